Context: an optimization exercise on an open-source flow, tuned for a short achievable clock period and few clock cycles. The choices shown serve that exercise and are no tape-out recipe.
The RTL was checked by simulation tests, not by an equivalence proof against the original design.
Order is by start time. A run may have started before the one above it ended, and the first run may already hold edits.
Not every run is shown, and edits may drop behaviour that the tests do not exercise.

## flow/run.sh

```bash
#!/bin/bash
# synth_recipe.tcl (not shown) runs the flow's synth.tcl, then flattens the netlist and writes it again
# the make line also repeats each setting of config.mk as NAME=value (left out here)
make -C /OpenROAD-flow-scripts/flow DESIGN_CONFIG=/design/flow/config.mk WORK_HOME=/design/flow/orfs CLKGATE_MAP_FILE= SYNTH_SCRIPT=/design/flow/synth_recipe.tcl finish
```

## flow/constraint.sdc

```tcl
create_clock -name core_clock -period 10.0 [get_ports {clk}]
set_input_delay 2.0000 -clock core_clock [delete_from_list [all_inputs] [get_ports {clk}]]
set_output_delay 2.0000 -clock core_clock [all_outputs]
set_load 0.01 [all_outputs]
```

## flow/design.v

```verilog
localparam [5:0] U_NOP            = 6'd0;
localparam [5:0] U_EXT_PC         = 6'd1;
localparam [5:0] U_PC_EXT         = 6'd2;
localparam [5:0] U_IR_EXT         = 6'd3;
localparam [5:0] U_EXT_IR         = 6'd4;
localparam [5:0] U_IB_IR          = 6'd5;
localparam [5:0] U_IR_IB          = 6'd6;
localparam [5:0] U_EXT_RRA        = 6'd7;
localparam [5:0] U_EXT_RRB        = 6'd8;
localparam [5:0] U_RRA_EXT        = 6'd9;
localparam [5:0] U_RRB_EXT        = 6'd10;
localparam [5:0] U_IA_RRA         = 6'd11;
localparam [5:0] U_IA_RRB         = 6'd12;
localparam [5:0] U_RRA_IA         = 6'd13;
localparam [5:0] U_RRB_IA         = 6'd14;
localparam [5:0] U_S0_IA          = 6'd15;
localparam [5:0] U_S0_IB          = 6'd16;
localparam [5:0] U_S1_IA          = 6'd17;
localparam [5:0] U_S1_IB          = 6'd18;
localparam [5:0] U_IA_S0          = 6'd19;
localparam [5:0] U_IA_S1          = 6'd20;
localparam [5:0] U_IB_S0          = 6'd21;
localparam [5:0] U_IB_S1          = 6'd22;
localparam [5:0] U_PC0_EXT        = 6'd23;
localparam [5:0] U_OPC_IB         = 6'd24;
localparam [5:0] U_MCNT_EXT       = 6'd25;
localparam [5:0] U_RA_EXT         = 6'd26;
localparam [5:0] U_RB_EXT         = 6'd27;
localparam [5:0] U_MSTEP          = 6'd28;
localparam [5:0] U_ADD            = 6'd29;
localparam [5:0] U_SUB            = 6'd30;
localparam [5:0] U_INC            = 6'd31;
localparam [5:0] U_CMP_EQ         = 6'd32;
localparam [5:0] U_CMP_GT         = 6'd33;
localparam [5:0] U_CMP_LT         = 6'd34;
localparam [5:0] U_FLAGS_IB       = 6'd35;
localparam [5:0] U_MREQ           = 6'd36;
localparam [5:0] U_MCAP           = 6'd37;
localparam [5:0] U_MSTORE         = 6'd38;
localparam [5:0] U_DISPATCH       = 6'd39;
localparam [5:0] U_END            = 6'd40;
localparam [5:0] U_GOTO           = 6'd41;
localparam [5:0] U_BR_ZCLR        = 6'd42;
localparam [5:0] U_BR_NCLR        = 6'd43;
localparam [5:0] U_BR_NZCLR       = 6'd44;
localparam [5:0] U_BR_CONDCLR     = 6'd45;
localparam [5:0] U_BR_MCNT_GE0    = 6'd46;
localparam [5:0] U_BR_MCNT_ZERO   = 6'd47;
localparam UPC_W = 11;
localparam [10:0] UPC_DECODE = 11'd5;   
localparam [10:0] UPC_ADDREGREG   = 11'd8;
localparam [10:0] UPC_SUBREGREG   = 11'd55;
localparam [10:0] UPC_IMULREGREG  = 11'd102;
localparam [10:0] UPC_ADDMEMREG   = 11'd165;
localparam [10:0] UPC_SUBMEMREG   = 11'd212;
localparam [10:0] UPC_IMULMEMREG  = 11'd259;
localparam [10:0] UPC_ADDREGMEM   = 11'd324;
localparam [10:0] UPC_SUBREGMEM   = 11'd376;
localparam [10:0] UPC_IMULREGMEM  = 11'd428;
localparam [10:0] UPC_ADDIMMMEM   = 11'd496;
localparam [10:0] UPC_SUBIMMMEM   = 11'd548;
localparam [10:0] UPC_MOVEREGREG  = 11'd600;
localparam [10:0] UPC_MOVEMEMREG  = 11'd638;
localparam [10:0] UPC_MOVEREGMEM  = 11'd680;
localparam [10:0] UPC_MOVEIMMREG  = 11'd718;
localparam [10:0] UPC_INCREG      = 11'd758;
localparam [10:0] UPC_INCMEM      = 11'd788;
localparam [10:0] UPC_LDI         = 11'd825;
localparam [10:0] UPC_READ        = 11'd638;
localparam [10:0] UPC_STORE       = 11'd680;
localparam [10:0] UPC_JMP         = 11'd861;
localparam [10:0] UPC_JZ          = 11'd875;
localparam [10:0] UPC_JN          = 11'd900;
localparam [10:0] UPC_JNZ         = 11'd925;
localparam [10:0] UPC_JEQ         = 11'd950;
localparam [10:0] UPC_JGT         = 11'd1006;
localparam [10:0] UPC_JLW         = 11'd1062;
module arq_ucode_rom (
    input  wire [10:0] upc,
    output reg  [5:0]  op,
    output reg  [10:0] target
);
localparam [5:0] U_NOP            = 6'd0;
localparam [5:0] U_EXT_PC         = 6'd1;
localparam [5:0] U_PC_EXT         = 6'd2;
localparam [5:0] U_IR_EXT         = 6'd3;
localparam [5:0] U_EXT_IR         = 6'd4;
localparam [5:0] U_IB_IR          = 6'd5;
localparam [5:0] U_IR_IB          = 6'd6;
localparam [5:0] U_EXT_RRA        = 6'd7;
localparam [5:0] U_EXT_RRB        = 6'd8;
localparam [5:0] U_RRA_EXT        = 6'd9;
localparam [5:0] U_RRB_EXT        = 6'd10;
localparam [5:0] U_IA_RRA         = 6'd11;
localparam [5:0] U_IA_RRB         = 6'd12;
localparam [5:0] U_RRA_IA         = 6'd13;
localparam [5:0] U_RRB_IA         = 6'd14;
localparam [5:0] U_S0_IA          = 6'd15;
localparam [5:0] U_S0_IB          = 6'd16;
localparam [5:0] U_S1_IA          = 6'd17;
localparam [5:0] U_S1_IB          = 6'd18;
localparam [5:0] U_IA_S0          = 6'd19;
localparam [5:0] U_IA_S1          = 6'd20;
localparam [5:0] U_IB_S0          = 6'd21;
localparam [5:0] U_IB_S1          = 6'd22;
localparam [5:0] U_PC0_EXT        = 6'd23;
localparam [5:0] U_OPC_IB         = 6'd24;
localparam [5:0] U_MCNT_EXT       = 6'd25;
localparam [5:0] U_RA_EXT         = 6'd26;
localparam [5:0] U_RB_EXT         = 6'd27;
localparam [5:0] U_MSTEP          = 6'd28;
localparam [5:0] U_ADD            = 6'd29;
localparam [5:0] U_SUB            = 6'd30;
localparam [5:0] U_INC            = 6'd31;
localparam [5:0] U_CMP_EQ         = 6'd32;
localparam [5:0] U_CMP_GT         = 6'd33;
localparam [5:0] U_CMP_LT         = 6'd34;
localparam [5:0] U_FLAGS_IB       = 6'd35;
localparam [5:0] U_MREQ           = 6'd36;
localparam [5:0] U_MCAP           = 6'd37;
localparam [5:0] U_MSTORE         = 6'd38;
localparam [5:0] U_DISPATCH       = 6'd39;
localparam [5:0] U_END            = 6'd40;
localparam [5:0] U_GOTO           = 6'd41;
localparam [5:0] U_BR_ZCLR        = 6'd42;
localparam [5:0] U_BR_NCLR        = 6'd43;
localparam [5:0] U_BR_NZCLR       = 6'd44;
localparam [5:0] U_BR_CONDCLR     = 6'd45;
localparam [5:0] U_BR_MCNT_GE0    = 6'd46;
localparam [5:0] U_BR_MCNT_ZERO   = 6'd47;
localparam UPC_W = 11;
localparam [10:0] UPC_DECODE = 11'd5;   
localparam [10:0] UPC_ADDREGREG   = 11'd8;
localparam [10:0] UPC_SUBREGREG   = 11'd55;
localparam [10:0] UPC_IMULREGREG  = 11'd102;
localparam [10:0] UPC_ADDMEMREG   = 11'd165;
localparam [10:0] UPC_SUBMEMREG   = 11'd212;
localparam [10:0] UPC_IMULMEMREG  = 11'd259;
localparam [10:0] UPC_ADDREGMEM   = 11'd324;
localparam [10:0] UPC_SUBREGMEM   = 11'd376;
localparam [10:0] UPC_IMULREGMEM  = 11'd428;
localparam [10:0] UPC_ADDIMMMEM   = 11'd496;
localparam [10:0] UPC_SUBIMMMEM   = 11'd548;
localparam [10:0] UPC_MOVEREGREG  = 11'd600;
localparam [10:0] UPC_MOVEMEMREG  = 11'd638;
localparam [10:0] UPC_MOVEREGMEM  = 11'd680;
localparam [10:0] UPC_MOVEIMMREG  = 11'd718;
localparam [10:0] UPC_INCREG      = 11'd758;
localparam [10:0] UPC_INCMEM      = 11'd788;
localparam [10:0] UPC_LDI         = 11'd825;
localparam [10:0] UPC_READ        = 11'd638;
localparam [10:0] UPC_STORE       = 11'd680;
localparam [10:0] UPC_JMP         = 11'd861;
localparam [10:0] UPC_JZ          = 11'd875;
localparam [10:0] UPC_JN          = 11'd900;
localparam [10:0] UPC_JNZ         = 11'd925;
localparam [10:0] UPC_JEQ         = 11'd950;
localparam [10:0] UPC_JGT         = 11'd1006;
localparam [10:0] UPC_JLW         = 11'd1062;
    always @* begin
        op     = U_NOP;
        target = 11'd0;
        case (upc)
            11'd0: op = U_EXT_PC;
            11'd1: op = U_PC0_EXT;
            11'd2: op = U_MREQ;
            11'd3: op = U_MCAP;
            11'd4: op = U_IR_EXT;
            11'd5: op = U_IB_IR;
            11'd6: op = U_OPC_IB;
            11'd7: op = U_DISPATCH;
            11'd8: op = U_EXT_PC;
            11'd9: op = U_IR_EXT;
            11'd10: op = U_IB_IR;
            11'd11: op = U_S1_IB;
            11'd12: op = U_INC;
            11'd13: op = U_IB_S1;
            11'd14: op = U_IR_IB;
            11'd15: op = U_EXT_IR;
            11'd16: op = U_PC_EXT;
            11'd17: op = U_EXT_PC;
            11'd18: op = U_MREQ;
            11'd19: op = U_MCAP;
            11'd20: op = U_RA_EXT;
            11'd21: op = U_IA_RRA;
            11'd22: op = U_S0_IA;
            11'd23: op = U_EXT_PC;
            11'd24: op = U_IR_EXT;
            11'd25: op = U_IB_IR;
            11'd26: op = U_S1_IB;
            11'd27: op = U_INC;
            11'd28: op = U_IB_S1;
            11'd29: op = U_IR_IB;
            11'd30: op = U_EXT_IR;
            11'd31: op = U_PC_EXT;
            11'd32: op = U_EXT_PC;
            11'd33: op = U_MREQ;
            11'd34: op = U_MCAP;
            11'd35: op = U_RB_EXT;
            11'd36: op = U_EXT_RRB;
            11'd37: op = U_IR_EXT;
            11'd38: op = U_IB_IR;
            11'd39: op = U_S1_IB;
            11'd40: op = U_ADD;
            11'd41: op = U_IA_S1;
            11'd42: op = U_RRA_IA;
            11'd43: op = U_IB_S1;
            11'd44: op = U_FLAGS_IB;
            11'd45: op = U_EXT_PC;
            11'd46: op = U_IR_EXT;
            11'd47: op = U_IB_IR;
            11'd48: op = U_S1_IB;
            11'd49: op = U_INC;
            11'd50: op = U_IB_S1;
            11'd51: op = U_IR_IB;
            11'd52: op = U_EXT_IR;
            11'd53: op = U_PC_EXT;
            11'd54: op = U_END;
            11'd55: op = U_EXT_PC;
            11'd56: op = U_IR_EXT;
            11'd57: op = U_IB_IR;
            11'd58: op = U_S1_IB;
            11'd59: op = U_INC;
            11'd60: op = U_IB_S1;
            11'd61: op = U_IR_IB;
            11'd62: op = U_EXT_IR;
            11'd63: op = U_PC_EXT;
            11'd64: op = U_EXT_PC;
            11'd65: op = U_MREQ;
            11'd66: op = U_MCAP;
            11'd67: op = U_RA_EXT;
            11'd68: op = U_IA_RRA;
            11'd69: op = U_S0_IA;
            11'd70: op = U_EXT_PC;
            11'd71: op = U_IR_EXT;
            11'd72: op = U_IB_IR;
            11'd73: op = U_S1_IB;
            11'd74: op = U_INC;
            11'd75: op = U_IB_S1;
            11'd76: op = U_IR_IB;
            11'd77: op = U_EXT_IR;
            11'd78: op = U_PC_EXT;
            11'd79: op = U_EXT_PC;
            11'd80: op = U_MREQ;
            11'd81: op = U_MCAP;
            11'd82: op = U_RB_EXT;
            11'd83: op = U_EXT_RRB;
            11'd84: op = U_IR_EXT;
            11'd85: op = U_IB_IR;
            11'd86: op = U_S1_IB;
            11'd87: op = U_SUB;
            11'd88: op = U_IA_S1;
            11'd89: op = U_RRA_IA;
            11'd90: op = U_IB_S1;
            11'd91: op = U_FLAGS_IB;
            11'd92: op = U_EXT_PC;
            11'd93: op = U_IR_EXT;
            11'd94: op = U_IB_IR;
            11'd95: op = U_S1_IB;
            11'd96: op = U_INC;
            11'd97: op = U_IB_S1;
            11'd98: op = U_IR_IB;
            11'd99: op = U_EXT_IR;
            11'd100: op = U_PC_EXT;
            11'd101: op = U_END;
            11'd102: op = U_EXT_PC;
            11'd103: op = U_IR_EXT;
            11'd104: op = U_IB_IR;
            11'd105: op = U_S1_IB;
            11'd106: op = U_INC;
            11'd107: op = U_IB_S1;
            11'd108: op = U_IR_IB;
            11'd109: op = U_EXT_IR;
            11'd110: op = U_PC_EXT;
            11'd111: op = U_EXT_PC;
            11'd112: op = U_MREQ;
            11'd113: op = U_MCAP;
            11'd114: op = U_RA_EXT;
            11'd115: op = U_IA_RRA;
            11'd116: op = U_S0_IA;
            11'd117: op = U_EXT_PC;
            11'd118: op = U_IR_EXT;
            11'd119: op = U_IB_IR;
            11'd120: op = U_S1_IB;
            11'd121: op = U_INC;
            11'd122: op = U_IB_S1;
            11'd123: op = U_IR_IB;
            11'd124: op = U_EXT_IR;
            11'd125: op = U_PC_EXT;
            11'd126: op = U_EXT_PC;
            11'd127: op = U_MREQ;
            11'd128: op = U_MCAP;
            11'd129: op = U_RB_EXT;
            11'd130: op = U_EXT_RRB;
            11'd131: op = U_MCNT_EXT;
            11'd132: begin op = U_BR_MCNT_GE0; target = 11'd144; end
            11'd133: op = U_IA_S0;
            11'd134: op = U_S1_IA;
            11'd135: op = U_SUB;
            11'd136: op = U_IB_S1;
            11'd137: op = U_S0_IB;
            11'd138: op = U_S1_IA;
            11'd139: op = U_SUB;
            11'd140: op = U_IA_S1;
            11'd141: op = U_S0_IA;
            11'd142: op = U_SUB;
            11'd143: begin op = U_GOTO; target = 11'd147; end
            11'd144: op = U_IA_S0;
            11'd145: op = U_S1_IA;
            11'd146: op = U_SUB;
            11'd147: begin op = U_BR_MCNT_ZERO; target = 11'd151; end
            11'd148: op = U_ADD;
            11'd149: op = U_MSTEP;
            11'd150: begin op = U_GOTO; target = 11'd147; end
            11'd151: op = U_IA_S1;
            11'd152: op = U_RRA_IA;
            11'd153: op = U_IB_S1;
            11'd154: op = U_FLAGS_IB;
            11'd155: op = U_EXT_PC;
            11'd156: op = U_IR_EXT;
            11'd157: op = U_IB_IR;
            11'd158: op = U_S1_IB;
            11'd159: op = U_INC;
            11'd160: op = U_IB_S1;
            11'd161: op = U_IR_IB;
            11'd162: op = U_EXT_IR;
            11'd163: op = U_PC_EXT;
            11'd164: op = U_END;
            11'd165: op = U_EXT_PC;
            11'd166: op = U_IR_EXT;
            11'd167: op = U_IB_IR;
            11'd168: op = U_S1_IB;
            11'd169: op = U_INC;
            11'd170: op = U_IB_S1;
            11'd171: op = U_IR_IB;
            11'd172: op = U_EXT_IR;
            11'd173: op = U_PC_EXT;
            11'd174: op = U_EXT_PC;
            11'd175: op = U_MREQ;
            11'd176: op = U_MCAP;
            11'd177: op = U_MREQ;
            11'd178: op = U_MCAP;
            11'd179: op = U_IR_EXT;
            11'd180: op = U_IB_IR;
            11'd181: op = U_S0_IB;
            11'd182: op = U_EXT_PC;
            11'd183: op = U_IR_EXT;
            11'd184: op = U_IB_IR;
            11'd185: op = U_S1_IB;
            11'd186: op = U_INC;
            11'd187: op = U_IB_S1;
            11'd188: op = U_IR_IB;
            11'd189: op = U_EXT_IR;
            11'd190: op = U_PC_EXT;
            11'd191: op = U_EXT_PC;
            11'd192: op = U_MREQ;
            11'd193: op = U_MCAP;
            11'd194: op = U_RB_EXT;
            11'd195: op = U_IA_RRB;
            11'd196: op = U_S1_IA;
            11'd197: op = U_ADD;
            11'd198: op = U_IA_S1;
            11'd199: op = U_RRB_IA;
            11'd200: op = U_IB_S1;
            11'd201: op = U_FLAGS_IB;
            11'd202: op = U_EXT_PC;
            11'd203: op = U_IR_EXT;
            11'd204: op = U_IB_IR;
            11'd205: op = U_S1_IB;
            11'd206: op = U_INC;
            11'd207: op = U_IB_S1;
            11'd208: op = U_IR_IB;
            11'd209: op = U_EXT_IR;
            11'd210: op = U_PC_EXT;
            11'd211: op = U_END;
            11'd212: op = U_EXT_PC;
            11'd213: op = U_IR_EXT;
            11'd214: op = U_IB_IR;
            11'd215: op = U_S1_IB;
            11'd216: op = U_INC;
            11'd217: op = U_IB_S1;
            11'd218: op = U_IR_IB;
            11'd219: op = U_EXT_IR;
            11'd220: op = U_PC_EXT;
            11'd221: op = U_EXT_PC;
            11'd222: op = U_MREQ;
            11'd223: op = U_MCAP;
            11'd224: op = U_MREQ;
            11'd225: op = U_MCAP;
            11'd226: op = U_IR_EXT;
            11'd227: op = U_IB_IR;
            11'd228: op = U_S0_IB;
            11'd229: op = U_EXT_PC;
            11'd230: op = U_IR_EXT;
            11'd231: op = U_IB_IR;
            11'd232: op = U_S1_IB;
            11'd233: op = U_INC;
            11'd234: op = U_IB_S1;
            11'd235: op = U_IR_IB;
            11'd236: op = U_EXT_IR;
            11'd237: op = U_PC_EXT;
            11'd238: op = U_EXT_PC;
            11'd239: op = U_MREQ;
            11'd240: op = U_MCAP;
            11'd241: op = U_RB_EXT;
            11'd242: op = U_IA_RRB;
            11'd243: op = U_S1_IA;
            11'd244: op = U_SUB;
            11'd245: op = U_IA_S1;
            11'd246: op = U_RRB_IA;
            11'd247: op = U_IB_S1;
            11'd248: op = U_FLAGS_IB;
            11'd249: op = U_EXT_PC;
            11'd250: op = U_IR_EXT;
            11'd251: op = U_IB_IR;
            11'd252: op = U_S1_IB;
            11'd253: op = U_INC;
            11'd254: op = U_IB_S1;
            11'd255: op = U_IR_IB;
            11'd256: op = U_EXT_IR;
            11'd257: op = U_PC_EXT;
            11'd258: op = U_END;
            11'd259: op = U_EXT_PC;
            11'd260: op = U_IR_EXT;
            11'd261: op = U_IB_IR;
            11'd262: op = U_S1_IB;
            11'd263: op = U_INC;
            11'd264: op = U_IB_S1;
            11'd265: op = U_IR_IB;
            11'd266: op = U_EXT_IR;
            11'd267: op = U_PC_EXT;
            11'd268: op = U_EXT_PC;
            11'd269: op = U_MREQ;
            11'd270: op = U_MCAP;
            11'd271: op = U_MREQ;
            11'd272: op = U_MCAP;
            11'd273: op = U_IR_EXT;
            11'd274: op = U_IB_IR;
            11'd275: op = U_S0_IB;
            11'd276: op = U_EXT_PC;
            11'd277: op = U_IR_EXT;
            11'd278: op = U_IB_IR;
            11'd279: op = U_S1_IB;
            11'd280: op = U_INC;
            11'd281: op = U_IB_S1;
            11'd282: op = U_IR_IB;
            11'd283: op = U_EXT_IR;
            11'd284: op = U_PC_EXT;
            11'd285: op = U_EXT_PC;
            11'd286: op = U_MREQ;
            11'd287: op = U_MCAP;
            11'd288: op = U_RB_EXT;
            11'd289: op = U_EXT_RRB;
            11'd290: op = U_MCNT_EXT;
            11'd291: begin op = U_BR_MCNT_GE0; target = 11'd303; end
            11'd292: op = U_IA_S0;
            11'd293: op = U_S1_IA;
            11'd294: op = U_SUB;
            11'd295: op = U_IB_S1;
            11'd296: op = U_S0_IB;
            11'd297: op = U_S1_IA;
            11'd298: op = U_SUB;
            11'd299: op = U_IA_S1;
            11'd300: op = U_S0_IA;
            11'd301: op = U_SUB;
            11'd302: begin op = U_GOTO; target = 11'd306; end
            11'd303: op = U_IA_S0;
            11'd304: op = U_S1_IA;
            11'd305: op = U_SUB;
            11'd306: begin op = U_BR_MCNT_ZERO; target = 11'd310; end
            11'd307: op = U_ADD;
            11'd308: op = U_MSTEP;
            11'd309: begin op = U_GOTO; target = 11'd306; end
            11'd310: op = U_IA_S1;
            11'd311: op = U_RRB_IA;
            11'd312: op = U_IB_S1;
            11'd313: op = U_FLAGS_IB;
            11'd314: op = U_EXT_PC;
            11'd315: op = U_IR_EXT;
            11'd316: op = U_IB_IR;
            11'd317: op = U_S1_IB;
            11'd318: op = U_INC;
            11'd319: op = U_IB_S1;
            11'd320: op = U_IR_IB;
            11'd321: op = U_EXT_IR;
            11'd322: op = U_PC_EXT;
            11'd323: op = U_END;
            11'd324: op = U_EXT_PC;
            11'd325: op = U_IR_EXT;
            11'd326: op = U_IB_IR;
            11'd327: op = U_S1_IB;
            11'd328: op = U_INC;
            11'd329: op = U_IB_S1;
            11'd330: op = U_IR_IB;
            11'd331: op = U_EXT_IR;
            11'd332: op = U_PC_EXT;
            11'd333: op = U_EXT_PC;
            11'd334: op = U_MREQ;
            11'd335: op = U_MCAP;
            11'd336: op = U_RA_EXT;
            11'd337: op = U_IA_RRA;
            11'd338: op = U_S0_IA;
            11'd339: op = U_EXT_PC;
            11'd340: op = U_IR_EXT;
            11'd341: op = U_IB_IR;
            11'd342: op = U_S1_IB;
            11'd343: op = U_INC;
            11'd344: op = U_IB_S1;
            11'd345: op = U_IR_IB;
            11'd346: op = U_EXT_IR;
            11'd347: op = U_PC_EXT;
            11'd348: op = U_EXT_PC;
            11'd349: op = U_MREQ;
            11'd350: op = U_MCAP;
            11'd351: op = U_MREQ;
            11'd352: op = U_MCAP;
            11'd353: op = U_IR_EXT;
            11'd354: op = U_IB_IR;
            11'd355: op = U_S1_IB;
            11'd356: op = U_ADD;
            11'd357: op = U_EXT_PC;
            11'd358: op = U_MREQ;
            11'd359: op = U_MCAP;
            11'd360: op = U_MSTORE;
            11'd361: op = U_IB_S1;
            11'd362: op = U_IR_IB;
            11'd363: op = U_EXT_IR;
            11'd364: op = U_MSTORE;
            11'd365: op = U_FLAGS_IB;
            11'd366: op = U_EXT_PC;
            11'd367: op = U_IR_EXT;
            11'd368: op = U_IB_IR;
            11'd369: op = U_S1_IB;
            11'd370: op = U_INC;
            11'd371: op = U_IB_S1;
            11'd372: op = U_IR_IB;
            11'd373: op = U_EXT_IR;
            11'd374: op = U_PC_EXT;
            11'd375: op = U_END;
            11'd376: op = U_EXT_PC;
            11'd377: op = U_IR_EXT;
            11'd378: op = U_IB_IR;
            11'd379: op = U_S1_IB;
            11'd380: op = U_INC;
            11'd381: op = U_IB_S1;
            11'd382: op = U_IR_IB;
            11'd383: op = U_EXT_IR;
            11'd384: op = U_PC_EXT;
            11'd385: op = U_EXT_PC;
            11'd386: op = U_MREQ;
            11'd387: op = U_MCAP;
            11'd388: op = U_RA_EXT;
            11'd389: op = U_IA_RRA;
            11'd390: op = U_S0_IA;
            11'd391: op = U_EXT_PC;
            11'd392: op = U_IR_EXT;
            11'd393: op = U_IB_IR;
            11'd394: op = U_S1_IB;
            11'd395: op = U_INC;
            11'd396: op = U_IB_S1;
            11'd397: op = U_IR_IB;
            11'd398: op = U_EXT_IR;
            11'd399: op = U_PC_EXT;
            11'd400: op = U_EXT_PC;
            11'd401: op = U_MREQ;
            11'd402: op = U_MCAP;
            11'd403: op = U_MREQ;
            11'd404: op = U_MCAP;
            11'd405: op = U_IR_EXT;
            11'd406: op = U_IB_IR;
            11'd407: op = U_S1_IB;
            11'd408: op = U_SUB;
            11'd409: op = U_EXT_PC;
            11'd410: op = U_MREQ;
            11'd411: op = U_MCAP;
            11'd412: op = U_MSTORE;
            11'd413: op = U_IB_S1;
            11'd414: op = U_IR_IB;
            11'd415: op = U_EXT_IR;
            11'd416: op = U_MSTORE;
            11'd417: op = U_FLAGS_IB;
            11'd418: op = U_EXT_PC;
            11'd419: op = U_IR_EXT;
            11'd420: op = U_IB_IR;
            11'd421: op = U_S1_IB;
            11'd422: op = U_INC;
            11'd423: op = U_IB_S1;
            11'd424: op = U_IR_IB;
            11'd425: op = U_EXT_IR;
            11'd426: op = U_PC_EXT;
            11'd427: op = U_END;
            11'd428: op = U_EXT_PC;
            11'd429: op = U_IR_EXT;
            11'd430: op = U_IB_IR;
            11'd431: op = U_S1_IB;
            11'd432: op = U_INC;
            11'd433: op = U_IB_S1;
            11'd434: op = U_IR_IB;
            11'd435: op = U_EXT_IR;
            11'd436: op = U_PC_EXT;
            11'd437: op = U_EXT_PC;
            11'd438: op = U_MREQ;
            11'd439: op = U_MCAP;
            11'd440: op = U_RA_EXT;
            11'd441: op = U_IA_RRA;
            11'd442: op = U_S0_IA;
            11'd443: op = U_EXT_PC;
            11'd444: op = U_IR_EXT;
            11'd445: op = U_IB_IR;
            11'd446: op = U_S1_IB;
            11'd447: op = U_INC;
            11'd448: op = U_IB_S1;
            11'd449: op = U_IR_IB;
            11'd450: op = U_EXT_IR;
            11'd451: op = U_PC_EXT;
            11'd452: op = U_EXT_PC;
            11'd453: op = U_MREQ;
            11'd454: op = U_MCAP;
            11'd455: op = U_MREQ;
            11'd456: op = U_MCAP;
            11'd457: op = U_MCNT_EXT;
            11'd458: begin op = U_BR_MCNT_GE0; target = 11'd470; end
            11'd459: op = U_IA_S0;
            11'd460: op = U_S1_IA;
            11'd461: op = U_SUB;
            11'd462: op = U_IB_S1;
            11'd463: op = U_S0_IB;
            11'd464: op = U_S1_IA;
            11'd465: op = U_SUB;
            11'd466: op = U_IA_S1;
            11'd467: op = U_S0_IA;
            11'd468: op = U_SUB;
            11'd469: begin op = U_GOTO; target = 11'd473; end
            11'd470: op = U_IA_S0;
            11'd471: op = U_S1_IA;
            11'd472: op = U_SUB;
            11'd473: begin op = U_BR_MCNT_ZERO; target = 11'd477; end
            11'd474: op = U_ADD;
            11'd475: op = U_MSTEP;
            11'd476: begin op = U_GOTO; target = 11'd473; end
            11'd477: op = U_EXT_PC;
            11'd478: op = U_MREQ;
            11'd479: op = U_MCAP;
            11'd480: op = U_MSTORE;
            11'd481: op = U_IB_S1;
            11'd482: op = U_IR_IB;
            11'd483: op = U_EXT_IR;
            11'd484: op = U_MSTORE;
            11'd485: op = U_FLAGS_IB;
            11'd486: op = U_EXT_PC;
            11'd487: op = U_IR_EXT;
            11'd488: op = U_IB_IR;
            11'd489: op = U_S1_IB;
            11'd490: op = U_INC;
            11'd491: op = U_IB_S1;
            11'd492: op = U_IR_IB;
            11'd493: op = U_EXT_IR;
            11'd494: op = U_PC_EXT;
            11'd495: op = U_END;
            11'd496: op = U_EXT_PC;
            11'd497: op = U_IR_EXT;
            11'd498: op = U_IB_IR;
            11'd499: op = U_S1_IB;
            11'd500: op = U_INC;
            11'd501: op = U_IB_S1;
            11'd502: op = U_IR_IB;
            11'd503: op = U_EXT_IR;
            11'd504: op = U_PC_EXT;
            11'd505: op = U_EXT_PC;
            11'd506: op = U_MREQ;
            11'd507: op = U_MCAP;
            11'd508: op = U_IR_EXT;
            11'd509: op = U_IB_IR;
            11'd510: op = U_S0_IB;
            11'd511: op = U_EXT_PC;
            11'd512: op = U_IR_EXT;
            11'd513: op = U_IB_IR;
            11'd514: op = U_S1_IB;
            11'd515: op = U_INC;
            11'd516: op = U_IB_S1;
            11'd517: op = U_IR_IB;
            11'd518: op = U_EXT_IR;
            11'd519: op = U_PC_EXT;
            11'd520: op = U_EXT_PC;
            11'd521: op = U_MREQ;
            11'd522: op = U_MCAP;
            11'd523: op = U_MREQ;
            11'd524: op = U_MCAP;
            11'd525: op = U_IR_EXT;
            11'd526: op = U_IB_IR;
            11'd527: op = U_S1_IB;
            11'd528: op = U_ADD;
            11'd529: op = U_EXT_PC;
            11'd530: op = U_MREQ;
            11'd531: op = U_MCAP;
            11'd532: op = U_MSTORE;
            11'd533: op = U_IB_S1;
            11'd534: op = U_IR_IB;
            11'd535: op = U_EXT_IR;
            11'd536: op = U_MSTORE;
            11'd537: op = U_FLAGS_IB;
            11'd538: op = U_EXT_PC;
            11'd539: op = U_IR_EXT;
            11'd540: op = U_IB_IR;
            11'd541: op = U_S1_IB;
            11'd542: op = U_INC;
            11'd543: op = U_IB_S1;
            11'd544: op = U_IR_IB;
            11'd545: op = U_EXT_IR;
            11'd546: op = U_PC_EXT;
            11'd547: op = U_END;
            11'd548: op = U_EXT_PC;
            11'd549: op = U_IR_EXT;
            11'd550: op = U_IB_IR;
            11'd551: op = U_S1_IB;
            11'd552: op = U_INC;
            11'd553: op = U_IB_S1;
            11'd554: op = U_IR_IB;
            11'd555: op = U_EXT_IR;
            11'd556: op = U_PC_EXT;
            11'd557: op = U_EXT_PC;
            11'd558: op = U_MREQ;
            11'd559: op = U_MCAP;
            11'd560: op = U_IR_EXT;
            11'd561: op = U_IB_IR;
            11'd562: op = U_S0_IB;
            11'd563: op = U_EXT_PC;
            11'd564: op = U_IR_EXT;
            11'd565: op = U_IB_IR;
            11'd566: op = U_S1_IB;
            11'd567: op = U_INC;
            11'd568: op = U_IB_S1;
            11'd569: op = U_IR_IB;
            11'd570: op = U_EXT_IR;
            11'd571: op = U_PC_EXT;
            11'd572: op = U_EXT_PC;
            11'd573: op = U_MREQ;
            11'd574: op = U_MCAP;
            11'd575: op = U_MREQ;
            11'd576: op = U_MCAP;
            11'd577: op = U_IR_EXT;
            11'd578: op = U_IB_IR;
            11'd579: op = U_S1_IB;
            11'd580: op = U_SUB;
            11'd581: op = U_EXT_PC;
            11'd582: op = U_MREQ;
            11'd583: op = U_MCAP;
            11'd584: op = U_MSTORE;
            11'd585: op = U_IB_S1;
            11'd586: op = U_IR_IB;
            11'd587: op = U_EXT_IR;
            11'd588: op = U_MSTORE;
            11'd589: op = U_FLAGS_IB;
            11'd590: op = U_EXT_PC;
            11'd591: op = U_IR_EXT;
            11'd592: op = U_IB_IR;
            11'd593: op = U_S1_IB;
            11'd594: op = U_INC;
            11'd595: op = U_IB_S1;
            11'd596: op = U_IR_IB;
            11'd597: op = U_EXT_IR;
            11'd598: op = U_PC_EXT;
            11'd599: op = U_END;
            11'd600: op = U_EXT_PC;
            11'd601: op = U_IR_EXT;
            11'd602: op = U_IB_IR;
            11'd603: op = U_S1_IB;
            11'd604: op = U_INC;
            11'd605: op = U_IB_S1;
            11'd606: op = U_IR_IB;
            11'd607: op = U_EXT_IR;
            11'd608: op = U_PC_EXT;
            11'd609: op = U_EXT_PC;
            11'd610: op = U_MREQ;
            11'd611: op = U_MCAP;
            11'd612: op = U_RA_EXT;
            11'd613: op = U_EXT_PC;
            11'd614: op = U_IR_EXT;
            11'd615: op = U_IB_IR;
            11'd616: op = U_S1_IB;
            11'd617: op = U_INC;
            11'd618: op = U_IB_S1;
            11'd619: op = U_IR_IB;
            11'd620: op = U_EXT_IR;
            11'd621: op = U_PC_EXT;
            11'd622: op = U_EXT_PC;
            11'd623: op = U_MREQ;
            11'd624: op = U_MCAP;
            11'd625: op = U_RB_EXT;
            11'd626: op = U_EXT_RRA;
            11'd627: op = U_RRB_EXT;
            11'd628: op = U_EXT_PC;
            11'd629: op = U_IR_EXT;
            11'd630: op = U_IB_IR;
            11'd631: op = U_S1_IB;
            11'd632: op = U_INC;
            11'd633: op = U_IB_S1;
            11'd634: op = U_IR_IB;
            11'd635: op = U_EXT_IR;
            11'd636: op = U_PC_EXT;
            11'd637: op = U_END;
            11'd638: op = U_EXT_PC;
            11'd639: op = U_IR_EXT;
            11'd640: op = U_IB_IR;
            11'd641: op = U_S1_IB;
            11'd642: op = U_INC;
            11'd643: op = U_IB_S1;
            11'd644: op = U_IR_IB;
            11'd645: op = U_EXT_IR;
            11'd646: op = U_PC_EXT;
            11'd647: op = U_EXT_PC;
            11'd648: op = U_MREQ;
            11'd649: op = U_MCAP;
            11'd650: op = U_MREQ;
            11'd651: op = U_MCAP;
            11'd652: op = U_IR_EXT;
            11'd653: op = U_IB_IR;
            11'd654: op = U_S0_IB;
            11'd655: op = U_EXT_PC;
            11'd656: op = U_IR_EXT;
            11'd657: op = U_IB_IR;
            11'd658: op = U_S1_IB;
            11'd659: op = U_INC;
            11'd660: op = U_IB_S1;
            11'd661: op = U_IR_IB;
            11'd662: op = U_EXT_IR;
            11'd663: op = U_PC_EXT;
            11'd664: op = U_EXT_PC;
            11'd665: op = U_MREQ;
            11'd666: op = U_MCAP;
            11'd667: op = U_RB_EXT;
            11'd668: op = U_IA_S0;
            11'd669: op = U_RRB_IA;
            11'd670: op = U_EXT_PC;
            11'd671: op = U_IR_EXT;
            11'd672: op = U_IB_IR;
            11'd673: op = U_S1_IB;
            11'd674: op = U_INC;
            11'd675: op = U_IB_S1;
            11'd676: op = U_IR_IB;
            11'd677: op = U_EXT_IR;
            11'd678: op = U_PC_EXT;
            11'd679: op = U_END;
            11'd680: op = U_EXT_PC;
            11'd681: op = U_IR_EXT;
            11'd682: op = U_IB_IR;
            11'd683: op = U_S1_IB;
            11'd684: op = U_INC;
            11'd685: op = U_IB_S1;
            11'd686: op = U_IR_IB;
            11'd687: op = U_EXT_IR;
            11'd688: op = U_PC_EXT;
            11'd689: op = U_EXT_PC;
            11'd690: op = U_MREQ;
            11'd691: op = U_MCAP;
            11'd692: op = U_RA_EXT;
            11'd693: op = U_EXT_PC;
            11'd694: op = U_IR_EXT;
            11'd695: op = U_IB_IR;
            11'd696: op = U_S1_IB;
            11'd697: op = U_INC;
            11'd698: op = U_IB_S1;
            11'd699: op = U_IR_IB;
            11'd700: op = U_EXT_IR;
            11'd701: op = U_PC_EXT;
            11'd702: op = U_EXT_PC;
            11'd703: op = U_MREQ;
            11'd704: op = U_MCAP;
            11'd705: op = U_MSTORE;
            11'd706: op = U_EXT_RRA;
            11'd707: op = U_MSTORE;
            11'd708: op = U_EXT_PC;
            11'd709: op = U_IR_EXT;
            11'd710: op = U_IB_IR;
            11'd711: op = U_S1_IB;
            11'd712: op = U_INC;
            11'd713: op = U_IB_S1;
            11'd714: op = U_IR_IB;
            11'd715: op = U_EXT_IR;
            11'd716: op = U_PC_EXT;
            11'd717: op = U_END;
            11'd718: op = U_EXT_PC;
            11'd719: op = U_IR_EXT;
            11'd720: op = U_IB_IR;
            11'd721: op = U_S1_IB;
            11'd722: op = U_INC;
            11'd723: op = U_IB_S1;
            11'd724: op = U_IR_IB;
            11'd725: op = U_EXT_IR;
            11'd726: op = U_PC_EXT;
            11'd727: op = U_EXT_PC;
            11'd728: op = U_MREQ;
            11'd729: op = U_MCAP;
            11'd730: op = U_IR_EXT;
            11'd731: op = U_IB_IR;
            11'd732: op = U_S0_IB;
            11'd733: op = U_EXT_PC;
            11'd734: op = U_IR_EXT;
            11'd735: op = U_IB_IR;
            11'd736: op = U_S1_IB;
            11'd737: op = U_INC;
            11'd738: op = U_IB_S1;
            11'd739: op = U_IR_IB;
            11'd740: op = U_EXT_IR;
            11'd741: op = U_PC_EXT;
            11'd742: op = U_EXT_PC;
            11'd743: op = U_MREQ;
            11'd744: op = U_MCAP;
            11'd745: op = U_RB_EXT;
            11'd746: op = U_IA_S0;
            11'd747: op = U_RRB_IA;
            11'd748: op = U_EXT_PC;
            11'd749: op = U_IR_EXT;
            11'd750: op = U_IB_IR;
            11'd751: op = U_S1_IB;
            11'd752: op = U_INC;
            11'd753: op = U_IB_S1;
            11'd754: op = U_IR_IB;
            11'd755: op = U_EXT_IR;
            11'd756: op = U_PC_EXT;
            11'd757: op = U_END;
            11'd758: op = U_EXT_PC;
            11'd759: op = U_IR_EXT;
            11'd760: op = U_IB_IR;
            11'd761: op = U_S1_IB;
            11'd762: op = U_INC;
            11'd763: op = U_IB_S1;
            11'd764: op = U_IR_IB;
            11'd765: op = U_EXT_IR;
            11'd766: op = U_PC_EXT;
            11'd767: op = U_EXT_PC;
            11'd768: op = U_MREQ;
            11'd769: op = U_MCAP;
            11'd770: op = U_RA_EXT;
            11'd771: op = U_IA_RRA;
            11'd772: op = U_S1_IA;
            11'd773: op = U_INC;
            11'd774: op = U_IA_S1;
            11'd775: op = U_RRA_IA;
            11'd776: op = U_IB_S1;
            11'd777: op = U_FLAGS_IB;
            11'd778: op = U_EXT_PC;
            11'd779: op = U_IR_EXT;
            11'd780: op = U_IB_IR;
            11'd781: op = U_S1_IB;
            11'd782: op = U_INC;
            11'd783: op = U_IB_S1;
            11'd784: op = U_IR_IB;
            11'd785: op = U_EXT_IR;
            11'd786: op = U_PC_EXT;
            11'd787: op = U_END;
            11'd788: op = U_EXT_PC;
            11'd789: op = U_IR_EXT;
            11'd790: op = U_IB_IR;
            11'd791: op = U_S1_IB;
            11'd792: op = U_INC;
            11'd793: op = U_IB_S1;
            11'd794: op = U_IR_IB;
            11'd795: op = U_EXT_IR;
            11'd796: op = U_PC_EXT;
            11'd797: op = U_EXT_PC;
            11'd798: op = U_MREQ;
            11'd799: op = U_MCAP;
            11'd800: op = U_MREQ;
            11'd801: op = U_MCAP;
            11'd802: op = U_IR_EXT;
            11'd803: op = U_IB_IR;
            11'd804: op = U_S1_IB;
            11'd805: op = U_INC;
            11'd806: op = U_EXT_PC;
            11'd807: op = U_MREQ;
            11'd808: op = U_MCAP;
            11'd809: op = U_MSTORE;
            11'd810: op = U_IB_S1;
            11'd811: op = U_IR_IB;
            11'd812: op = U_EXT_IR;
            11'd813: op = U_MSTORE;
            11'd814: op = U_FLAGS_IB;
            11'd815: op = U_EXT_PC;
            11'd816: op = U_IR_EXT;
            11'd817: op = U_IB_IR;
            11'd818: op = U_S1_IB;
            11'd819: op = U_INC;
            11'd820: op = U_IB_S1;
            11'd821: op = U_IR_IB;
            11'd822: op = U_EXT_IR;
            11'd823: op = U_PC_EXT;
            11'd824: op = U_END;
            11'd825: op = U_EXT_PC;
            11'd826: op = U_IR_EXT;
            11'd827: op = U_IB_IR;
            11'd828: op = U_S1_IB;
            11'd829: op = U_INC;
            11'd830: op = U_IB_S1;
            11'd831: op = U_IR_IB;
            11'd832: op = U_EXT_IR;
            11'd833: op = U_PC_EXT;
            11'd834: op = U_EXT_PC;
            11'd835: op = U_MREQ;
            11'd836: op = U_MCAP;
            11'd837: op = U_RA_EXT;
            11'd838: op = U_EXT_PC;
            11'd839: op = U_IR_EXT;
            11'd840: op = U_IB_IR;
            11'd841: op = U_S1_IB;
            11'd842: op = U_INC;
            11'd843: op = U_IB_S1;
            11'd844: op = U_IR_IB;
            11'd845: op = U_EXT_IR;
            11'd846: op = U_PC_EXT;
            11'd847: op = U_EXT_PC;
            11'd848: op = U_MREQ;
            11'd849: op = U_MCAP;
            11'd850: op = U_RRA_EXT;
            11'd851: op = U_EXT_PC;
            11'd852: op = U_IR_EXT;
            11'd853: op = U_IB_IR;
            11'd854: op = U_S1_IB;
            11'd855: op = U_INC;
            11'd856: op = U_IB_S1;
            11'd857: op = U_IR_IB;
            11'd858: op = U_EXT_IR;
            11'd859: op = U_PC_EXT;
            11'd860: op = U_END;
            11'd861: op = U_EXT_PC;
            11'd862: op = U_IR_EXT;
            11'd863: op = U_IB_IR;
            11'd864: op = U_S1_IB;
            11'd865: op = U_INC;
            11'd866: op = U_IB_S1;
            11'd867: op = U_IR_IB;
            11'd868: op = U_EXT_IR;
            11'd869: op = U_PC_EXT;
            11'd870: op = U_EXT_PC;
            11'd871: op = U_MREQ;
            11'd872: op = U_MCAP;
            11'd873: op = U_PC_EXT;
            11'd874: op = U_END;
            11'd875: op = U_EXT_PC;
            11'd876: op = U_IR_EXT;
            11'd877: op = U_IB_IR;
            11'd878: op = U_S1_IB;
            11'd879: op = U_INC;
            11'd880: op = U_IB_S1;
            11'd881: op = U_IR_IB;
            11'd882: op = U_EXT_IR;
            11'd883: op = U_PC_EXT;
            11'd884: op = U_EXT_PC;
            11'd885: op = U_MREQ;
            11'd886: op = U_MCAP;
            11'd887: begin op = U_BR_ZCLR; target = 11'd890; end
            11'd888: op = U_PC_EXT;
            11'd889: begin op = U_GOTO; target = 11'd899; end
            11'd890: op = U_EXT_PC;
            11'd891: op = U_IR_EXT;
            11'd892: op = U_IB_IR;
            11'd893: op = U_S1_IB;
            11'd894: op = U_INC;
            11'd895: op = U_IB_S1;
            11'd896: op = U_IR_IB;
            11'd897: op = U_EXT_IR;
            11'd898: op = U_PC_EXT;
            11'd899: op = U_END;
            11'd900: op = U_EXT_PC;
            11'd901: op = U_IR_EXT;
            11'd902: op = U_IB_IR;
            11'd903: op = U_S1_IB;
            11'd904: op = U_INC;
            11'd905: op = U_IB_S1;
            11'd906: op = U_IR_IB;
            11'd907: op = U_EXT_IR;
            11'd908: op = U_PC_EXT;
            11'd909: op = U_EXT_PC;
            11'd910: op = U_MREQ;
            11'd911: op = U_MCAP;
            11'd912: begin op = U_BR_NCLR; target = 11'd915; end
            11'd913: op = U_PC_EXT;
            11'd914: begin op = U_GOTO; target = 11'd924; end
            11'd915: op = U_EXT_PC;
            11'd916: op = U_IR_EXT;
            11'd917: op = U_IB_IR;
            11'd918: op = U_S1_IB;
            11'd919: op = U_INC;
            11'd920: op = U_IB_S1;
            11'd921: op = U_IR_IB;
            11'd922: op = U_EXT_IR;
            11'd923: op = U_PC_EXT;
            11'd924: op = U_END;
            11'd925: op = U_EXT_PC;
            11'd926: op = U_IR_EXT;
            11'd927: op = U_IB_IR;
            11'd928: op = U_S1_IB;
            11'd929: op = U_INC;
            11'd930: op = U_IB_S1;
            11'd931: op = U_IR_IB;
            11'd932: op = U_EXT_IR;
            11'd933: op = U_PC_EXT;
            11'd934: op = U_EXT_PC;
            11'd935: op = U_MREQ;
            11'd936: op = U_MCAP;
            11'd937: begin op = U_BR_NZCLR; target = 11'd940; end
            11'd938: op = U_PC_EXT;
            11'd939: begin op = U_GOTO; target = 11'd949; end
            11'd940: op = U_EXT_PC;
            11'd941: op = U_IR_EXT;
            11'd942: op = U_IB_IR;
            11'd943: op = U_S1_IB;
            11'd944: op = U_INC;
            11'd945: op = U_IB_S1;
            11'd946: op = U_IR_IB;
            11'd947: op = U_EXT_IR;
            11'd948: op = U_PC_EXT;
            11'd949: op = U_END;
            11'd950: op = U_EXT_PC;
            11'd951: op = U_IR_EXT;
            11'd952: op = U_IB_IR;
            11'd953: op = U_S1_IB;
            11'd954: op = U_INC;
            11'd955: op = U_IB_S1;
            11'd956: op = U_IR_IB;
            11'd957: op = U_EXT_IR;
            11'd958: op = U_PC_EXT;
            11'd959: op = U_EXT_PC;
            11'd960: op = U_MREQ;
            11'd961: op = U_MCAP;
            11'd962: op = U_RA_EXT;
            11'd963: op = U_IA_RRA;
            11'd964: op = U_S0_IA;
            11'd965: op = U_EXT_PC;
            11'd966: op = U_IR_EXT;
            11'd967: op = U_IB_IR;
            11'd968: op = U_S1_IB;
            11'd969: op = U_INC;
            11'd970: op = U_IB_S1;
            11'd971: op = U_IR_IB;
            11'd972: op = U_EXT_IR;
            11'd973: op = U_PC_EXT;
            11'd974: op = U_EXT_PC;
            11'd975: op = U_MREQ;
            11'd976: op = U_MCAP;
            11'd977: op = U_RB_EXT;
            11'd978: op = U_IA_RRB;
            11'd979: op = U_S1_IA;
            11'd980: op = U_CMP_EQ;
            11'd981: op = U_EXT_PC;
            11'd982: op = U_IR_EXT;
            11'd983: op = U_IB_IR;
            11'd984: op = U_S1_IB;
            11'd985: op = U_INC;
            11'd986: op = U_IB_S1;
            11'd987: op = U_IR_IB;
            11'd988: op = U_EXT_IR;
            11'd989: op = U_PC_EXT;
            11'd990: op = U_EXT_PC;
            11'd991: op = U_MREQ;
            11'd992: op = U_MCAP;
            11'd993: begin op = U_BR_CONDCLR; target = 11'd996; end
            11'd994: op = U_PC_EXT;
            11'd995: begin op = U_GOTO; target = 11'd1005; end
            11'd996: op = U_EXT_PC;
            11'd997: op = U_IR_EXT;
            11'd998: op = U_IB_IR;
            11'd999: op = U_S1_IB;
            11'd1000: op = U_INC;
            11'd1001: op = U_IB_S1;
            11'd1002: op = U_IR_IB;
            11'd1003: op = U_EXT_IR;
            11'd1004: op = U_PC_EXT;
            11'd1005: op = U_END;
            11'd1006: op = U_EXT_PC;
            11'd1007: op = U_IR_EXT;
            11'd1008: op = U_IB_IR;
            11'd1009: op = U_S1_IB;
            11'd1010: op = U_INC;
            11'd1011: op = U_IB_S1;
            11'd1012: op = U_IR_IB;
            11'd1013: op = U_EXT_IR;
            11'd1014: op = U_PC_EXT;
            11'd1015: op = U_EXT_PC;
            11'd1016: op = U_MREQ;
            11'd1017: op = U_MCAP;
            11'd1018: op = U_RA_EXT;
            11'd1019: op = U_IA_RRA;
            11'd1020: op = U_S0_IA;
            11'd1021: op = U_EXT_PC;
            11'd1022: op = U_IR_EXT;
            11'd1023: op = U_IB_IR;
            11'd1024: op = U_S1_IB;
            11'd1025: op = U_INC;
            11'd1026: op = U_IB_S1;
            11'd1027: op = U_IR_IB;
            11'd1028: op = U_EXT_IR;
            11'd1029: op = U_PC_EXT;
            11'd1030: op = U_EXT_PC;
            11'd1031: op = U_MREQ;
            11'd1032: op = U_MCAP;
            11'd1033: op = U_RB_EXT;
            11'd1034: op = U_IA_RRB;
            11'd1035: op = U_S1_IA;
            11'd1036: op = U_CMP_GT;
            11'd1037: op = U_EXT_PC;
            11'd1038: op = U_IR_EXT;
            11'd1039: op = U_IB_IR;
            11'd1040: op = U_S1_IB;
            11'd1041: op = U_INC;
            11'd1042: op = U_IB_S1;
            11'd1043: op = U_IR_IB;
            11'd1044: op = U_EXT_IR;
            11'd1045: op = U_PC_EXT;
            11'd1046: op = U_EXT_PC;
            11'd1047: op = U_MREQ;
            11'd1048: op = U_MCAP;
            11'd1049: begin op = U_BR_CONDCLR; target = 11'd1052; end
            11'd1050: op = U_PC_EXT;
            11'd1051: begin op = U_GOTO; target = 11'd1061; end
            11'd1052: op = U_EXT_PC;
            11'd1053: op = U_IR_EXT;
            11'd1054: op = U_IB_IR;
            11'd1055: op = U_S1_IB;
            11'd1056: op = U_INC;
            11'd1057: op = U_IB_S1;
            11'd1058: op = U_IR_IB;
            11'd1059: op = U_EXT_IR;
            11'd1060: op = U_PC_EXT;
            11'd1061: op = U_END;
            11'd1062: op = U_EXT_PC;
            11'd1063: op = U_IR_EXT;
            11'd1064: op = U_IB_IR;
            11'd1065: op = U_S1_IB;
            11'd1066: op = U_INC;
            11'd1067: op = U_IB_S1;
            11'd1068: op = U_IR_IB;
            11'd1069: op = U_EXT_IR;
            11'd1070: op = U_PC_EXT;
            11'd1071: op = U_EXT_PC;
            11'd1072: op = U_MREQ;
            11'd1073: op = U_MCAP;
            11'd1074: op = U_RA_EXT;
            11'd1075: op = U_IA_RRA;
            11'd1076: op = U_S0_IA;
            11'd1077: op = U_EXT_PC;
            11'd1078: op = U_IR_EXT;
            11'd1079: op = U_IB_IR;
            11'd1080: op = U_S1_IB;
            11'd1081: op = U_INC;
            11'd1082: op = U_IB_S1;
            11'd1083: op = U_IR_IB;
            11'd1084: op = U_EXT_IR;
            11'd1085: op = U_PC_EXT;
            11'd1086: op = U_EXT_PC;
            11'd1087: op = U_MREQ;
            11'd1088: op = U_MCAP;
            11'd1089: op = U_RB_EXT;
            11'd1090: op = U_IA_RRB;
            11'd1091: op = U_S1_IA;
            11'd1092: op = U_CMP_LT;
            11'd1093: op = U_EXT_PC;
            11'd1094: op = U_IR_EXT;
            11'd1095: op = U_IB_IR;
            11'd1096: op = U_S1_IB;
            11'd1097: op = U_INC;
            11'd1098: op = U_IB_S1;
            11'd1099: op = U_IR_IB;
            11'd1100: op = U_EXT_IR;
            11'd1101: op = U_PC_EXT;
            11'd1102: op = U_EXT_PC;
            11'd1103: op = U_MREQ;
            11'd1104: op = U_MCAP;
            11'd1105: begin op = U_BR_CONDCLR; target = 11'd1108; end
            11'd1106: op = U_PC_EXT;
            11'd1107: begin op = U_GOTO; target = 11'd1117; end
            11'd1108: op = U_EXT_PC;
            11'd1109: op = U_IR_EXT;
            11'd1110: op = U_IB_IR;
            11'd1111: op = U_S1_IB;
            11'd1112: op = U_INC;
            11'd1113: op = U_IB_S1;
            11'd1114: op = U_IR_IB;
            11'd1115: op = U_EXT_IR;
            11'd1116: op = U_PC_EXT;
            11'd1117: op = U_END;
            default: op = U_NOP;
        endcase
    end
endmodule
module arq_core (
    input  wire        clk,
    input  wire        rst,           
    output reg         mem_re,
    output reg         mem_we,
    output reg  [7:0]  mem_addr,
    output reg  [31:0] mem_wdata,
    input  wire [31:0] mem_rdata,
    output reg         retire,        
    output wire        halted,
    output wire        faulted,
    output wire [31:0] pc,
    output wire [31:0] r0,
    output wire [31:0] r1,
    output wire [31:0] r2,
    output wire [31:0] r3,
    output wire [2:0]  flags,         
    output wire [31:0] icount,
    output reg  [2:0]  fault_code,
    output reg  [31:0] fault_value,
    output reg  [31:0] fault_pc,
    output reg  [4:0]  fault_opc
);
localparam [5:0] U_NOP            = 6'd0;
localparam [5:0] U_EXT_PC         = 6'd1;
localparam [5:0] U_PC_EXT         = 6'd2;
localparam [5:0] U_IR_EXT         = 6'd3;
localparam [5:0] U_EXT_IR         = 6'd4;
localparam [5:0] U_IB_IR          = 6'd5;
localparam [5:0] U_IR_IB          = 6'd6;
localparam [5:0] U_EXT_RRA        = 6'd7;
localparam [5:0] U_EXT_RRB        = 6'd8;
localparam [5:0] U_RRA_EXT        = 6'd9;
localparam [5:0] U_RRB_EXT        = 6'd10;
localparam [5:0] U_IA_RRA         = 6'd11;
localparam [5:0] U_IA_RRB         = 6'd12;
localparam [5:0] U_RRA_IA         = 6'd13;
localparam [5:0] U_RRB_IA         = 6'd14;
localparam [5:0] U_S0_IA          = 6'd15;
localparam [5:0] U_S0_IB          = 6'd16;
localparam [5:0] U_S1_IA          = 6'd17;
localparam [5:0] U_S1_IB          = 6'd18;
localparam [5:0] U_IA_S0          = 6'd19;
localparam [5:0] U_IA_S1          = 6'd20;
localparam [5:0] U_IB_S0          = 6'd21;
localparam [5:0] U_IB_S1          = 6'd22;
localparam [5:0] U_PC0_EXT        = 6'd23;
localparam [5:0] U_OPC_IB         = 6'd24;
localparam [5:0] U_MCNT_EXT       = 6'd25;
localparam [5:0] U_RA_EXT         = 6'd26;
localparam [5:0] U_RB_EXT         = 6'd27;
localparam [5:0] U_MSTEP          = 6'd28;
localparam [5:0] U_ADD            = 6'd29;
localparam [5:0] U_SUB            = 6'd30;
localparam [5:0] U_INC            = 6'd31;
localparam [5:0] U_CMP_EQ         = 6'd32;
localparam [5:0] U_CMP_GT         = 6'd33;
localparam [5:0] U_CMP_LT         = 6'd34;
localparam [5:0] U_FLAGS_IB       = 6'd35;
localparam [5:0] U_MREQ           = 6'd36;
localparam [5:0] U_MCAP           = 6'd37;
localparam [5:0] U_MSTORE         = 6'd38;
localparam [5:0] U_DISPATCH       = 6'd39;
localparam [5:0] U_END            = 6'd40;
localparam [5:0] U_GOTO           = 6'd41;
localparam [5:0] U_BR_ZCLR        = 6'd42;
localparam [5:0] U_BR_NCLR        = 6'd43;
localparam [5:0] U_BR_NZCLR       = 6'd44;
localparam [5:0] U_BR_CONDCLR     = 6'd45;
localparam [5:0] U_BR_MCNT_GE0    = 6'd46;
localparam [5:0] U_BR_MCNT_ZERO   = 6'd47;
localparam UPC_W = 11;
localparam [10:0] UPC_DECODE = 11'd5;   
localparam [10:0] UPC_ADDREGREG   = 11'd8;
localparam [10:0] UPC_SUBREGREG   = 11'd55;
localparam [10:0] UPC_IMULREGREG  = 11'd102;
localparam [10:0] UPC_ADDMEMREG   = 11'd165;
localparam [10:0] UPC_SUBMEMREG   = 11'd212;
localparam [10:0] UPC_IMULMEMREG  = 11'd259;
localparam [10:0] UPC_ADDREGMEM   = 11'd324;
localparam [10:0] UPC_SUBREGMEM   = 11'd376;
localparam [10:0] UPC_IMULREGMEM  = 11'd428;
localparam [10:0] UPC_ADDIMMMEM   = 11'd496;
localparam [10:0] UPC_SUBIMMMEM   = 11'd548;
localparam [10:0] UPC_MOVEREGREG  = 11'd600;
localparam [10:0] UPC_MOVEMEMREG  = 11'd638;
localparam [10:0] UPC_MOVEREGMEM  = 11'd680;
localparam [10:0] UPC_MOVEIMMREG  = 11'd718;
localparam [10:0] UPC_INCREG      = 11'd758;
localparam [10:0] UPC_INCMEM      = 11'd788;
localparam [10:0] UPC_LDI         = 11'd825;
localparam [10:0] UPC_READ        = 11'd638;
localparam [10:0] UPC_STORE       = 11'd680;
localparam [10:0] UPC_JMP         = 11'd861;
localparam [10:0] UPC_JZ          = 11'd875;
localparam [10:0] UPC_JN          = 11'd900;
localparam [10:0] UPC_JNZ         = 11'd925;
localparam [10:0] UPC_JEQ         = 11'd950;
localparam [10:0] UPC_JGT         = 11'd1006;
localparam [10:0] UPC_JLW         = 11'd1062;
    localparam [1:0] S_RUNNING = 2'd0,
                     S_HALTED  = 2'd1,
                     S_FAULTED = 2'd2;
    localparam [2:0] F_NONE     = 3'd0,
                     F_MEMADDR  = 3'd1,
                     F_REGINDEX = 3'd2;
    reg  [31:0] ext, ia, ib;           
    reg  [31:0] pc_q, ir;
    reg  [31:0] gpr [0:3];
    reg         fz, fn, fnz;
    reg  [31:0] s0, s1;
    reg         mlatch_v;
    reg  [7:0]  mlatch_a;
    reg  [31:0] opc, pc0, mcnt;
    reg  [1:0]  ra, rb;
    reg         cond;
    reg  [UPC_W-1:0] upc;
    reg  [1:0]  fsm;
    reg  [31:0] icount_q;
    wire [5:0]       uop;
    wire [UPC_W-1:0] utarget;
    arq_ucode_rom u_rom (
        .upc    (upc),
        .op     (uop),
        .target (utarget)
    );
    assign halted  = (fsm == S_HALTED);
    assign faulted = (fsm == S_FAULTED);
    assign pc      = pc_q;
    assign r0      = gpr[0];
    assign r1      = gpr[1];
    assign r2      = gpr[2];
    assign r3      = gpr[3];
    assign flags   = {fnz, fn, fz};
    assign icount  = icount_q;
    wire running   = (fsm == S_RUNNING);
    wire ext_valid_addr = (ext[31:8] == 24'd0);       
    wire ext_valid_reg  = (ext[31:2] == 30'd0);       
    reg             opc_valid;
    reg [UPC_W-1:0] opc_entry;
    always @* begin
        opc_valid = 1'b1;
        opc_entry = UPC_DECODE;
        case (opc)
            32'd1:  opc_entry = UPC_ADDREGREG;
            32'd2:  opc_entry = UPC_SUBREGREG;
            32'd3:  opc_entry = UPC_IMULREGREG;
            32'd4:  opc_entry = UPC_ADDMEMREG;
            32'd5:  opc_entry = UPC_SUBMEMREG;
            32'd6:  opc_entry = UPC_IMULMEMREG;
            32'd7:  opc_entry = UPC_ADDREGMEM;
            32'd8:  opc_entry = UPC_SUBREGMEM;
            32'd9:  opc_entry = UPC_IMULREGMEM;
            32'd10: opc_entry = UPC_ADDIMMMEM;
            32'd11: opc_entry = UPC_SUBIMMMEM;
            32'd12: opc_entry = UPC_MOVEREGREG;
            32'd13: opc_entry = UPC_MOVEMEMREG;
            32'd14: opc_entry = UPC_MOVEREGMEM;
            32'd15: opc_entry = UPC_MOVEIMMREG;
            32'd16: opc_entry = UPC_INCREG;
            32'd17: opc_entry = UPC_INCMEM;
            32'd18: opc_entry = UPC_LDI;
            32'd19: opc_entry = UPC_READ;
            32'd20: opc_entry = UPC_STORE;
            32'd21: opc_entry = UPC_JMP;
            32'd22: opc_entry = UPC_JZ;
            32'd23: opc_entry = UPC_JN;
            32'd24: opc_entry = UPC_JNZ;
            32'd25: opc_entry = UPC_JEQ;
            32'd26: opc_entry = UPC_JGT;
            32'd27: opc_entry = UPC_JLW;
            default: opc_valid = 1'b0;
        endcase
    end
    always @* begin
        mem_re    = 1'b0;
        mem_we    = 1'b0;
        mem_addr  = ext[7:0];
        mem_wdata = ext;
        if (running) begin
            if (uop == U_MREQ && ext_valid_addr)
                mem_re = 1'b1;
            if (uop == U_MSTORE && mlatch_v) begin
                mem_we   = 1'b1;
                mem_addr = mlatch_a;
            end
        end
    end
    always @(posedge clk) begin
        if (rst) begin
            ext <= 32'd0; ia <= 32'd0; ib <= 32'd0;
            pc_q <= 32'd0; ir <= 32'd0;
            gpr[0] <= 32'd0; gpr[1] <= 32'd0; gpr[2] <= 32'd0; gpr[3] <= 32'd0;
            fz <= 1'b0; fn <= 1'b0; fnz <= 1'b0;
            s0 <= 32'd0; s1 <= 32'd0;
            mlatch_v <= 1'b0; mlatch_a <= 8'd0;
            opc <= 32'd0; pc0 <= 32'd0; mcnt <= 32'd0;
            ra <= 2'd0; rb <= 2'd0; cond <= 1'b0;
            upc <= {UPC_W{1'b0}};
            fsm <= S_RUNNING;
            icount_q <= 32'd0;
            retire <= 1'b0;
            fault_code <= F_NONE; fault_value <= 32'd0;
            fault_pc <= 32'd0; fault_opc <= 5'd0;
        end else begin
            retire <= 1'b0;
            if (running) begin
                upc <= upc + 1'b1;
                case (uop)
                    U_EXT_PC:   ext <= pc_q;
                    U_PC_EXT:   pc_q <= ext;
                    U_IR_EXT:   ir <= ext;
                    U_EXT_IR:   ext <= ir;
                    U_IB_IR:    ib <= ir;
                    U_IR_IB:    ir <= ib;
                    U_EXT_RRA:  ext <= gpr[ra];
                    U_EXT_RRB:  ext <= gpr[rb];
                    U_RRA_EXT:  gpr[ra] <= ext;
                    U_RRB_EXT:  gpr[rb] <= ext;
                    U_IA_RRA:   ia <= gpr[ra];
                    U_IA_RRB:   ia <= gpr[rb];
                    U_RRA_IA:   gpr[ra] <= ia;
                    U_RRB_IA:   gpr[rb] <= ia;
                    U_S0_IA:    s0 <= ia;
                    U_S0_IB:    s0 <= ib;
                    U_S1_IA:    s1 <= ia;
                    U_S1_IB:    s1 <= ib;
                    U_IA_S0:    ia <= s0;
                    U_IA_S1:    ia <= s1;
                    U_IB_S0:    ib <= s0;
                    U_IB_S1:    ib <= s1;
                    U_PC0_EXT:  pc0 <= ext;
                    U_OPC_IB:   opc <= ib;
                    U_MCNT_EXT: mcnt <= ext;
                    U_RA_EXT, U_RB_EXT: begin
                        if (!ext_valid_reg) begin
                            fsm         <= S_FAULTED;
                            fault_code  <= F_REGINDEX;
                            fault_value <= ext;
                            fault_pc    <= pc0;
                            fault_opc   <= opc[4:0];
                        end else if (uop == U_RA_EXT)
                            ra <= ext[1:0];
                        else
                            rb <= ext[1:0];
                    end
                    U_MSTEP: begin
                        if ($signed(mcnt) > 0)
                            mcnt <= mcnt - 32'd1;
                        else if ($signed(mcnt) < 0)
                            mcnt <= mcnt + 32'd1;
                    end
                    U_ADD:      s1 <= s0 + s1;
                    U_SUB:      s1 <= s0 - s1;
                    U_INC:      s1 <= s1 + 32'd1;
                    U_CMP_EQ:   cond <= (s1 == s0);
                    U_CMP_GT:   cond <= ($signed(s1) > $signed(s0));
                    U_CMP_LT:   cond <= ($signed(s1) < $signed(s0));
                    U_FLAGS_IB: begin
                        fz  <= (ib == 32'd0);
                        fn  <= ib[31];
                        fnz <= (ib != 32'd0);
                    end
                    U_MREQ: begin
                        if (!ext_valid_addr) begin
                            fsm         <= S_FAULTED;
                            fault_code  <= F_MEMADDR;
                            fault_value <= ext;
                            fault_pc    <= pc0;
                            fault_opc   <= (upc < UPC_DECODE) ? 5'd0 : opc[4:0];
                        end
                    end
                    U_MCAP:     ext <= mem_rdata;
                    U_MSTORE: begin
                        if (mlatch_v) begin
                            mlatch_v <= 1'b0;
                        end else if (!ext_valid_addr) begin
                            fsm         <= S_FAULTED;
                            fault_code  <= F_MEMADDR;
                            fault_value <= ext;
                            fault_pc    <= pc0;
                            fault_opc   <= opc[4:0];
                        end else begin
                            mlatch_v <= 1'b1;
                            mlatch_a <= ext[7:0];
                        end
                    end
                    U_DISPATCH: begin
                        if (opc_valid)
                            upc <= opc_entry;
                        else
                            fsm <= S_HALTED;
                    end
                    U_END: begin
                        upc      <= {UPC_W{1'b0}};
                        icount_q <= icount_q + 32'd1;
                        retire   <= 1'b1;
                    end
                    U_GOTO:       upc <= utarget;
                    U_BR_ZCLR:    if (!fz)   upc <= utarget;
                    U_BR_NCLR:    if (!fn)   upc <= utarget;
                    U_BR_NZCLR:   if (!fnz)  upc <= utarget;
                    U_BR_CONDCLR: if (!cond) upc <= utarget;
                    U_BR_MCNT_GE0:  if (!mcnt[31])       upc <= utarget;
                    U_BR_MCNT_ZERO: if (mcnt == 32'd0)   upc <= utarget;
                    default: ;
                endcase
            end
        end
    end
endmodule
```

## flow/config.mk

```make
export PLATFORM = sky130hd
export DESIGN_NAME = arq_core
export DESIGN_NICKNAME = arq_core
export VERILOG_FILES = /design/flow/design.v
export SDC_FILE = /design/flow/constraint.sdc
export NUM_CORES = 4
export LEC_CHECK = 0
export CAP_MARGIN = 20
export CORE_MARGIN = 2
export CORE_UTILIZATION = 40
export SLEW_MARGIN = 20
export SYNTH_MEMORY_MAX_BITS = 65536
```

==> run summary, run 1 <==
| Result | This run | Unit |
| --- | --- | --- |
| Status | no timing/DRC/antenna violations | - |
| Syn Area/Cell | 7.95 | um^2 |
| # setup viols final | 0 | - |
| Crit path max-delay family | compound AO/OA/AOI/OAI gates | - |
| FILL cells | 10100 | - |
| Post-cts repair resize count | 0 | - |
| Number of clock sinks | 615 | - |
| Register with the most flip-flops | gpr | - |
| Transition time of the tightest slew-check pin | 1.26 | ns |
| Die Area | 0.105 | mm^2 |
| Max clock buf depth | 3 | - |
| Number of distinct library cell variants in the gate-level netlist after synthesis | 110 | - |
| Number of warning messages in the yosys log | 2 | - |
| Antenna violations before repair | 13 | - |
| Number of buffer and inverter instances along the worst setup path | 4 | - |
| Critical path class | reg -> reg | - |
| Post-synthesis sequential area ratio | 33.1 | % |
| Die X-Extent | 324 | um |
| Latest clock arrival within the worst-skew pair | 0.68 | ns |
| Ports | 346 | - |
| Effective utilization at floorplan | 40.4 | % |
| Number of enable flip-flop cells after synthesis | 128 | - |
| Syn Std Cell Area | 0.0411 | mm^2 |
| Multi-input logic area | 0.0254 | mm^2 |
| DIE HEIGHT | 324 | um |
| Portion of synthesized cell area occupied by the leading cell type | 23.7 | % |
| Share of layout cells above drive strength 1 | 9.49 | % |
| Total via count in the routed design | 45300 | - |
| TritonCTS clock tree | done | - |
| Port Buf Inserts | 344 | - |
| Total count of hold-check failures in the final report | 0 | - |
| Number of violations of the max-capacitance limit | 0 | - |
| Vias per cell | 6.70 | - |
| Most common flop cell mapped by yosys | dfxtp_1 | - |
| Clk root buf | clkbuf_16 | - |
| Tightest Hold Check Type | reg -> reg | - |
| Kind of start point of the critical path | flop | - |
| Final-report max-slew violation count | 0 | - |
| Flip-flop count of the largest register after layout | 128 | - |
| Largest net degree at the start of global routing | 183 | - |
| GRT Total Usage | 39.5 | % |
| CTS Hold Bufs | 0 | - |
| Standard-cell rows | 117 | - |
| Sum of routed wire length over all layers | 216000 | um |
| Largest area contributor in the synthesized netlist | dfxtp_1 | - |
| Max frequency | 0.131 | GHz |
| Initial detailed-routing violation count | 6508 | - |
| Most frequent cells in the layout | nand2_1, nor2_1, dfxtp_1 | - |
| Grt total ovfl | 0 | - |
| Sequential cell area | 0.0136 | mm^2 |
| Htree depth | 3 | - |
| Max transition margin | 15.3 | % |
| Post-route clock period utilization | 76.2 | % |
| First-pass GRT wire length | 310000 | um |
| Type of destination of the critical path | flop | - |
| Synthesized instance count | 5167 | - |
| Stage delay of the slowest cell on the critical path | 1.09 | ns |
| Total core area | 0.102 | mm^2 |
| Final sum of negative setup slack | 0 | ns |
| Via count of the first global-routing pass | 42200 | - |
| Number of nets in the layout | 5506 | - |
| Number of routed nets with antenna violations | 0 | - |
| Worst-path cell with the longest stage delay | dfxtp_1 | - |
| Detailed-router iteration count before antenna repair | 9 | - |
| Weighted congestion at the end of routability-driven global placement | 1.11 | - |
| Endpoint required time on the critical path | 10.45 | ns |
| Count of buffers added by post-CTS timing repair for setup | 0 | - |
| Dominant cells by area after synthesis | dfxtp_1, edfxtp_1, nand2_1 | - |
| Minimum clock period after layout | 7.62 | ns |
| Routed wire length per instance | 32.0 | um |
| WP data arrival | 8.07 | ns |
| Cts bufs inserted | 73 | - |
| Number of synthesized register bits | 615 | - |
| Unrepaired setup endpoints after global routing | no | - |
| Net count after synthesis | 5347 | - |
| DP HPWL | 152000 | um |
| Number of remaining DRC errors | 0 | - |
| Ys async rst share | 0 | % |
| Cell breakdown of the critical path | nand2_1, or2_1, o31ai_2, o21ai_1, a21oi_2, nor2_1, buf_4, inv_2, ha_1, buf_4, inv_1, nor2_1, o311ai_0, o21ai_0, a22oi_1, o221ai_1, o211ai_1, o311ai_1 | - |
| Area Growth Syn to Fin | 18.1 | % |
| Critical Path Fanout Max | 24 | - |
| Most common cell after layout, fill and taps aside | nand2_1 | - |
| Clock-pin slew reported for the worst setup and hold paths after clock tree synthesis | 0.07 | ns |
| Final clock skew | 0.0481 | ns |
[Yosys cell counts (51+ instances only)]
| library cell | count |
|---|---|
| nand3_1 | 150 |
| mux2i_1 | 88 |
| buf_2 | 62 |
| a311oi_1 | 54 |
| xnor2_1 | 52 |
| a22oi_1 | 51 |
| edfxtp_1 | 128 |
| nor3_1 | 94 |
| o21ai_0 | 259 |
| a211oi_1 | 137 |
| a222oi_1 | 65 |
| xor2_1 | 59 |
| mux4_2 | 64 |
| nand2b_1 | 54 |
| nand2_1 | 724 |
| a31oi_1 | 98 |
| ha_1 | 143 |
| nor2_1 | 539 |
| a21o_1 | 53 |
| inv_1 | 134 |
| dfxtp_1 | 487 |
| clkbuf_1 | 310 |
| a21oi_1 | 478 |
| o211ai_1 | 92 |
[worst reg2reg max path, stage by stage (launching register included)]
cell and delay (ns):
dfxtp_1 1.09, nand2_1 0.79, or2_1 0.46, o31ai_2 0.49
o21ai_1 0.24, a21oi_2 0.53, nor2_1 0.11, buf_4 0.27
inv_2 0.48, ha_1 0.24, buf_4 0.30, inv_1 0.28
nor2_1 0.85, o311ai_0 0.30, o21ai_0 0.14, a22oi_1 0.09
o221ai_1 0.31, o211ai_1 0.17, o311ai_1 0.25
[metal layers]
metal / track usage [%] / part of all wire (%) / vias up / wire (um)
met2: 58.5 / 42 / 3013 / 91600
met5: 0 / 0.038 / - / 83
li1: - / - / 19600 / -
met4: 21.1 / 6.1 / 12 / 13100
met3: 11.9 / 11 / 722 / 24600
met1: 51.5 / 40 / 22000 / 86800
[path summary, 6_finish.rpt]
kind,from,to,slack [ns],cells after the start
setup / recovery,uop[1],uop[2],2.38,18
hold / removal,pc0[1],fault_pc[1],0.43,2
setup reg to reg,uop[1],uop[2],2.38,18
hold reg to reg,pc0[1],fault_pc[1],0.43,2
[metrics by stage]
stage                     area, um^2  hold slack (ns)  setup slack, ns  cells  utilization (%)
after global placement         46000            0.439             2.62   6616             45.2
after detailed placement       46100            0.444             2.62   6618             45.3
after global routing           48500            0.451             2.26   6753             47.7
after CTS                      48500            0.431             2.76   6750             47.6
after floorplan                41100            0.432             4.47   5167                -
final                          48500            0.431             2.38   6760             47.7
[cell type report]
cell class | instances | share of cell area, %
Antenna cell | 9 | 0.0464
Sequential cell | 615 | 28.0
Timing Repair Buffer | 505 | 9.78
Clock buffer | 85 | 3.96
Multi-Input combinational cell | 3983 | 52.5
Tap cell | 1368 | 3.53
Inverter | 148 | 1.15
Clock inverter | 47 | 1.03
[cell families after synthesis]
logic type	count (synthesis)	share of synthesized area (%)
compound gates	1696	27.7
simple gates	1836	19.9
fa+ha+maj	146	4.50
other cells	1	0.00913
mux	193	6.78
flops	615	33.1
xor+xnor	111	2.37
buf+inv	569	5.65
Testbench counts, summed over its fixed seeds: cycles 609,678.
Power of run 1 is not shown: the default activity estimate is doubtful for this run.
==> inputs of run 2 (changes only) <==
==> flow/design.v (replaced) <==
module arq_core (
    input  wire        clk,
    input  wire        rst,           
    output reg         mem_re,
    output reg         mem_we,
    output reg  [7:0]  mem_addr,
    output reg  [31:0] mem_wdata,
    input  wire [31:0] mem_rdata,
    output reg         retire,        
    output wire        halted,
    output wire        faulted,
    output wire [31:0] pc,
    output wire [31:0] r0,
    output wire [31:0] r1,
    output wire [31:0] r2,
    output wire [31:0] r3,
    output wire [2:0]  flags,         
    output wire [31:0] icount,
    output reg  [2:0]  fault_code,
    output reg  [31:0] fault_value,
    output reg  [31:0] fault_pc,
    output reg  [4:0]  fault_opc
);
    localparam [2:0] S_OP   = 3'd0,
                     S_C1   = 3'd1,
                     S_C2   = 3'd2,
                     S_C3   = 3'd3,
                     S_WAIT = 3'd4,
                     S_MUL  = 3'd5,
                     S_STOP = 3'd6;
    localparam [2:0] F_MEMADDR  = 3'd1,
                     F_REGINDEX = 3'd2;
    localparam [2:0] QDEPTH = 3'd4;
    reg         iss_code;             
    reg         iss_data;             
    reg         rv_code;              
    reg         rv_data;              
    reg  [8:0]  fptr;                 
    reg  [31:0] q0, q1, q2, q3;
    reg  [2:0]  qn;
    reg  [2:0]  st;
    reg  [4:0]  op;
    reg  [31:0] pc_q;
    reg  [8:0]  ea;                   
    reg  [31:0] gpr0, gpr1, gpr2, gpr3;
    reg         fz, fn, fnz;
    reg  [31:0] opx;                  
    reg  [31:0] opy;                  
    reg  [1:0]  rid;                  
    reg  [7:0]  madr;                 
    reg         rdiss;                
    reg  [31:0] dreg;
    reg         dv;
    reg         cond;
    reg  [31:0] icnt;
    reg         halted_q, faulted_q;
    reg  [31:0] acc, xs;
    reg  [32:0] yb;
    reg         mmem;                 
    assign halted  = halted_q;
    assign faulted = faulted_q;
    assign pc      = pc_q;
    assign r0      = gpr0;
    assign r1      = gpr1;
    assign r2      = gpr2;
    assign r3      = gpr3;
    assign flags   = {fnz, fn, fz};
    assign icount  = icnt;
    function [31:0] rsel(input [1:0] i, input [31:0] a0, input [31:0] a1,
                         input [31:0] a2, input [31:0] a3);
        case (i)
            2'd0: rsel = a0;
            2'd1: rsel = a1;
            2'd2: rsel = a2;
            default: rsel = a3;
        endcase
    endfunction
    wire [31:0] rq0 = rsel(q0[1:0], gpr0, gpr1, gpr2, gpr3);    
    wire        q0_reg_ok  = (q0[31:2] == 30'd0);
    wire        q0_addr_ok = (q0[31:8] == 24'd0);
    wire        q0_op_ok = (q0[31:5] == 27'd0) && (q0[4:0] != 5'd0) && (q0[4:0] <= 5'd27);
    wire [4:0]  qop = q0[4:0];
    wire        nx_v = (qn >= 3'd2) || (qn == 3'd1 && rv_code);
    wire [31:0] nx   = (qn >= 3'd2) ? q1 : mem_rdata;
    function c1_addr(input [4:0] o);    
        c1_addr = (o == 5'd4) || (o == 5'd5) || (o == 5'd6) || (o == 5'd13) ||
                  (o == 5'd17) || (o == 5'd19);
    endfunction
    function c1_imm(input [4:0] o);
        c1_imm = (o == 5'd10) || (o == 5'd11) || (o == 5'd15);
    endfunction
    function c1_tgt(input [4:0] o);
        c1_tgt = (o >= 5'd21) && (o <= 5'd24);
    endfunction
    function c2_rdaddr(input [4:0] o);   
        c2_rdaddr = (o >= 5'd7) && (o <= 5'd11);
    endfunction
    function jcond(input [4:0] o, input z, input n, input nz);
        case (o)
            5'd21: jcond = 1'b1;
            5'd22: jcond = z;
            5'd23: jcond = n;
            default: jcond = nz;
        endcase
    endfunction
    reg  [31:0] bpp;
    reg         bneg;
    always @* begin
        case (yb[2:0])
            3'b001, 3'b010: begin bpp = xs;            bneg = 1'b0; end
            3'b011:         begin bpp = {xs[30:0], 1'b0}; bneg = 1'b0; end
            3'b100:         begin bpp = ~{xs[30:0], 1'b0}; bneg = 1'b1; end
            3'b101, 3'b110: begin bpp = ~xs;           bneg = 1'b1; end
            default:        begin bpp = 32'd0;         bneg = 1'b0; end
        endcase
    end
    wire [31:0] mul_sum  = acc + bpp + {31'd0, bneg};
    wire [32:0] yb_next  = {{2{yb[32]}}, yb[32:2]};
    wire        mul_done = (yb[32:2] == 31'd0) || (yb[32:2] == {31{1'b1}});
    reg  [31:0] ax, ay;
    reg         asub;
    wire [31:0] asum = ax + (asub ? ~ay : ay) + {31'd0, asub};
    reg         pop;
    reg  [2:0]  nst;
    reg         rd_req;   reg [7:0] rd_addr;
    reg         wr_req;   reg [7:0] wr_addr;
    reg         redir;    reg [31:0] redir_t;
    reg         ret;      reg [31:0] ret_pc;
    reg         rwe;      reg [1:0]  rwid;     reg [1:0]  rwsrc;
    reg         fwe;      reg         fmul;
    reg  [1:0]  wrsrc;
    reg         do_halt;
    reg         do_fault; reg [2:0] f_code; reg [31:0] f_val; reg [4:0] f_opc;
    reg         mul_start; reg [31:0] mx, my; reg mul_mem;
    reg         dcons;
    reg  [8:0]  pcn;       
    reg         cond_n_tmp;
    always @* begin
        pop = 1'b0; nst = st;
        rd_req = 1'b0; rd_addr = nx[7:0];
        wr_req = 1'b0; wr_addr = madr; wrsrc = 2'd0;
        redir = 1'b0; redir_t = q0;
        ret = 1'b0; ret_pc = {23'd0, ea + 9'd1};
        rwe = 1'b0; rwid = rid; rwsrc = 2'd0;
        fwe = 1'b0; fmul = 1'b0;
        do_halt = 1'b0;
        do_fault = 1'b0; f_code = F_MEMADDR; f_val = {23'd0, ea}; f_opc = op;
        mul_start = 1'b0; mx = opx; my = rq0; mul_mem = 1'b0;
        dcons = 1'b0;
        pcn = ea + 9'd1;
        cond_n_tmp = 1'b0;
        ax = opx; ay = rq0; asub = 1'b0;
        case (st)
        S_OP: begin
            if (pc_q[31:8] != 24'd0) begin
                do_fault = 1'b1; f_val = pc_q; f_opc = 5'd0;
            end else if (qn != 3'd0) begin
                if (!q0_op_ok) begin
                    do_halt = 1'b1;
                end else begin
                    pop = 1'b1;
                    nst = S_C1;
                    if (c1_tgt(qop) && jcond(qop, fz, fn, fnz) && nx_v) begin
                        redir = 1'b1; redir_t = nx;
                        ret = 1'b1; ret_pc = nx;
                        nst = S_OP;
                    end else if (c1_addr(qop) && nx_v) begin
                        rd_req = 1'b1; rd_addr = nx[7:0];
                    end
                end
            end
        end
        S_C1: begin
            if (ea[8]) begin
                do_fault = 1'b1;
            end else if (qn != 3'd0) begin
                if (c1_tgt(op)) begin
                    pop = 1'b1; ret = 1'b1; nst = S_OP;
                    if (jcond(op, fz, fn, fnz)) begin
                        redir = 1'b1; redir_t = q0; ret_pc = q0;
                    end
                end else if (c1_imm(op)) begin
                    pop = 1'b1; nst = S_C2;
                    if (c2_rdaddr(op) && nx_v) begin
                        rd_req = 1'b1; rd_addr = nx[7:0];
                    end
                end else if (c1_addr(op)) begin
                    if (!q0_addr_ok) begin
                        do_fault = 1'b1; f_val = q0;
                    end else begin
                        pop = 1'b1;
                        nst = (op == 5'd17) ? S_WAIT : S_C2;
                        if (!rdiss) begin
                            rd_req = 1'b1; rd_addr = q0[7:0];
                        end
                    end
                end else begin
                    if (!q0_reg_ok) begin
                        do_fault = 1'b1; f_code = F_REGINDEX; f_val = q0;
                    end else begin
                        pop = 1'b1; nst = S_C2;
                        if (op == 5'd16) begin
                            ax = 32'd1; ay = rq0; asub = 1'b0;
                            rwe = 1'b1; rwid = q0[1:0];
                            fwe = 1'b1;
                            ret = 1'b1; nst = S_OP;
                        end else if (c2_rdaddr(op) && nx_v) begin
                            rd_req = 1'b1; rd_addr = nx[7:0];
                        end
                    end
                end
            end
        end
        S_C2: begin
            if (ea[8]) begin
                do_fault = 1'b1;
            end else if (qn != 3'd0) begin
                if (op == 5'd18) begin
                    pop = 1'b1;
                    rwe = 1'b1; rwid = rid; rwsrc = 2'd1;
                    ret = 1'b1; nst = S_OP;
                end else if (c2_rdaddr(op) || op == 5'd14 || op == 5'd20) begin
                    if (!q0_addr_ok) begin
                        do_fault = 1'b1; f_val = q0;
                    end else begin
                        pop = 1'b1;
                        if (op == 5'd14 || op == 5'd20) begin
                            wr_req = 1'b1; wr_addr = q0[7:0]; wrsrc = 2'd1;
                            ret = 1'b1; nst = S_OP;
                        end else begin
                            nst = S_WAIT;
                            if (!rdiss) begin
                                rd_req = 1'b1; rd_addr = q0[7:0];
                            end
                        end
                    end
                end else begin
                    if (!q0_reg_ok) begin
                        do_fault = 1'b1; f_code = F_REGINDEX; f_val = q0;
                    end else begin
                        pop = 1'b1;
                        case (op)
                            5'd1, 5'd2: begin
                                ax = opx; ay = rq0; asub = (op == 5'd2);
                                rwe = 1'b1; rwid = rid; fwe = 1'b1;
                                ret = 1'b1; nst = S_OP;
                            end
                            5'd3: begin
                                mul_start = 1'b1; mx = opx; my = rq0; mul_mem = 1'b0;
                                nst = S_MUL;
                            end
                            5'd12, 5'd15: begin
                                rwe = 1'b1; rwid = q0[1:0]; rwsrc = 2'd2;
                                ret = 1'b1; nst = S_OP;
                            end
                            5'd25, 5'd26, 5'd27: begin
                                nst = S_C3;
                                if (op == 5'd25)      cond_n_tmp = (rq0 == opx);
                                else if (op == 5'd26) cond_n_tmp = ($signed(rq0) > $signed(opx));
                                else                  cond_n_tmp = ($signed(rq0) < $signed(opx));
                                if (cond_n_tmp && nx_v) begin
                                    redir = 1'b1; redir_t = nx;
                                    ret = 1'b1; ret_pc = nx;
                                    nst = S_OP;
                                end
                            end
                            default: begin
                                nst = S_WAIT;
                            end
                        endcase
                    end
                end
            end
        end
        S_C3: begin
            if (ea[8]) begin
                do_fault = 1'b1;
            end else if (qn != 3'd0) begin
                pop = 1'b1; ret = 1'b1; nst = S_OP;
                if (cond) begin
                    redir = 1'b1; redir_t = q0; ret_pc = q0;
                end
            end
        end
        S_WAIT: begin
            pcn = ea;
            ret_pc = {23'd0, ea};
            if (dv) begin
                dcons = 1'b1;
                case (op)
                    5'd4, 5'd5: begin
                        ax = dreg; ay = opy; asub = (op == 5'd5);
                        rwe = 1'b1; fwe = 1'b1;
                        ret = 1'b1; nst = S_OP;
                    end
                    5'd13, 5'd19: begin
                        rwe = 1'b1; rwsrc = 2'd3;
                        ret = 1'b1; nst = S_OP;
                    end
                    5'd6: begin
                        mul_start = 1'b1; mx = dreg; my = opy; mul_mem = 1'b0;
                        nst = S_MUL;
                    end
                    5'd9: begin
                        mul_start = 1'b1; mx = opx; my = dreg; mul_mem = 1'b1;
                        nst = S_MUL;
                    end
                    default: begin
                        ax = (op == 5'd17) ? 32'd1 : opx;
                        ay = dreg;
                        asub = (op == 5'd8) || (op == 5'd11);
                        wr_req = 1'b1; fwe = 1'b1;
                        ret = 1'b1; nst = S_OP;
                    end
                endcase
            end
        end
        S_MUL: begin
            pcn = ea;
            ret_pc = {23'd0, ea};
            if (mul_done) begin
                fwe = 1'b1; fmul = 1'b1;
                ret = 1'b1; nst = S_OP;
                if (mmem) begin
                    wr_req = 1'b1; wrsrc = 2'd2;
                end else begin
                    rwe = 1'b1; rwsrc = 2'd0;
                end
            end
        end
        default: ;
        endcase
    end
    wire [31:0] alu_or_mul = fmul ? mul_sum : asum;
    wire [31:0] fres    = alu_or_mul;
    wire [31:0] rwdata  = (rwsrc == 2'd1) ? q0 : (rwsrc == 2'd2) ? opx :
                          (rwsrc == 2'd3) ? dreg : alu_or_mul;
    wire [31:0] wr_data = (wrsrc == 2'd1) ? opx : (wrsrc == 2'd2) ? mul_sum : asum;
    wire smflush = wr_req && ({1'b0, wr_addr} >= pcn) && ({1'b0, wr_addr} < fptr);
    wire flush   = redir || smflush;
    wire push    = rv_code && !flush;
    wire running = !halted_q && !faulted_q && !do_halt && !do_fault;
    wire [2:0] qn_next = qn + {2'd0, rv_code} - {2'd0, pop};
    wire       space   = flush || ((qn_next + {2'd0, iss_code}) < QDEPTH);
    wire       redir_ok = (redir_t[31:8] == 24'd0);
    always @(posedge clk) begin
        if (rst) begin
            mem_re <= 1'b1; mem_we <= 1'b0; mem_addr <= 8'd0; mem_wdata <= 32'd0;
            iss_code <= 1'b1; iss_data <= 1'b0;
            rv_code <= 1'b0; rv_data <= 1'b0;
            fptr <= 9'd1;
            qn <= 3'd0;
            st <= S_OP; op <= 5'd0;
            pc_q <= 32'd0; ea <= 9'd0;
            gpr0 <= 32'd0; gpr1 <= 32'd0; gpr2 <= 32'd0; gpr3 <= 32'd0;
            fz <= 1'b0; fn <= 1'b0; fnz <= 1'b0;
            rdiss <= 1'b0; dv <= 1'b0; cond <= 1'b0;
            icnt <= 32'd0;
            halted_q <= 1'b0; faulted_q <= 1'b0;
            retire <= 1'b0;
            fault_code <= 3'd0; fault_value <= 32'd0; fault_pc <= 32'd0; fault_opc <= 5'd0;
        end else begin
            retire <= 1'b0;
            rv_code <= iss_code && !flush;
            rv_data <= iss_data;
            if (flush) begin
                qn <= 3'd0;
            end else begin
                qn <= qn_next;
                if (pop) begin
                    q0 <= (push && qn == 3'd1) ? mem_rdata : q1;
                    q1 <= (push && qn == 3'd2) ? mem_rdata : q2;
                    q2 <= (push && qn == 3'd3) ? mem_rdata : q3;
                    if (push && qn == 3'd4) q3 <= mem_rdata;
                end else if (push) begin
                    if (qn == 3'd0) q0 <= mem_rdata;
                    if (qn == 3'd1) q1 <= mem_rdata;
                    if (qn == 3'd2) q2 <= mem_rdata;
                    if (qn == 3'd3) q3 <= mem_rdata;
                end
            end
            if (rv_data) begin
                dreg <= mem_rdata;
                dv   <= 1'b1;
            end else if (dcons) begin
                dv   <= 1'b0;
            end
            mem_re <= 1'b0; mem_we <= 1'b0;
            iss_code <= 1'b0; iss_data <= 1'b0;
            mem_wdata <= wr_data;
            if (running) begin
                if (wr_req) begin
                    mem_we <= 1'b1; mem_addr <= wr_addr;
                    if (smflush) fptr <= pcn;
                end else if (rd_req) begin
                    mem_re <= 1'b1; mem_addr <= rd_addr; iss_data <= 1'b1;
                end else if (redir) begin
                    mem_re <= redir_ok; iss_code <= redir_ok;
                    mem_addr <= redir_t[7:0];
                    fptr <= redir_ok ? {1'b0, redir_t[7:0]} + 9'd1 : 9'h100;
                end else if (!fptr[8] && space) begin
                    mem_re <= 1'b1; mem_addr <= fptr[7:0]; iss_code <= 1'b1;
                    fptr <= fptr + 9'd1;
                end
            end
            if (!halted_q && !faulted_q) begin
                if (do_fault) begin
                    faulted_q   <= 1'b1;
                    fault_code  <= f_code;
                    fault_value <= f_val;
                    fault_pc    <= pc_q;
                    fault_opc   <= f_opc;
                end else if (do_halt) begin
                    halted_q <= 1'b1;
                end else begin
                    st <= nst;
                    if (st == S_OP && pop) begin
                        op <= qop;
                        ea <= ea + 9'd1;
                        rdiss <= rd_req;
                    end else if (pop) begin
                        ea <= ea + 9'd1;
                        if (rd_req) rdiss <= 1'b1;
                    end
                    if (st == S_C1 && pop) begin
                        opx <= c1_imm(op) ? q0 : rq0;
                        rid <= q0[1:0];
                        madr <= q0[7:0];
                    end
                    if (st == S_C2 && pop) begin
                        opy <= rq0;
                        if (op != 5'd18 && op != 5'd1 && op != 5'd2 && op != 5'd3) rid <= q0[1:0];
                        madr <= q0[7:0];
                        cond <= cond_n_tmp;
                    end
                    if (rwe) begin
                        case (rwid)
                            2'd0: gpr0 <= rwdata;
                            2'd1: gpr1 <= rwdata;
                            2'd2: gpr2 <= rwdata;
                            default: gpr3 <= rwdata;
                        endcase
                    end
                    if (fwe) begin
                        fz  <= (fres == 32'd0);
                        fn  <= fres[31];
                        fnz <= (fres != 32'd0);
                    end
                    if (mul_start) begin
                        acc  <= 32'd0;
                        xs   <= mx;
                        yb   <= {my, 1'b0};
                        mmem <= mul_mem;
                    end else if (st == S_MUL) begin
                        acc <= mul_sum;
                        xs  <= {xs[29:0], 2'b00};
                        yb  <= yb_next;
                    end
                    if (ret) begin
                        retire <= 1'b1;
                        icnt   <= icnt + 32'd1;
                        pc_q   <= ret_pc;
                    end
                    if (redir) begin
                        ea <= {1'b0, redir_t[7:0]};
                    end else if (smflush) begin
                        ea <= pcn;
                    end
                end
            end
        end
    end
endmodule
==> run 2 against run 1 <==
Effect of this change: die area is 2.8% lower; global-route usage shrank 7.3 points; sequential share of layout area is 7.8 points higher; setup slack improved by 0.026 ns; hold slack better by 0.018 ns; utilization is 0.24 points higher; wire length decreased by 21%; critical path depth down 5; non-clock buffer count decreased by 73; clock skew up 0.0024 ns; maximum frequency is 0.34% higher; sequential cell count increased by 64; critical endpoint is now q0[25].
==> run summary, run 2 <==
| Result | This run | Unit | Change |
| --- | --- | --- | --- |
| Commonest cells in the netlist | nand2_1, nor2_1, a21oi_1, dfxtp_1, edfxtp_1 | - |  |
| Antenna diode instance count | 0 | - | -9 |
| Grt total ovfl | 0 | - | unchanged |
| Most common flop cell mapped by yosys | dfxtp_1 | - |  |
| Share of layout cells above drive strength 1 | 10.2 | % | +0.69 points |
| GRT Total Usage | 32.2 | % | -7.3 points |
| Critical path class | reg -> reg | - |  |
| Critical Path Start | q0[1] | - |  |
| Transition time of the tightest slew-check pin | 1.14 | ns | -0.113 ns |
| Portion of synthesized cell area occupied by the leading cell type | 25.0 | % | +1.3 points |
| Standard-cell rows | 115 | - | -1.7% |
| Most frequent cells in the layout | nand2_1, nor2_1, dfxtp_1 | - |  |
| CTS Hold Bufs | 0 | - | unchanged |
| Clock-pin slew reported for the worst setup and hold paths after clock tree synthesis | 0.06 | ns | about the same |
| Weighted congestion at the end of routability-driven global placement | 1.01 | - | -9.1% |
| Post-synthesis sequential area ratio | 42.4 | % | +9.3 points |
| Number of remaining DRC errors | 0 | - | unchanged |
| Reg-to-reg startpoint | q0[1] | - |  |
| DP HPWL | 124000 | um | -18% |
| DIE HEIGHT | 320 | um | -1.4% |
| Die X-Extent | 320 | um | -1.4% |
| Antenna violations before repair | 2 | - | -11 |
| Via count of the first global-routing pass | 34400 | - | -18% |
| Vias per cell | 6.27 | - | -6.4% |
| Post-place instance area | 0.0445 | mm^2 | -3.3% |
| Total count of hold-check failures in the final report | 0 | - | unchanged |
| Port Buf Inserts | 344 | - | unchanged |
| Type of destination of the critical path | flop | - |  |
| Htree depth | 3 | - | unchanged |
| Most repeated cell in the gate-level netlist after synthesis | nand2_1 | - |  |
| Flip-flop count of the largest register after layout | 33 | - | -74% |
| Number of buffer and inverter instances along the worst setup path | 2 | - | -2 |
| Status | no timing/DRC/antenna violations | - |  |
| Minimum clock period after layout | 7.60 | ns | -0.0257 ns |
| Number of violations of the max-capacitance limit | 0 | - | unchanged |
| Number of distinct library cell variants in the gate-level netlist after synthesis | 97 | - | -12% |
| Cell breakdown of the critical path | buf_4, mux4_2, ha_1, nand4_1, nor4_1, o31a_1, o311ai_1, a2111oi_4, or3_1, nor2_1, a41oi_4, buf_4, mux2_2 | - |  |
| Area Growth Syn to Fin | 18.4 | % |  |
| Cts bufs inserted | 80 | - | +9.6% |
| Number of synthesized register bits | 679 | - | +10% |
| Latest clock arrival within the worst-skew pair | 0.68 | ns | about the same |
| Number of clock sinks | 679 | - | +10% |
| Most common cell after layout, fill and taps aside | nand2_1 | - |  |
| Die Area | 0.102 | mm^2 | -2.8% |
| # setup viols final | 0 | - | unchanged |
| Final clock skew | 0.0505 | ns | +0.00237 ns |
| Effective utilization at floorplan | 40.5 | % | +0.10 points |
| Total via count in the routed design | 37300 | - | -18% |
| Ys async rst share | 0 | % | unchanged |
| TritonCTS clock tree | done | - |  |
| Routed wire length per instance | 28.6 | um | -11% |
| Net count after synthesis | 4554 | - | -15% |
| WP data arrival | 8.01 | ns | -0.06 ns |
| FILL cells | 9430 | - | -6.6% |
| Post-cts repair resize count | 0 | - | unchanged |
| Crit-path most repeated cell | buf_4 | - |  |
| Syn Std Cell Area | 0.0399 | mm^2 | -2.9% |
| Number of enable flip-flop cells after synthesis | 332 | - | +160% |
| First-pass GRT wire length | 245000 | um | -21% |
| Synthesized instance count | 4401 | - | -15% |
| Clk root buf | clkbuf_16 | - |  |
| Detailed-router iteration count before antenna repair | 10 | - | +1 |
| Count of buffers added by post-CTS timing repair for setup | 0 | - | unchanged |
| Final core area utilization | 47.9 | % | +0.24 points |
| Syn Area/Cell | 9.06 | um^2 | +14% |
| Unrepaired setup endpoints after global routing | no | - |  |
| Largest area contributor in the synthesized netlist | edfxtp_1 | - |  |
| Post-route clock period utilization | 76.0 | % | -0.26 points |
| Largest net degree at the start of global routing | 93 | - | -49% |
| Final sum of negative setup slack | 0 | ns | unchanged |
| Total core area | 0.0986 | mm^2 | -3.1% |
| Final-report max-slew violation count | 0 | - | unchanged |
| Dominant cells by area after synthesis | edfxtp_1, dfxtp_1, nand2_1 | - |  |
| Initial detailed-routing violation count | 5417 | - | -17% |
| Stage delay of the slowest cell on the critical path | 0.95 | ns | -0.14 ns |
| Worst-path cell with the longest stage delay | nor4_1 | - |  |
| Endpoint required time on the critical path | 10.41 | ns | -0.04 ns |
| Ports | 346 | - | unchanged |
| Post-route standard cell area excluding fillers | 0.0472 | mm^2 | -2.6% |
| Crit path max-delay family | simple AND/OR/NAND/NOR gates | - |  |
| Tightest Hold Check Type | reg -> reg | - |  |
| Number of routed nets with antenna violations | 0 | - | unchanged |
| Max frequency | 0.132 | GHz | +0.34% |
| Hold Startpoint | fault_value[4] | - |  |
| Register with the most flip-flops | yb | - |  |
| Sum of routed wire length over all layers | 170000 | um | -21% |
| Number of warning messages in the yosys log | 1 | - | -1 |
| Max transition margin | 21.7 | % | +6.4 points |
| Critical Path Fanout Max | 32 | - | +33% |
| Max clock buf depth | 3 | - | unchanged |
| Kind of start point of the critical path | flop | - |  |
| Number of nets in the layout | 4754 | - | -14% |
-- run 2: cell count changes after synthesis, moves of 69 or more --
cell / before / now
a21oi_1: 478 / 347
a22oi_1: 51 / 130
a31oi_1: 98 / 29
dfxtp_1: 487 / 347
edfxtp_1: 128 / 332
mux2_2: 41 / 163
nand2_1: 724 / 588
nor2_1: 539 / 397
-- run 2: cell families (layout without fill, tap and decap cells) --
| kind of cell | count (synthesis) | count (layout) | synth area share (%) |
|---|---|---|---|
| compound gates | 1234 | 1234 | 20.2 |
| xor+xnor | 177 | 177 | 3.89 |
| fa+ha+maj | 119 | 119 | 3.81 |
| buf+inv | 407 | 670 | 3.98 |
| flops | 679 | 679 | 42.4 |
| mux | 280 | 280 | 8.54 |
| other cells | 1 | 1 | 0.00940 |
| simple gates | 1504 | 1504 | 17.2 |
-- run 2: through the flow --
step / hold slack, ns / setup slack, ns / cells
finish: 0.449 / 2.40 / 5951
floorplan: 0.414 / 2.00 / 4401
CTS: 0.452 / 2.66 / 5950
detailed placement: 0.432 / 2.67 / 5805
global placement: 0.417 / 2.63 / 5805
global route: 0.469 / 2.34 / 5951
-- run 2: tightest hold or removal path, delay by kind of cell (launching register included) --
kind,cells,cell delay [ns]
DFF,1,0.31
AOI/OAI and AO/OA,1,0.05
and+or+nand+nor,1,0.05
-- run 2: final timing paths --
check,to,slack (ns),cells after the start
max,q0[25],2.40,13
min,fault_value[4],0.45,2
max reg2reg,q0[25],2.40,13
min reg2reg,fault_value[4],0.45,2
-- run 2: area by class of cell --
cell class | count | area, um^2 | share of cell area [%]
Multi-Input combinational cell | 3315 | 21500 | 45.6
Sequential cell | 679 | 16900 | 35.8
Timing Repair Buffer | 432 | 4130 | 8.74
Clock buffer | 118 | 2370 | 5.02
Tap cell | 1287 | 1610 | 3.41
Inverter | 93 | 349 | 0.739
Clock inverter | 27 | 312 | 0.660
-- run 2: per-layer routing --
metal	vias to the layer above	wire (um)	GRT usage, %
li1	16700	-	-
met1	18100	72800	46.0
met2	2189	72800	47.7
met3	294	18200	7.11
met4	0	6130	11.2
met5	-	0	0
Testbench counts for the RTL of run 2, summed over its fixed seeds: cycles 45,654.
Power of run 2 is not shown: the default activity estimate is doubtful for this run.
==> inputs of run 3 (changes only) <==
--- a/flow/design.v
+++ b/flow/design.v
@@ -52,6 +52,8 @@
     reg  [31:0] dreg;
     reg         dv;
     reg         cond;
+    reg  [3:0]  cndv;                 
+    reg         opok;                 
     reg  [31:0] icnt;
     reg         halted_q, faulted_q;
     reg  [31:0] acc, xs;
@@ -120,6 +122,9 @@
     reg  [31:0] ax, ay;
     reg         asub;
     wire [31:0] asum = ax + (asub ? ~ay : ay) + {31'd0, asub};
+    wire        hv       = (qn != 3'd0) || rv_code;
+    wire        rd_op_ok = (mem_rdata[31:5] == 27'd0) && (mem_rdata[4:0] != 5'd0) &&
+                           (mem_rdata[4:0] <= 5'd27);
     reg         pop;
     reg  [2:0]  nst;
     reg         rd_req;   reg [7:0] rd_addr;
@@ -135,6 +140,10 @@
     reg         dcons;
     reg  [8:0]  pcn;       
     reg         cond_n_tmp;
+    reg         fin;       
+    reg         newop;     
+    reg  [4:0]  op_n;
+    reg         opok_n;
     always @* begin
         pop = 1'b0; nst = st;
         rd_req = 1'b0; rd_addr = nx[7:0];
@@ -149,6 +158,8 @@
         dcons = 1'b0;
         pcn = ea + 9'd1;
         cond_n_tmp = 1'b0;
+        fin = 1'b0;
+        newop = 1'b0; op_n = q0[4:0]; opok_n = q0_op_ok;
         ax = opx; ay = rq0; asub = 1'b0;
         case (st)
         S_OP: begin
@@ -158,7 +169,7 @@
                 if (!q0_op_ok) begin
                     do_halt = 1'b1;
                 end else begin
-                    pop = 1'b1;
+                    pop = 1'b1; newop = 1'b1;
                     nst = S_C1;
                     if (c1_tgt(qop) && jcond(qop, fz, fn, fnz) && nx_v) begin
                         redir = 1'b1; redir_t = nx;
@@ -168,10 +179,16 @@
                         rd_req = 1'b1; rd_addr = nx[7:0];
                     end
                 end
+            end else if (rv_code) begin
+                pop = 1'b1; newop = 1'b1;
+                op_n = mem_rdata[4:0]; opok_n = rd_op_ok;
+                nst = S_C1;
             end
         end
         S_C1: begin
-            if (ea[8]) begin
+            if (!opok) begin
+                do_halt = 1'b1;
+            end else if (ea[8]) begin
                 do_fault = 1'b1;
             end else if (qn != 3'd0) begin
                 if (c1_tgt(op)) begin
@@ -255,9 +272,7 @@
                             end
                             5'd25, 5'd26, 5'd27: begin
                                 nst = S_C3;
-                                if (op == 5'd25)      cond_n_tmp = (rq0 == opx);
-                                else if (op == 5'd26) cond_n_tmp = ($signed(rq0) > $signed(opx));
-                                else                  cond_n_tmp = ($signed(rq0) < $signed(opx));
+                                cond_n_tmp = cndv[q0[1:0]];
                                 if (cond_n_tmp && nx_v) begin
                                     redir = 1'b1; redir_t = nx;
                                     ret = 1'b1; ret_pc = nx;
@@ -291,11 +306,11 @@
                     5'd4, 5'd5: begin
                         ax = dreg; ay = opy; asub = (op == 5'd5);
                         rwe = 1'b1; fwe = 1'b1;
-                        ret = 1'b1; nst = S_OP;
+                        ret = 1'b1; fin = 1'b1; nst = S_OP;
                     end
                     5'd13, 5'd19: begin
                         rwe = 1'b1; rwsrc = 2'd3;
-                        ret = 1'b1; nst = S_OP;
+                        ret = 1'b1; fin = 1'b1; nst = S_OP;
                     end
                     5'd6: begin
                         mul_start = 1'b1; mx = dreg; my = opy; mul_mem = 1'b0;
@@ -310,7 +325,7 @@
                         ay = dreg;
                         asub = (op == 5'd8) || (op == 5'd11);
                         wr_req = 1'b1; fwe = 1'b1;
-                        ret = 1'b1; nst = S_OP;
+                        ret = 1'b1; fin = 1'b1; nst = S_OP;
                     end
                 endcase
             end
@@ -320,7 +335,7 @@
             ret_pc = {23'd0, ea};
             if (mul_done) begin
                 fwe = 1'b1; fmul = 1'b1;
-                ret = 1'b1; nst = S_OP;
+                ret = 1'b1; fin = 1'b1; nst = S_OP;
                 if (mmem) begin
                     wr_req = 1'b1; wrsrc = 2'd2;
                 end else begin
@@ -330,6 +345,16 @@
         end
         default: ;
         endcase
+        if (fin && !ea[8] && !smflush && hv) begin
+            pop = 1'b1; newop = 1'b1; nst = S_C1;
+            if (qn != 3'd0) begin
+                if (q0_op_ok && c1_addr(qop) && nx_v && !wr_req) begin
+                    rd_req = 1'b1; rd_addr = nx[7:0];
+                end
+            end else begin
+                op_n = mem_rdata[4:0]; opok_n = rd_op_ok;
+            end
+        end
     end
     wire [31:0] alu_or_mul = fmul ? mul_sum : asum;
     wire [31:0] fres    = alu_or_mul;
@@ -338,11 +363,19 @@
     wire [31:0] wr_data = (wrsrc == 2'd1) ? opx : (wrsrc == 2'd2) ? mul_sum : asum;
     wire smflush = wr_req && ({1'b0, wr_addr} >= pcn) && ({1'b0, wr_addr} < fptr);
     wire flush   = redir || smflush;
-    wire push    = rv_code && !flush;
+    wire pop_q   = pop && (qn != 3'd0);         
+    wire push    = rv_code && !(pop && qn == 3'd0);
     wire running = !halted_q && !faulted_q && !do_halt && !do_fault;
-    wire [2:0] qn_next = qn + {2'd0, rv_code} - {2'd0, pop};
-    wire       space   = flush || ((qn_next + {2'd0, iss_code}) < QDEPTH);
+    wire [2:0] qn_next = qn + {2'd0, push} - {2'd0, pop_q};
+    wire       space   = (qn_next + {2'd0, iss_code}) < QDEPTH;
     wire       redir_ok = (redir_t[31:8] == 24'd0);
+    function cmp1(input [4:0] o, input [31:0] b, input [31:0] a);
+        case (o)
+            5'd25:   cmp1 = (b == a);
+            5'd26:   cmp1 = ($signed(b) > $signed(a));
+            default: cmp1 = ($signed(b) < $signed(a));
+        endcase
+    endfunction
     always @(posedge clk) begin
         if (rst) begin
             mem_re <= 1'b1; mem_we <= 1'b0; mem_addr <= 8'd0; mem_wdata <= 32'd0;
@@ -350,7 +383,7 @@
             rv_code <= 1'b0; rv_data <= 1'b0;
             fptr <= 9'd1;
             qn <= 3'd0;
-            st <= S_OP; op <= 5'd0;
+            st <= S_OP; op <= 5'd0; opok <= 1'b0;
             pc_q <= 32'd0; ea <= 9'd0;
             gpr0 <= 32'd0; gpr1 <= 32'd0; gpr2 <= 32'd0; gpr3 <= 32'd0;
             fz <= 1'b0; fn <= 1'b0; fnz <= 1'b0;
@@ -363,21 +396,17 @@
             retire <= 1'b0;
             rv_code <= iss_code && !flush;
             rv_data <= iss_data;
-            if (flush) begin
-                qn <= 3'd0;
-            end else begin
-                qn <= qn_next;
-                if (pop) begin
-                    q0 <= (push && qn == 3'd1) ? mem_rdata : q1;
-                    q1 <= (push && qn == 3'd2) ? mem_rdata : q2;
-                    q2 <= (push && qn == 3'd3) ? mem_rdata : q3;
-                    if (push && qn == 3'd4) q3 <= mem_rdata;
-                end else if (push) begin
-                    if (qn == 3'd0) q0 <= mem_rdata;
-                    if (qn == 3'd1) q1 <= mem_rdata;
-                    if (qn == 3'd2) q2 <= mem_rdata;
-                    if (qn == 3'd3) q3 <= mem_rdata;
-                end
+            qn <= flush ? 3'd0 : qn_next;
+            if (pop_q) begin
+                q0 <= (push && qn == 3'd1) ? mem_rdata : q1;
+                q1 <= (push && qn == 3'd2) ? mem_rdata : q2;
+                q2 <= (push && qn == 3'd3) ? mem_rdata : q3;
+                if (push && qn == 3'd4) q3 <= mem_rdata;
+            end else if (push) begin
+                if (qn == 3'd0) q0 <= mem_rdata;
+                if (qn == 3'd1) q1 <= mem_rdata;
+                if (qn == 3'd2) q2 <= mem_rdata;
+                if (qn == 3'd3) q3 <= mem_rdata;
             end
             if (rv_data) begin
                 dreg <= mem_rdata;
@@ -414,18 +443,20 @@
                     halted_q <= 1'b1;
                 end else begin
                     st <= nst;
-                    if (st == S_OP && pop) begin
-                        op <= qop;
-                        ea <= ea + 9'd1;
+                    if (pop) ea <= ea + 9'd1;
+                    if (newop) begin
+                        op    <= op_n;
+                        opok  <= opok_n;
                         rdiss <= rd_req;
-                    end else if (pop) begin
-                        ea <= ea + 9'd1;
-                        if (rd_req) rdiss <= 1'b1;
+                    end else if (rd_req) begin
+                        rdiss <= 1'b1;
                     end
                     if (st == S_C1 && pop) begin
                         opx <= c1_imm(op) ? q0 : rq0;
                         rid <= q0[1:0];
                         madr <= q0[7:0];
+                        cndv <= {cmp1(op, gpr3, rq0), cmp1(op, gpr2, rq0),
+                                 cmp1(op, gpr1, rq0), cmp1(op, gpr0, rq0)};
                     end
                     if (st == S_C2 && pop) begin
                         opy <= rq0;
--- a/flow/config.mk
+++ b/flow/config.mk
@@ -5,8 +5,10 @@
 export SDC_FILE = /design/flow/constraint.sdc
 export NUM_CORES = 4
 export LEC_CHECK = 0
+export ABC_CLOCK_PERIOD_IN_PS = 3000
 export CAP_MARGIN = 20
 export CORE_MARGIN = 2
 export CORE_UTILIZATION = 40
+export SETUP_SLACK_MARGIN = 5
 export SLEW_MARGIN = 20
 export SYNTH_MEMORY_MAX_BITS = 65536
==> run 3 against run 2 <==
Effect of this change: still clean; clock skew fell by 0.0068 ns; utilization rose by 4.4 points; hold slack improved by 0.0024 ns; sequential share of layout area fell by 4.3 points; wire length rose by 20%; cell area rose by 15%.
==> run summary, run 3 <==
| Result | This run | Unit | Change |
| --- | --- | --- | --- |
| Ys async rst share | 0 | % | unchanged |
| Max frequency | 0.160 | GHz | +21% |
| Minimum clock period after layout | 6.27 | ns | -1.33 ns |
| DIE HEIGHT | 328 | um | +2.4% |
| Largest net degree at the start of global routing | 129 | - | +39% |
| Post-synthesis sequential area ratio | 40.7 | % | -1.7 points |
| Stage delay of the slowest cell on the critical path | 0.54 | ns | -0.41 ns |
| Max transition margin | 25.5 | % | +3.8 points |
| Most frequent cells in the layout | nand2_1, nor2_1, a21oi_1 | - |  |
| Sum of routed wire length over all layers | 204000 | um | +20% |
| Number of clock sinks | 684 | - | +0.74% |
| Total core area | 0.104 | mm^2 | +5.2% |
| Detailed-router iteration count before antenna repair | 13 | - | +3 |
| Htree depth | 3 | - | unchanged |
| Endpoint required time on the critical path | 10.61 | ns | +0.20 ns |
| Latest clock arrival within the worst-skew pair | 0.70 | ns | +0.02 ns |
| Final-report max-slew violation count | 0 | - | unchanged |
| Register with the most flip-flops | yb | - |  |
| Grt total ovfl | 0 | - | unchanged |
| Number of warning messages in the yosys log | 1 | - | unchanged |
| Final clock skew | 0.0437 | ns | -0.00677 ns |
| Crit path max-delay family | simple AND/OR/NAND/NOR gates | - |  |
| Synthesized instance count | 4676 | - | +6.2% |
| DP HPWL | 149000 | um | +19% |
| Transition time of the tightest slew-check pin | 1.11 | ns | -0.0326 ns |
| Worst-path cell with the longest stage delay | nor4_1 | - |  |
| Cts bufs inserted | 83 | - | +3.8% |
| Flip-flop count of the largest register after layout | 33 | - | unchanged |
| Number of buffer and inverter instances along the worst setup path | 5 | - | +3 |
| Number of distinct library cell variants in the gate-level netlist after synthesis | 106 | - | +9.3% |
| Clock-pin slew reported for the worst setup and hold paths after clock tree synthesis | 0.06 | ns | about the same |
| Effective utilization at floorplan | 40.4 | % | -0.065 points |
| Commonest cells in the netlist | nand2_1, nor2_1, a21oi_1 | - |  |
| Vias per cell | 6.44 | - | +2.6% |
| GRT Total Usage | 36.4 | % | +4.2 points |
| Number of nets in the layout | 5334 | - | +12% |
| First-pass GRT wire length | 285000 | um | +16% |
| Net count after synthesis | 4925 | - | +8.1% |
| Port Buf Inserts | 344 | - | unchanged |
| Antenna violations before repair | 14 | - | +12 |
| # setup viols final | 0 | - | unchanged |
| CTS Hold Bufs | 0 | - | unchanged |
| Status | no timing/DRC/antenna violations | - |  |
| Total count of hold-check failures in the final report | 0 | - | unchanged |
| Tightest Hold Check Type | reg -> reg | - |  |
| Most repeated cell in the gate-level netlist after synthesis | nand2_1 | - |  |
| Most common flop cell mapped by yosys | dfxtp_1 | - |  |
| Share of layout cells above drive strength 1 | 19.7 | % | +9.6 points |
| TritonCTS clock tree | done | - |  |
| Ports | 346 | - | unchanged |
| Initial detailed-routing violation count | 6123 | - | +13% |
| Number of remaining DRC errors | 0 | - | unchanged |
| Kind of start point of the critical path | flop | - |  |
| Max clock buf depth | 3 | - | unchanged |
| Final sum of negative setup slack | 0 | ns | unchanged |
| Number of synthesized register bits | 684 | - | +0.74% |
| Weighted congestion at the end of routability-driven global placement | 1.08 | - | +6.5% |
| Number of routed nets with antenna violations | 0 | - | unchanged |
| Number of enable flip-flop cells after synthesis | 336 | - | +1.2% |
| Critical Path Fanout Max | 34 | - | +6.3% |
| Standard-cell rows | 118 | - | +2.6% |
| Dominant cells by area after synthesis | edfxtp_1, dfxtp_1, ha_1 | - |  |
| Total via count in the routed design | 42100 | - | +13% |
| Area Growth Syn to Fin | 29.5 | % |  |
| Number of violations of the max-capacitance limit | 0 | - | unchanged |
| Unrepaired setup endpoints after global routing | yes | - |  |
| Clk root buf | clkbuf_16 | - |  |
| Largest area contributor in the synthesized netlist | edfxtp_1 | - |  |
| Type of destination of the critical path | flop | - |  |
| Post-route clock period utilization | 62.7 | % | -13 points |
| Most common cell after layout, fill and taps aside | nand2_1 | - |  |
| Syn Area/Cell | 8.95 | um^2 | -1.2% |
| Routed wire length per instance | 31.1 | um | +9.1% |
| Die X-Extent | 328 | um | +2.4% |
| Syn Std Cell Area | 0.0419 | mm^2 | +5.0% |
| WP data arrival | 6.88 | ns | -1.13 ns |
| Via count of the first global-routing pass | 38800 | - | +13% |
| Die Area | 0.107 | mm^2 | +4.9% |
| Portion of synthesized cell area occupied by the leading cell type | 24.1 | % | -0.90 points |
| Critical path class | reg -> reg | - |  |
run 3: cell count changes after synthesis, moves of 23 or more:
cell      delta
o21ai_0     +71
ha_1        +96
xor2_1      +31
a21o_1      +36
xnor2_1     -34
nor2_1      +38
mux2_2      -59
nor2b_1     +25
nand4_1     +23
a22oi_1     -87
a21oi_1     +72
o21a_1      +28
a222oi_1    +37
run 3: path summary, 6_finish.rpt:
path / startpoint / endpoint / slack (ns) / cells after the start
max reg2reg: yb[17] / fptr[1] / 3.73 / 26
max: yb[17] / fptr[1] / 3.73 / 26
min reg2reg: fault_pc[14] / fault_pc[14] / 0.45 / 2
min: fault_pc[14] / fault_pc[14] / 0.45 / 2
run 3: through the flow:
stage	utilization [%]	cell area (um^2)	std cells	hold slack [ns]	setup WS, ns
after floorplan	-	42100	4676	0.414	3.93
after detailed placement	45.2	46900	6180	0.443	1.83
after global routing	52.3	54200	6533	0.473	3.56
after CTS	50.9	52700	6465	0.454	3.98
after global placement	45.2	46900	6180	0.420	1.98
final	52.3	54200	6539	0.451	3.73
run 3: routing by layer:
layer / wire length, um / track usage [%] / vias up / part of all wire [%]
met5: 136 / 0 / - / 0.067
met4: 12700 / 19.0 / 8 / 6.2
met3: 23100 / 10.7 / 620 / 11
met2: 90100 / 56.0 / 2649 / 44
met1: 77600 / 46.2 / 20600 / 38
li1: - / - / 18200 / -
run 3: worst reg2reg max path, stage by stage, from the launching register on:
cell and delay (ns):
edfxtp_1 0.43, nand4_1 0.11, nor4_1 0.54, o2bb2a_2 0.40
nor2_2 0.15, buf_4 0.45, nand2_1 0.28, and3_1 0.41
a2111o_1 0.48, o21ai_4 0.16, nor2b_4 0.26, o21ai_2 0.09
ha_1 0.32, inv_1 0.08, ha_2 0.18, inv_2 0.04
fa_2 0.52, nand3b_1 0.13, xor2_1 0.18, nor2_2 0.09
nor2_4 0.14, nor2_2 0.05, o211ai_1 0.21, buf_4 0.16
buf_4 0.13, nand2_1 0.06, a21oi_1 0.16
run 3: cell families (layout without fill, tap and decap cells):
kind of cell,Yosys count,in the layout,synth area share [%]
AND/OR/NAND/NOR,1586,1587,17.5
AO/OA/AOI/OAI,1380,1381,21.2
flip-flops,684,684,40.7
buffers and inverters,414,887,3.85
multiplexers,222,222,6.61
adder cells (fa/ha/maj),215,215,6.50
XOR/XNOR,174,174,3.64
other,1,9,0.00896
run 3: layout make-up:
cell class | count | area [um^2]
antenna | 8 | 20.0
clock buffer | 112 | 2330
clock inverter | 39 | 457
fill | 9488 | 49400
inverter | 90 | 350
multi-input combinational | 3580 | 26000
sequential | 684 | 17100
tap | 1380 | 1730
timing repair buffer | 646 | 6270
run 3: repair_timing:
action | CTS | global route
resized for setup | 378 | 233
cloned | 6 | 0
pin swaps | 138 | 157
setup buffers | 128 | 66
endpoints found under the setup margin | 636 | 529
hold endpoints to repair | 0 | 0
Testbench counts for the RTL of run 3, summed over its fixed seeds: cycles 44,979.
Power of run 3 is not shown: the default activity estimate is doubtful for this run.
==> inputs of run 4 (changes only) <==
==> flow/design.v (replaced) <==
module arq_core (
    input  wire        clk,
    input  wire        rst,           
    output reg         mem_re,
    output reg         mem_we,
    output reg  [7:0]  mem_addr,
    output reg  [31:0] mem_wdata,
    input  wire [31:0] mem_rdata,
    output reg         retire,        
    output wire        halted,
    output wire        faulted,
    output wire [31:0] pc,
    output wire [31:0] r0,
    output wire [31:0] r1,
    output wire [31:0] r2,
    output wire [31:0] r3,
    output wire [2:0]  flags,         
    output wire [31:0] icount,
    output reg  [2:0]  fault_code,
    output reg  [31:0] fault_value,
    output reg  [31:0] fault_pc,
    output reg  [4:0]  fault_opc
);
    localparam [2:0] S_OP   = 3'd0,
                     S_C1   = 3'd1,
                     S_C2   = 3'd2,
                     S_C3   = 3'd3,
                     S_WAIT = 3'd4,
                     S_MUL  = 3'd5;
    localparam [2:0] F_MEMADDR  = 3'd1,
                     F_REGINDEX = 3'd2;
    localparam [2:0] QDEPTH = 3'd5;
    reg         iss_code;             
    reg         iss_data;             
    reg         rv_code;              
    reg         rv_data;              
    reg  [8:0]  fptr;                 
    reg  [31:0] q0, q1, q2, q3, q4;
    reg  [4:0]  qz2, qz8, qok;
    reg  [2:0]  qn;
    reg  [2:0]  st;
    reg  [4:0]  op;
    reg         opok;                 
    reg  [31:0] pc_q;
    reg  [8:0]  ea;                   
    reg  [31:0] gpr0, gpr1, gpr2, gpr3;
    reg         fz, fn, fnz;
    reg  [31:0] opx;                  
    reg  [31:0] opy;                  
    reg  [1:0]  rid;                  
    reg  [7:0]  madr;                 
    reg         mhit;                 
    reg         rdiss;                
    reg  [31:0] dreg;
    reg         dv;
    reg         cond;
    reg  [3:0]  cndv;                 
    reg  [31:0] icnt;
    reg         halted_q, faulted_q;
    reg         pcbad;                
    reg  [31:0] acc, xs;
    reg  [32:0] yb;
    reg         ydone;                
    reg         mmem;                 
    assign halted  = halted_q;
    assign faulted = faulted_q;
    assign pc      = pc_q;
    assign r0      = gpr0;
    assign r1      = gpr1;
    assign r2      = gpr2;
    assign r3      = gpr3;
    assign flags   = {fnz, fn, fz};
    assign icount  = icnt;
    function [31:0] rsel(input [1:0] i, input [31:0] a0, input [31:0] a1,
                         input [31:0] a2, input [31:0] a3);
        case (i)
            2'd0: rsel = a0;
            2'd1: rsel = a1;
            2'd2: rsel = a2;
            default: rsel = a3;
        endcase
    endfunction
    function sum_zero(input [31:0] a, input [31:0] b, input cin);
        sum_zero = &((a ^ b) ~^ {a[30:0] | b[30:0], cin});
    endfunction
    function [31:0] add32(input [31:0] a, input [31:0] b, input cin);
        reg [31:0] g, p, gg, pp, c;
        integer i, d;
        begin
            g = a & b; p = a ^ b;
            gg = g; pp = p;
            for (d = 1; d < 32; d = d * 2)
                for (i = 31; i >= 0; i = i - 1)
                    if (i >= d) begin
                        gg[i] = gg[i] | (pp[i] & gg[i-d]);
                        pp[i] = pp[i] & pp[i-d];
                    end
            c[0] = cin;
            for (i = 1; i < 32; i = i + 1)
                c[i] = gg[i-1] | (pp[i-1] & cin);
            add32 = p ^ c;
        end
    endfunction
    function [31:0] inc32(input [31:0] x);
        reg [31:0] pp, c;
        integer i, d;
        begin
            pp = x;
            for (d = 1; d < 32; d = d * 2)
                for (i = 31; i >= 0; i = i - 1)
                    if (i >= d) pp[i] = pp[i] & pp[i-d];
            c[0] = 1'b1;
            for (i = 1; i < 32; i = i + 1) c[i] = pp[i-1];
            inc32 = x ^ c;
        end
    endfunction
    function slt(input [31:0] a, input [31:0] b);
        reg [31:0] g, p, nb;
        integer i, d;
        begin
            nb = ~b;
            g = a & nb; p = a ^ nb;
            for (d = 1; d < 32; d = d * 2)
                for (i = 31; i >= 0; i = i - 1)
                    if (i >= d) begin
                        g[i] = g[i] | (p[i] & g[i-d]);
                        p[i] = p[i] & p[i-d];
                    end
            slt = (a[31] ^ b[31]) ? a[31] : (a[31] ^ nb[31] ^ (g[30] | p[30]));
        end
    endfunction
    function c1_addr(input [4:0] o);    
        c1_addr = (o == 5'd4) || (o == 5'd5) || (o == 5'd6) || (o == 5'd13) ||
                  (o == 5'd17) || (o == 5'd19);
    endfunction
    function c1_imm(input [4:0] o);
        c1_imm = (o == 5'd10) || (o == 5'd11) || (o == 5'd15);
    endfunction
    function c1_tgt(input [4:0] o);
        c1_tgt = (o >= 5'd21) && (o <= 5'd24);
    endfunction
    function c2_rdaddr(input [4:0] o);   
        c2_rdaddr = (o >= 5'd7) && (o <= 5'd11);
    endfunction
    function jcond(input [4:0] o, input z, input n, input nz);
        case (o)
            5'd21: jcond = 1'b1;
            5'd22: jcond = z;
            5'd23: jcond = n;
            default: jcond = nz;
        endcase
    endfunction
    function cmp1(input [4:0] o, input [31:0] b, input [31:0] a);
        case (o)
            5'd25:   cmp1 = (b == a);
            5'd26:   cmp1 = slt(a, b);
            default: cmp1 = slt(b, a);
        endcase
    endfunction
    wire r_z2 = (mem_rdata[31:2] == 30'd0);
    wire r_z8 = (mem_rdata[31:8] == 24'd0);
    wire r_ok = (mem_rdata[31:5] == 27'd0) && (mem_rdata[4:0] != 5'd0) &&
                (mem_rdata[4:0] <= 5'd27);
    wire [31:0] rq0 = rsel(q0[1:0], gpr0, gpr1, gpr2, gpr3);    
    wire [4:0]  qop = q0[4:0];
    wire        nx_v  = (qn >= 3'd2) || (qn == 3'd1 && rv_code);
    wire [31:0] nx    = (qn >= 3'd2) ? q1 : mem_rdata;
    wire        nx_z8 = (qn >= 3'd2) ? qz8[1] : r_z8;
    wire [8:0]  nx_p1 = {1'b0, nx[7:0]} + 9'd1;
    wire [8:0]  q0_p1 = {1'b0, q0[7:0]} + 9'd1;
    reg  [31:0] bpp;
    reg         bneg;
    always @* begin
        case (yb[2:0])
            3'b001, 3'b010: begin bpp = xs;                bneg = 1'b0; end
            3'b011:         begin bpp = {xs[30:0], 1'b0};  bneg = 1'b0; end
            3'b100:         begin bpp = ~{xs[30:0], 1'b0}; bneg = 1'b1; end
            3'b101, 3'b110: begin bpp = ~xs;               bneg = 1'b1; end
            default:        begin bpp = 32'd0;             bneg = 1'b0; end
        endcase
    end
    wire [31:0] mul_sum  = add32(acc, bpp, bneg);
    wire        mul_zero = sum_zero(acc, bpp, bneg);
    reg  [1:0]  axs, ays;
    reg         asub;
    wire [31:0] ax   = (axs == 2'd1) ? dreg : (axs == 2'd2) ? 32'd1 : opx;
    wire [31:0] ay0  = (ays == 2'd1) ? opy : (ays == 2'd2) ? dreg : rq0;
    wire [31:0] ay   = asub ? ~ay0 : ay0;
    wire [31:0] asum = add32(ax, ay, asub);
    wire        azero = sum_zero(ax, ay, asub);
    reg  [1:0]  rwid;     reg [1:0] rwsrc;    reg [1:0] wrsrc;
    reg         fmul;     reg [1:0] msel;
    always @* begin
        axs = 2'd0; ays = 2'd0; asub = 1'b0;
        rwid = rid; rwsrc = 2'd0; wrsrc = 2'd0; fmul = 1'b0; msel = 2'd0;
        case (st)
        S_C1: begin
            axs = 2'd2;                          
            rwid = q0[1:0];
        end
        S_C2: begin
            asub = (op == 5'd2);
            case (op)
                5'd18:        rwsrc = 2'd1;
                5'd12, 5'd15: begin rwsrc = 2'd2; rwid = q0[1:0]; end
                default: ;
            endcase
            wrsrc = 2'd1;                        
        end
        S_WAIT: begin
            case (op)
                5'd4, 5'd5: begin axs = 2'd1; ays = 2'd1; asub = (op == 5'd5); end
                5'd13, 5'd19: rwsrc = 2'd3;
                5'd6: msel = 2'd1;
                5'd9: msel = 2'd2;
                default: begin
                    axs = (op == 5'd17) ? 2'd2 : 2'd0;
                    ays = 2'd2;
                    asub = (op == 5'd8) || (op == 5'd11);
                end
            endcase
        end
        S_MUL: begin
            fmul = 1'b1; wrsrc = 2'd2;
        end
        default: ;
        endcase
    end
    wire        hv = (qn != 3'd0) || rv_code;    
    reg         pop;
    reg  [2:0]  nst;
    reg         rd_req;   reg        rd_nx;
    reg         wr_req;   reg        wr_q0;
    reg         redir;    reg        redir_nx;
    reg         ret;      reg [1:0]  ret_src;    
    reg         rwe;
    reg         fwe;
    reg         do_halt;
    reg         do_fault; reg [2:0] f_code;    reg [1:0] f_src;   
    reg         mul_start; reg mul_mem;
    reg         dcons;
    reg         cond_n;
    reg         fin;       
    reg         newop;     
    reg         op_byp;    
    reg         smflush;   
    always @* begin
        pop = 1'b0; nst = st;
        rd_req = 1'b0; rd_nx = 1'b1;
        wr_req = 1'b0; wr_q0 = 1'b0;
        redir = 1'b0; redir_nx = 1'b0;
        ret = 1'b0; ret_src = 2'd0;
        rwe = 1'b0;
        fwe = 1'b0;
        do_halt = 1'b0;
        do_fault = 1'b0; f_code = F_MEMADDR; f_src = 2'd0;
        mul_start = 1'b0; mul_mem = 1'b0;
        dcons = 1'b0;
        cond_n = cndv[q0[1:0]];
        fin = 1'b0;
        newop = 1'b0; op_byp = 1'b0;
        smflush = 1'b0;
        case (st)
        S_OP: begin
            if (pcbad) begin
                do_fault = 1'b1; f_src = 2'd2;
            end else if (qn != 3'd0) begin
                if (!qok[0]) begin
                    do_halt = 1'b1;
                end else begin
                    pop = 1'b1; newop = 1'b1;
                    nst = S_C1;
                    if (c1_tgt(qop) && jcond(qop, fz, fn, fnz) && nx_v) begin
                        redir = 1'b1; redir_nx = 1'b1;
                        ret = 1'b1; ret_src = 2'd2;
                        nst = S_OP;
                    end else if (c1_addr(qop) && nx_v) begin
                        rd_req = 1'b1; rd_nx = 1'b1;
                    end
                end
            end else if (rv_code) begin
                pop = 1'b1; newop = 1'b1; op_byp = 1'b1;
                nst = S_C1;
            end
        end
        S_C1: begin
            if (!opok) begin
                do_halt = 1'b1;
            end else if (ea[8]) begin
                do_fault = 1'b1;
            end else if (qn != 3'd0) begin
                if (c1_tgt(op)) begin
                    pop = 1'b1; ret = 1'b1; nst = S_OP;
                    if (jcond(op, fz, fn, fnz)) begin
                        redir = 1'b1; ret_src = 2'd2;
                    end
                end else if (c1_imm(op)) begin
                    pop = 1'b1; nst = S_C2;
                    if (c2_rdaddr(op) && nx_v) begin
                        rd_req = 1'b1; rd_nx = 1'b1;
                    end
                end else if (c1_addr(op)) begin
                    if (!qz8[0]) begin
                        do_fault = 1'b1; f_src = 2'd1;
                    end else begin
                        pop = 1'b1;
                        nst = (op == 5'd17) ? S_WAIT : S_C2;
                        if (!rdiss) begin
                            rd_req = 1'b1; rd_nx = 1'b0;
                        end
                    end
                end else begin
                    if (!qz2[0]) begin
                        do_fault = 1'b1; f_code = F_REGINDEX; f_src = 2'd1;
                    end else begin
                        pop = 1'b1; nst = S_C2;
                        if (op == 5'd16) begin
                            rwe = 1'b1;
                            fwe = 1'b1;
                            ret = 1'b1; nst = S_OP;
                        end else if (c2_rdaddr(op) && nx_v) begin
                            rd_req = 1'b1; rd_nx = 1'b1;
                        end
                    end
                end
            end
        end
        S_C2: begin
            if (ea[8]) begin
                do_fault = 1'b1;
            end else if (qn != 3'd0) begin
                if (op == 5'd18) begin
                    pop = 1'b1;
                    rwe = 1'b1;
                    ret = 1'b1; nst = S_OP;
                end else if (c2_rdaddr(op) || op == 5'd14 || op == 5'd20) begin
                    if (!qz8[0]) begin
                        do_fault = 1'b1; f_src = 2'd1;
                    end else begin
                        pop = 1'b1;
                        if (op == 5'd14 || op == 5'd20) begin
                            wr_req = 1'b1; wr_q0 = 1'b1;
                            ret = 1'b1; nst = S_OP;
                            smflush = mhit_st;
                        end else begin
                            nst = S_WAIT;
                            if (!rdiss) begin
                                rd_req = 1'b1; rd_nx = 1'b0;
                            end
                        end
                    end
                end else begin
                    if (!qz2[0]) begin
                        do_fault = 1'b1; f_code = F_REGINDEX; f_src = 2'd1;
                    end else begin
                        pop = 1'b1;
                        case (op)
                            5'd1, 5'd2: begin
                                rwe = 1'b1; fwe = 1'b1;
                                ret = 1'b1; nst = S_OP;
                            end
                            5'd3: begin
                                mul_start = 1'b1; mul_mem = 1'b0;
                                nst = S_MUL;
                            end
                            5'd12, 5'd15: begin
                                rwe = 1'b1;
                                ret = 1'b1; nst = S_OP;
                            end
                            5'd25, 5'd26, 5'd27: begin
                                nst = S_C3;
                                if (cond_n && nx_v) begin
                                    redir = 1'b1; redir_nx = 1'b1;
                                    ret = 1'b1; ret_src = 2'd2;
                                    nst = S_OP;
                                end
                            end
                            default: begin
                                nst = S_WAIT;
                            end
                        endcase
                    end
                end
            end
        end
        S_C3: begin
            if (ea[8]) begin
                do_fault = 1'b1;
            end else if (qn != 3'd0) begin
                pop = 1'b1; ret = 1'b1; nst = S_OP;
                if (cond) begin
                    redir = 1'b1; ret_src = 2'd2;
                end
            end
        end
        S_WAIT: begin
            ret_src = 2'd1;
            if (dv) begin
                dcons = 1'b1;
                case (op)
                    5'd4, 5'd5: begin
                        rwe = 1'b1; fwe = 1'b1;
                        ret = 1'b1; fin = 1'b1; nst = S_OP;
                    end
                    5'd13, 5'd19: begin
                        rwe = 1'b1;
                        ret = 1'b1; fin = 1'b1; nst = S_OP;
                    end
                    5'd6: begin
                        mul_start = 1'b1; mul_mem = 1'b0;
                        nst = S_MUL;
                    end
                    5'd9: begin
                        mul_start = 1'b1; mul_mem = 1'b1;
                        nst = S_MUL;
                    end
                    default: begin
                        wr_req = 1'b1; fwe = 1'b1;
                        ret = 1'b1; fin = 1'b1; nst = S_OP;
                        smflush = mhit;
                    end
                endcase
            end
        end
        S_MUL: begin
            ret_src = 2'd1;
            if (ydone) begin
                fwe = 1'b1;
                ret = 1'b1; fin = 1'b1; nst = S_OP;
                if (mmem) begin
                    wr_req = 1'b1;
                    smflush = mhit;
                end else begin
                    rwe = 1'b1;
                end
            end
        end
        default: ;
        endcase
        if (fin && !ea[8] && !(mhit && wr_req) && hv) begin
            pop = 1'b1; newop = 1'b1; nst = S_C1;
            if (qn != 3'd0) begin
                if (qok[0] && c1_addr(qop) && nx_v && !wr_req) begin
                    rd_req = 1'b1; rd_nx = 1'b1;
                end
            end else begin
                op_byp = 1'b1;
            end
        end
    end
    wire [8:0] st_off  = {1'b0, q0[7:0]} - (ea + 9'd1);
    wire       mhit_st = (st_off[8:3] == 6'd0);
    wire [31:0] alu_or_mul = fmul ? mul_sum : asum;
    wire [31:0] rwdata  = (rwsrc == 2'd1) ? q0 : (rwsrc == 2'd2) ? opx :
                          (rwsrc == 2'd3) ? dreg : alu_or_mul;
    wire [31:0] wr_data = (wrsrc == 2'd1) ? opx : (wrsrc == 2'd2) ? mul_sum : asum;
    wire [7:0]  wr_addr = wr_q0 ? q0[7:0] : madr;
    wire [7:0]  rd_addr = rd_nx ? nx[7:0] : q0[7:0];
    wire        fres_z  = fmul ? mul_zero : azero;
    wire        flush    = redir || smflush;
    wire        pop_q    = pop && (qn != 3'd0);         
    wire        push     = rv_code && !(pop && qn == 3'd0);
    wire        running  = !halted_q && !faulted_q;
    wire [31:0] redir_t  = redir_nx ? nx : q0;
    wire        redir_ok = redir_nx ? nx_z8 : qz8[0];
    wire [8:0]  redir_p1 = redir_nx ? nx_p1 : q0_p1;
    wire [2:0] qn_next = qn + {2'd0, push} - {2'd0, pop_q};
    wire [2:0] qn_all  = qn + {2'd0, rv_code} + {2'd0, iss_code};
    wire       space   = (qn_all < QDEPTH);
    always @(posedge clk) begin
        if (rst) begin
            mem_re <= 1'b1; mem_we <= 1'b0; mem_addr <= 8'd0; mem_wdata <= 32'd0;
            iss_code <= 1'b1; iss_data <= 1'b0;
            rv_code <= 1'b0; rv_data <= 1'b0;
            fptr <= 9'd1;
            qn <= 3'd0;
            st <= S_OP; op <= 5'd0; opok <= 1'b0;
            pc_q <= 32'd0; ea <= 9'd0; pcbad <= 1'b0;
            gpr0 <= 32'd0; gpr1 <= 32'd0; gpr2 <= 32'd0; gpr3 <= 32'd0;
            fz <= 1'b0; fn <= 1'b0; fnz <= 1'b0;
            rdiss <= 1'b0; dv <= 1'b0; cond <= 1'b0;
            icnt <= 32'd0;
            halted_q <= 1'b0; faulted_q <= 1'b0;
            retire <= 1'b0;
            fault_code <= 3'd0; fault_value <= 32'd0; fault_pc <= 32'd0; fault_opc <= 5'd0;
        end else begin
            retire <= 1'b0;
            rv_code <= iss_code && !flush;
            rv_data <= iss_data;
            qn <= flush ? 3'd0 : qn_next;
            if (pop_q) begin
                if (push && qn == 3'd1) begin
                    q0 <= mem_rdata; qz2[0] <= r_z2; qz8[0] <= r_z8; qok[0] <= r_ok;
                end else begin
                    q0 <= q1; qz2[0] <= qz2[1]; qz8[0] <= qz8[1]; qok[0] <= qok[1];
                end
                if (push && qn == 3'd2) begin
                    q1 <= mem_rdata; qz2[1] <= r_z2; qz8[1] <= r_z8; qok[1] <= r_ok;
                end else begin
                    q1 <= q2; qz2[1] <= qz2[2]; qz8[1] <= qz8[2]; qok[1] <= qok[2];
                end
                if (push && qn == 3'd3) begin
                    q2 <= mem_rdata; qz2[2] <= r_z2; qz8[2] <= r_z8; qok[2] <= r_ok;
                end else begin
                    q2 <= q3; qz2[2] <= qz2[3]; qz8[2] <= qz8[3]; qok[2] <= qok[3];
                end
                if (push && qn == 3'd4) begin
                    q3 <= mem_rdata; qz2[3] <= r_z2; qz8[3] <= r_z8; qok[3] <= r_ok;
                end else begin
                    q3 <= q4; qz2[3] <= qz2[4]; qz8[3] <= qz8[4]; qok[3] <= qok[4];
                end
                if (push && qn == 3'd5) begin
                    q4 <= mem_rdata; qz2[4] <= r_z2; qz8[4] <= r_z8; qok[4] <= r_ok;
                end
            end else if (push) begin
                if (qn == 3'd0) begin
                    q0 <= mem_rdata; qz2[0] <= r_z2; qz8[0] <= r_z8; qok[0] <= r_ok;
                end
                if (qn == 3'd1) begin
                    q1 <= mem_rdata; qz2[1] <= r_z2; qz8[1] <= r_z8; qok[1] <= r_ok;
                end
                if (qn == 3'd2) begin
                    q2 <= mem_rdata; qz2[2] <= r_z2; qz8[2] <= r_z8; qok[2] <= r_ok;
                end
                if (qn == 3'd3) begin
                    q3 <= mem_rdata; qz2[3] <= r_z2; qz8[3] <= r_z8; qok[3] <= r_ok;
                end
                if (qn == 3'd4) begin
                    q4 <= mem_rdata; qz2[4] <= r_z2; qz8[4] <= r_z8; qok[4] <= r_ok;
                end
            end
            if (rv_data) begin
                dreg <= mem_rdata;
                dv   <= 1'b1;
            end else if (dcons) begin
                dv   <= 1'b0;
            end
            mem_re <= 1'b0; mem_we <= 1'b0;
            iss_code <= 1'b0; iss_data <= 1'b0;
            mem_wdata <= wr_data;
            if (running) begin
                if (wr_req) begin
                    mem_we <= 1'b1; mem_addr <= wr_addr;
                    if (smflush) fptr <= ret_src[0] ? ea : ea + 9'd1;
                end else if (rd_req) begin
                    mem_re <= 1'b1; mem_addr <= rd_addr; iss_data <= 1'b1;
                end else if (redir) begin
                    mem_re <= redir_ok; iss_code <= redir_ok;
                    mem_addr <= redir_t[7:0];
                    fptr <= redir_ok ? redir_p1 : 9'h100;
                end else if (!fptr[8] && space) begin
                    mem_re <= 1'b1; mem_addr <= fptr[7:0]; iss_code <= 1'b1;
                    fptr <= fptr + 9'd1;
                end
            end
            if (running) begin
                if (do_fault) begin
                    faulted_q   <= 1'b1;
                    fault_code  <= f_code;
                    fault_value <= (f_src == 2'd2) ? pc_q : (f_src == 2'd1) ? q0 : {23'd0, ea};
                    fault_pc    <= pc_q;
                    fault_opc   <= (f_src == 2'd2) ? 5'd0 : op;
                end else if (do_halt) begin
                    halted_q <= 1'b1;
                end else begin
                    st <= nst;
                    if (pop) ea <= ea + 9'd1;
                    if (newop) begin
                        op    <= op_byp ? mem_rdata[4:0] : q0[4:0];
                        opok  <= op_byp ? r_ok : qok[0];
                        rdiss <= rd_req;
                    end else if (rd_req) begin
                        rdiss <= 1'b1;
                    end
                    if (st == S_C1 && pop) begin
                        opx  <= c1_imm(op) ? q0 : rq0;
                        rid  <= q0[1:0];
                        madr <= q0[7:0];
                        mhit <= mhit_st;
                        cndv <= {cmp1(op, gpr3, rq0), cmp1(op, gpr2, rq0),
                                 cmp1(op, gpr1, rq0), cmp1(op, gpr0, rq0)};
                    end
                    if (st == S_C2 && pop) begin
                        opy <= rq0;
                        if (op != 5'd18 && op != 5'd1 && op != 5'd2 && op != 5'd3) rid <= q0[1:0];
                        if (c2_rdaddr(op)) begin
                            madr <= q0[7:0];
                            mhit <= mhit_st;
                        end
                        cond <= cond_n;
                    end
                    if (rwe) begin
                        case (rwid)
                            2'd0: gpr0 <= rwdata;
                            2'd1: gpr1 <= rwdata;
                            2'd2: gpr2 <= rwdata;
                            default: gpr3 <= rwdata;
                        endcase
                    end
                    if (fwe) begin
                        fz  <= fres_z;
                        fn  <= alu_or_mul[31];
                        fnz <= !fres_z;
                    end
                    if (mul_start) begin
                        acc  <= 32'd0;
                        case (msel)
                            2'd0: begin xs <= opx;  yb <= {rq0, 1'b0};  ydone <= (rq0[31:1] == 31'd0) || (rq0[31:1] == {31{1'b1}}); end
                            2'd1: begin xs <= dreg; yb <= {opy, 1'b0};  ydone <= (opy[31:1] == 31'd0) || (opy[31:1] == {31{1'b1}}); end
                            default: begin xs <= opx; yb <= {dreg, 1'b0}; ydone <= (dreg[31:1] == 31'd0) || (dreg[31:1] == {31{1'b1}}); end
                        endcase
                        mmem <= mul_mem;
                    end else if (st == S_MUL) begin
                        acc   <= mul_sum;
                        xs    <= {xs[29:0], 2'b00};
                        yb    <= {{2{yb[32]}}, yb[32:2]};
                        ydone <= (yb[32:4] == 29'd0) || (yb[32:4] == {29{1'b1}});
                    end
                    if (ret) begin
                        retire <= 1'b1;
                        icnt   <= inc32(icnt);
                        case (ret_src)
                            2'd0: begin pc_q <= {23'd0, ea + 9'd1}; pcbad <= (ea == 9'd255) || ea[8]; end
                            2'd1: begin pc_q <= {23'd0, ea};        pcbad <= ea[8]; end
                            default: begin pc_q <= redir_t;         pcbad <= !redir_ok; end
                        endcase
                    end
                    if (redir) begin
                        ea <= {1'b0, redir_t[7:0]};
                    end else if (smflush) begin
                        ea <= ret_src[0] ? ea : ea + 9'd1;
                    end
                end
            end
        end
    end
endmodule
--- a/flow/config.mk
+++ b/flow/config.mk
@@ -12,3 +12,4 @@
 export SETUP_SLACK_MARGIN = 5
 export SLEW_MARGIN = 20
 export SYNTH_MEMORY_MAX_BITS = 65536
+export TNS_END_PERCENT = 20
==> run 4 against run 3 <==
Effect of this change: clock skew is 0.018 ns higher; non-clock buffer count decreased by 119; sequential share of layout area grew 0.068 points; critical path depth decreased by 9; critical path type unchanged.
==> run summary, run 4 <==
| Result | This run | Unit | Change |
| --- | --- | --- | --- |
| Status | no timing/DRC/antenna violations | - |  |
| Portion of synthesized cell area occupied by the leading cell type | 23.6 | % | -0.53 points |
| Grt total ovfl | 0 | - | unchanged |
| Register with the most flip-flops | yb | - |  |
| Critical path class | reg -> reg | - |  |
| Antenna violations before repair | 11 | - | -3 |
| Max clock buf depth | 3 | - | unchanged |
| Vias per cell | 6.09 | - | -5.3% |
| Syn Std Cell Area | 0.0491 | mm^2 | +17% |
| Effective utilization at floorplan | 40.3 | % | -0.087 points |
| # setup viols final | 0 | - | unchanged |
| Net count after synthesis | 5861 | - | +19% |
| GR Util met1 | 43.6 | % | -2.6 points |
| Crit-path most repeated cell | a21oi_1 | - |  |
| Latest clock arrival within the worst-skew pair | 0.71 | ns | about the same |
| Flip-flop count of the largest register after layout | 33 | - | unchanged |
| Number of buffer and inverter instances along the worst setup path | 3 | - | -2 |
| Number of remaining DRC errors | 0 | - | unchanged |
| Commonest cells in the netlist | nand2_1, nor2_1, a21oi_1 | - |  |
| Total core area | 0.122 | mm^2 | +17% |
| Syn Area/Cell | 9.04 | um^2 | +0.95% |
| Most common flop cell mapped by yosys | edfxtp_1 | - |  |
| Htree depth | 3 | - | unchanged |
| Area Growth Syn to Fin | 19.9 | % |  |
| WP data arrival | 5.54 | ns | -1.34 ns |
| Most common cell after layout, fill and taps aside | nand2_1 | - |  |
| Critical Path Fanout Max | 10 | - | -71% |
| Largest net degree at the start of global routing | 157 | - | +22% |
| Max transition margin | 20.4 | % | -5.1 points |
| Total via count in the routed design | 45100 | - | +7.1% |
| Minimum clock period after layout | 5.00 | ns | -1.27 ns |
| Cell breakdown of the critical path | buf_4, bufbuf_16, mux4_2, clkinvlp_4, nor2_1, a21oi_1, nor2_1, a21oi_1, xnor2_1, ha_1, xor2_1, nand4_1, nor4_1, nand4_1, nor3_1, or3_1, a21oi_1 | - |  |
| DIE HEIGHT | 354 | um | +8.2% |
| Clock-pin slew reported for the worst setup and hold paths after clock tree synthesis | 0.06 | ns | about the same |
| Final clock skew | 0.0620 | ns | +0.0184 ns |
| Type of destination of the critical path | flop | - |  |
| Most frequent cells in the layout | nand2_1, nor2_1, a21oi_1 | - |  |
| Final sum of negative setup slack | 0 | ns | unchanged |
| Post-synthesis sequential area ratio | 37.8 | % | -2.9 points |
| Cts bufs inserted | 88 | - | +6.0% |
| Met3 Use GR | 6.37 | % | -4.4 points |
| Number of routed nets with antenna violations | 0 | - | unchanged |
| Detailed-router iteration count before antenna repair | 6 | - | -7 |
| Number of warning messages in the yosys log | 1 | - | unchanged |
| Die Area | 0.125 | mm^2 | +17% |
| Total count of hold-check failures in the final report | 0 | - | unchanged |
| Crit path max-delay family | simple AND/OR/NAND/NOR gates | - |  |
| First-pass GRT wire length | 304000 | um | +6.8% |
| GRT Total Usage | 32.9 | % | -3.5 points |
| Weighted congestion at the end of routability-driven global placement | 0.993 | - | -7.8% |
| Tightest Hold Check Type | reg -> reg | - |  |
| Share of layout cells above drive strength 1 | 12.8 | % | -7.0 points |
| CTS Hold Bufs | 0 | - | unchanged |
| Number of enable flip-flop cells after synthesis | 385 | - | +15% |
| Largest area contributor in the synthesized netlist | edfxtp_1 | - |  |
| Clk root buf | clkbuf_16 | - |  |
| Sum of routed wire length over all layers | 214000 | um | +5.1% |
| Kind of start point of the critical path | flop | - |  |
| Routed wire length per instance | 28.9 | um | -7.1% |
| Routing layer with the top usage in global route | met2 | - |  |
| Number of clock sinks | 734 | - | +7.3% |
| Standard-cell rows | 128 | - | +8.5% |
| Die X-Extent | 354 | um | +8.2% |
| Via count of the first global-routing pass | 42200 | - | +8.8% |
| Ys async rst share | 0 | % | unchanged |
| Dominant cells by area after synthesis | edfxtp_1, dfxtp_1, ha_1 | - |  |
| TritonCTS clock tree | done | - |  |
| Initial detailed-routing violation count | 5334 | - | -13% |
| GRT met2 Usage | 51.3 | % | -4.7 points |
| Number of violations of the max-capacitance limit | 0 | - | unchanged |
| Max frequency | 0.200 | GHz | +25% |
| Port Buf Inserts | 344 | - | unchanged |
| Most repeated cell in the gate-level netlist after synthesis | nand2_1 | - |  |
| Worst-path cell with the longest stage delay | xor2_1 | - |  |
| Transition time of the tightest slew-check pin | 1.19 | ns | +0.0777 ns |
| Stage delay of the slowest cell on the critical path | 0.58 | ns | +0.04 ns |
| DP HPWL | 155000 | um | +4.5% |
| Final-report max-slew violation count | 0 | - | unchanged |
| Number of nets in the layout | 6126 | - | +15% |
| Post-route clock period utilization | 50.0 | % | -13 points |
| Number of distinct library cell variants in the gate-level netlist after synthesis | 109 | - | +2.8% |
| Ports | 346 | - | unchanged |
| Endpoint required time on the critical path | 10.54 | ns | -0.07 ns |
| Unrepaired setup endpoints after global routing | yes | - |  |
| Number of synthesized register bits | 734 | - | +7.3% |
| Synthesized instance count | 5428 | - | +16% |
-- run 4: cell types whose count changed after synthesis, moves of 56 or more --
cell	before	now
nand2_1	576	482
xnor2_1	56	123
inv_1	88	330
or3_1	13	80
mux2_2	104	160
ha_1	211	388
-- run 4: per-layer routing --
metal	vias up	share of wire, %
li1	20300	-
met1	22000	41
met2	2279	44
met3	524	8.5
met4	10	6.0
met5	-	0.031
-- run 4: per-stage QoR --
step | instance area (um^2) | worst slack [ns] | utilization, % | instances | hold WS, ns
after floorplan | 49100 | 4.26 | - | 5428 | 0.414
after global placement | 54100 | 3.62 | 44.4 | 7144 | 0.435
after detailed placement | 54100 | 3.43 | 44.4 | 7144 | 0.447
after CTS | 57800 | 4.89 | 47.5 | 7335 | 0.455
after global routing | 58800 | 4.83 | 48.3 | 7394 | 0.466
final | 58800 | 5.00 | 48.3 | 7397 | 0.452
-- run 4: worst reg2reg max path: stages, from the launching register on --
cell,delay [ns]
edfxtp_1,0.32
buf_4,0.18
bufbuf_16,0.36
mux4_2,0.58
clkinvlp_4,0.20
nor2_1,0.06
a21oi_1,0.11
nor2_1,0.05
a21oi_1,0.18
xnor2_1,0.20
ha_1,0.36
xor2_1,0.58
nand4_1,0.31
nor4_1,0.41
nand4_1,0.17
nor3_1,0.38
or3_1,0.31
a21oi_1,0.09
-- run 4: final timing paths --
check	from	to	slack, ns	cells after the start
worst max-delay path	q0[0]	fnz	5.00	17
worst min-delay path	fault_pc[28]	fault_pc[28]	0.45	2
worst max register to register	q0[0]	fnz	5.00	17
worst min register to register	fault_pc[28]	fault_pc[28]	0.45	2
-- run 4: cells by family (layout without fill, tap and decap cells) --
group           count (synthesis)  after routing  share of synthesized area [%]
simple gates                 1688           1689                           16.5
mux                           285            285                           7.09
buf+inv                       683           1023                           5.51
flops                         734            734                           37.8
fa+ha+maj                     399            399                           10.3
compound gates               1406           1406                           18.6
other cells                     1              4                        0.00764
xor+xnor                      232            232                           4.14
-- run 4: area by class of cell --
| cell class | instances | area [um^2] |
|---|---|---|
| Tap cell | 1625 | 2030 |
| Multi-Input combinational cell | 4012 | 28800 |
| Sequential cell | 734 | 18600 |
| Fill cell | 11700 | 62900 |
| Clock buffer | 123 | 2520 |
| Timing Repair Buffer | 527 | 5040 |
| Clock inverter | 43 | 541 |
| Antenna cell | 3 | 7.51 |
| Inverter | 330 | 1330 |
-- run 4: timing repair --
item / CTS / global route
endpoints found under the setup margin: 209 / 209
setup buffers: 21 / 59
cloned: 4 / 0
hold endpoints to repair: 0 / 0
pin swaps: 6 / 19
resized for setup: 100 / 108
Testbench counts for the RTL of run 4, summed over its fixed seeds: cycles 44,778.
Power of run 4 is not shown: the default activity estimate is doubtful for this run.
==> inputs of run 5 (changes only) <==
==> flow/flow/run.sh (new file) <==
#!/bin/bash
set -euo pipefail
cd "$(dirname "$0")/.."
bash standard.sh SETUP_SLACK_MARGIN=6.5 ABC_CLOCK_PERIOD_IN_PS=3000 TNS_END_PERCENT=20 finish > flow_make.log 2>&1
==> flow/standard.sh (new file) <==
#!/bin/bash
# synth_recipe.tcl (not shown) runs the flow's synth.tcl, then flattens the netlist and writes it again
# the make line also repeats each setting of config.mk as NAME=value (left out here)
make -C /OpenROAD-flow-scripts/flow DESIGN_CONFIG=/design/flow/config.mk WORK_HOME=/design/flow/orfs CLKGATE_MAP_FILE= SYNTH_SCRIPT=/design/flow/synth_recipe.tcl "${@:-finish}"
==> flow/config.mk (replaced) <==
export PLATFORM = sky130hd
export DESIGN_NAME = arq_core
export DESIGN_NICKNAME = arq_core
export VERILOG_FILES = /design/flow/design.v
export SDC_FILE = /design/flow/constraint.sdc
export NUM_CORES = 4
export LEC_CHECK = 0
export CAP_MARGIN = 20
export CORE_MARGIN = 2
export CORE_UTILIZATION = 40
export SLEW_MARGIN = 20
export SYNTH_MEMORY_MAX_BITS = 65536
removed: flow/run.sh
==> run 5 against run 4 <==
Effect of this change: die area stayed put; maximum frequency up 6.7%; highest routed layer unchanged; synthesized area did not move; synthesized cell count stayed put; first-iteration DRC count is 10% higher; sequential share of layout area shrank 3.2 points.
==> run summary, run 5 <==
| Result | This run | Unit | Change |
| --- | --- | --- | --- |
| Final sum of negative setup slack | 0 | ns | unchanged |
| Crit-path most repeated cell | buf_4 | - |  |
| Latest clock arrival within the worst-skew pair | 0.72 | ns | about the same |
| Type of destination of the critical path | flop | - |  |
| Tightest Hold Check Type | reg -> reg | - |  |
| Syn Std Cell Area | 0.0491 | mm^2 | unchanged |
| Die X-Extent | 354 | um | unchanged |
| Kind of start point of the critical path | flop | - |  |
| DIE HEIGHT | 354 | um | unchanged |
| Cts bufs inserted | 86 | - | -2.3% |
| Ys async rst share | 0 | % | unchanged |
| Max transition margin | 4.66 | % | -16 points |
| Area Growth Syn to Fin | 33.7 | % |  |
| Max frequency | 0.214 | GHz | +6.7% |
| Port Buf Inserts | 344 | - | unchanged |
| Transition time of the tightest slew-check pin | 1.42 | ns | +0.225 ns |
| Number of routed nets with antenna violations | 0 | - | unchanged |
| Dominant cells by area after synthesis | edfxtp_1, dfxtp_1, ha_1 | - |  |
| Post-synthesis sequential area ratio | 37.8 | % | unchanged |
| WP data arrival | 5.29 | ns | -0.25 ns |
| Most frequent cells in the layout | nand2_1, nor2_1, edfxtp_1 | - |  |
| Clock-pin slew reported for the worst setup and hold paths after clock tree synthesis | 0.06 | ns | about the same |
| Initial detailed-routing violation count | 5885 | - | +10% |
| Weighted congestion at the end of routability-driven global placement | 1.02 | - | +2.9% |
| Routed wire length per instance | 29.7 | um | +2.7% |
| Number of remaining DRC errors | 0 | - | unchanged |
| Sum of routed wire length over all layers | 229000 | um | +6.9% |
| Final-report max-slew violation count | 0 | - | unchanged |
| Standard-cell rows | 128 | - | unchanged |
| Effective utilization at floorplan | 40.3 | % | unchanged |
| Register with the most flip-flops | yb | - |  |
| Grt total ovfl | 0 | - | unchanged |
| Share of layout cells above drive strength 1 | 25.2 | % | +12 points |
| Crit path max-delay family | compound AO/OA/AOI/OAI gates | - |  |
| Most repeated cell in the gate-level netlist after synthesis | nand2_1 | - |  |
| Number of warning messages in the yosys log | 1 | - | unchanged |
| Minimum clock period after layout | 4.68 | ns | -0.313 ns |
| Min Hold Slack | 0.434 | ns | -0.0181 ns |
| Syn Area/Cell | 9.04 | um^2 | unchanged |
| Stage delay of the slowest cell on the critical path | 0.41 | ns | -0.17 ns |
| Number of distinct library cell variants in the gate-level netlist after synthesis | 109 | - | unchanged |
| Number of violations of the max-capacitance limit | 0 | - | unchanged |
| Total count of hold-check failures in the final report | 0 | - | unchanged |
| Endpoint required time on the critical path | 10.60 | ns | +0.06 ns |
| Htree depth | 3 | - | unchanged |
| Number of nets in the layout | 6437 | - | +5.1% |
| Flip-flop count of the largest register after layout | 33 | - | unchanged |
| Critical Path Fanout Max | 33 | - | +23 |
| Number of buffer and inverter instances along the worst setup path | 6 | - | +3 |
| Clk root buf | clkbuf_16 | - |  |
| Critical path class | reg -> reg | - |  |
| Net count after synthesis | 5861 | - | unchanged |
| Antenna violations before repair | 14 | - | +3 |
| Final clock skew | 0.0578 | ns | -0.00424 ns |
| Post-route clock period utilization | 46.8 | % | -3.1 points |
| Largest net degree at the start of global routing | 145 | - | -7.6% |
| Total via count in the routed design | 47900 | - | +6.3% |
| Reg-to-reg setup timing slack | 5.32 | ns | +0.31 ns |
| Post-place instance area | 0.0541 | mm^2 | +0.12% |
| PnR worst setup slack | 5.32 | ns | +0.313 ns |
| Commonest cells in the netlist | nand2_1, nor2_1, a21oi_1 | - |  |
| Portion of synthesized cell area occupied by the leading cell type | 23.6 | % | unchanged |
| Number of synthesized register bits | 734 | - | unchanged |
| Placement-stage worst setup slack | 3.79 | ns | +0.360 ns |
| Vias per cell | 6.22 | - | +2.1% |
| Die Area | 0.125 | mm^2 | unchanged |
| Status | no timing/DRC/antenna violations | - |  |
| Largest area contributor in the synthesized netlist | edfxtp_1 | - |  |
| Via count of the first global-routing pass | 45400 | - | +7.6% |
| # setup viols final | 0 | - | unchanged |
| Ports | 346 | - | unchanged |
| Unrepaired setup endpoints after global routing | yes | - |  |
| Worst-path cell with the longest stage delay | o31ai_4 | - |  |
| Cell breakdown of the critical path | buf_12, buf_4, buf_4, and4b_1, o31ai_4, nand2_2, buf_12, xnor2_2, ha_4, buf_4, buf_4, a21oi_1, o21ai_0, a21oi_1, nor2_1, nor2_1, o41ai_4, xor2_2, a211o_1, a31o_2 | - |  |
| Post-route standard cell area excluding fillers | 0.0656 | mm^2 | +12% |
| Most common flop cell mapped by yosys | edfxtp_1 | - |  |
| GRT Total Usage | 35.0 | % | +2.1 points |
| Most common cell after layout, fill and taps aside | nand2_1 | - |  |
| TritonCTS clock tree | done | - |  |
| DP HPWL | 156000 | um | +0.23% |
| Max clock buf depth | 3 | - | unchanged |
| Number of clock sinks | 734 | - | unchanged |
| Number of enable flip-flop cells after synthesis | 385 | - | unchanged |
| Synthesized instance count | 5428 | - | unchanged |
| Total core area | 0.122 | mm^2 | unchanged |
| First-pass GRT wire length | 324000 | um | +6.4% |
| Detailed-router iteration count before antenna repair | 14 | - | +8 |
==> run 5: changes by cell type in the layout (fill, tap and decap cells not counted), moves of 28 or more <==
| cell | previous run | this run |
|---|---|---|
| xnor2_1 | 122 | 85 |
| ha_4 | 20 | 58 |
| o21ai_0 | 272 | 204 |
| clkdlybuf4s50_1 | 343 | 313 |
| ha_1 | 360 | 319 |
| nand2_1 | 478 | 450 |
| buf_6 | 6 | 66 |
| a21oi_1 | 403 | 309 |
| a21oi_2 | 13 | 89 |
| xnor2_2 | 1 | 37 |
| buf_4 | 162 | 358 |
| nor2_1 | 441 | 410 |
| o21ai_1 | 13 | 48 |
==> run 5: worst reg2reg max path, cell delays in order (launching register included) <==
cell	delay, ns
dfxtp_4	0.35
buf_12	0.12
buf_4	0.13
buf_4	0.15
and4b_1	0.24
o31ai_4	0.41
nand2_2	0.12
buf_12	0.21
xnor2_2	0.36
ha_4	0.26
buf_4	0.14
buf_4	0.17
a21oi_1	0.32
o21ai_0	0.21
a21oi_1	0.23
nor2_1	0.06
nor2_1	0.21
o41ai_4	0.14
xor2_2	0.19
a211o_1	0.35
a31o_2	0.22
==> run 5: final timing paths <==
check	cells after the start	startpoint	to
max	20	op[1]	gpr1[28]
min	1	iss_data	rv_data
max reg2reg	20	op[1]	gpr1[28]
min reg2reg	1	iss_data	rv_data
==> run 5: metal layers <==
layer / GRT usage [%] / vias up / share of wire [%]
li1: - / 20900 / -
met1: 44.4 / 23400 / 39
met2: 53.5 / 2838 / 43
met3: 8.58 / 743 / 10
met4: 21.9 / 16 / 7.9
met5: 0 / - / 0.047
==> run 5: cell families after synthesis <==
kind of cell	after synthesis	share of synthesized area [%]
simple gates	1688	16.5
mux	285	7.09
buf+inv	683	5.51
other cells	1	0.00764
fa+ha+maj	399	10.3
xor+xnor	232	4.14
compound gates	1406	18.6
flops	734	37.8
==> run 5: area by class of cell <==
| cell class | instances | area (um^2) |
|---|---|---|
| Antenna cell | 4 | 10.0 |
| Timing Repair Buffer | 839 | 8450 |
| Fill cell | 11000 | 56100 |
| Inverter | 330 | 1340 |
| Tap cell | 1625 | 2030 |
| Multi-Input combinational cell | 4013 | 32100 |
| Clock buffer | 112 | 2420 |
| Clock inverter | 48 | 698 |
| Sequential cell | 734 | 18600 |
==> run 5: metrics by stage <==
step,std cells,util (%)
4_1_cts,7590,51.7
3_3_place_gp,7148,44.5
2_1_floorplan,5428,-
3_5_place_dp,7149,44.5
6_report,7705,53.9
5_1_grt,7702,53.9
==> run 5: timing repair <==
action,CTS,global route
resized for setup,647,438
setup buffers,256,110
hold buffers,0,0
gates cloned,25,1
pin swaps,228,196
setup endpoints to repair,1254,1189
Power of run 5 is not shown: the default activity estimate is doubtful for this run.
==> inputs of run 6 (changes only) <==
--- a/flow/design.v
+++ b/flow/design.v
@@ -41,6 +41,7 @@
     reg  [2:0]  st;
     reg  [4:0]  op;
     reg         opok;                 
+    reg         k45, k17, ksub;       
     reg  [31:0] pc_q;
     reg  [8:0]  ea;                   
     reg  [31:0] gpr0, gpr1, gpr2, gpr3;
@@ -157,6 +158,19 @@
             default: cmp1 = slt(b, a);
         endcase
     endfunction
+    function [3:0] rsel4(input [1:0] i, input [3:0] a0, input [3:0] a1,
+                         input [3:0] a2, input [3:0] a3);
+        case (i)
+            2'd0: rsel4 = a0;
+            2'd1: rsel4 = a1;
+            2'd2: rsel4 = a2;
+            default: rsel4 = a3;
+        endcase
+    endfunction
+    wire [3:0] cmp_a0 = {cmp1(op, gpr3, gpr0), cmp1(op, gpr2, gpr0), cmp1(op, gpr1, gpr0), cmp1(op, gpr0, gpr0)};
+    wire [3:0] cmp_a1 = {cmp1(op, gpr3, gpr1), cmp1(op, gpr2, gpr1), cmp1(op, gpr1, gpr1), cmp1(op, gpr0, gpr1)};
+    wire [3:0] cmp_a2 = {cmp1(op, gpr3, gpr2), cmp1(op, gpr2, gpr2), cmp1(op, gpr1, gpr2), cmp1(op, gpr0, gpr2)};
+    wire [3:0] cmp_a3 = {cmp1(op, gpr3, gpr3), cmp1(op, gpr2, gpr3), cmp1(op, gpr1, gpr3), cmp1(op, gpr0, gpr3)};
     wire r_z2 = (mem_rdata[31:2] == 30'd0);
     wire r_z8 = (mem_rdata[31:8] == 24'd0);
     wire r_ok = (mem_rdata[31:5] == 27'd0) && (mem_rdata[4:0] != 5'd0) &&
@@ -183,11 +197,26 @@
     wire        mul_zero = sum_zero(acc, bpp, bneg);
     reg  [1:0]  axs, ays;
     reg         asub;
-    wire [31:0] ax   = (axs == 2'd1) ? dreg : (axs == 2'd2) ? 32'd1 : opx;
-    wire [31:0] ay0  = (ays == 2'd1) ? opy : (ays == 2'd2) ? dreg : rq0;
-    wire [31:0] ay   = asub ? ~ay0 : ay0;
-    wire [31:0] asum = add32(ax, ay, asub);
-    wire        azero = sum_zero(ax, ay, asub);
+    wire [31:0] ax   = k45 ? dreg : k17 ? 32'd1 : opx;
+    wire [31:0] ay0  = k45 ? opy : dreg;
+    wire [31:0] ay   = ksub ? ~ay0 : ay0;
+    wire [31:0] asum = add32(ax, ay, ksub);
+    wire        azero = sum_zero(ax, ay, ksub);
+    wire        rr_sub = ksub;           
+    wire [31:0] rb0 = rr_sub ? ~gpr0 : gpr0;
+    wire [31:0] rb1 = rr_sub ? ~gpr1 : gpr1;
+    wire [31:0] rb2 = rr_sub ? ~gpr2 : gpr2;
+    wire [31:0] rb3 = rr_sub ? ~gpr3 : gpr3;
+    wire [31:0] rr0 = add32(opx, rb0, rr_sub);
+    wire [31:0] rr1 = add32(opx, rb1, rr_sub);
+    wire [31:0] rr2 = add32(opx, rb2, rr_sub);
+    wire [31:0] rr3 = add32(opx, rb3, rr_sub);
+    wire [3:0]  rrz = {sum_zero(opx, rb3, rr_sub), sum_zero(opx, rb2, rr_sub),
+                       sum_zero(opx, rb1, rr_sub), sum_zero(opx, rb0, rr_sub)};
+    wire [3:0]  incz = {&gpr3, &gpr2, &gpr1, &gpr0};
+    wire [31:0] rsum = (st == S_C1) ? rsel(q0[1:0], inc32(gpr0), inc32(gpr1), inc32(gpr2), inc32(gpr3))
+                                    : rsel(q0[1:0], rr0, rr1, rr2, rr3);
+    wire        rzero = (st == S_C1) ? incz[q0[1:0]] : rrz[q0[1:0]];
     reg  [1:0]  rwid;     reg [1:0] rwsrc;    reg [1:0] wrsrc;
     reg         fmul;     reg [1:0] msel;
     always @* begin
@@ -448,15 +477,16 @@
             end
         end
     end
+    wire [4:0]  op_n5 = op_byp ? mem_rdata[4:0] : q0[4:0];
     wire [8:0] st_off  = {1'b0, q0[7:0]} - (ea + 9'd1);
     wire       mhit_st = (st_off[8:3] == 6'd0);
-    wire [31:0] alu_or_mul = fmul ? mul_sum : asum;
+    wire [31:0] alu_or_mul = fmul ? mul_sum : (st == S_WAIT) ? asum : rsum;
     wire [31:0] rwdata  = (rwsrc == 2'd1) ? q0 : (rwsrc == 2'd2) ? opx :
                           (rwsrc == 2'd3) ? dreg : alu_or_mul;
     wire [31:0] wr_data = (wrsrc == 2'd1) ? opx : (wrsrc == 2'd2) ? mul_sum : asum;
     wire [7:0]  wr_addr = wr_q0 ? q0[7:0] : madr;
     wire [7:0]  rd_addr = rd_nx ? nx[7:0] : q0[7:0];
-    wire        fres_z  = fmul ? mul_zero : azero;
+    wire        fres_z  = fmul ? mul_zero : (st == S_WAIT) ? azero : rzero;
     wire        flush    = redir || smflush;
     wire        pop_q    = pop && (qn != 3'd0);         
     wire        push     = rv_code && !(pop && qn == 3'd0);
@@ -478,7 +508,7 @@
             pc_q <= 32'd0; ea <= 9'd0; pcbad <= 1'b0;
             gpr0 <= 32'd0; gpr1 <= 32'd0; gpr2 <= 32'd0; gpr3 <= 32'd0;
             fz <= 1'b0; fn <= 1'b0; fnz <= 1'b0;
-            rdiss <= 1'b0; dv <= 1'b0; cond <= 1'b0;
+            rdiss <= 1'b0; dv <= 1'b0;
             icnt <= 32'd0;
             halted_q <= 1'b0; faulted_q <= 1'b0;
             retire <= 1'b0;
@@ -567,28 +597,14 @@
                     if (pop) ea <= ea + 9'd1;
                     if (newop) begin
                         op    <= op_byp ? mem_rdata[4:0] : q0[4:0];
+                        k45   <= (op_n5 == 5'd4) || (op_n5 == 5'd5);
+                        k17   <= (op_n5 == 5'd17);
+                        ksub  <= (op_n5 == 5'd2) || (op_n5 == 5'd5) || (op_n5 == 5'd8) || (op_n5 == 5'd11);
                         opok  <= op_byp ? r_ok : qok[0];
                         rdiss <= rd_req;
                     end else if (rd_req) begin
                         rdiss <= 1'b1;
                     end
-                    if (st == S_C1 && pop) begin
-                        opx  <= c1_imm(op) ? q0 : rq0;
-                        rid  <= q0[1:0];
-                        madr <= q0[7:0];
-                        mhit <= mhit_st;
-                        cndv <= {cmp1(op, gpr3, rq0), cmp1(op, gpr2, rq0),
-                                 cmp1(op, gpr1, rq0), cmp1(op, gpr0, rq0)};
-                    end
-                    if (st == S_C2 && pop) begin
-                        opy <= rq0;
-                        if (op != 5'd18 && op != 5'd1 && op != 5'd2 && op != 5'd3) rid <= q0[1:0];
-                        if (c2_rdaddr(op)) begin
-                            madr <= q0[7:0];
-                            mhit <= mhit_st;
-                        end
-                        cond <= cond_n;
-                    end
                     if (rwe) begin
                         case (rwid)
                             2'd0: gpr0 <= rwdata;
@@ -602,20 +618,6 @@
                         fn  <= alu_or_mul[31];
                         fnz <= !fres_z;
                     end
-                    if (mul_start) begin
-                        acc  <= 32'd0;
-                        case (msel)
-                            2'd0: begin xs <= opx;  yb <= {rq0, 1'b0};  ydone <= (rq0[31:1] == 31'd0) || (rq0[31:1] == {31{1'b1}}); end
-                            2'd1: begin xs <= dreg; yb <= {opy, 1'b0};  ydone <= (opy[31:1] == 31'd0) || (opy[31:1] == {31{1'b1}}); end
-                            default: begin xs <= opx; yb <= {dreg, 1'b0}; ydone <= (dreg[31:1] == 31'd0) || (dreg[31:1] == {31{1'b1}}); end
-                        endcase
-                        mmem <= mul_mem;
-                    end else if (st == S_MUL) begin
-                        acc   <= mul_sum;
-                        xs    <= {xs[29:0], 2'b00};
-                        yb    <= {{2{yb[32]}}, yb[32:2]};
-                        ydone <= (yb[32:4] == 29'd0) || (yb[32:4] == {29{1'b1}});
-                    end
                     if (ret) begin
                         retire <= 1'b1;
                         icnt   <= inc32(icnt);
@@ -634,4 +636,37 @@
             end
         end
     end
+    wire mul_ld = (st == S_C2 && op == 5'd3) || (st == S_WAIT && (op == 5'd6 || op == 5'd9));
+    always @(posedge clk) begin
+        if (st == S_C1) begin
+            opx  <= c1_imm(op) ? q0 : rq0;
+            rid  <= q0[1:0];
+            madr <= q0[7:0];
+            mhit <= mhit_st;
+            cndv <= rsel4(q0[1:0], cmp_a0, cmp_a1, cmp_a2, cmp_a3);
+        end
+        if (st == S_C2) begin
+            opy <= rq0;
+            if (op != 5'd18 && op != 5'd1 && op != 5'd2 && op != 5'd3) rid <= q0[1:0];
+            if (c2_rdaddr(op)) begin
+                madr <= q0[7:0];
+                mhit <= mhit_st;
+            end
+            cond <= cond_n;
+        end
+        if (mul_ld) begin
+            acc  <= 32'd0;
+            case (msel)
+                2'd0: begin xs <= opx;  yb <= {rq0, 1'b0};  ydone <= (rq0[31:1] == 31'd0) || (rq0[31:1] == {31{1'b1}}); end
+                2'd1: begin xs <= dreg; yb <= {opy, 1'b0};  ydone <= (opy[31:1] == 31'd0) || (opy[31:1] == {31{1'b1}}); end
+                default: begin xs <= opx; yb <= {dreg, 1'b0}; ydone <= (dreg[31:1] == 31'd0) || (dreg[31:1] == {31{1'b1}}); end
+            endcase
+            mmem <= (op == 5'd9);
+        end else if (st == S_MUL) begin
+            acc   <= mul_sum;
+            xs    <= {xs[29:0], 2'b00};
+            yb    <= {{2{yb[32]}}, yb[32:2]};
+            ydone <= (yb[32:4] == 29'd0) || (yb[32:4] == {29{1'b1}});
+        end
+    end
 endmodule
==> run 6 against run 5 <==
Effect of this change: via count is 44% higher; non-clock buffer count is 325 higher; final cell count is 38% higher; global-route usage is 7.5 points higher; clock skew is 0.014 ns lower; die area is 33% higher; critical path type unchanged; wire length is 67% higher; still clean on timing, DRC and antenna; setup slack better by 0.18 ns; utilization is 0.74 points higher.
==> run summary, run 6 <==
| Result | This run | Unit | Change |
| --- | --- | --- | --- |
| Final clock skew | 0.0440 | ns | -0.0138 ns |
| Post-synthesis sequential area ratio | 27.8 | % | -10 points |
| Reg-to-reg startpoint | gpr3[0] | - |  |
| Via count of the first global-routing pass | 62400 | - | +37% |
| Worst setup path endpoint | gpr3[12] | - |  |
| Final sum of negative setup slack | 0 | ns | unchanged |
| Tightest Hold Check Type | reg -> reg | - |  |
| Routing layer with the top usage in global route | met1 | - |  |
| Critical Path Start | gpr3[0] | - |  |
| Cts bufs inserted | 89 | - | +3.5% |
| Syn Std Cell Area | 0.0655 | mm^2 | +33% |
| Worst-path cell with the longest stage delay | mux4_2 | - |  |
| WP data arrival | 5.12 | ns | -0.17 ns |
| Sum of routed wire length over all layers | 381000 | um | +67% |
| Standard-cell rows | 148 | - | +16% |
| Kind of start point of the critical path | flop | - |  |
| Number of violations of the max-capacitance limit | 0 | - | unchanged |
| Ys async rst share | 0 | % | unchanged |
| Total via count in the routed design | 68900 | - | +44% |
| Most common cell after layout, fill and taps aside | ha_1 | - |  |
| Reg-to-reg setup timing slack | 5.50 | ns | +0.18 ns |
| Number of clock sinks | 737 | - | +0.41% |
| Most frequent cells in the layout | ha_1, buf_4, nand2_1 | - |  |
| Commonest cells in the netlist | ha_1, nand2_1, a21oi_1 | - |  |
| # setup viols final | 0 | - | unchanged |
| Detailed-router iteration count before antenna repair | 11 | - | -3 |
| GR Util met1 | 58.3 | % | +14 points |
| Critical Path Fanout Max | 8 | - | -76% |
| Number of nets in the layout | 9181 | - | +43% |
| Clk root buf | clkbuf_16 | - |  |
| Most repeated cell in the gate-level netlist after synthesis | ha_1 | - |  |
| Register with the most flip-flops | yb | - |  |
| Number of enable flip-flop cells after synthesis | 346 | - | -10% |
| Number of routed nets with antenna violations | 0 | - | unchanged |
| Total core area | 0.163 | mm^2 | +34% |
| Final-report max-slew violation count | 0 | - | unchanged |
| GRT met2 Usage | 58.2 | % | +4.7 points |
| First-pass GRT wire length | 504000 | um | +55% |
| Largest area contributor in the synthesized netlist | edfxtp_1 | - |  |
| Flip-flop count of the largest register after layout | 33 | - | unchanged |
| Syn Area/Cell | 8.64 | um^2 | -4.4% |
| Number of warning messages in the yosys log | 1 | - | unchanged |
| Clock-pin slew reported for the worst setup and hold paths after clock tree synthesis | 0.06 | ns | about the same |
| Cell breakdown of the critical path | buf_4, ha_1, and4_1, nand2_1, nor4_1, xnor2_1, mux4_2, o21ai_1, a221o_1, a31oi_4, a2bb2oi_4, buf_12, a211oi_1 | - |  |
| Largest net degree at the start of global routing | 103 | - | -29% |
| Hold Startpoint | iss_data | - |  |
| Htree depth | 3 | - | unchanged |
| Stage delay of the slowest cell on the critical path | 0.63 | ns | +0.22 ns |
| GRT Total Usage | 42.5 | % | +7.5 points |
| Share of layout cells above drive strength 1 | 26.8 | % | +1.6 points |
| Vias per cell | 6.48 | - | +4.1% |
| Number of remaining DRC errors | 0 | - | unchanged |
| Max frequency | 0.222 | GHz | +3.9% |
| TritonCTS clock tree | done | - |  |
| Effective utilization at floorplan | 40.2 | % | -0.071 points |
| Die Area | 0.167 | mm^2 | +33% |
| Logic depth of the worst register-to-register path | 13 | - | -35% |
| Final core area utilization | 54.6 | % | +0.74 points |
| Transition time of the tightest slew-check pin | 1.40 | ns | -0.0119 ns |
| Number of distinct library cell variants in the gate-level netlist after synthesis | 111 | - | +1.8% |
| Die X-Extent | 409 | um | +15% |
| Grt total ovfl | 0 | - | unchanged |
| Latest clock arrival within the worst-skew pair | 0.74 | ns | +0.02 ns |
| Routed wire length per instance | 35.9 | um | +21% |
| Max transition margin | 5.46 | % | +0.80 points |
| Worst reg2reg path endpoint | gpr3[12] | - |  |
| Met3 Use GR | 14.0 | % | +5.4 points |
| Minimum clock period after layout | 4.50 | ns | -0.178 ns |
| Ports | 346 | - | unchanged |
| Status | no timing/DRC/antenna violations | - |  |
| Most common flop cell mapped by yosys | dfxtp_1 | - |  |
| Dominant cells by area after synthesis | edfxtp_1, ha_1, dfxtp_1 | - |  |
| Post-route clock period utilization | 45.0 | % | -1.8 points |
| Portion of synthesized cell area occupied by the leading cell type | 15.9 | % | -7.7 points |
| FILL cells | 14700 | - | +34% |
| Post-place instance area | 0.0723 | mm^2 | +34% |
| Critical path class | reg -> reg | - |  |
| Type of destination of the critical path | flop | - |  |
| Total count of hold-check failures in the final report | 0 | - | unchanged |
| DP HPWL | 274000 | um | +76% |
| Weighted congestion at the end of routability-driven global placement | 1.07 | - | +4.7% |
| Initial detailed-routing violation count | 10000 | - | +71% |
| Max clock buf depth | 3 | - | unchanged |
| Endpoint required time on the critical path | 10.61 | ns | about the same |
| Unrepaired setup endpoints after global routing | yes | - |  |
| DIE HEIGHT | 409 | um | +15% |
| Number of synthesized register bits | 737 | - | +0.41% |
| Port Buf Inserts | 344 | - | unchanged |
| Antenna violations before repair | 18 | - | +4 |
| Area Growth Syn to Fin | 35.8 | % |  |
| Net count after synthesis | 8397 | - | +43% |
| Synthesized instance count | 7583 | - | +40% |
| Post-route standard cell area excluding fillers | 0.0889 | mm^2 | +36% |
run 6: worst min path at each step:
| stage | endpoint | slack [ns] | cells after the start |
|---|---|---|---|
| global route | rv_data | 0.44 | 1 |
| global placement | rv_data | 0.43 | 1 |
| CTS | rv_data | 0.44 | 1 |
| detailed placement | rv_data | 0.42 | 1 |
| floorplan | rv_data | 0.41 | 1 |
| finish | rv_data | 0.44 | 1 |
run 6: repair_timing:
| action | in CTS | in global routing |
|---|---|---|
| resized for setup | 743 | 1054 |
| endpoints found under the setup margin | 1146 | 1098 |
| pin swaps | 200 | 242 |
| setup buffers | 213 | 308 |
| cloned | 31 | 24 |
| hold buffers | 0 | 0 |
run 6: logic make-up after synthesis:
family / after synthesis / share of synthesized area, %
muxes: 383 / 7.07
adders and majority gates: 780 / 15.1
other: 1 / 0.00573
AOI/OAI and AO/OA: 1897 / 19.2
xor gates and xnor gates: 702 / 9.39
DFF: 737 / 27.8
and+or+nand+nor: 2126 / 15.8
buffers and inverters: 957 / 5.69
run 6: area by class of cell:
cell class	instances	area (um^2)	area share, %
well taps	2175	2720	3.06
diodes	12	30.0	0.0338
flip-flops and latches	737	18500	20.8
inverters	482	1970	2.22
clock buffers	118	2540	2.86
clock inverters	48	597	0.671
multi-input cells	5893	50500	56.8
repair buffers	1164	12100	13.6
run 6: critical path, delay by kind of cell, from the launching register on:
family | cells | cell delay, ns
compound gates | 5 | 1.18
buf+inv | 2 | 0.46
mux | 1 | 0.63
flops | 1 | 0.60
fa+ha+maj | 1 | 0.34
simple gates | 3 | 1.03
xor+xnor | 1 | 0.11
run 6: per-stage QoR:
step	setup WS (ns)	hold slack, ns	instances
4_1_cts	5.69	0.438	10300
3_3_place_gp	3.38	0.427	9873
3_5_place_dp	3.62	0.425	9873
2_1_floorplan	6.05	0.414	7583
6_report	5.50	0.440	10600
5_1_grt	5.44	0.443	10600
run 6: layer usage:
layer	routed length (um)	vias up
met1	153000	33900
met2	149000	4909
met4	27200	20
li1	-	28900
met3	52000	1065
met5	291	-
Testbench counts for the RTL of run 6, summed over its fixed seeds: cycles 44,778.
Power of run 6 is not shown: the default activity estimate is doubtful for this run.
==> inputs of run 7 (changes only) <==
--- a/flow/design.v
+++ b/flow/design.v
@@ -47,6 +47,7 @@
     reg  [31:0] gpr0, gpr1, gpr2, gpr3;
     reg         fz, fn, fnz;
     reg  [31:0] opx;                  
+    reg  [31:0] opxe;                 
     reg  [31:0] opy;                  
     reg  [1:0]  rid;                  
     reg  [7:0]  madr;                 
@@ -202,20 +203,17 @@
     wire [31:0] ay   = ksub ? ~ay0 : ay0;
     wire [31:0] asum = add32(ax, ay, ksub);
     wire        azero = sum_zero(ax, ay, ksub);
-    wire        rr_sub = ksub;           
-    wire [31:0] rb0 = rr_sub ? ~gpr0 : gpr0;
-    wire [31:0] rb1 = rr_sub ? ~gpr1 : gpr1;
-    wire [31:0] rb2 = rr_sub ? ~gpr2 : gpr2;
-    wire [31:0] rb3 = rr_sub ? ~gpr3 : gpr3;
-    wire [31:0] rr0 = add32(opx, rb0, rr_sub);
-    wire [31:0] rr1 = add32(opx, rb1, rr_sub);
-    wire [31:0] rr2 = add32(opx, rb2, rr_sub);
-    wire [31:0] rr3 = add32(opx, rb3, rr_sub);
-    wire [3:0]  rrz = {sum_zero(opx, rb3, rr_sub), sum_zero(opx, rb2, rr_sub),
-                       sum_zero(opx, rb1, rr_sub), sum_zero(opx, rb0, rr_sub)};
+    wire [31:0] rr0 = add32(opxe, gpr0, 1'b0);
+    wire [31:0] rr1 = add32(opxe, gpr1, 1'b0);
+    wire [31:0] rr2 = add32(opxe, gpr2, 1'b0);
+    wire [31:0] rr3 = add32(opxe, gpr3, 1'b0);
+    wire [3:0]  rrz = ksub ? {&(opxe ^ gpr3), &(opxe ^ gpr2), &(opxe ^ gpr1), &(opxe ^ gpr0)}
+                           : {sum_zero(opxe, gpr3, 1'b0), sum_zero(opxe, gpr2, 1'b0),
+                              sum_zero(opxe, gpr1, 1'b0), sum_zero(opxe, gpr0, 1'b0)};
+    wire [31:0] rrs = rsel(q0[1:0], rr0, rr1, rr2, rr3);
     wire [3:0]  incz = {&gpr3, &gpr2, &gpr1, &gpr0};
     wire [31:0] rsum = (st == S_C1) ? rsel(q0[1:0], inc32(gpr0), inc32(gpr1), inc32(gpr2), inc32(gpr3))
-                                    : rsel(q0[1:0], rr0, rr1, rr2, rr3);
+                                    : (ksub ? ~rrs : rrs);
     wire        rzero = (st == S_C1) ? incz[q0[1:0]] : rrz[q0[1:0]];
     reg  [1:0]  rwid;     reg [1:0] rwsrc;    reg [1:0] wrsrc;
     reg         fmul;     reg [1:0] msel;
@@ -640,6 +638,7 @@
     always @(posedge clk) begin
         if (st == S_C1) begin
             opx  <= c1_imm(op) ? q0 : rq0;
+            opxe <= (op == 5'd2) ? ~rq0 : rq0;
             rid  <= q0[1:0];
             madr <= q0[7:0];
             mhit <= mhit_st;
==> run 7 against run 6 <==
Effect of this change: still clean; register-to-register slack gained 0.24 ns; cell area shrank 1.5%; global-route usage shrank 1.1 points; maximum frequency grew 5.7%; synthesized area grew 1.2%; sequential share of layout area grew 1.3 points; hold slack gained 0.013 ns; sequential cell count grew 32.
==> run summary, run 7 <==
| Result | This run | Unit | Change |
| --- | --- | --- | --- |
| Die Area | 0.169 | mm^2 | +1.2% |
| Standard-cell rows | 149 | - | +0.68% |
| Worst-path cell with the longest stage delay | edfxtp_1 | - |  |
| Final clock skew | 0.0825 | ns | +0.0385 ns |
| Synthesized instance count | 7532 | - | -0.67% |
| DIE HEIGHT | 411 | um | +0.59% |
| Antenna violations before repair | 37 | - | +19 |
| Cell breakdown of the critical path | buf_4, buf_6, bufbuf_16, xnor2_1, o221a_4, ha_4, a21oi_2, o22ai_2, a31oi_2, o21ai_4, buf_6, a211o_1, xor2_4, o221ai_1, a21boi_1, o21ai_1, o2111ai_2, o21ai_0 | - |  |
| Multi-input logic area | 0.0502 | mm^2 | -0.58% |
| Number of distinct library cell variants in the gate-level netlist after synthesis | 104 | - | -6.3% |
| Largest net degree at the start of global routing | 81 | - | -21% |
| PnR worst setup slack | 5.74 | ns | +0.243 ns |
| Total count of hold-check failures in the final report | 0 | - | unchanged |
| CTS Hold Bufs | 0 | - | unchanged |
| Endpoint required time on the critical path | 10.64 | ns | +0.03 ns |
| Detailed-router iteration count before antenna repair | 8 | - | -3 |
| Syn Area/Cell | 8.80 | um^2 | +1.9% |
| Number of synthesized register bits | 769 | - | +4.3% |
| Max frequency | 0.235 | GHz | +5.7% |
| Syn Std Cell Area | 0.0663 | mm^2 | +1.2% |
| DP HPWL | 271000 | um | -1.2% |
| Number of violations of the max-capacitance limit | 0 | - | unchanged |
| Critical path class | reg -> reg | - |  |
| WP data arrival | 4.90 | ns | -0.22 ns |
| Vias per cell | 6.50 | - | +0.37% |
| FILL cells | 15000 | - | +2.6% |
| Ports | 346 | - | unchanged |
| Port Buf Inserts | 344 | - | unchanged |
| Sum of routed wire length over all layers | 369000 | um | -3.4% |
| Die X-Extent | 411 | um | +0.59% |
| Number of routed nets with antenna violations | 0 | - | unchanged |
| Weighted congestion at the end of routability-driven global placement | 1.08 | - | +0.86% |
| Commonest cells in the netlist | ha_1, nand2_1, a21oi_1 | - |  |
| Via count of the first global-routing pass | 62500 | - | +0.17% |
| Total core area | 0.165 | mm^2 | +1.2% |
| Cts bufs inserted | 90 | - | +1.1% |
| Post-route clock period utilization | 42.6 | % | -2.4 points |
| Placement-stage worst setup slack | 4.21 | ns | +0.585 ns |
| Effective utilization at floorplan | 40.2 | % | about the same |
| Total via count in the routed design | 68600 | - | -0.38% |
| GRT Total Usage | 41.4 | % | -1.1 points |
| Status | no timing/DRC/antenna violations | - |  |
| Kind of start point of the critical path | flop | - |  |
| Clock-pin slew reported for the worst setup and hold paths after clock tree synthesis | 0.07 | ns | about the same |
| TritonCTS clock tree | done | - |  |
| Number of enable flip-flop cells after synthesis | 378 | - | +9.2% |
| Critical Path Fanout Max | 5 | - | -3 |
| Htree depth | 3 | - | unchanged |
| Minimum clock period after layout | 4.26 | ns | -0.243 ns |
| Most common cell after layout, fill and taps aside | ha_1 | - |  |
| Largest area contributor in the synthesized netlist | edfxtp_1 | - |  |
| Dominant cells by area after synthesis | edfxtp_1, ha_1, dfxtp_1 | - |  |
| Final sum of negative setup slack | 0 | ns | unchanged |
| Portion of synthesized cell area occupied by the leading cell type | 17.1 | % | +1.3 points |
| Register with the most flip-flops | yb | - |  |
| Max clock buf depth | 3 | - | unchanged |
| Grt total ovfl | 0 | - | unchanged |
| Type of destination of the critical path | flop | - |  |
| Number of remaining DRC errors | 0 | - | unchanged |
| Net count after synthesis | 8350 | - | -0.56% |
| Crit-path most repeated cell | buf_6 | - |  |
| Clk root buf | clkbuf_16 | - |  |
| Area Growth Syn to Fin | 32.3 | % |  |
| Sequential cell area | 0.0193 | mm^2 | +4.7% |
| # setup viols final | 0 | - | unchanged |
| Initial detailed-routing violation count | 9331 | - | -7.1% |
| Final-report max-slew violation count | 0 | - | unchanged |
| Number of warning messages in the yosys log | 1 | - | unchanged |
| First-pass GRT wire length | 499000 | um | -0.92% |
| Most frequent cells in the layout | ha_1, buf_4, nand2_1 | - |  |
| Flip-flop count of the largest register after layout | 33 | - | unchanged |
| Most repeated cell in the gate-level netlist after synthesis | ha_1 | - |  |
| Number of clock sinks | 769 | - | +4.3% |
| Tightest Hold Check Type | reg -> reg | - |  |
| Max transition margin | 23.4 | % | +18 points |
| Ys async rst share | 0 | % | unchanged |
| Unrepaired setup endpoints after global routing | yes | - |  |
| Share of layout cells above drive strength 1 | 25.8 | % | -1.0 points |
| Most common flop cell mapped by yosys | dfxtp_1 | - |  |
| Post-synthesis sequential area ratio | 28.9 | % | +1.1 points |
| Stage delay of the slowest cell on the critical path | 0.47 | ns | -0.16 ns |
| Number of nets in the layout | 9092 | - | -0.97% |
| Latest clock arrival within the worst-skew pair | 0.77 | ns | +0.03 ns |
| Routed wire length per instance | 34.9 | um | -2.7% |
| Transition time of the tightest slew-check pin | 1.14 | ns | -0.267 ns |
==> run 7: cell types whose count changed after synthesis, sizes merged, moves of 44 or more <==
cell   change
or3       -44
nand3     +80
inv      -132
a31oi     +45
xor2     -139
o21ai     +51
nor2      -51
==> run 7: what timing repair did <==
action	4_1_cts	5_1_grt
resized for setup	877	608
pin swaps	127	204
setup buffers	249	252
endpoints found under the setup margin	1113	1030
cloned	23	8
==> run 7: logic make-up after synthesis <==
group                      synth area share, %
buffers and inverters                     4.67
muxes                                     7.81
DFF                                       28.9
adders and majority gates                 15.0
and+or+nand+nor                           16.0
AOI/OAI and AO/OA                         19.5
xor gates and xnor gates                  8.01
other                                  0.00566
==> run 7: through the flow <==
| step | util (%) | area (um^2) | hold WS, ns | cells |
|---|---|---|---|---|
| floorplan | - | 67200 | 0.414 | 7532 |
| global placement | 44.4 | 73200 | 0.428 | 9838 |
| detailed placement | 44.4 | 73200 | 0.441 | 9838 |
| CTS | 50.3 | 82900 | 0.454 | 10300 |
| global route | 53.2 | 87600 | 0.465 | 10500 |
| finish | 53.2 | 87700 | 0.453 | 10500 |
==> run 7: worst max-delay path, delay by kind of cell, from the launching register on <==
| family | cells | cell delay (ns) |
|---|---|---|
| AOI/OAI and AO/OA | 11 | 2.21 |
| xor gates and xnor gates | 2 | 0.47 |
| adders and majority gates | 1 | 0.26 |
| buffers and inverters | 4 | 0.73 |
| DFF | 1 | 0.47 |
==> run 7: metal layers <==
metal  global-route usage (%)  wire length [um]
met1                     54.7            144000
met2                     60.0            151000
met3                     12.1             44900
met4                     23.7             28400
met5                        0               174
==> run 7: worst paths after layout <==
kind,depth (start not counted),slack [ns],to,from
setup / recovery,18,5.74,gpr1[15],yb[2]
hold / removal,2,0.45,fault_pc[14],fault_pc[14]
setup reg to reg,18,5.74,gpr1[15],yb[2]
hold reg to reg,2,0.45,fault_pc[14],fault_pc[14]
==> run 7: area by class of cell <==
cell class,instances,area share (%)
Antenna cell,10,0.0285
Clock buffer,129,3.01
Tap cell,2189,3.12
Sequential cell,769,22.1
Timing Repair Buffer,1099,12.2
Multi-Input combinational cell,5963,57.3
Clock inverter,39,0.551
Inverter,351,1.76
Testbench counts for the RTL of run 7, summed over its fixed seeds: cycles 44,778.
Power of run 7 is not shown: the default activity estimate is doubtful for this run.
==> inputs of run 8 (changes only) <==
--- a/flow/design.v
+++ b/flow/design.v
@@ -183,17 +183,17 @@
     wire        nx_z8 = (qn >= 3'd2) ? qz8[1] : r_z8;
     wire [8:0]  nx_p1 = {1'b0, nx[7:0]} + 9'd1;
     wire [8:0]  q0_p1 = {1'b0, q0[7:0]} + 9'd1;
+    function [32:0] booth(input [2:0] w, input [31:0] x);    
+        case (w)
+            3'b001, 3'b010: booth = {1'b0, x};
+            3'b011:         booth = {1'b0, x[30:0], 1'b0};
+            3'b100:         booth = {1'b1, ~{x[30:0], 1'b0}};
+            3'b101, 3'b110: booth = {1'b1, ~x};
+            default:        booth = 33'd0;
+        endcase
+    endfunction
     reg  [31:0] bpp;
     reg         bneg;
-    always @* begin
-        case (yb[2:0])
-            3'b001, 3'b010: begin bpp = xs;                bneg = 1'b0; end
-            3'b011:         begin bpp = {xs[30:0], 1'b0};  bneg = 1'b0; end
-            3'b100:         begin bpp = ~{xs[30:0], 1'b0}; bneg = 1'b1; end
-            3'b101, 3'b110: begin bpp = ~xs;               bneg = 1'b1; end
-            default:        begin bpp = 32'd0;             bneg = 1'b0; end
-        endcase
-    end
     wire [31:0] mul_sum  = add32(acc, bpp, bneg);
     wire        mul_zero = sum_zero(acc, bpp, bneg);
     reg  [1:0]  axs, ays;
@@ -656,9 +656,12 @@
         if (mul_ld) begin
             acc  <= 32'd0;
             case (msel)
-                2'd0: begin xs <= opx;  yb <= {rq0, 1'b0};  ydone <= (rq0[31:1] == 31'd0) || (rq0[31:1] == {31{1'b1}}); end
-                2'd1: begin xs <= dreg; yb <= {opy, 1'b0};  ydone <= (opy[31:1] == 31'd0) || (opy[31:1] == {31{1'b1}}); end
-                default: begin xs <= opx; yb <= {dreg, 1'b0}; ydone <= (dreg[31:1] == 31'd0) || (dreg[31:1] == {31{1'b1}}); end
+                2'd0: begin xs <= opx;  yb <= {rq0, 1'b0};  ydone <= (rq0[31:1] == 31'd0) || (rq0[31:1] == {31{1'b1}});
+                            {bneg, bpp} <= booth({rq0[1:0], 1'b0}, opx); end
+                2'd1: begin xs <= dreg; yb <= {opy, 1'b0};  ydone <= (opy[31:1] == 31'd0) || (opy[31:1] == {31{1'b1}});
+                            {bneg, bpp} <= booth({opy[1:0], 1'b0}, dreg); end
+                default: begin xs <= opx; yb <= {dreg, 1'b0}; ydone <= (dreg[31:1] == 31'd0) || (dreg[31:1] == {31{1'b1}});
+                            {bneg, bpp} <= booth({dreg[1:0], 1'b0}, opx); end
             endcase
             mmem <= (op == 5'd9);
         end else if (st == S_MUL) begin
@@ -666,6 +669,7 @@
             xs    <= {xs[29:0], 2'b00};
             yb    <= {{2{yb[32]}}, yb[32:2]};
             ydone <= (yb[32:4] == 29'd0) || (yb[32:4] == {29{1'b1}});
+            {bneg, bpp} <= booth(yb[4:2], {xs[29:0], 2'b00});
         end
     end
 endmodule
==> run 8 against run 7 <==
Effect of this change: highest routed layer unchanged; cell area is 0.40% higher; register-to-register slack worse by 0.05 ns; sequential share of layout area is 0.87 points higher; synthesized area is 4.4% higher; synthesized cell count grew 6.4%; sequential cell count rose by 29; via count is 4.2% higher; first-iteration DRC count is 7.7% higher; largest cell class unchanged; hold slack worse by 0.0082 ns.
==> run summary, run 8 <==
| Result | This run | Unit | Change |
| --- | --- | --- | --- |
| Post-route clock period utilization | 43.1 | % | +0.49 points |
| Number of synthesized register bits | 798 | - | +3.8% |
| Final-report max-slew violation count | 0 | - | unchanged |
| Number of nets in the layout | 9389 | - | +3.3% |
| Sum of routed wire length over all layers | 366000 | um | -0.75% |
| Standard-cell rows | 152 | - | +2.0% |
| Worst reg2reg path endpoint | gpr0[28] | - |  |
| First-pass GRT wire length | 500000 | um | +0.18% |
| FILL cells | 16000 | - | +6.2% |
| Portion of synthesized cell area occupied by the leading cell type | 17.7 | % | +0.53 points |
| Total via count in the routed design | 71500 | - | +4.2% |
| Tightest Hold Check Type | reg -> reg | - |  |
| Unrepaired setup endpoints after global routing | yes | - |  |
| Syn Std Cell Area | 0.0692 | mm^2 | +4.4% |
| Grt total ovfl | 0 | - | unchanged |
| Reg-to-reg setup timing slack | 5.69 | ns | -0.05 ns |
| Type of destination of the critical path | flop | - |  |
| Share of layout cells above drive strength 1 | 22.4 | % | -3.4 points |
| Number of distinct library cell variants in the gate-level netlist after synthesis | 117 | - | +13% |
| Most common cell after layout, fill and taps aside | nand2_1 | - |  |
| GRT Total Usage | 39.5 | % | -1.9 points |
| Logic depth of the worst register-to-register path | 15 | - | -3 |
| Max clock buf depth | 3 | - | unchanged |
| Ys async rst share | 0 | % | unchanged |
| Total count of hold-check failures in the final report | 0 | - | unchanged |
| Destination of the worst hold path | rv_data | - |  |
| Status | no timing/DRC/antenna violations | - |  |
| Cell breakdown of the critical path | mux2i_1, xnor2_1, inv_1, ha_4, and3_4, a31o_2, a211o_4, buf_6, a211o_4, a21oi_2, o21ba_4, xnor2_4, a221oi_4, o21ba_4, a211oi_1 | - |  |
| Crit path max-delay family | compound AO/OA/AOI/OAI gates | - |  |
| Effective utilization at floorplan | 40.3 | % | +0.088 points |
| Vias per cell | 6.52 | - | +0.19% |
| Kind of start point of the critical path | flop | - |  |
| Initial detailed-routing violation count | 10100 | - | +7.7% |
| Die X-Extent | 420 | um | +2.2% |
| Most common flop cell mapped by yosys | edfxtp_1 | - |  |
| DIE HEIGHT | 420 | um | +2.2% |
| Htree depth | 3 | - | unchanged |
| Post-route standard cell area excluding fillers | 0.0880 | mm^2 | +0.40% |
| Reg-to-reg startpoint | dreg[13] | - |  |
| Number of cells on the worst hold path | 1 | - | -1 |
| Synthesized instance count | 8014 | - | +6.4% |
| Final clock skew | 0.0881 | ns | +0.00566 ns |
| Number of warning messages in the yosys log | 1 | - | unchanged |
| Cts bufs inserted | 90 | - | unchanged |
| Number of routed nets with antenna violations | 0 | - | unchanged |
| Number of clock sinks | 798 | - | +3.8% |
| Number of enable flip-flop cells after synthesis | 407 | - | +7.7% |
| Net count after synthesis | 8831 | - | +5.8% |
| Die Area | 0.176 | mm^2 | +4.4% |
| Most repeated cell in the gate-level netlist after synthesis | ha_1 | - |  |
| Post-synthesis sequential area ratio | 29.0 | % | +0.029 points |
| Final sum of negative setup slack | 0 | ns | unchanged |
| Largest area contributor in the synthesized netlist | edfxtp_1 | - |  |
| Total core area | 0.172 | mm^2 | +4.2% |
| Max transition margin | 28.4 | % | +4.9 points |
| # setup viols final | 0 | - | unchanged |
| TritonCTS clock tree | done | - |  |
| Max frequency | 0.232 | GHz | -1.1% |
| DP HPWL | 263000 | um | -2.7% |
| Hold Startpoint | iss_data | - |  |
| Ports | 346 | - | unchanged |
| Detailed-router iteration count before antenna repair | 8 | - | unchanged |
| Routed wire length per instance | 33.3 | um | -4.6% |
| Dominant cells by area after synthesis | edfxtp_1, ha_1, dfxtp_1 | - |  |
| Via count of the first global-routing pass | 65300 | - | +4.6% |
| WP data arrival | 4.91 | ns | about the same |
| CTS Hold Bufs | 0 | - | unchanged |
| Worst-path cell with the longest stage delay | edfxtp_1 | - |  |
| Most frequent cells in the layout | nand2_1, ha_1, buf_4 | - |  |
| Weighted congestion at the end of routability-driven global placement | 1.10 | - | +1.7% |
| Latest clock arrival within the worst-skew pair | 0.77 | ns | about the same |
| Port Buf Inserts | 344 | - | unchanged |
| Number of violations of the max-capacitance limit | 0 | - | unchanged |
| Commonest cells in the netlist | ha_1, nand2_1, a21oi_1 | - |  |
| Syn Area/Cell | 8.64 | um^2 | -1.8% |
| Post-place instance area | 0.0754 | mm^2 | +3.0% |
| Minimum clock period after layout | 4.31 | ns | +0.0490 ns |
| Number of remaining DRC errors | 0 | - | unchanged |
| Number of buffer and inverter instances along the worst setup path | 2 | - | -2 |
| Area Growth Syn to Fin | 27.1 | % |  |
| Largest net degree at the start of global routing | 101 | - | +25% |
| Critical Path Fanout Max | 10 | - | +5 |
| Antenna violations before repair | 22 | - | -41% |
| Critical path class | reg -> reg | - |  |
| Endpoint required time on the critical path | 10.60 | ns | -0.04 ns |
| Clock-pin slew reported for the worst setup and hold paths after clock tree synthesis | 0.06 | ns | about the same |
| Transition time of the tightest slew-check pin | 1.07 | ns | -0.0620 ns |
| Stage delay of the slowest cell on the critical path | 0.79 | ns | +0.32 ns |
| Clk root buf | clkbuf_16 | - |  |
run 8: cell types whose count changed after synthesis, sizes merged, moves of 48 or more:
cell / before / now
a22oi: 51 / 110
clkbuf: 358 / 424
nand2: 594 / 713
nor2: 484 / 532
o22ai: 42 / 107
xnor2: 430 / 488
run 8: stage by stage:
step | hold slack [ns] | std cells | worst slack (ns) | util [%]
floorplan | 0.414 | 8014 | 5.73 | -
global placement | 0.433 | 10400 | 3.84 | 43.9
detailed placement | 0.433 | 10400 | 3.87 | 43.9
CTS | 0.443 | 10800 | 5.81 | 49.7
global route | 0.456 | 11000 | 5.63 | 51.2
finish | 0.445 | 11000 | 5.69 | 51.2
run 8: layout make-up:
| class | count | area, um^2 | share of cell area [%] |
|---|---|---|---|
| diodes | 10 | 25.0 | 0.0284 |
| clock buffers | 129 | 2590 | 2.95 |
| repair buffers | 1015 | 9530 | 10.8 |
| flip-flops and latches | 798 | 20200 | 22.9 |
| inverters | 358 | 1590 | 1.80 |
| clock inverters | 41 | 477 | 0.542 |
| multi-input cells | 6306 | 50700 | 57.6 |
| well taps | 2310 | 2890 | 3.28 |
| repair inverters | 3 | 26.3 | 0.0299 |
run 8: how the worst max path moves through the flow:
stage,startpoint,to,slack [ns],cells past startpoint
floorplan,ksub,fn,5.73,19
global placement,mem_rdata[21],fptr[2],3.84,9
detailed placement,mem_rdata[22],fptr[2],3.87,9
CTS,fn,flags[1],5.81,1
global route,k45,gpr0[28],5.63,18
finish,dreg[13],gpr0[28],5.69,15
run 8: cell families (layout without fill, tap and decap cells):
family	count (synthesis)	in the layout	synth area share, %
AO/OA/AOI/OAI	2101	2101	19.3
XOR/XNOR	673	673	8.52
adder cells (fa/ha/maj)	783	783	14.4
buffers and inverters	914	1546	5.20
flip-flops	798	798	29.0
multiplexers	403	403	7.35
other	1	11	0.00542
AND/OR/NAND/NOR	2341	2345	16.3
run 8: layer usage:
layer / part of all wire, % / vias to the layer above / global-route usage (%) / wire, um
met5: 0.043 / - / 0 / 156
li1: - / 30300 / - / -
met3: 12 / 1216 / 10.9 / 45200
met2: 41 / 5252 / 57.3 / 150000
met4: 8.1 / 16 / 25.8 / 29600
met1: 38 / 34700 / 51.2 / 140000
run 8: timing repair:
action,CTS,global route
pin swaps,219,150
setup buffers,299,112
endpoints found under the setup margin,1230,1039
gates resized for setup,1013,347
cloned,12,10
Testbench counts for the RTL of run 8, summed over its fixed seeds: cycles 44,778.
Power of run 8 is not shown: the default activity estimate is doubtful for this run.
==> inputs of run 9 (changes only) <==
--- a/flow/design.v
+++ b/flow/design.v
@@ -54,6 +54,7 @@
     reg         mhit;                 
     reg         rdiss;                
     reg  [31:0] dreg;
+    reg  [31:0] wx, wy;               
     reg         dv;
     reg         cond;
     reg  [3:0]  cndv;                 
@@ -198,9 +199,8 @@
     wire        mul_zero = sum_zero(acc, bpp, bneg);
     reg  [1:0]  axs, ays;
     reg         asub;
-    wire [31:0] ax   = k45 ? dreg : k17 ? 32'd1 : opx;
-    wire [31:0] ay0  = k45 ? opy : dreg;
-    wire [31:0] ay   = ksub ? ~ay0 : ay0;
+    wire [31:0] ax   = wx;
+    wire [31:0] ay   = wy;
     wire [31:0] asum = add32(ax, ay, ksub);
     wire        azero = sum_zero(ax, ay, ksub);
     wire [31:0] rr0 = add32(opxe, gpr0, 1'b0);
@@ -644,8 +644,13 @@
             mhit <= mhit_st;
             cndv <= rsel4(q0[1:0], cmp_a0, cmp_a1, cmp_a2, cmp_a3);
         end
+        if (rv_data) begin
+            wx <= k45 ? mem_rdata : k17 ? 32'd1 : opx;
+            if (!k45) wy <= ksub ? ~mem_rdata : mem_rdata;
+        end
         if (st == S_C2) begin
             opy <= rq0;
+            if (k45) wy <= ksub ? ~rq0 : rq0;
             if (op != 5'd18 && op != 5'd1 && op != 5'd2 && op != 5'd3) rid <= q0[1:0];
             if (c2_rdaddr(op)) begin
                 madr <= q0[7:0];
==> run 9 against run 8 <==
Effect of this change: non-clock buffer count up 81; hold slack gained 0.013 ns; via count rose by 3.1%; sequential cell count increased by 64; global-route usage is 2.6 points higher; synthesized cell count up 1.7%; maximum frequency increased by 1.3%; critical path depth grew 3; clock-buffer cell count rose by 17; utilization is 0.45 points higher; wire length up 11%; critical endpoint is now gpr2[28].
==> run summary, run 9 <==
| Result | This run | Unit | Change |
| --- | --- | --- | --- |
| # setup viols final | 0 | - | unchanged |
| Kind of start point of the critical path | flop | - |  |
| Post-synthesis sequential area ratio | 30.2 | % | +1.2 points |
| First-pass GRT wire length | 543000 | um | +8.6% |
| Most common flop cell mapped by yosys | edfxtp_1 | - |  |
| Final sum of negative setup slack | 0 | ns | unchanged |
| Placement-stage worst setup slack | 4.13 | ns | +0.265 ns |
| Via count of the first global-routing pass | 68000 | - | +4.1% |
| Tightest Hold Check Type | reg -> reg | - |  |
| FILL cells | 16600 | - | +3.7% |
| Number of synthesized register bits | 862 | - | +8.0% |
| Dominant cells by area after synthesis | edfxtp_1, ha_1, dfxtp_1 | - |  |
| Port Buf Inserts | 344 | - | unchanged |
| Number of violations of the max-capacitance limit | 0 | - | unchanged |
| TritonCTS clock tree | done | - |  |
| Total core area | 0.178 | mm^2 | +3.8% |
| Ports | 346 | - | unchanged |
| Sum of routed wire length over all layers | 405000 | um | +11% |
| Die Area | 0.183 | mm^2 | +3.6% |
| Initial detailed-routing violation count | 10100 | - | +0.34% |
| Weighted congestion at the end of routability-driven global placement | 1.11 | - | +1.1% |
| Clk root buf | clkbuf_16 | - |  |
| Number of distinct library cell variants in the gate-level netlist after synthesis | 118 | - | +0.85% |
| Standard-cell rows | 155 | - | +2.0% |
| Number of remaining DRC errors | 0 | - | unchanged |
| Commonest cells in the netlist | ha_1, nand2_1, nor2_1 | - |  |
| Reg-to-reg setup timing slack | 5.75 | ns | +0.06 ns |
| Syn Area/Cell | 8.79 | um^2 | +1.8% |
| Antenna violations before repair | 28 | - | +27% |
| Max frequency | 0.235 | GHz | +1.3% |
| WP data arrival | 4.87 | ns | -0.04 ns |
| Final clock skew | 0.0453 | ns | -0.0428 ns |
| Critical path class | reg -> reg | - |  |
| Number of routed nets with antenna violations | 0 | - | unchanged |
| Type of destination of the critical path | flop | - |  |
| Die X-Extent | 427 | um | +1.8% |
| Effective utilization at floorplan | 40.2 | % | -0.070 points |
| Routed wire length per instance | 36.2 | um | +8.6% |
| GRT Total Usage | 42.1 | % | +2.6 points |
| Unrepaired setup endpoints after global routing | yes | - |  |
| Most frequent cells in the layout | nand2_1, ha_1, nor2_1 | - |  |
| Synthesized instance count | 8154 | - | +1.7% |
| Cts bufs inserted | 103 | - | +14% |
| Latest clock arrival within the worst-skew pair | 0.80 | ns | +0.03 ns |
| Share of layout cells above drive strength 1 | 25.0 | % | +2.6 points |
| Number of clock sinks | 862 | - | +8.0% |
| Total via count in the routed design | 73700 | - | +3.1% |
| Final-report max-slew violation count | 0 | - | unchanged |
| Number of nets in the layout | 9551 | - | +1.7% |
| Post-route clock period utilization | 42.5 | % | -0.57 points |
| Critical Path Fanout Max | 5 | - | -5 |
| Most common cell after layout, fill and taps aside | nand2_1 | - |  |
| Ys async rst share | 0 | % | unchanged |
| Most repeated cell in the gate-level netlist after synthesis | ha_1 | - |  |
| Status | no timing/DRC/antenna violations | - |  |
| Detailed-router iteration count before antenna repair | 7 | - | -1 |
| DIE HEIGHT | 427 | um | +1.8% |
| Clock-pin slew reported for the worst setup and hold paths after clock tree synthesis | 0.06 | ns | about the same |
| PnR worst setup slack | 5.75 | ns | +0.0572 ns |
| Transition time of the tightest slew-check pin | 1.17 | ns | +0.0974 ns |
| Syn Std Cell Area | 0.0717 | mm^2 | +3.6% |
| Endpoint required time on the critical path | 10.61 | ns | about the same |
| Minimum clock period after layout | 4.25 | ns | -0.0572 ns |
| Number of warning messages in the yosys log | 1 | - | unchanged |
| Vias per cell | 6.58 | - | +1.1% |
| Area Growth Syn to Fin | 28.5 | % |  |
| Max transition margin | 21.6 | % | -6.8 points |
| Number of enable flip-flop cells after synthesis | 439 | - | +7.9% |
| Largest net degree at the start of global routing | 142 | - | +41% |
| Net count after synthesis | 8972 | - | +1.6% |
| Htree depth | 3 | - | unchanged |
| DP HPWL | 291000 | um | +11% |
| Portion of synthesized cell area occupied by the leading cell type | 18.4 | % | +0.73 points |
| Largest area contributor in the synthesized netlist | edfxtp_1 | - |  |
| Grt total ovfl | 0 | - | unchanged |
| Max clock buf depth | 3 | - | unchanged |
| Total count of hold-check failures in the final report | 0 | - | unchanged |
-- run 9: worst paths after layout --
check	cells after the start	from	endpoint
setup / recovery	18	opxe[0]	gpr2[28]
hold / removal	2	fault_opc[3]	fault_opc[3]
setup reg to reg	18	opxe[0]	gpr2[28]
hold reg to reg	2	fault_opc[3]	fault_opc[3]
-- run 9: worst max-delay path: stages, from the launching register on --
cell      delay, ns
edfxtp_1       0.40
buf_6          0.17
buf_6          0.12
ha_4           0.15
fa_2           0.42
a211oi_4       0.34
o21ai_4        0.11
nand3_2        0.12
a21oi_2        0.07
buf_6          0.17
a211oi_4       0.28
o21ai_2        0.09
xor2_1         0.26
nor2_1         0.11
a211o_1        0.38
a2111o_1       0.49
a21oi_4        0.19
buf_12         0.14
a211oi_1       0.06
-- run 9: cell type report --
type / count / area, um^2 / area share (%)
Clock inverter: 50 / 622 / 0.675
Timing Repair Buffer: 1096 / 10600 / 11.5
Sequential cell: 862 / 21900 / 23.8
Inverter: 352 / 1620 / 1.75
Tap cell: 2355 / 2950 / 3.20
Timing Repair inverter: 1 / 8.76 / 0.00951
Clock buffer: 146 / 3020 / 3.27
Multi-Input combinational cell: 6317 / 51400 / 55.8
Antenna cell: 15 / 37.5 / 0.0407
-- run 9: repair_timing --
| action | in CTS | in global routing |
|---|---|---|
| endpoints found under the setup margin | 1232 | 893 |
| resized for setup | 866 | 775 |
| cloned | 9 | 14 |
| setup buffers | 252 | 277 |
| pin swaps | 155 | 247 |
| hold buffers | 0 | 0 |
-- run 9: routing by layer --
| metal | global-route usage, % | up-vias | routed length [um] |
|---|---|---|---|
| li1 | - | 30900 | - |
| met1 | 51.9 | 36200 | 150000 |
| met2 | 62.2 | 5173 | 169000 |
| met3 | 11.3 | 1364 | 46400 |
| met4 | 32.6 | 14 | 39000 |
| met5 | 0 | - | 144 |
-- run 9: per-stage QoR --
step / hold slack, ns / area, um^2 / util (%) / std cells
2_1_floorplan: 0.414 / 71900 / - / 8154
3_3_place_gp: 0.438 / 77300 / 43.3 / 10400
3_5_place_dp: 0.447 / 77400 / 43.4 / 10400
4_1_cts: 0.454 / 86800 / 48.7 / 10900
5_1_grt: 0.467 / 92100 / 51.7 / 11200
6_report: 0.457 / 92100 / 51.7 / 11200
-- run 9: logic make-up after synthesis --
kind of cell	count (synthesis)	synth area share, %
muxes	383	6.86
AOI/OAI and AO/OA	2115	19.9
other	1	0.00523
xor gates and xnor gates	600	7.33
DFF	862	30.2
and+or+nand+nor	2430	16.3
buffers and inverters	979	5.50
adders and majority gates	784	13.9
Testbench counts for the RTL of run 9, summed over its fixed seeds: cycles 44,778.
Power of run 9 is not shown: the default activity estimate is doubtful for this run.

## separate check: timing with driven ports
No port has a modelled driver above. Below, the same layouts with a new extraction and two added sets of constraints. Step 1, drivers: a clkbuf_16 drives clk and a buf_2 each remaining input, both assumed. Step 2 times the ports against the registers' clock, not the clock port: input delays grow and output delays shrink by t, the midpoint of the rising clock arrivals with the driver on. a / b / c = no drivers / after step 1 / after step 2; a / b = the first two.
| run | shift t [ns] | slack for setup (ns) | latest minus earliest clock arrival (ns) | slew at the worst register clock pin (ns) | worst data-port slew with drivers (ns) |
|---|---|---|---|---|---|
| run 1 | 0.722 | 2.377 / 2.377 / 2.208 | 0.050 / 0.050 | 0.07 / 0.07 | 0.06 |
| run 2 | 0.736 | 2.403 / 2.403 / 2.403 | 0.051 / 0.051 | 0.07 / 0.07 | 0.07 |
| run 3 | 0.754 | 3.735 / 3.735 / 3.735 | 0.044 / 0.044 | 0.06 / 0.06 | 0.11 |
| run 4 | 0.760 | 5.004 / 5.004 / 4.473 | 0.063 / 0.063 | 0.07 / 0.07 | 0.08 |
| run 5 | 0.767 | 5.317 / 5.317 / 5.317 | 0.058 / 0.058 | 0.07 / 0.07 | 0.08 |
| run 6 | 0.810 | 5.495 / 5.495 / 5.495 | 0.044 / 0.044 | 0.07 / 0.07 | 0.07 |
| run 7 | 0.816 | 5.739 / 5.739 / 5.427 | 0.086 / 0.086 | 0.07 / 0.07 | 0.08 |
| run 8 | 0.811 | 5.690 / 5.680 / 5.457 | 0.089 / 0.089 | 0.07 / 0.07 | 0.09 |
| run 9 | 0.869 | 5.747 / 5.747 / 5.568 | 0.045 / 0.045 | 0.07 / 0.07 | 0.11 |
After both steps setup and hold are still met in every run listed. For run 4, which loses most, drivers alone change the setup slack by 0.000 ns; drivers and shift together by -0.531 ns.
